Background: an optimization exercise with open tools, aiming at small area, a short achievable clock period and few clock cycles. Do not read the settings as production practice.
At most, simulation tests tie the RTL to the original design; equivalence was not proved.
Runs are listed by start time; runs that overlapped did not see each other's results, and the first one shown may already differ from the original design.
The series may have gaps, and a smaller design here may also do less where the tests do not look.
The RTL of run 6 was laid out without a check of its function.

**flow/config.mk**
```make
export PLATFORM = sky130hd
export DESIGN_NAME = zmc_servo
export DESIGN_NICKNAME = zmc_servo
export VERILOG_FILES = /design/flow/design.v
export SDC_FILE = /design/flow/constraint.sdc
export NUM_CORES = 4
export LEC_CHECK = 0
export CAP_MARGIN = 20
export CORE_MARGIN = 2
export CORE_UTILIZATION = 40
export PLACE_DENSITY = 0.6
export SLEW_MARGIN = 20
```
**flow/constraint.sdc**
```tcl
create_clock -name core_clock -period 24.0 [get_ports {clk}]
set_input_delay 4.8000 -clock core_clock [delete_from_list [all_inputs] [get_ports {clk}]]
set_output_delay 4.8000 -clock core_clock [all_outputs]
set_load 0.01 [all_outputs]
```
**flow/design.v**
```verilog
module zmc_pid_step #(
    parameter S   = 8,    
    parameter ND  = 4,    
    parameter DCW = 2     
) (
    input  signed [31:0] e,
    input  signed [31:0] integ,
    input  signed [31:0] err_prev,
    input  signed [31:0] deriv,
    input  [DCW-1:0]     dcount,
    input  [15:0]        kp,
    input  [15:0]        ki,
    input  [15:0]        kd,
    input  signed [31:0] lo,
    input  signed [31:0] hi,
    output signed [31:0] i_acc,      
    output signed [31:0] d_new,
    output signed [31:0] ep_new,
    output [DCW-1:0]     dc_new,
    output signed [31:0] u,          
    output               sat_hi,
    output               sat_lo,
    output signed [35:0] aw_num      
);
    localparam signed [32:0] MAX32 = 33'sd2147483647;
    localparam signed [32:0] MIN32 = -33'sd2147483648;
    wire signed [32:0] i_sum = integ + e;
    assign i_acc = (i_sum > MAX32) ? MAX32[31:0] :
                   (i_sum < MIN32) ? MIN32[31:0] : i_sum[31:0];
    wire signed [32:0] d_sum = e - err_prev;
    wire signed [31:0] d_sat = (d_sum > MAX32) ? MAX32[31:0] :
                               (d_sum < MIN32) ? MIN32[31:0] : d_sum[31:0];
    wire sample = (dcount == 0);
    assign d_new  = sample ? d_sat : deriv;
    assign ep_new = sample ? e : err_prev;
    assign dc_new = (dcount == ND - 1) ? {DCW{1'b0}} : dcount + 1'b1;
    wire signed [16:0] kps = {1'b0, kp};
    wire signed [16:0] kis = {1'b0, ki};
    wire signed [16:0] kds = {1'b0, kd};
    wire signed [48:0] p_term = kps * e;
    wire signed [48:0] i_term = kis * i_acc;
    wire signed [48:0] d_term = kds * d_new;
    wire signed [50:0] raw = p_term + i_term + d_term;
    wire signed [50:0] u_full = raw >>> S;
    assign sat_hi = u_full > hi;
    assign sat_lo = u_full < lo;
    assign u = sat_hi ? hi : sat_lo ? lo : u_full[31:0];
    wire signed [31:0] bound = sat_hi ? hi : lo;
    wire signed [50:0] bound_sh = bound <<< S;
    wire signed [50:0] num = bound_sh - p_term;
    assign aw_num = num[35:0];
endmodule
module zmc_divider #(
    parameter NW = 34,    
    parameter DW = 16     
) (
    input               clk,
    input               rst,
    input               start,
    input  [NW-1:0]     dividend,
    input  [DW-1:0]     divisor,
    output reg          busy,
    output reg          done,
    output reg [NW-1:0] quot,
    output reg [DW-1:0] rem
);
    reg [$clog2(NW+1)-1:0] count;
    reg [DW-1:0]           dvs;
    wire [DW:0]   shifted = {rem, quot[NW-1]};
    wire [DW+1:0] trial   = {1'b0, shifted} - {2'b00, dvs};
    always @(posedge clk) begin
        if (rst) begin
            busy  <= 1'b0;
            done  <= 1'b0;
            count <= 0;
            quot  <= 0;
            rem   <= 0;
            dvs   <= 0;
        end else begin
            done <= 1'b0;
            if (start) begin
                busy  <= 1'b1;
                count <= NW;
                quot  <= dividend;
                rem   <= 0;
                dvs   <= divisor;
            end else if (busy) begin
                if (trial[DW+1]) begin
                    rem  <= shifted[DW-1:0];
                    quot <= {quot[NW-2:0], 1'b0};
                end else begin
                    rem  <= trial[DW-1:0];
                    quot <= {quot[NW-2:0], 1'b1};
                end
                count <= count - 1'b1;
                if (count == 1) begin
                    busy <= 1'b0;
                    done <= 1'b1;
                end
            end
        end
    end
endmodule
module zmc_servo #(
    parameter PPR      = 2000,   
    parameter S_P      = 8,      
    parameter S_C      = 8,      
    parameter N_D      = 4,      
    parameter DUTY_MAX = 4095    
) (
    input             clk,
    input             rst,
    input             in_valid,
    output            in_ready,
    input      [1:0]  in_op,
    input      [15:0] in_enc,
    input      [15:0] in_cur,
    input      [15:0] in_pos_sp,
    input      [15:0] in_limit,
    input      [15:0] kp_p,
    input      [15:0] ki_p,
    input      [15:0] kd_p,
    input      [15:0] kp_c,
    input      [15:0] ki_c,
    input      [15:0] kd_c,
    output reg        out_valid,
    output     [15:0] trk_abs,
    output     [15:0] cur_sp,
    output     [15:0] duty,
    output            bwd
);
    localparam DCW = 2;
    localparam NW  = 34;
    localparam OP_TRACK  = 2'd0;
    localparam OP_RUN    = 2'd1;
    localparam OP_ZERO   = 2'd2;
    localparam OP_TRESET = 2'd3;
    localparam ST_IDLE  = 3'd0;
    localparam ST_TRACK = 3'd1;
    localparam ST_PSTEP = 3'd2;
    localparam ST_PDIV  = 3'd3;
    localparam ST_CSTEP = 3'd4;
    localparam ST_CDIV  = 3'd5;
    localparam ST_DONE  = 3'd6;
    reg [2:0] state;
    reg [1:0]  op;
    reg [15:0] enc_q, cur_q, pos_sp_q, limit_q;
    reg [15:0] kp_p_q, ki_p_q, kd_p_q, kp_c_q, ki_c_q, kd_c_q;
    reg [15:0] trk_abs_q, trk_prev_q;
    reg signed [31:0] p_integ, p_err_prev, p_deriv;
    reg [DCW-1:0]     p_dcount;
    reg signed [31:0] c_integ, c_err_prev, c_deriv;
    reg [DCW-1:0]     c_dcount;
    reg signed [15:0] cur_sp_q;
    reg [15:0]        duty_q;
    reg               bwd_q;
    reg               aw_high;    
    reg               aw_neg;     
    assign in_ready = (state == ST_IDLE);
    assign trk_abs  = trk_abs_q;
    assign cur_sp   = cur_sp_q;
    assign duty     = duty_q;
    assign bwd      = bwd_q;
    wire [15:0]        raw      = enc_q % PPR;
    wire signed [17:0] dr       = $signed({2'b00, raw}) - $signed({2'b00, trk_prev_q});
    wire signed [17:0] dr_mod   = (dr < 0) ? dr + PPR : dr;
    wire signed [17:0] delta    = (2 * dr_mod >= PPR) ? dr_mod - PPR : dr_mod;
    wire signed [17:0] abs_sum  = $signed({2'b00, trk_abs_q}) + delta;
    wire signed [17:0] abs_next = (abs_sum < 0) ? abs_sum + PPR :
                                  (abs_sum >= PPR) ? abs_sum - PPR : abs_sum;
    wire signed [17:0] pe       = $signed({2'b00, pos_sp_q}) - $signed({2'b00, trk_abs_q});
    wire signed [17:0] pe_mod   = (pe < 0) ? pe + PPR : pe;
    wire signed [17:0] pe_s     = (2 * pe_mod >= PPR) ? pe_mod - PPR : pe_mod;
    wire signed [31:0] e_p      = pe_s;
    wire signed [31:0] p_lo = -$signed({16'd0, limit_q});
    wire signed [31:0] p_hi =  $signed({16'd0, limit_q});
    wire signed [31:0] p_i_acc, p_d_new, p_ep_new, p_u;
    wire [DCW-1:0]     p_dc_new;
    wire               p_sat_hi, p_sat_lo;
    wire signed [35:0] p_aw_num;
    zmc_pid_step #(.S(S_P), .ND(N_D), .DCW(DCW)) u_ploop (
        .e(e_p), .integ(p_integ), .err_prev(p_err_prev), .deriv(p_deriv),
        .dcount(p_dcount), .kp(kp_p_q), .ki(ki_p_q), .kd(kd_p_q),
        .lo(p_lo), .hi(p_hi),
        .i_acc(p_i_acc), .d_new(p_d_new), .ep_new(p_ep_new), .dc_new(p_dc_new),
        .u(p_u), .sat_hi(p_sat_hi), .sat_lo(p_sat_lo), .aw_num(p_aw_num)
    );
    wire [15:0]        last_cur = cur_q[15] ? 16'd32767 : cur_q;
    wire [15:0]        sp_mag   = cur_sp_q[15] ? -cur_sp_q : cur_sp_q;
    wire signed [31:0] e_c      = $signed({16'd0, sp_mag}) - $signed({16'd0, last_cur});
    wire signed [31:0] c_lo = 32'sd0;
    wire signed [31:0] c_hi = DUTY_MAX;
    wire signed [31:0] c_i_acc, c_d_new, c_ep_new, c_u;
    wire [DCW-1:0]     c_dc_new;
    wire               c_sat_hi, c_sat_lo;
    wire signed [35:0] c_aw_num;
    zmc_pid_step #(.S(S_C), .ND(N_D), .DCW(DCW)) u_cloop (
        .e(e_c), .integ(c_integ), .err_prev(c_err_prev), .deriv(c_deriv),
        .dcount(c_dcount), .kp(kp_c_q), .ki(ki_c_q), .kd(kd_c_q),
        .lo(c_lo), .hi(c_hi),
        .i_acc(c_i_acc), .d_new(c_d_new), .ep_new(c_ep_new), .dc_new(c_dc_new),
        .u(c_u), .sat_hi(c_sat_hi), .sat_lo(c_sat_lo), .aw_num(c_aw_num)
    );
    wire               in_pstep = (state == ST_PSTEP);
    wire               p_need_div = (p_sat_hi | p_sat_lo) && (ki_p_q != 0);
    wire               c_need_div = (c_sat_hi | c_sat_lo) && (ki_c_q != 0);
    wire signed [35:0] div_num  = in_pstep ? p_aw_num : c_aw_num;
    wire [35:0]        div_mag  = div_num[35] ? -div_num : div_num;
    wire [15:0]        div_dvs  = in_pstep ? ki_p_q : ki_c_q;
    wire               div_start = (in_pstep && p_need_div) ||
                                   ((state == ST_CSTEP) && c_need_div);
    wire               div_busy, div_done;
    wire [NW-1:0]      div_q;
    wire [15:0]        div_r;
    zmc_divider #(.NW(NW), .DW(16)) u_div (
        .clk(clk), .rst(rst), .start(div_start),
        .dividend(div_mag[NW-1:0]), .divisor(div_dvs),
        .busy(div_busy), .done(div_done), .quot(div_q), .rem(div_r)
    );
    wire               r_nz   = (div_r != 0);
    wire signed [35:0] q_mag  = {2'b00, div_q};
    wire signed [35:0] q_sgn  = aw_neg ? -q_mag : q_mag;
    wire signed [35:0] q_rnd  = (aw_high && aw_neg && r_nz)   ? q_sgn - 1 :
                                (!aw_high && !aw_neg && r_nz) ? q_sgn + 1 : q_sgn;
    wire signed [31:0] q_sat  = (q_rnd > 36'sd2147483647)  ? 32'sh7fffffff :
                                (q_rnd < -36'sd2147483648) ? 32'sh80000000 : q_rnd[31:0];
    always @(posedge clk) begin
        if (rst) begin
            state      <= ST_IDLE;
            out_valid  <= 1'b0;
            op         <= 2'd0;
            enc_q      <= 16'd0;
            cur_q      <= 16'd0;
            pos_sp_q   <= 16'd0;
            limit_q    <= 16'd0;
            kp_p_q     <= 16'd0;
            ki_p_q     <= 16'd0;
            kd_p_q     <= 16'd0;
            kp_c_q     <= 16'd0;
            ki_c_q     <= 16'd0;
            kd_c_q     <= 16'd0;
            trk_abs_q  <= 16'd0;
            trk_prev_q <= 16'd0;
            p_integ    <= 32'sd0;
            p_err_prev <= 32'sd0;
            p_deriv    <= 32'sd0;
            p_dcount   <= {DCW{1'b0}};
            c_integ    <= 32'sd0;
            c_err_prev <= 32'sd0;
            c_deriv    <= 32'sd0;
            c_dcount   <= {DCW{1'b0}};
            cur_sp_q   <= 16'sd0;
            duty_q     <= 16'd0;
            bwd_q      <= 1'b0;
            aw_high    <= 1'b0;
            aw_neg     <= 1'b0;
        end else begin
            out_valid <= 1'b0;
            case (state)
                ST_IDLE: begin
                    if (in_valid) begin
                        op       <= in_op;
                        enc_q    <= in_enc;
                        cur_q    <= in_cur;
                        pos_sp_q <= in_pos_sp;
                        limit_q  <= in_limit;
                        kp_p_q   <= kp_p;
                        ki_p_q   <= ki_p;
                        kd_p_q   <= kd_p;
                        kp_c_q   <= kp_c;
                        ki_c_q   <= ki_c;
                        kd_c_q   <= kd_c;
                        state    <= ST_TRACK;
                    end
                end
                ST_TRACK: begin
                    case (op)
                        OP_TRACK, OP_RUN: begin
                            trk_abs_q  <= abs_next[15:0];
                            trk_prev_q <= raw;
                        end
                        OP_ZERO: begin
                            p_integ    <= 32'sd0;
                            p_err_prev <= 32'sd0;
                            p_deriv    <= 32'sd0;
                            p_dcount   <= {DCW{1'b0}};
                            c_integ    <= 32'sd0;
                            c_err_prev <= 32'sd0;
                            c_deriv    <= 32'sd0;
                            c_dcount   <= {DCW{1'b0}};
                        end
                        default: begin
                            trk_abs_q  <= 16'd0;
                            trk_prev_q <= 16'd0;
                        end
                    endcase
                    state <= (op == OP_RUN) ? ST_PSTEP : ST_DONE;
                end
                ST_PSTEP: begin
                    p_integ    <= p_i_acc;
                    p_err_prev <= p_ep_new;
                    p_deriv    <= p_d_new;
                    p_dcount   <= p_dc_new;
                    cur_sp_q   <= p_u[15:0];
                    aw_high    <= p_sat_hi;
                    aw_neg     <= p_aw_num[35];
                    state      <= p_need_div ? ST_PDIV : ST_CSTEP;
                end
                ST_PDIV: begin
                    if (div_done) begin
                        if (aw_high) begin
                            if (q_sat < p_integ) p_integ <= q_sat;
                        end else begin
                            if (q_sat > p_integ) p_integ <= q_sat;
                        end
                        state <= ST_CSTEP;
                    end
                end
                ST_CSTEP: begin
                    c_integ    <= c_i_acc;
                    c_err_prev <= c_ep_new;
                    c_deriv    <= c_d_new;
                    c_dcount   <= c_dc_new;
                    duty_q     <= c_u[15:0];
                    bwd_q      <= cur_sp_q[15];
                    aw_high    <= c_sat_hi;
                    aw_neg     <= c_aw_num[35];
                    state      <= c_need_div ? ST_CDIV : ST_DONE;
                end
                ST_CDIV: begin
                    if (div_done) begin
                        if (aw_high) begin
                            if (q_sat < c_integ) c_integ <= q_sat;
                        end else begin
                            if (q_sat > c_integ) c_integ <= q_sat;
                        end
                        state <= ST_DONE;
                    end
                end
                default: begin   
                    out_valid <= 1'b1;
                    state     <= ST_IDLE;
                end
            endcase
        end
    end
endmodule
```
**flow/run.sh**
```bash
#!/bin/bash
# synth_recipe.tcl (not shown) runs the flow's synth.tcl, then flattens the netlist and writes it again
# the make line also repeats each setting of config.mk as NAME=value (left out here)
make -C /OpenROAD-flow-scripts/flow DESIGN_CONFIG=/design/flow/config.mk WORK_HOME=/design/flow/orfs CLKGATE_MAP_FILE= SYNTH_SCRIPT=/design/flow/synth_recipe.tcl finish
```
==> results.txt, run 1 <==
The die is 583 um wide. The nature of the critical path startpoint was a flip-flop. At the end of routability-driven placement, the weighted congestion stood at 0.997.

Yosys mapped the design onto 115 distinct sky130hd cell types. The standard cell core area was 0.334 mm2. The run finished with no timing, DRC or antenna violations. The worst pin sits at a relative slew slack of 17.4%. TritonCTS created 72 clock buffers. The total count of hold-check failures in the final report was 0; the number of antenna violations at the first check in global routing was 15. The number of nets in the layout is 19.4k, and the stage delay of the slowest cell on the critical path is 0.62 ns. The worst endpoint required time was 24.73 ns.

Global routing finished with a remaining overflow of 0. Together, buffers and inverters on the worst path number 12. The tools report the setup slack at placement as 0.274 ns. The library cells used most frequently in the layout, excluding fill and tap cells, are inv_1, fa_1, nand2_1. The floorplan has 212 rows. The first TritonRoute pass finished after 6 iterations. Counting the fill cells in the layout gives 33.4k. The maximum clock frequency came out at 0.0440 GHz.

The antenna violation net count after detailed routing is 0, and the register bit total from synthesis is 474. Data arrival time at the worst-slack endpoint: 23.44 ns. The via count is 106k.

Post-route minimum period: 22.71 ns. The path class of the tightest hold or removal check is flip-flop to flip-flop. Port buffering added 215 buffers.

The average footprint of a synthesized cell came out at 8.58 um2. The final cell area excluding filler cells was 0.145 mm2; the actual transition at the worst max-transition pin was 1.23 ns. The post-route netlist has 4.56% of its cells at a drive strength greater than 1. The number of vias per cell came out at 5.30.

The number of top-level pins was 216; the share of the clock period used by the worst path was 94.6%. The worst setup path is of the flip-flop to flip-flop kind. The tools report the number of design rule violations left after detail routing as 0. The tools report the number of global-route vias before repair as 110k.

Setup violations remaining at the end of the flow were counted as 0. For this run, the number of Yosys warnings is 2. The tools report the worst-case hold slack as 0.450 ns. For the count of maximum capacitance violations, the log shows 0.

Total wire length: 420 mm. The number of design-rule violations left by the first detailed-router iteration was 7660; the vertical die dimension was 583 um. On the critical path, the stage with the largest delay is an instance of or4_4.

Summing the sequential cell areas from Yosys gives 7.07% of the chip area. For this run, the total global-route usage over all layers was measured as 25.3%. The starting density of the core is 40.2%. After layout, the worst setup slack is 1.29 ns. The worst setup path is captured at a flip-flop.

The relative area change from synthesis to final layout works out to 7.92%. Detailed placement finished with a half-perimeter wire length of 348 mm. Clock tree synthesis found a total of 474 sinks. The number of instances in the synthesized netlist is 15.6k, and the number of enable flip-flop cells after synthesis is 0. The wire length per cell was 21.0 um; the pin count of the biggest net entering global routing was 96. The largest clock skew in the final design is 0.0780 ns. The cell family contributing the most delay on the critical path is adder cells. No sink is reached through more buffers than the 4 on the longest clock path.

The die covers 0.340 mm2. The global-route wire length before repair came out at 666 mm. TritonCTS built the clock tree. After detailed placement, the total cell area comes to 0.142 mm2. The most common cell after layout, fill and taps aside was inv_1.

Highest net fanout along the worst path: 14. Most prevalent standard cell on the critical path: fa_1. The insertion delay to the later sink of the worst-skew pair was 0.83 ns; the clock slew seen by the registers of the worst setup and hold paths was 0.06 ns. The area of the mapped netlist came out at 0.134 mm2. For the number of pins exceeding their max-slew limit in the final report, the log shows 0. The async set-reset flop share out of synthesis works out to 0%. In the synthesized netlist the dominant register cell turns out to be dfxtp_1. The count of H-tree levels built during CTS was 3.

The cell sitting at the root of the clock tree is a clkbuf_16.
## metrics by stage
| stage | setup TNS, ns | std cells | utilization (%) |
|---|---|---|---|
| floorplan | 0 | 15600 | - |
| global placement | 0 | 19900 | 42.5 |
| detailed placement | 0 | 19900 | 42.5 |
| CTS | 0 | 20000 | 43.3 |
| global route | -0.0266 | 20000 | 43.4 |
| finish | 0 | 20000 | 43.4 |
## what timing repair did
item                                    4_1_cts  5_1_grt
hold buffers                                  0        0
gates resized for setup                       0       45
endpoints found under the setup margin        0       34
setup buffers                                 0       12
hold endpoints to repair                      0        0
## cells in the mapped netlist, types with 19 or more instances
cell type / instances / area share, %
and2_1: 1262 / 5.9
nor4_1: 53 / 0.25
inv_1: 3146 / 8.8
o21a_1: 91 / 0.51
fa_1: 2748 / 41
nand3_1: 144 / 0.54
nand2b_1: 93 / 0.43
o21bai_1: 47 / 0.26
buf_1: 41 / 0.11
or2_2: 55 / 0.26
a211oi_1: 103 / 0.58
o2111ai_1: 21 / 0.14
o21ai_0: 338 / 1.3
o221ai_1: 27 / 0.18
a22oi_1: 52 / 0.29
dfxtp_1: 474 / 7.1
nor3b_1: 24 / 0.13
nand2_1: 2038 / 5.7
a21boi_0: 38 / 0.21
a21o_1: 137 / 0.77
a22o_1: 40 / 0.26
or3_1: 63 / 0.29
o211ai_1: 42 / 0.24
ha_1: 974 / 9.1
o21ai_1: 38 / 0.14
a21oi_1: 573 / 2.1
nand4_1: 56 / 0.26
o31ai_1: 50 / 0.28
a221oi_1: 28 / 0.18
nor3_1: 170 / 0.63
nor2b_1: 209 / 0.97
o41ai_1: 20 / 0.13
a31oi_1: 64 / 0.30
mux2i_1: 80 / 0.60
a311oi_1: 37 / 0.24
and3_1: 68 / 0.32
clkbuf_1: 645 / 1.8
a211o_1: 19 / 0.12
nor2_1: 648 / 1.8
xnor2_1: 322 / 2.1
or4_1: 24 / 0.13
o22ai_1: 42 / 0.20
xor2_1: 168 / 1.1
a2111oi_0: 30 / 0.20
## state kept, by name, summed over array words and instances (netlist names), 16 cells and up
name / flops
pos_sp_q: 16
p_err_prev: 18
ki_c_q: 16
u_div.dvs: 16
kp_p_q: 16
kd_p_q: 16
cur_sp_q: 16
ki_p_q: 16
limit_q: 16
p_integ: 32
enc_q: 16
u_div.rem: 16
c_err_prev: 17
c_deriv: 32
p_deriv: 32
kd_c_q: 16
cur_q: 16
duty_q: 16
trk_abs_q: 16
trk_prev_q: 16
c_integ: 32
u_div.quot: 34
kp_c_q: 16
## worst paths after layout
| check | from | end | slack, ns | depth (start not counted) |
|---|---|---|---|---|
| worst max-delay path | pos_sp_q[0] | u_div.quot[33] | 1.29 | 86 |
| worst max register to register | pos_sp_q[0] | u_div.quot[33] | 1.29 | 86 |
| worst min register to register | c_deriv[10] | c_deriv[10] | 0.45 | 2 |
| worst min-delay path | c_deriv[10] | c_deriv[10] | 0.45 | 2 |
## tightest hold or removal path: stages (launching register included)
cell	delay, ns
dfxtp_1	0.31
nand2_1	0.05
a21oi_1	0.05
## cell families (layout without fill, tap and decap cells)
logic type               Yosys count  in the layout  share of synthesized area, %
AO/OA/AOI/OAI                   2012           2012                          9.96
XOR/XNOR                         490            490                          3.20
adder cells (fa/ha/maj)         3727           3727                          50.1
buffers and inverters           3856           3833                          10.8
flip-flops                       474            474                          7.07
multiplexers                      94             94                         0.716
other                              1             13                       0.00280
AND/OR/NAND/NOR                 4974           4974                          18.1
## routing by layer
layer / vias up / wire [um] / global-route usage, %
met1: 53900 / 190000 / 36.8
met5: - / 11 / 0
li1: 48100 / - / -
met3: 491 / 33800 / 4.86
met2: 3515 / 182000 / 38.3
met4: 2 / 13000 / 6.88
## area by class of cell
class / instances / area [um2] / area share [%]
multi-input combinational: 11300 / 111000 / 76.5
inverter: 3150 / 11800 / 8.17
sequential: 474 / 9500 / 6.57
tap: 4387 / 5490 / 3.79
timing repair buffer: 556 / 4730 / 3.27
clock buffer: 100 / 2080 / 1.44
clock inverter: 27 / 339 / 0.234
antenna: 11 / 27.5 / 0.0190
Testbench counts, summed over its fixed seeds: cycles 450,610.
Power of run 1 is left out: the tool's default activity adds up to more than one toggle a clock period on the data nets, which glitch-free logic cannot reach.
==> inputs of run 2 (changes only) <==
==> flow/design.v (replaced) <==
module zmc_pid_step #(
    parameter G = 4
) (
    input                    clk,
    input                    first,      
    input                    en,
    input  [G-1:0]           kp_dig,
    input  [G-1:0]           ki_dig,
    input  [G-1:0]           kd_dig,
    input  signed [17:0]     e,
    input  signed [18:0]     d,
    input  signed [31:0]     i,
    output reg signed [34:0] acc_p,
    output reg signed [49:0] acc_i
);
    reg signed [34:0] sp;
    reg signed [49:0] si;
    integer j;
    always @* begin
        sp = first ? 35'sd0 : (acc_p <<< G);
        si = first ? 50'sd0 : (acc_i <<< G);
        for (j = 0; j < G; j = j + 1) begin
            sp = sp + ((kp_dig[j] ? {{17{e[17]}}, e} : 35'sd0) <<< j);
            si = si + ((kp_dig[j] ? {{32{e[17]}}, e} : 50'sd0) <<< j)
                    + ((ki_dig[j] ? {{18{i[31]}}, i} : 50'sd0) <<< j)
                    + ((kd_dig[j] ? {{31{d[18]}}, d} : 50'sd0) <<< j);
        end
    end
    always @(posedge clk) begin
        if (en) begin
            acc_p <= sp;
            acc_i <= si;
        end
    end
endmodule
module zmc_divider (
    input                    clk,
    input                    rst,
    input                    load,       
    input  signed [35:0]     num,
    input  [15:0]            den,        
    input                    hi,         
    output                   idle,
    output reg               done,       
    output signed [35:0]     q
);
    localparam NW = 36;
    function [5:0] blen36(input [35:0] v);
        integer i;
        begin
            blen36 = 6'd0;
            for (i = 0; i < 36; i = i + 1)
                if (v[i]) blen36 = i + 1;
        end
    endfunction
    function [4:0] blen16(input [15:0] v);
        integer i;
        begin
            blen16 = 5'd0;
            for (i = 0; i < 16; i = i + 1)
                if (v[i]) blen16 = i + 1;
        end
    endfunction
    reg [1:0]    st;         
    reg [3:0]    cnt;
    reg [NW-1:0] m;
    reg [15:0]   r;
    reg [15:0]   dvs;
    reg [17:0]   dvs3;
    reg          neg, hi_q;
    assign idle = (st == 2'd0);
    wire [NW-1:0] mx   = m;               
    wire [5:0]    bn   = blen36(mx);
    wire [4:0]    bd   = blen16(dvs);
    wire signed [7:0] nit = $signed({2'b00, bn}) - $signed({3'b000, bd}) + 8'sd1;
    wire [3:0]    nst  = (nit <= 0) ? 4'd0 : ((nit[6:0] + 7'd3) >> 2);    
    wire [6:0]    sh   = NW - {nst, 2'b00};
    wire [NW+15:0] ld  = {16'd0, mx} << sh;
    reg [15:0]   rs [0:2];
    reg [NW-1:0] ms [0:2];
    integer k;
    always @* begin
        rs[0] = r;
        ms[0] = m;
        for (k = 0; k < 2; k = k + 1) begin : st4
            reg [17:0] s;
            reg [18:0] t1, t2, t3;
            s  = {rs[k], ms[k][NW-1:NW-2]};
            t1 = {1'b0, s} - {3'b000, dvs};
            t2 = {1'b0, s} - {2'b00, dvs, 1'b0};
            t3 = {1'b0, s} - {1'b0, dvs3};
            if (!t3[18]) begin
                rs[k+1] = t3[15:0];
                ms[k+1] = {ms[k][NW-3:0], 2'b11};
            end else if (!t2[18]) begin
                rs[k+1] = t2[15:0];
                ms[k+1] = {ms[k][NW-3:0], 2'b10};
            end else if (!t1[18]) begin
                rs[k+1] = t1[15:0];
                ms[k+1] = {ms[k][NW-3:0], 2'b01};
            end else begin
                rs[k+1] = s[15:0];
                ms[k+1] = {ms[k][NW-3:0], 2'b00};
            end
        end
    end
    wire [15:0] dm1  = dvs - 16'd1;
    wire        cin  = hi_q ? 1'b0 : (neg ? (r != dm1) : (r != 16'd0));
    assign q = (neg ? ~m : m) + {{(NW-1){1'b0}}, cin};
    always @(posedge clk) begin
        if (rst) begin
            st   <= 2'd0;
            done <= 1'b0;
            cnt  <= 4'd0;
            m    <= {NW{1'b0}};
            r    <= 16'd0;
            dvs  <= 16'd0;
            dvs3 <= 18'd0;
            neg  <= 1'b0;
            hi_q <= 1'b0;
        end else begin
            done <= 1'b0;
            case (st)
                2'd1: begin
                    m    <= ld[NW-1:0];
                    r    <= ld[NW+15:NW];
                    cnt  <= nst;
                    dvs3 <= {2'b00, dvs} + {1'b0, dvs, 1'b0};
                    if (nst == 4'd0) begin
                        done <= 1'b1;
                        st   <= 2'd0;
                    end else begin
                        st   <= 2'd2;
                    end
                end
                2'd2: begin
                    m   <= ms[2];
                    r   <= rs[2];
                    cnt <= cnt - 4'd1;
                    if (cnt == 4'd1) begin
                        st   <= 2'd0;
                        done <= 1'b1;
                    end
                end
                default: ;
            endcase
            if (load) begin
                m    <= num[35] ? ~num : num;
                neg  <= num[35];
                hi_q <= hi;
                dvs  <= den;
                st   <= 2'd1;
            end
        end
    end
endmodule
module zmc_servo #(
    parameter PPR      = 2000,   
    parameter S_P      = 8,      
    parameter S_C      = 8,      
    parameter N_D      = 4,      
    parameter DUTY_MAX = 4095    
) (
    input             clk,
    input             rst,
    input             in_valid,
    output            in_ready,
    input      [1:0]  in_op,
    input      [15:0] in_enc,
    input      [15:0] in_cur,
    input      [15:0] in_pos_sp,
    input      [15:0] in_limit,
    input      [15:0] kp_p,
    input      [15:0] ki_p,
    input      [15:0] kd_p,
    input      [15:0] kp_c,
    input      [15:0] ki_c,
    input      [15:0] kd_c,
    output reg        out_valid,
    output     [15:0] trk_abs,
    output     [15:0] cur_sp,
    output     [15:0] duty,
    output            bwd
);
    localparam G  = 4;              
    localparam NM = 16 / G;         
    localparam OP_TRACK  = 2'd0;
    localparam OP_RUN    = 2'd1;
    localparam OP_ZERO   = 2'd2;
    localparam OP_TRESET = 2'd3;
    localparam S_IDLE = 4'd0;
    localparam S_T1   = 4'd1;    
    localparam S_T3P  = 4'd3;    
    localparam S_MACP = 4'd4;
    localparam S_CMPP = 4'd5;
    localparam S_E1   = 4'd6;    
    localparam S_T3C  = 4'd7;    
    localparam S_MACC = 4'd8;
    localparam S_CMPC = 4'd9;
    reg [3:0]  st;
    reg [1:0]  mcnt;                
    reg        mfirst;
    reg [1:0]  op_q;
    reg [15:0] enc_q, pos_q, lim_q;
    reg [14:0] lcur_q;              
    reg [15:0] kpp_q, kip_q, kdp_q, kpc_q, kic_q, kdc_q;
    reg [10:0] trk;
    reg signed [31:0] p_integ, c_integ;
    reg signed [17:0] p_ep, c_ep;
    reg signed [18:0] p_dv, c_dv;
    reg [1:0]         p_dc, c_dc;
    reg [15:0] up_q;
    reg [10:0] trk_o;
    reg [15:0] cs_o;
    reg [11:0] duty_o;
    assign trk_abs = {5'd0, trk_o};
    assign cur_sp  = cs_o;
    assign duty    = {4'd0, duty_o};
    assign bwd     = cs_o[15];
    reg signed [17:0] e_m;
    reg               dhi, dloop, dcmpl;
    reg               dbusy;
    wire div_idle = !dbusy;
    wire [11:0] rx  = {1'b0, enc_q[10:0]} + {2'b00, enc_q[15:11], 5'd0} + {3'b000, enc_q[15:11], 4'd0};
    wire        rc  = (rx >= 12'd2000);
    wire [10:0] raw = rc ? rx - 12'd2000 : rx[10:0];
    wire signed [17:0] y    = $signed({2'b00, pos_q}) - $signed({6'd0, rx});
    wire               lt_a = y < -18'sd1000;
    wire               lt_b = y < -18'sd3000;
    wire               ge_a = y >= 18'sd1000;
    wire               ge_b = y >= -18'sd1000;
    wire               p_lt = rc ? lt_b : lt_a;
    wire               p_ge = rc ? ge_b : ge_a;
    wire signed [17:0] y_m1 = y - 18'sd2000;
    wire signed [17:0] y_p1 = y + 18'sd2000;
    wire signed [17:0] y_p2 = y + 18'sd4000;
    wire signed [17:0] pe_s = rc ? (p_lt ? y_p2 : p_ge ? y    : y_p1)
                                 : (p_lt ? y_p1 : p_ge ? y_m1 : y);
    wire [15:0]        sp_mag = up_q[15] ? -up_q : up_q;
    wire signed [17:0] e_c    = $signed({2'b00, sp_mag}) - $signed({3'b000, lcur_q});
    wire               lc      = (st == S_T3C);
    wire signed [31:0] integ   = lc ? c_integ : p_integ;
    wire signed [17:0] ep      = lc ? c_ep : p_ep;
    wire signed [18:0] dv      = lc ? c_dv : p_dv;
    wire [1:0]         dc      = lc ? c_dc : p_dc;
    wire signed [32:0] isum    = integ + e_m;
    wire signed [31:0] i_sat   = (isum > 33'sd2147483647)  ? 32'sh7fffffff :
                                 (isum < -33'sd2147483648) ? 32'sh80000000 : isum[31:0];
    wire signed [18:0] d_samp  = e_m - ep;
    wire               samp    = (dc == 2'd0);
    wire signed [18:0] d_new   = samp ? d_samp : dv;
    wire signed [17:0] ep_new  = samp ? e_m : ep;
    wire [1:0]         dc_new  = dc + 2'd1;
    wire        nx_c   = (st == S_T3C) || (st == S_MACC);
    wire [15:0] g_kp   = nx_c ? kpc_q : kpp_q;
    wire [15:0] g_ki   = nx_c ? kic_q : kip_q;
    wire [15:0] g_kd   = nx_c ? kdc_q : kdp_q;
    wire [15:0] g_or   = g_kp | g_ki | g_kd;
    wire [1:0]  g_top  = (g_or[15:12] != 4'd0) ? 2'd3 :
                         (g_or[11:8]  != 4'd0) ? 2'd2 :
                         (g_or[7:4]   != 4'd0) ? 2'd1 : 2'd0;
    wire [1:0]  ndig   = (st == S_T3P || st == S_T3C) ? g_top : mcnt - 2'd1;
    reg [G-1:0] kp_dig, ki_dig, kd_dig;
    always @(posedge clk) begin
        kp_dig <= g_kp[ndig*G +: G];
        ki_dig <= g_ki[ndig*G +: G];
        kd_dig <= g_kd[ndig*G +: G];
    end
    reg         mac_c;                
    wire signed [34:0] acc_p;
    wire signed [49:0] acc_i;
    zmc_pid_step #(.G(G)) u_mac (
        .clk(clk), .first(mfirst), .en(st == S_MACP || st == S_MACC),
        .kp_dig(kp_dig), .ki_dig(ki_dig), .kd_dig(kd_dig),
        .e(e_m), .d(mac_c ? c_dv : p_dv), .i(mac_c ? c_integ : p_integ), .acc_p(acc_p), .acc_i(acc_i)
    );
    wire               cmp_c  = mac_c;
    wire signed [49:0] rawv   = acc_i;
    wire signed [41:0] uf     = rawv >>> 8;
    wire signed [17:0] hi     = cmp_c ? 18'sd4095 : $signed({2'b00, lim_q});
    wire signed [17:0] lo     = cmp_c ? 18'sd0    : -$signed({2'b00, lim_q});
    wire               sat_hi = uf > hi;
    wire               sat_lo = uf < lo;
    wire [15:0]        u16    = sat_hi ? hi[15:0] : sat_lo ? lo[15:0] : rawv[23:8];
    wire signed [35:0] num_h  = ($signed(hi) <<< 8) - acc_p;
    wire signed [35:0] num_l  = ($signed(lo) <<< 8) - acc_p;
    wire signed [35:0] numv   = sat_hi ? num_h : num_l;
    wire [15:0]        ki_cur = cmp_c ? kic_q : kip_q;
    wire               need_div = (sat_hi | sat_lo) && (ki_cur != 16'd0);
    wire               dv_load = ((st == S_CMPP) || (st == S_CMPC)) && need_div && div_idle;
    wire               dv_done;
    wire signed [35:0] qv;
    zmc_divider u_div (
        .clk(clk), .rst(rst), .load(dv_load), .num(numv), .den(ki_cur), .hi(sat_hi),
        .idle(), .done(dv_done), .q(qv)
    );
    wire signed [31:0] icur = dloop ? c_integ : p_integ;
    wire signed [35:0] ic36 = icur;
    wire signed [31:0] inew = dhi ? ((qv < ic36) ? ((qv < -36'sd2147483648) ? 32'sh80000000 : qv[31:0]) : icur)
                                  : ((qv > ic36) ? ((qv > 36'sd2147483647)  ? 32'sh7fffffff : qv[31:0]) : icur);
    wire is_run    = (op_q == OP_RUN);
    wire done_main = (st == S_T1 && !is_run && div_idle) || (st == S_CMPC);
    assign in_ready = (st == S_IDLE) || done_main;
    wire accept    = in_valid && in_ready;
    always @(posedge clk) begin
        if (rst) begin
            st        <= S_IDLE;
            mcnt      <= 2'd0;
            mfirst    <= 1'b0;
            out_valid <= 1'b0;
            op_q      <= 2'd0;
            enc_q     <= 16'd0;
            pos_q     <= 16'd0;
            lim_q     <= 16'd0;
            lcur_q    <= 15'd0;
            kpp_q     <= 16'd0;
            kip_q     <= 16'd0;
            kdp_q     <= 16'd0;
            kpc_q     <= 16'd0;
            kic_q     <= 16'd0;
            kdc_q     <= 16'd0;
            trk       <= 11'd0;
            p_integ   <= 32'sd0;
            c_integ   <= 32'sd0;
            p_ep      <= 18'sd0;
            c_ep      <= 18'sd0;
            p_dv      <= 19'sd0;
            c_dv      <= 19'sd0;
            p_dc      <= 2'd0;
            c_dc      <= 2'd0;
            up_q      <= 16'd0;
            trk_o     <= 11'd0;
            cs_o      <= 16'd0;
            duty_o    <= 12'd0;
            e_m       <= 18'sd0;
            dhi       <= 1'b0;
            dloop     <= 1'b0;
            dcmpl     <= 1'b0;
            dbusy     <= 1'b0;
        end else begin
            out_valid <= 1'b0;
            if (dv_done) begin
                if (dloop) c_integ <= inew;
                else       p_integ <= inew;
                if (dcmpl) out_valid <= 1'b1;
                dbusy <= 1'b0;
            end
            case (st)
                S_T1: begin
                    case (op_q)
                        OP_TRACK, OP_RUN: trk <= raw;
                        OP_TRESET:        trk <= 11'd0;
                        default: ;
                    endcase
                    if (is_run) begin
                        e_m <= pe_s;
                        st  <= S_T3P;
                    end
                    else if (div_idle) begin
                        if (op_q == OP_ZERO) begin
                            p_integ <= 32'sd0; c_integ <= 32'sd0;
                            p_ep    <= 18'sd0; c_ep    <= 18'sd0;
                            p_dv    <= 19'sd0; c_dv    <= 19'sd0;
                            p_dc    <= 2'd0;   c_dc    <= 2'd0;
                        end
                        trk_o     <= (op_q == OP_TRACK) ? raw : (op_q == OP_TRESET) ? 11'd0 : trk;
                        out_valid <= 1'b1;
                        st        <= S_IDLE;
                    end
                end
                S_T3P, S_T3C: begin
                    if (st == S_T3P || div_idle) begin
                        if (lc) begin
                            c_integ <= i_sat; c_ep <= ep_new; c_dv <= d_new; c_dc <= dc_new;
                        end else begin
                            p_integ <= i_sat; p_ep <= ep_new; p_dv <= d_new; p_dc <= dc_new;
                        end
                        mcnt   <= g_top;
                        mfirst <= 1'b1;
                        mac_c  <= lc;
                        st    <= lc ? S_MACC : S_MACP;
                    end
                end
                S_MACP, S_MACC: begin
                    mcnt   <= mcnt - 2'd1;
                    mfirst <= 1'b0;
                    if (mcnt == 2'd0) st <= (st == S_MACP) ? S_CMPP : S_CMPC;
                end
                S_CMPP: begin
                    if (!need_div || div_idle) begin
                        up_q    <= u16;
                        if (need_div) begin
                            dhi   <= sat_hi;
                            dloop <= 1'b0;
                            dcmpl <= 1'b0;
                            dbusy <= 1'b1;
                        end
                        st <= S_E1;
                    end
                end
                S_E1: begin
                    e_m <= e_c;
                    st  <= S_T3C;
                end
                S_CMPC: begin
                    trk_o   <= trk;
                    cs_o    <= up_q;
                    duty_o  <= u16[11:0];
                    if (need_div) begin
                        dhi   <= sat_hi;
                        dloop <= 1'b1;
                        dcmpl <= 1'b1;
                        dbusy <= 1'b1;
                    end else begin
                        out_valid <= 1'b1;
                    end
                    st <= S_IDLE;
                end
                default: ;
            endcase
            if (accept) begin
                op_q   <= in_op;
                enc_q  <= in_enc;
                pos_q  <= in_pos_sp;
                lim_q  <= in_limit;
                lcur_q <= in_cur[15] ? 15'h7fff : in_cur[14:0];
                kpp_q  <= kp_p;
                kip_q  <= ki_p;
                kdp_q  <= kd_p;
                kpc_q  <= kp_c;
                kic_q  <= ki_c;
                kdc_q  <= kd_c;
                st     <= S_T1;
            end
        end
    end
endmodule
--- a/flow/config.mk
+++ b/flow/config.mk
@@ -5,6 +5,7 @@
 export SDC_FILE = /design/flow/constraint.sdc
 export NUM_CORES = 4
 export LEC_CHECK = 0
+export ABC_CLOCK_PERIOD_IN_PS = 6000
 export CAP_MARGIN = 20
 export CORE_MARGIN = 2
 export CORE_UTILIZATION = 40
==> results.txt, run 2 <==
For the total number of yosys warnings, the log shows 5 (+3). The share of synthesized cell area in and, or, nand and nor gates came out at 18.4% (+0.36 points). The stage delay of the slowest cell on the critical path works out to 0.91 ns (+0.29 ns).

The weighted congestion reported at the end of routability-driven placement is 0.931 (-6.7%). The tools report the starting density of the core as 40.2% (about the same). The proportion of synthesized chip area in sequential cells came out at 20.0% (+13 points). Among all flip-flop cells after synthesis, the most frequent one is dfxtp_1.

The run gives 0 (unchanged) as the number of pins exceeding their max-slew limit in the final report. The multiplexer share of the synthesized area came out at 4.79% (+4.1 points). The number of fillers in the final layout was 15.8k (-53%); the clock slew seen by the registers of the worst setup and hold paths was 0.06 ns (about the same).

For the number of design rule violations left after detail routing, the log shows 0 (unchanged). Yosys attributes the largest share of cell area to dfxtp_1, fa_1, ha_1, nand2_1, a21oi_1. On the critical path, the stage with the largest delay is an instance of o32ai_2. The start-to-end type of the worst setup path is flip-flop to flip-flop.

The via count was 57.2k (-46%); the sink count of the clock tree was 591 (+25%). The number of vias per cell came out at 5.80 (+9.5%). The number of placement rows came out at 146 (-31%). The most used standard cell by instance count after synthesis was nand2_1. The actual transition at the worst max-transition pin is 1.10 ns (-0.133 ns). The synthesized design spends more area on one cell type than any other, namely dfxtp_1. The maximum clock path buffer count came out at 3 (-1). Leaving out fill and tap cells, the most frequent cell in the layout is nand2_1.

The worst endpoint required time is 24.58 ns (-0.15 ns), and the number of flip-flops under the largest register name is 50 (+47%). The async set-reset flop share out of synthesis is 0% (unchanged), and the first-pass iteration count of the detailed router is 7 (+1). The tools report the pin count of the biggest net entering global routing as 96 (unchanged). The worst-case hold slack is 0.452 ns (+0.00234 ns), and the hold-fix buffer count after cts is 0 (unchanged). The count of unique library cells instantiated by Yosys came out at 122 (+6.1%).

The ratio of cells with drive above 1 in the final layout was 5.66% (+1.1 points); the overall die width was 402 um (-31%). The largest clock skew in the final design came out at 0.0512 ns (-0.0268 ns). The run gives 55.6k (-49%) as the number of global-route vias before repair. The total count of hold-check failures in the final report was 0 (unchanged). By area, the combinational part of the netlist is dominated by adder cells.

TritonCTS built the clock tree. For the placed wire-length estimate after detailed placement, the log shows 168 mm (-52%). For the number of diodes added for antenna fixing, the log shows 0 (-11). The number of buffers inserted to repair setup after CTS was 0 (unchanged). The count of non-filler cells in the finished layout was 9851 (-51%); the post-route minimum period was 8.65 ns (-14.06 ns).

The max-slew headroom at the worst pin was 26.2% (+8.8 points); the adder-cell share of the synthesized area was 24.6% (-26 points). The standard cell core area was 0.158 mm2 (-53%); the maximum clock frequency was 0.116 GHz (+160%). The number of design-rule violations left by the first detailed-router iteration was 5455 (-29%).

The share of the synthesized area in the top cell type is 15.9% (-25 points). Family with the most delay on the worst path: compound AO/OA/AOI/OAI gates. The run gives 0.162 mm2 (-52%) as the die outline area. Buffer and inverter count on the worst path: 3 (-9). Counting stages on the worst path, the most repeated cell is nand2_1. The relative area change from synthesis to final layout works out to 9.97%.

The total global routing track utilization is 26.4% (+1.0 points). The count of maximum capacitance violations is 0 (unchanged). Antenna violation net count after detailed routing: 0 (unchanged).

The number of enable flip-flop cells after synthesis was 86 (+86); the post-placement cell count was 9720 (-51%). The number of instances in the synthesized netlist is 7740 (-50%), and the share of the clock period used by the worst path is 36.0% (-59 points). The tree is rooted in a clkbuf_16. The global-route wire length before repair was 336 mm (-50%); the xor-xnor portion of the synthesized cell area was 5.47% (+2.3 points). The number of buffers created by CTS is 73 (+1.4%), and the area fraction in compound gates after synthesis is 20.3% (+10 points). The vertical die dimension was 402 um (-31%).

The worst setup path is captured at a flip-flop. The highest net fanout along the worst path was 24 (+10). The average footprint of a synthesized cell came out at 8.20 um2 (-4.5%). The leftover overflow at the end of global routing was 0 (unchanged).

The run finished with no timing, DRC or antenna violations. Leaving out fill and tap cells, the most frequent cells in the layout are nand2_1, a21oi_1, nor2_1. The area of the mapped netlist is 0.0635 mm2 (-53%), and the number of nets in the layout is 8838 (-55%). The classification of the worst-slack hold path is flip-flop to flip-flop. The logs give 0 ns (unchanged) for the total negative setup slack and 1 (-14) for the number of antenna violations at the first check in global routing. The number of top-level pins is 216 (unchanged). Setup repair after global routing left no endpoint under its margin. The tools report the data arrival time at the worst-slack endpoint as 9.22 ns (-14.22 ns). The number of port buffers came out at 206 (-4.2%).

For the count of H-tree levels built during CTS, the log shows 3 (unchanged). The insertion delay to the later sink of the worst-skew pair is 0.70 ns (-0.13 ns). The register bit total from synthesis was 591 (+25%); the end-of-flow core utilization was 44.2% (+0.78 points). The post-cts sizing count was 0 (unchanged); the total wire length was 217 mm (-48%). Nature of the critical path startpoint: a flip-flop. The wire length per cell was 22.0 um (+4.8%).

After synthesis, the most frequently instantiated cells are nand2_1, a21oi_1, nor2_1. The register name with the most flops is u_mac.acc_i. For the setup-violating endpoint count in the final report, the log shows 0 (unchanged).

The largest registers in the layout are u_mac.acc_i: 50 flops, u_div.m: 36 flops, u_mac.acc_p: 35 flops.
-- run 2: final timing paths --
kind | startpoint | end | slack (ns) | depth (start not counted)
setup / recovery | u_div.dvs[1] | p_integ[29] | 15.35 | 35
hold / removal | kdc_q[0] | kdc_q[0] | 0.45 | 2
setup reg to reg | u_div.dvs[1] | p_integ[29] | 15.35 | 35
hold reg to reg | kdc_q[0] | kdc_q[0] | 0.45 | 2
-- run 2: cells by family after synthesis --
group                      after synthesis
and+or+nand+nor                       2514
muxes                                  293
xor gates and xnor gates               394
buffers and inverters                 1015
DFF                                    591
other                                    1
adders and majority gates              951
AOI/OAI and AO/OA                     1981
-- run 2: layout make-up --
cell class	count	area, um2	share of cell area [%]
Clock buffer	101	2060	2.96
Inverter	607	2280	3.27
Timing Repair Buffer	308	2830	4.06
Tap cell	2072	2590	3.71
Sequential cell	591	12700	18.2
Clock inverter	30	404	0.579
Multi-Input combinational cell	6142	46900	67.2
-- run 2: stage by stage --
| stage | instance area [um2] | worst slack, ns |
|---|---|---|
| after floorplan | 63500 | 16.06 |
| after global placement | 67300 | 15.73 |
| after CTS | 69800 | 15.45 |
| after global routing | 69800 | 14.54 |
| after detailed placement | 67300 | 15.52 |
| final | 69800 | 15.35 |
-- run 2: worst reg2reg max path: cells and delay by family (launching register included) --
| family | cells | cell delay (ns) |
|---|---|---|
| fa+ha+maj | 4 | 1.08 |
| simple gates | 11 | 1.51 |
| buf+inv | 3 | 0.79 |
| flops | 1 | 0.54 |
| xor+xnor | 2 | 0.27 |
| compound gates | 15 | 4.35 |
-- run 2: per-layer routing --
layer	global-route usage [%]	routed length, um
met1	36.6	95200
met4	7.75	6740
met2	42.0	98000
met5	0	0
met3	4.41	16700
Testbench counts for the RTL of run 2, summed over its fixed seeds: cycles 135,526.
Power of run 2 is not shown: the default activity estimate is doubtful for this run.
==> inputs of run 3 (changes only) <==
--- a/flow/design.v
+++ b/flow/design.v
@@ -42,15 +42,24 @@
     input                    hi,         
     output                   idle,
     output reg               done,       
-    output signed [35:0]     q
+    output signed [35:0]     q,
+    output signed [35:0]     qx,         
+    output                   qc
 );
     localparam NW = 36;
     function [5:0] blen36(input [35:0] v);
+        reg [8:0] nz;
+        reg [3:0] gi;
+        reg [3:0] nib;
+        reg [1:0] pos;
         integer i;
         begin
-            blen36 = 6'd0;
-            for (i = 0; i < 36; i = i + 1)
-                if (v[i]) blen36 = i + 1;
+            for (i = 0; i < 9; i = i + 1) nz[i] = |v[4*i +: 4];
+            gi = 4'd0;
+            for (i = 0; i < 9; i = i + 1) if (nz[i]) gi = i;
+            nib = v[4*gi +: 4];
+            pos = nib[3] ? 2'd3 : nib[2] ? 2'd2 : nib[1] ? 2'd1 : 2'd0;
+            blen36 = (nz == 9'd0) ? 6'd0 : {gi, 2'b00} + pos + 6'd1;
         end
     endfunction
     function [4:0] blen16(input [15:0] v);
@@ -66,6 +75,7 @@
     reg [NW-1:0] m;
     reg [15:0]   r;
     reg [15:0]   dvs;
+    reg [15:0]   dvs_m1;
     reg [17:0]   dvs3;
     reg          neg, hi_q;
     assign idle = (st == 2'd0);
@@ -76,6 +86,8 @@
     wire [3:0]    nst  = (nit <= 0) ? 4'd0 : ((nit[6:0] + 7'd3) >> 2);    
     wire [6:0]    sh   = NW - {nst, 2'b00};
     wire [NW+15:0] ld  = {16'd0, mx} << sh;
+    wire [NW-1:0]  pad = neg ? ~({NW{1'b1}} << sh) : {NW{1'b0}};
+    wire [1:0]     qi  = {2{neg}};
     reg [15:0]   rs [0:2];
     reg [NW-1:0] ms [0:2];
     integer k;
@@ -91,22 +103,23 @@
             t3 = {1'b0, s} - {1'b0, dvs3};
             if (!t3[18]) begin
                 rs[k+1] = t3[15:0];
-                ms[k+1] = {ms[k][NW-3:0], 2'b11};
+                ms[k+1] = {ms[k][NW-3:0], 2'b11 ^ qi};
             end else if (!t2[18]) begin
                 rs[k+1] = t2[15:0];
-                ms[k+1] = {ms[k][NW-3:0], 2'b10};
+                ms[k+1] = {ms[k][NW-3:0], 2'b10 ^ qi};
             end else if (!t1[18]) begin
                 rs[k+1] = t1[15:0];
-                ms[k+1] = {ms[k][NW-3:0], 2'b01};
+                ms[k+1] = {ms[k][NW-3:0], 2'b01 ^ qi};
             end else begin
                 rs[k+1] = s[15:0];
-                ms[k+1] = {ms[k][NW-3:0], 2'b00};
+                ms[k+1] = {ms[k][NW-3:0], 2'b00 ^ qi};
             end
         end
     end
-    wire [15:0] dm1  = dvs - 16'd1;
-    wire        cin  = hi_q ? 1'b0 : (neg ? (r != dm1) : (r != 16'd0));
-    assign q = (neg ? ~m : m) + {{(NW-1){1'b0}}, cin};
+    wire        cin  = hi_q ? 1'b0 : (neg ? (r != dvs_m1) : (r != 16'd0));
+    assign qx = m;
+    assign qc = cin;
+    assign q  = qx + {{(NW-1){1'b0}}, cin};
     always @(posedge clk) begin
         if (rst) begin
             st   <= 2'd0;
@@ -115,6 +128,7 @@
             m    <= {NW{1'b0}};
             r    <= 16'd0;
             dvs  <= 16'd0;
+            dvs_m1 <= 16'd0;
             dvs3 <= 18'd0;
             neg  <= 1'b0;
             hi_q <= 1'b0;
@@ -122,7 +136,7 @@
             done <= 1'b0;
             case (st)
                 2'd1: begin
-                    m    <= ld[NW-1:0];
+                    m    <= ld[NW-1:0] | pad;
                     r    <= ld[NW+15:NW];
                     cnt  <= nst;
                     dvs3 <= {2'b00, dvs} + {1'b0, dvs, 1'b0};
@@ -149,6 +163,7 @@
                 neg  <= num[35];
                 hi_q <= hi;
                 dvs  <= den;
+                dvs_m1 <= den - 16'd1;
                 st   <= 2'd1;
             end
         end
@@ -193,7 +208,6 @@
     localparam S_T3P  = 4'd3;    
     localparam S_MACP = 4'd4;
     localparam S_CMPP = 4'd5;
-    localparam S_E1   = 4'd6;    
     localparam S_T3C  = 4'd7;    
     localparam S_MACC = 4'd8;
     localparam S_CMPC = 4'd9;
@@ -236,9 +250,19 @@
     wire signed [17:0] y_p2 = y + 18'sd4000;
     wire signed [17:0] pe_s = rc ? (p_lt ? y_p2 : p_ge ? y    : y_p1)
                                  : (p_lt ? y_p1 : p_ge ? y_m1 : y);
-    wire [15:0]        sp_mag = up_q[15] ? -up_q : up_q;
-    wire signed [17:0] e_c    = $signed({2'b00, sp_mag}) - $signed({3'b000, lcur_q});
-    wire               lc      = (st == S_T3C);
+    function signed [17:0] ec_of(input [15:0] v, input [14:0] lc);
+        reg [15:0] m;
+        begin
+            m = v[15] ? -v : v;
+            ec_of = $signed({2'b00, m}) - $signed({3'b000, lc});
+        end
+    endfunction
+    reg                lsel;       
+    wire               lc      = lsel;
+    reg signed [31:0]  x_m;
+    reg signed [18:0]  d_m;
+    reg signed [17:0]  hi_r, lo_r;
+    reg                kinz;
     wire signed [31:0] integ   = lc ? c_integ : p_integ;
     wire signed [17:0] ep      = lc ? c_ep : p_ep;
     wire signed [18:0] dv      = lc ? c_dv : p_dv;
@@ -272,13 +296,13 @@
     zmc_pid_step #(.G(G)) u_mac (
         .clk(clk), .first(mfirst), .en(st == S_MACP || st == S_MACC),
         .kp_dig(kp_dig), .ki_dig(ki_dig), .kd_dig(kd_dig),
-        .e(e_m), .d(mac_c ? c_dv : p_dv), .i(mac_c ? c_integ : p_integ), .acc_p(acc_p), .acc_i(acc_i)
+        .e(e_m), .d(d_m), .i(x_m), .acc_p(acc_p), .acc_i(acc_i)
     );
     wire               cmp_c  = mac_c;
     wire signed [49:0] rawv   = acc_i;
     wire signed [41:0] uf     = rawv >>> 8;
-    wire signed [17:0] hi     = cmp_c ? 18'sd4095 : $signed({2'b00, lim_q});
-    wire signed [17:0] lo     = cmp_c ? 18'sd0    : -$signed({2'b00, lim_q});
+    wire signed [17:0] hi     = hi_r;
+    wire signed [17:0] lo     = lo_r;
     wire               sat_hi = uf > hi;
     wire               sat_lo = uf < lo;
     wire [15:0]        u16    = sat_hi ? hi[15:0] : sat_lo ? lo[15:0] : rawv[23:8];
@@ -286,25 +310,80 @@
     wire signed [35:0] num_l  = ($signed(lo) <<< 8) - acc_p;
     wire signed [35:0] numv   = sat_hi ? num_h : num_l;
     wire [15:0]        ki_cur = cmp_c ? kic_q : kip_q;
-    wire               need_div = (sat_hi | sat_lo) && (ki_cur != 16'd0);
+    wire               need_div = (sat_hi | sat_lo) && kinz;
+    wire [15:0]        rmid   = rawv[23:8];
+    wire signed [17:0] ec_m_p = $signed({2'b00, rmid}) - $signed({3'b000, lcur_q});
+    wire signed [17:0] ec_m_n = $signed({2'b00, ~rmid}) + $signed({3'b111, ~lcur_q}) + 18'sd2;
+    wire signed [17:0] e_c    = sat_hi ? ec_of(hi[15:0], lcur_q) :
+                                sat_lo ? ec_of(lo[15:0], lcur_q) :
+                                rmid[15] ? ec_m_n : ec_m_p;
     wire               dv_load = ((st == S_CMPP) || (st == S_CMPC)) && need_div && div_idle;
     wire               dv_done;
-    wire signed [35:0] qv;
+    wire signed [35:0] qv, qx;
+    wire               qc;
     zmc_divider u_div (
         .clk(clk), .rst(rst), .load(dv_load), .num(numv), .den(ki_cur), .hi(sat_hi),
-        .idle(), .done(dv_done), .q(qv)
+        .idle(), .done(dv_done), .q(qv), .qx(qx), .qc(qc)
     );
     wire signed [31:0] icur = dloop ? c_integ : p_integ;
     wire signed [35:0] ic36 = icur;
-    wire signed [31:0] inew = dhi ? ((qv < ic36) ? ((qv < -36'sd2147483648) ? 32'sh80000000 : qv[31:0]) : icur)
-                                  : ((qv > ic36) ? ((qv > 36'sd2147483647)  ? 32'sh7fffffff : qv[31:0]) : icur);
+    wire signed [35:0] dq   = qx - ic36;
+    wire               d_m1 = &dq;
+    wire               d_z  = (dq == 36'sd0);
+    wire               take = dhi ? (dq[35] && !(qc && d_m1))
+                                  : (qc ? !dq[35] : (!dq[35] && !d_z));
+    wire               x_lt = qx[35] && (qx[35:31] != 5'b11111);         
+    wire               x_em = (qx[35:31] == 5'b11110) && (&qx[30:0]);      
+    wire               x_ge = !qx[35] && (qx[35:31] != 5'b00000);        
+    wire               x_eq = (qx[35:31] == 5'b00000) && (&qx[30:0]);      
+    wire               oor  = dhi ? (x_lt && !(qc && x_em)) : (x_ge || (qc && x_eq));
+    wire signed [31:0] satv = dhi ? 32'sh80000000 : 32'sh7fffffff;
+    wire signed [31:0] q32  = qx[31:0] + {31'd0, qc};
+    wire signed [31:0] inew = take ? (oor ? satv : q32) : icur;
+    wire               df_c  = dv_done && dloop;
+    wire signed [37:0] qe    = qx + e_m + $signed({37'd0, qc});
+    wire signed [31:0] qe_s  = (qe > 38'sd2147483647)  ? 32'sh7fffffff :
+                               (qe < -38'sd2147483648) ? 32'sh80000000 : qe[31:0];
+    wire signed [32:0] se    = satv + e_m;
+    wire signed [31:0] se_s  = (se > 33'sd2147483647)  ? 32'sh7fffffff :
+                               (se < -33'sd2147483648) ? 32'sh80000000 : se[31:0];
+    wire signed [31:0] i_t3c = (df_c && take) ? (oor ? se_s : qe_s) : i_sat;
     wire is_run    = (op_q == OP_RUN);
-    wire done_main = (st == S_T1 && !is_run && div_idle) || (st == S_CMPC);
-    assign in_ready = (st == S_IDLE) || done_main;
-    wire accept    = in_valid && in_ready;
+    reg  rdy;                      
+    reg  rdy_n;                    
+    assign in_ready = !rdy_n;
+    wire accept    = in_valid && rdy;
+    reg  [3:0] st_n;
+    reg        dbusy_n;
+    always @* begin
+        st_n = st;
+        case (st)
+            S_T1:   st_n = is_run ? S_T3P : (div_idle ? S_IDLE : S_T1);
+            S_T3P:  st_n = S_MACP;
+            S_T3C:  st_n = (div_idle || df_c) ? S_MACC : S_T3C;
+            S_MACP: st_n = (mcnt == 2'd0) ? S_CMPP : S_MACP;
+            S_MACC: st_n = (mcnt == 2'd0) ? S_CMPC : S_MACC;
+            S_CMPP: st_n = (!need_div || div_idle) ? S_T3C : S_CMPP;
+            S_CMPC: st_n = S_IDLE;
+            default: ;
+        endcase
+        if (accept) st_n = S_T1;
+        dbusy_n = dbusy;
+        if (dv_done) dbusy_n = 1'b0;
+        if (dv_load) dbusy_n = 1'b1;
+    end
+    wire [1:0] op_n = accept ? in_op : op_q;
     always @(posedge clk) begin
         if (rst) begin
             st        <= S_IDLE;
+            rdy       <= 1'b1;
+            rdy_n     <= 1'b0;
+            lsel      <= 1'b0;
+            x_m       <= 32'sd0;
+            d_m       <= 19'sd0;
+            hi_r      <= 18'sd0;
+            lo_r      <= 18'sd0;
+            kinz      <= 1'b0;
             mcnt      <= 2'd0;
             mfirst    <= 1'b0;
             out_valid <= 1'b0;
@@ -339,6 +418,10 @@
             dbusy     <= 1'b0;
         end else begin
             out_valid <= 1'b0;
+            rdy   <= (st_n == S_IDLE) || (st_n == S_CMPC) ||
+                     (st_n == S_T1 && op_n != OP_RUN && !dbusy_n);
+            rdy_n <= !((st_n == S_IDLE) || (st_n == S_CMPC) ||
+                       (st_n == S_T1 && op_n != OP_RUN && !dbusy_n));
             if (dv_done) begin
                 if (dloop) c_integ <= inew;
                 else       p_integ <= inew;
@@ -353,6 +436,7 @@
                         default: ;
                     endcase
                     if (is_run) begin
+                        lsel <= 1'b0;
                         e_m <= pe_s;
                         st  <= S_T3P;
                     end
@@ -369,12 +453,17 @@
                     end
                 end
                 S_T3P, S_T3C: begin
-                    if (st == S_T3P || div_idle) begin
+                    if (st == S_T3P || div_idle || df_c) begin
                         if (lc) begin
-                            c_integ <= i_sat; c_ep <= ep_new; c_dv <= d_new; c_dc <= dc_new;
+                            c_integ <= i_t3c; c_ep <= ep_new; c_dv <= d_new; c_dc <= dc_new;
                         end else begin
                             p_integ <= i_sat; p_ep <= ep_new; p_dv <= d_new; p_dc <= dc_new;
                         end
+                        x_m  <= lc ? i_t3c : i_sat;
+                        d_m  <= d_new;
+                        hi_r <= lc ? 18'sd4095 : $signed({2'b00, lim_q});
+                        lo_r <= lc ? 18'sd0    : -$signed({2'b00, lim_q});
+                        kinz <= lc ? (kic_q != 16'd0) : (kip_q != 16'd0);
                         mcnt   <= g_top;
                         mfirst <= 1'b1;
                         mac_c  <= lc;
@@ -389,19 +478,17 @@
                 S_CMPP: begin
                     if (!need_div || div_idle) begin
                         up_q    <= u16;
+                        e_m     <= e_c;
+                        lsel    <= 1'b1;
                         if (need_div) begin
                             dhi   <= sat_hi;
                             dloop <= 1'b0;
                             dcmpl <= 1'b0;
                             dbusy <= 1'b1;
                         end
-                        st <= S_E1;
+                        st <= S_T3C;
                     end
                 end
-                S_E1: begin
-                    e_m <= e_c;
-                    st  <= S_T3C;
-                end
                 S_CMPC: begin
                     trk_o   <= trk;
                     cs_o    <= up_q;
@@ -418,7 +505,7 @@
                 end
                 default: ;
             endcase
-            if (accept) begin
+            if (rdy) begin
                 op_q   <= in_op;
                 enc_q  <= in_enc;
                 pos_q  <= in_pos_sp;
@@ -430,8 +517,8 @@
                 kpc_q  <= kp_c;
                 kic_q  <= ki_c;
                 kdc_q  <= kd_c;
-                st     <= S_T1;
             end
+            if (accept) st <= S_T1;
         end
     end
 endmodule
==> results.txt, run 3 <==
The tools report the count of maximum capacitance violations as 0 (unchanged). The run gives 8818 (+14%) as the number of instances in the synthesized netlist. The largest clock skew in the final design is 0.0391 ns (-0.0121 ns), and the number of antenna violations at the first check in global routing is 7 (+6). The tools report the number of design-rule violations left by the first detailed-router iteration as 5751 (+5.4%). The placed wire-length estimate after detailed placement was 211 mm (+26%); the setup-violating endpoint count in the final report was 0 (unchanged). The slowest stage of the critical path is the xor2_1 cell. The setup slack at placement is 15.43 ns (-0.0888 ns). For the first-pass iteration count of the detailed router, the log shows 6 (-1).

The highest net fanout along the worst path is 22 (-8.3%), and the number of port buffers is 206 (unchanged). After synthesis, the most frequently instantiated cells are nand2_1, nor2_1, a21oi_1. The tools report the data arrival time at the worst-slack endpoint as 9.29 ns (+0.07 ns). The run gives 0 (unchanged) as the number of design rule violations left after detail routing.

Among cell families on the critical path, the largest total delay comes from compound AO/OA/AOI/OAI gates. The total count of hold-check failures in the final report came out at 0 (unchanged). The tools report the pin count of the biggest net entering global routing as 88 (-8.3%). The tools report the nature of the critical path startpoint as a flip-flop.

The tools report the capturing element type of the critical path as a flip-flop. The register bit total from synthesis is 696 (+18%). Flip-flop cell with the highest count after synthesis: dfxtp_1. Post-route minimum period: 8.67 ns (+0.0229 ns). Relative area change from synthesis to final layout: 10.3%.

Leaving out fill and tap cells, the most frequent cell in the layout is nand2_1. The buffer and inverter count on the worst path is 3 (unchanged), and the die outline area is 0.183 mm2 (+13%). The logs give 20.5% (+0.55 points) for the proportion of synthesized chip area in sequential cells and 0 (unchanged) for the number of pins exceeding their max-slew limit in the final report. The stage delay of the slowest cell on the critical path came out at 0.91 ns (about the same). The post-route worst setup slack was 15.33 ns (-0.0229 ns). The vertical die dimension is 428 um (+6.5%), and the count of H-tree levels built during CTS is 3 (unchanged). The number of vias per cell was 5.90 (+1.7%). The clock slew seen by the registers of the worst setup and hold paths was 0.06 ns (about the same).

For the total negative setup slack, the log shows 0 ns (unchanged). The total number of yosys warnings was 5 (unchanged); the insertion delay to the later sink of the worst-skew pair was 0.73 ns (+0.03 ns). The logs give 0 (unchanged) for the antenna violation net count after detailed routing and 0.115 GHz (-0.26%) for the maximum clock frequency.

The overall die width is 428 um (+6.5%). The number of placement rows is 155 (+6.2%), and the number of global-route vias before repair is 65.0k (+17%). For the via count, the log shows 66.3k (+16%). The max-slew headroom at the worst pin was 14.2% (-12 points).

The top cell types in the final layout, fill and taps aside, are nand2_1, nor2_1, a21oi_1. Wire length per cell: 23.7 um (+7.9%). The tools report the total wire length as 267 mm (+23%). More flip-flops sit in one register than any other, and that register is u_mac.acc_i.

The tools report the starting density of the core as 40.3% (+0.15 points). The average footprint of a synthesized cell was 8.17 um2 (-0.42%). TritonCTS built the clock tree.

The count of unique library cells instantiated by Yosys came out at 108 (-11%). The logs give 0 (unchanged) for the hold-fix buffer count after cts and 0 (unchanged) for the leftover overflow at the end of global routing. The weighted congestion reported at the end of routability-driven placement is 1.00 (+7.9%), and the share of the clock period used by the worst path is 36.1% (+0.095 points). The run gives 28.3% (+1.9 points) as the total global routing track utilization.

The worst hold path belongs to the class flip-flop to flip-flop. The ratio of cells with drive above 1 in the final layout works out to 4.97% (-0.69 points). Among the stages of the critical path, the cell type that occurs most often is nor2_1. For the number of nets in the layout, the log shows 10.0k (+14%). The async set-reset flop share out of synthesis is 0% (unchanged). The tools report the number of top-level pins as 216 (unchanged). The largest registers in the layout are u_mac.acc_i: 50 flops, u_div.m: 36 flops, u_mac.acc_p: 35 flops. For the number of buffers created by CTS, the log shows 84 (+15%). Summed over all instances, the cell type with the most area after synthesis is dfxtp_1.

The run gives 0 (unchanged) as the post-cts sizing count. The root buffer cell was clkbuf_16. The actual transition at the worst max-transition pin came out at 1.28 ns (+0.179 ns).

The maximum clock path buffer count is 3 (unchanged), and the area of the mapped netlist is 0.0720 mm2 (+13%). The share of the synthesized area in the top cell type is 17.0% (+1.0 points), and the sink count of the clock tree is 696 (+18%). In the post-synthesis netlist, the biggest area contributors are dfxtp_1, fa_1, ha_1, mux2i_1, nand2_1. The number of buffers inserted to repair setup after CTS came out at 0 (unchanged). The flow ran to the end and the layout has no timing, DRC or antenna violations. Standard cell core area: 0.179 mm2 (+13%).

The number of flip-flops under the largest register name came out at 50 (unchanged). Setup repair after global routing left no endpoint under its margin. Number of enable flip-flop cells after synthesis: 86 (unchanged). By instance count, the leading cell after synthesis is nand2_1. The run gives 24.62 ns (+0.04 ns) as the worst endpoint required time.

For the global-route wire length before repair, the log shows 404 mm (+20%). The worst setup path is of the flip-flop to flip-flop kind.
==> run 3: changes by cell type after synthesis, moves of 49 or more <==
cell      change
dfxtp_1     +105
clkbuf_1     +79
xor2_1       +73
ha_1        +105
nand2_1      -66
o21ai_0     +178
nand3_1      +78
nor2_1      +233
and2_1       +49
mux2i_1     +144
nor2b_1      -81
==> run 3: final timing paths <==
kind	startpoint	to	slack (ns)	cells after the start
hold reg to reg	up_q[6]	cs_o[6]	0.45	2
setup reg to reg	u_div.m[13]	u_div.m[26]	15.33	30
hold / removal	up_q[6]	cs_o[6]	0.45	2
setup / recovery	u_div.m[13]	u_div.m[26]	15.33	30
==> run 3: final cells by class <==
type | count | area [um2]
Antenna cell | 3 | 7.51
Clock buffer | 122 | 2450
Clock inverter | 28 | 427
Fill cell | 17700 | 99200
Inverter | 615 | 2310
Multi-Input combinational cell | 7080 | 53400
Sequential cell | 696 | 14800
Tap cell | 2355 | 2950
Timing Repair Buffer | 333 | 3030
==> run 3: cells by family after synthesis <==
family          after synthesis  share of synthesized area (%)
buf+inv                    1050                           5.57
compound gates             2262                           20.2
xor+xnor                    495                           6.03
mux                         412                           5.84
fa+ha+maj                  1065                           23.7
flops                       696                           20.5
other cells                   1                        0.00521
simple gates               2837                           18.1
==> run 3: worst register-to-register path, delay by kind of cell, from the launching register on <==
family	cells	cell delay, ns
buffers and inverters	3	0.41
AOI/OAI and AO/OA	10	2.75
and+or+nand+nor	11	2.67
xor gates and xnor gates	2	1.10
muxes	1	0.42
DFF	1	0.48
adders and majority gates	3	0.76
==> run 3: metrics by stage <==
step	hold WS [ns]	util [%]	instances	instance area, um2
2_1_floorplan	0.420	-	8826	72000
3_3_place_gp	0.434	42.8	11100	76500
3_5_place_dp	0.441	42.8	11100	76500
4_1_cts	0.452	44.4	11200	79400
5_1_grt	0.478	44.4	11200	79400
6_report	0.449	44.4	11200	79400
==> run 3: per-layer routing <==
layer / GRT usage (%) / wire length, um / vias to the layer above
li1: - / - / 31000
met4: 11.6 / 12400 / 0
met5: 0 / 0 / -
met2: 45.8 / 122000 / 2392
met1: 37.4 / 114000 / 32400
met3: 4.59 / 18400 / 518
Testbench counts for the RTL of run 3, summed over its fixed seeds: cycles 125,559.
Power of run 3 is not shown: the default activity estimate is doubtful for this run.
==> inputs of run 4 (changes only) <==
--- a/flow/design.v
+++ b/flow/design.v
@@ -47,21 +47,6 @@
     output                   qc
 );
     localparam NW = 36;
-    function [5:0] blen36(input [35:0] v);
-        reg [8:0] nz;
-        reg [3:0] gi;
-        reg [3:0] nib;
-        reg [1:0] pos;
-        integer i;
-        begin
-            for (i = 0; i < 9; i = i + 1) nz[i] = |v[4*i +: 4];
-            gi = 4'd0;
-            for (i = 0; i < 9; i = i + 1) if (nz[i]) gi = i;
-            nib = v[4*gi +: 4];
-            pos = nib[3] ? 2'd3 : nib[2] ? 2'd2 : nib[1] ? 2'd1 : 2'd0;
-            blen36 = (nz == 9'd0) ? 6'd0 : {gi, 2'b00} + pos + 6'd1;
-        end
-    endfunction
     function [4:0] blen16(input [15:0] v);
         integer i;
         begin
@@ -70,6 +55,7 @@
                 if (v[i]) blen16 = i + 1;
         end
     endfunction
+    wire [4:0]   bdm1 = blen16(den) - 5'd1;
     reg [1:0]    st;         
     reg [3:0]    cnt;
     reg [NW-1:0] m;
@@ -78,12 +64,21 @@
     reg [15:0]   dvs_m1;
     reg [17:0]   dvs3;
     reg          neg, hi_q;
+    reg [1:0]    bg, bp;       
     assign idle = (st == 2'd0);
     wire [NW-1:0] mx   = m;               
-    wire [5:0]    bn   = blen36(mx);
-    wire [4:0]    bd   = blen16(dvs);
-    wire signed [7:0] nit = $signed({2'b00, bn}) - $signed({3'b000, bd}) + 8'sd1;
-    wire [3:0]    nst  = (nit <= 0) ? 4'd0 : ((nit[6:0] + 7'd3) >> 2);    
+    reg  [8:0]    nz;
+    reg  [3:0]    gi;
+    integer       gk;
+    always @* begin
+        for (gk = 0; gk < 9; gk = gk + 1) nz[gk] = |mx[4*gk +: 4];
+        gi = 4'd0;
+        for (gk = 0; gk < 9; gk = gk + 1) if (nz[gk]) gi = gk;
+    end
+    wire [3:0]    nib  = mx[4*gi +: 4];
+    wire [1:0]    pos  = nib[3] ? 2'd3 : nib[2] ? 2'd2 : nib[1] ? 2'd1 : 2'd0;
+    wire signed [5:0] nsd = $signed({2'b00, gi}) - $signed({4'b0000, bg}) + $signed({5'b00000, (pos >= bp)});
+    wire [3:0]    nst  = ((nz == 9'd0) || nsd <= 0) ? 4'd0 : nsd[3:0];    
     wire [6:0]    sh   = NW - {nst, 2'b00};
     wire [NW+15:0] ld  = {16'd0, mx} << sh;
     wire [NW-1:0]  pad = neg ? ~({NW{1'b1}} << sh) : {NW{1'b0}};
@@ -132,6 +127,8 @@
             dvs3 <= 18'd0;
             neg  <= 1'b0;
             hi_q <= 1'b0;
+            bg   <= 2'd0;
+            bp   <= 2'd0;
         end else begin
             done <= 1'b0;
             case (st)
@@ -163,6 +160,8 @@
                 neg  <= num[35];
                 hi_q <= hi;
                 dvs  <= den;
+                bg   <= bdm1[3:2];
+                bp   <= bdm1[1:0];
                 dvs_m1 <= den - 16'd1;
                 st   <= 2'd1;
             end
==> results.txt, run 4 <==
The flow ran to the end and the layout has no timing, DRC or antenna violations. The run gives 0.986 (-1.8%) as the weighted congestion reported at the end of routability-driven placement. Placed wire-length estimate after detailed placement: 212 mm (+0.72%).

The tools report the total negative setup slack as 0 ns (unchanged). Overall die width: 432 um (+0.93%). The sink count of the clock tree is 700 (+0.57%). The tightest min-delay check is of the flip-flop to flip-flop type.

The ratio of cells with drive above 1 in the final layout was 5.29% (+0.32 points); the number of enable flip-flop cells after synthesis was 86 (unchanged). The run gives 3 (unchanged) as the maximum clock path buffer count. The data arrival time at the worst-slack endpoint is 8.99 ns (-0.30 ns), and the async set-reset flop share out of synthesis is 0% (unchanged).

For the number of design rule violations left after detail routing, the log shows 0 (unchanged). The number of buffers inserted to repair setup after CTS was 0 (unchanged). The total number of yosys warnings is 5 (unchanged).

The post-route minimum period was 8.40 ns (-0.271 ns). Die outline area: 0.187 mm2 (+1.9%). The count of maximum capacitance violations came out at 0 (unchanged).

The via count is 67.8k (+2.3%). Most used standard cell by instance count after synthesis: nor2_1. The share of the clock period used by the worst path is 35.0% (-1.1 points), and the average footprint of a synthesized cell is 8.17 um2 (about the same). The vertical die dimension is 432 um (+0.93%), and the global-route wire length before repair is 413 mm (+2.2%).

The setup path with the least slack is of type flip-flop to flip-flop. The actual transition at the worst max-transition pin is 1.14 ns (-0.135 ns), and the number of top-level pins is 216 (unchanged). The logs give 0.0685 ns (+0.0294 ns) for the largest clock skew in the final design and 8982 (+1.9%) for the number of instances in the synthesized netlist.

The logs give 28.6% (+0.31 points) for the total global routing track utilization and 10.2k (+1.3%) for the number of nets in the layout. The logs give 23.3% (+9.1 points) for the max-slew headroom at the worst pin and 6072 (+5.6%) for the number of design-rule violations left by the first detailed-router iteration. For the antenna violation net count after detailed routing, the log shows 0 (unchanged). Wire length per cell: 24.0 um (+1.3%). For the worst endpoint required time, the log shows 24.59 ns (-0.03 ns).

The end-of-flow core utilization is 44.2% (-0.26 points), and the number of vias per cell is 5.95 (+0.82%). The tools report the first-pass iteration count of the detailed router as 6 (unchanged). The number of buffers created by CTS was 85 (+1.2%). Ranked by flip-flop count, first place goes to u_mac.acc_i. The run gives 0.75 ns (+0.02 ns) as the insertion delay to the later sink of the worst-skew pair. The count of H-tree levels built during CTS came out at 3 (unchanged). Setup repair after global routing left no endpoint under its margin.

The maximum clock frequency was 0.119 GHz (+3.2%); the relative area change from synthesis to final layout was 10.0%. For the count of unique library cells instantiated by Yosys, the log shows 101 (-6.5%). The largest registers in the layout are u_mac.acc_i: 50 flops, u_div.m: 36 flops, u_mac.acc_p: 35 flops. The number of flip-flops under the largest register name was 50 (unchanged); the register bit total from synthesis was 700 (+0.57%). By area the synthesized netlist is led by dfxtp_1, fa_1, ha_1, mux2i_1, nor2_1.

The final cell area excluding filler cells was 0.0807 mm2 (+1.7%). The total count of hold-check failures in the final report was 0 (unchanged). For the number of pins exceeding their max-slew limit in the final report, the log shows 0 (unchanged). The number of port buffers was 206 (unchanged). The tools report the total wire length as 274 mm (+2.8%). The share of the synthesized area in the top cell type is 16.8% (-0.21 points), and the highest net fanout along the worst path is 69 (+210%). The leftover overflow at the end of global routing came out at 0 (unchanged). The tools report the capturing element type of the critical path as a flip-flop. The pin count of the biggest net entering global routing is 148 (+68%). The number of placement rows was 157 (+1.3%); the number of global-route vias before repair was 66.1k (+1.7%). The tools report the post-cts sizing count as 0 (unchanged). The starting density of the core is 40.2% (-0.15 points), and the setup-violating endpoint count in the final report is 0 (unchanged). Number of antenna violations at the first check in global routing: 11 (+4). CTS placed an instance of clkbuf_16 at the clock tree root. Most common cell after layout, fill and taps aside: nor2_1.

The cell type contributing the most total cell area after synthesis is dfxtp_1. The clock slew seen by the registers of the worst setup and hold paths is 0.06 ns (about the same), and the proportion of synthesized chip area in sequential cells is 20.3% (-0.27 points). Hold-fix buffer count after cts: 0 (unchanged).

STA classifies the critical path startpoint as a flip-flop. In the layout the commonest cells are nor2_1, nand2_1, a21oi_1. The worst-case hold slack was 0.454 ns (+0.00471 ns); the post-detailed-placement cell area was 0.0777 mm2 (+1.6%). The area of the mapped netlist was 0.0734 mm2 (+1.9%). The tools report the standard cell core area as 0.183 mm2 (+2.3%). TritonCTS built the clock tree. Counting instances in the post-synthesis netlist gives the leading cell types as nor2_1, nand2_1, a21oi_1. The flip-flop cell with the highest count after synthesis is dfxtp_1.
[run 4: changes by cell type in the layout (fill, tap and decap cells not counted), moves of 21 or more]
| cell | before | now |
|---|---|---|
| o22ai_1 | 63 | 99 |
| a21o_1 | 148 | 193 |
| nand2b_1 | 68 | 89 |
| a22oi_1 | 64 | 38 |
| nor2_1 | 858 | 1040 |
| mux2i_1 | 351 | 413 |
| a211oi_1 | 131 | 157 |
| o21a_1 | 77 | 99 |
| a21oi_1 | 614 | 636 |
| nand2_1 | 886 | 755 |
| nor3_1 | 212 | 150 |
[run 4: worst max-delay path: stages, from the launching register on]
cell	delay (ns)
dfxtp_1	0.69
inv_1	0.25
ha_1	0.37
nand2_1	0.08
or3_1	0.47
a21oi_1	0.19
nor2_1	0.11
a31oi_4	0.67
buf_4	0.73
o21ai_0	0.32
ha_1	0.41
a21o_1	0.18
a21oi_1	0.15
o21ai_0	0.22
a221oi_1	0.40
o31ai_1	0.13
buf_4	0.17
a2111oi_0	0.39
buf_4	0.23
nor2_1	0.08
a21oi_1	0.26
o21ai_0	0.31
o31ai_4	0.28
buf_4	0.53
xnor2_1	0.16
a221oi_1	0.32
[run 4: logic make-up after synthesis]
| family | after synthesis | synth area share (%) |
|---|---|---|
| and+or+nand+nor | 2833 | 17.7 |
| DFF | 700 | 20.3 |
| other | 1 | 0.00511 |
| xor gates and xnor gates | 487 | 5.81 |
| buffers and inverters | 1071 | 5.63 |
| AOI/OAI and AO/OA | 2327 | 20.3 |
| adders and majority gates | 1066 | 23.3 |
| muxes | 497 | 7.00 |
[run 4: per-layer routing]
metal  global-route usage (%)  part of all wire (%)  up-vias
met5                        0                0.0047        -
met4                     13.6                   5.3        2
met3                     4.23                   6.8      592
met2                     45.4                    45     2680
met1                     38.1                    43    33100
li1                         -                     -    31400
[run 4: stage by stage]
stage	instances	setup slack (ns)
4_1_cts	11400	15.80
5_1_grt	11400	15.06
2_1_floorplan	8990	16.20
3_3_place_gp	11200	16.07
3_5_place_dp	11200	15.93
6_report	11400	15.60
[run 4: final cells by class]
class                      count  area, um2
antenna                        2       5.00
multi-input combinational   7219      54600
clock inverter                40        549
fill                       18300     102000
timing repair buffer         329       2990
tap                         2385       2980
inverter                     609       2290
sequential                   700      14900
clock buffer                 118       2430
[run 4: worst paths after layout]
check,startpoint,endpoint,slack [ns],depth (start not counted)
setup / recovery,hi[15],u_div.m[7],15.60,25
hold / removal,c_dv[6],c_dv[6],0.45,2
setup reg to reg,hi[15],u_div.m[7],15.60,25
hold reg to reg,c_dv[6],c_dv[6],0.45,2
Testbench counts for the RTL of run 4, summed over its fixed seeds: cycles 125,559.
Power of run 4 is not shown: the default activity estimate is doubtful for this run.
==> inputs of run 5 (changes only) <==
--- a/flow/design.v
+++ b/flow/design.v
@@ -207,6 +207,7 @@
     localparam S_T3P  = 4'd3;    
     localparam S_MACP = 4'd4;
     localparam S_CMPP = 4'd5;
+    localparam S_E1   = 4'd6;    
     localparam S_T3C  = 4'd7;    
     localparam S_MACC = 4'd8;
     localparam S_CMPC = 4'd9;
@@ -249,19 +250,9 @@
     wire signed [17:0] y_p2 = y + 18'sd4000;
     wire signed [17:0] pe_s = rc ? (p_lt ? y_p2 : p_ge ? y    : y_p1)
                                  : (p_lt ? y_p1 : p_ge ? y_m1 : y);
-    function signed [17:0] ec_of(input [15:0] v, input [14:0] lc);
-        reg [15:0] m;
-        begin
-            m = v[15] ? -v : v;
-            ec_of = $signed({2'b00, m}) - $signed({3'b000, lc});
-        end
-    endfunction
-    reg                lsel;       
-    wire               lc      = lsel;
-    reg signed [31:0]  x_m;
-    reg signed [18:0]  d_m;
-    reg signed [17:0]  hi_r, lo_r;
-    reg                kinz;
+    wire [15:0]        sp_mag = up_q[15] ? -up_q : up_q;
+    wire signed [17:0] e_c    = $signed({2'b00, sp_mag}) - $signed({3'b000, lcur_q});
+    wire               lc      = (st == S_T3C);
     wire signed [31:0] integ   = lc ? c_integ : p_integ;
     wire signed [17:0] ep      = lc ? c_ep : p_ep;
     wire signed [18:0] dv      = lc ? c_dv : p_dv;
@@ -295,13 +286,13 @@
     zmc_pid_step #(.G(G)) u_mac (
         .clk(clk), .first(mfirst), .en(st == S_MACP || st == S_MACC),
         .kp_dig(kp_dig), .ki_dig(ki_dig), .kd_dig(kd_dig),
-        .e(e_m), .d(d_m), .i(x_m), .acc_p(acc_p), .acc_i(acc_i)
+        .e(e_m), .d(mac_c ? c_dv : p_dv), .i(mac_c ? c_integ : p_integ), .acc_p(acc_p), .acc_i(acc_i)
     );
     wire               cmp_c  = mac_c;
     wire signed [49:0] rawv   = acc_i;
     wire signed [41:0] uf     = rawv >>> 8;
-    wire signed [17:0] hi     = hi_r;
-    wire signed [17:0] lo     = lo_r;
+    wire signed [17:0] hi     = cmp_c ? 18'sd4095 : $signed({2'b00, lim_q});
+    wire signed [17:0] lo     = cmp_c ? 18'sd0    : -$signed({2'b00, lim_q});
     wire               sat_hi = uf > hi;
     wire               sat_lo = uf < lo;
     wire [15:0]        u16    = sat_hi ? hi[15:0] : sat_lo ? lo[15:0] : rawv[23:8];
@@ -309,80 +300,32 @@
     wire signed [35:0] num_l  = ($signed(lo) <<< 8) - acc_p;
     wire signed [35:0] numv   = sat_hi ? num_h : num_l;
     wire [15:0]        ki_cur = cmp_c ? kic_q : kip_q;
-    wire               need_div = (sat_hi | sat_lo) && kinz;
-    wire [15:0]        rmid   = rawv[23:8];
-    wire signed [17:0] ec_m_p = $signed({2'b00, rmid}) - $signed({3'b000, lcur_q});
-    wire signed [17:0] ec_m_n = $signed({2'b00, ~rmid}) + $signed({3'b111, ~lcur_q}) + 18'sd2;
-    wire signed [17:0] e_c    = sat_hi ? ec_of(hi[15:0], lcur_q) :
-                                sat_lo ? ec_of(lo[15:0], lcur_q) :
-                                rmid[15] ? ec_m_n : ec_m_p;
+    wire               need_div = (sat_hi | sat_lo) && (ki_cur != 16'd0);
     wire               dv_load = ((st == S_CMPP) || (st == S_CMPC)) && need_div && div_idle;
     wire               dv_done;
-    wire signed [35:0] qv, qx;
-    wire               qc;
+    wire signed [35:0] qv;
     zmc_divider u_div (
         .clk(clk), .rst(rst), .load(dv_load), .num(numv), .den(ki_cur), .hi(sat_hi),
-        .idle(), .done(dv_done), .q(qv), .qx(qx), .qc(qc)
+        .idle(), .done(dv_done), .q(qv)
     );
     wire signed [31:0] icur = dloop ? c_integ : p_integ;
     wire signed [35:0] ic36 = icur;
-    wire signed [35:0] dq   = qx - ic36;
-    wire               d_m1 = &dq;
-    wire               d_z  = (dq == 36'sd0);
-    wire               take = dhi ? (dq[35] && !(qc && d_m1))
-                                  : (qc ? !dq[35] : (!dq[35] && !d_z));
-    wire               x_lt = qx[35] && (qx[35:31] != 5'b11111);         
-    wire               x_em = (qx[35:31] == 5'b11110) && (&qx[30:0]);      
-    wire               x_ge = !qx[35] && (qx[35:31] != 5'b00000);        
-    wire               x_eq = (qx[35:31] == 5'b00000) && (&qx[30:0]);      
-    wire               oor  = dhi ? (x_lt && !(qc && x_em)) : (x_ge || (qc && x_eq));
-    wire signed [31:0] satv = dhi ? 32'sh80000000 : 32'sh7fffffff;
-    wire signed [31:0] q32  = qx[31:0] + {31'd0, qc};
-    wire signed [31:0] inew = take ? (oor ? satv : q32) : icur;
-    wire               df_c  = dv_done && dloop;
-    wire signed [37:0] qe    = qx + e_m + $signed({37'd0, qc});
-    wire signed [31:0] qe_s  = (qe > 38'sd2147483647)  ? 32'sh7fffffff :
-                               (qe < -38'sd2147483648) ? 32'sh80000000 : qe[31:0];
-    wire signed [32:0] se    = satv + e_m;
-    wire signed [31:0] se_s  = (se > 33'sd2147483647)  ? 32'sh7fffffff :
-                               (se < -33'sd2147483648) ? 32'sh80000000 : se[31:0];
-    wire signed [31:0] i_t3c = (df_c && take) ? (oor ? se_s : qe_s) : i_sat;
+    wire signed [31:0] inew = dhi ? ((qv < ic36) ? ((qv < -36'sd2147483648) ? 32'sh80000000 : qv[31:0]) : icur)
+                                  : ((qv > ic36) ? ((qv > 36'sd2147483647)  ? 32'sh7fffffff : qv[31:0]) : icur);
+    reg        pnd, pnd_fire, pnd_zero;
+    reg [10:0] pnd_val;
     wire is_run    = (op_q == OP_RUN);
-    reg  rdy;                      
-    reg  rdy_n;                    
-    assign in_ready = !rdy_n;
-    wire accept    = in_valid && rdy;
-    reg  [3:0] st_n;
-    reg        dbusy_n;
-    always @* begin
-        st_n = st;
-        case (st)
-            S_T1:   st_n = is_run ? S_T3P : (div_idle ? S_IDLE : S_T1);
-            S_T3P:  st_n = S_MACP;
-            S_T3C:  st_n = (div_idle || df_c) ? S_MACC : S_T3C;
-            S_MACP: st_n = (mcnt == 2'd0) ? S_CMPP : S_MACP;
-            S_MACC: st_n = (mcnt == 2'd0) ? S_CMPC : S_MACC;
-            S_CMPP: st_n = (!need_div || div_idle) ? S_T3C : S_CMPP;
-            S_CMPC: st_n = S_IDLE;
-            default: ;
-        endcase
-        if (accept) st_n = S_T1;
-        dbusy_n = dbusy;
-        if (dv_done) dbusy_n = 1'b0;
-        if (dv_load) dbusy_n = 1'b1;
-    end
-    wire [1:0] op_n = accept ? in_op : op_q;
+    wire nr_go     = !pnd && !pnd_fire;
+    wire done_main = (st == S_T1 && !is_run && nr_go) || (st == S_CMPC);
+    assign in_ready = (st == S_IDLE) || done_main;
+    wire accept    = in_valid && in_ready;
     always @(posedge clk) begin
         if (rst) begin
             st        <= S_IDLE;
-            rdy       <= 1'b1;
-            rdy_n     <= 1'b0;
-            lsel      <= 1'b0;
-            x_m       <= 32'sd0;
-            d_m       <= 19'sd0;
-            hi_r      <= 18'sd0;
-            lo_r      <= 18'sd0;
-            kinz      <= 1'b0;
+            pnd       <= 1'b0;
+            pnd_fire  <= 1'b0;
+            pnd_zero  <= 1'b0;
+            pnd_val   <= 11'd0;
             mcnt      <= 2'd0;
             mfirst    <= 1'b0;
             out_valid <= 1'b0;
@@ -417,16 +360,27 @@
             dbusy     <= 1'b0;
         end else begin
             out_valid <= 1'b0;
-            rdy   <= (st_n == S_IDLE) || (st_n == S_CMPC) ||
-                     (st_n == S_T1 && op_n != OP_RUN && !dbusy_n);
-            rdy_n <= !((st_n == S_IDLE) || (st_n == S_CMPC) ||
-                       (st_n == S_T1 && op_n != OP_RUN && !dbusy_n));
             if (dv_done) begin
                 if (dloop) c_integ <= inew;
                 else       p_integ <= inew;
                 if (dcmpl) out_valid <= 1'b1;
                 dbusy <= 1'b0;
             end
+            if (dv_done && pnd) begin
+                pnd      <= 1'b0;
+                pnd_fire <= 1'b1;
+            end
+            if (pnd_fire) begin
+                pnd_fire  <= 1'b0;
+                trk_o     <= pnd_val;
+                out_valid <= 1'b1;
+                if (pnd_zero) begin
+                    c_integ <= 32'sd0;
+                    c_ep    <= 18'sd0;
+                    c_dv    <= 19'sd0;
+                    c_dc    <= 2'd0;
+                end
+            end
             case (st)
                 S_T1: begin
                     case (op_q)
@@ -435,34 +389,41 @@
                         default: ;
                     endcase
                     if (is_run) begin
-                        lsel <= 1'b0;
                         e_m <= pe_s;
                         st  <= S_T3P;
                     end
-                    else if (div_idle) begin
+                    else if (nr_go) begin
                         if (op_q == OP_ZERO) begin
-                            p_integ <= 32'sd0; c_integ <= 32'sd0;
-                            p_ep    <= 18'sd0; c_ep    <= 18'sd0;
-                            p_dv    <= 19'sd0; c_dv    <= 19'sd0;
-                            p_dc    <= 2'd0;   c_dc    <= 2'd0;
+                            p_integ <= 32'sd0;
+                            p_ep    <= 18'sd0;
+                            p_dv    <= 19'sd0;
+                            p_dc    <= 2'd0;
                         end
-                        trk_o     <= (op_q == OP_TRACK) ? raw : (op_q == OP_TRESET) ? 11'd0 : trk;
-                        out_valid <= 1'b1;
-                        st        <= S_IDLE;
+                        if (div_idle) begin
+                            if (op_q == OP_ZERO) begin
+                                c_integ <= 32'sd0;
+                                c_ep    <= 18'sd0;
+                                c_dv    <= 19'sd0;
+                                c_dc    <= 2'd0;
+                            end
+                            trk_o     <= (op_q == OP_TRACK) ? raw : (op_q == OP_TRESET) ? 11'd0 : trk;
+                            out_valid <= 1'b1;
+                        end else begin
+                            pnd_zero <= (op_q == OP_ZERO);
+                            pnd_val  <= (op_q == OP_TRACK) ? raw : (op_q == OP_TRESET) ? 11'd0 : trk;
+                            if (dv_done) pnd_fire <= 1'b1;
+                            else         pnd      <= 1'b1;
+                        end
+                        st <= S_IDLE;
                     end
                 end
                 S_T3P, S_T3C: begin
-                    if (st == S_T3P || div_idle || df_c) begin
+                    if (st == S_T3P || (div_idle && nr_go)) begin
                         if (lc) begin
-                            c_integ <= i_t3c; c_ep <= ep_new; c_dv <= d_new; c_dc <= dc_new;
+                            c_integ <= i_sat; c_ep <= ep_new; c_dv <= d_new; c_dc <= dc_new;
                         end else begin
                             p_integ <= i_sat; p_ep <= ep_new; p_dv <= d_new; p_dc <= dc_new;
                         end
-                        x_m  <= lc ? i_t3c : i_sat;
-                        d_m  <= d_new;
-                        hi_r <= lc ? 18'sd4095 : $signed({2'b00, lim_q});
-                        lo_r <= lc ? 18'sd0    : -$signed({2'b00, lim_q});
-                        kinz <= lc ? (kic_q != 16'd0) : (kip_q != 16'd0);
                         mcnt   <= g_top;
                         mfirst <= 1'b1;
                         mac_c  <= lc;
@@ -477,17 +438,19 @@
                 S_CMPP: begin
                     if (!need_div || div_idle) begin
                         up_q    <= u16;
-                        e_m     <= e_c;
-                        lsel    <= 1'b1;
                         if (need_div) begin
                             dhi   <= sat_hi;
                             dloop <= 1'b0;
                             dcmpl <= 1'b0;
                             dbusy <= 1'b1;
                         end
-                        st <= S_T3C;
+                        st <= S_E1;
                     end
                 end
+                S_E1: begin
+                    e_m <= e_c;
+                    st  <= S_T3C;
+                end
                 S_CMPC: begin
                     trk_o   <= trk;
                     cs_o    <= up_q;
@@ -504,7 +467,7 @@
                 end
                 default: ;
             endcase
-            if (rdy) begin
+            if (accept) begin
                 op_q   <= in_op;
                 enc_q  <= in_enc;
                 pos_q  <= in_pos_sp;
@@ -516,8 +479,8 @@
                 kpc_q  <= kp_c;
                 kic_q  <= ki_c;
                 kdc_q  <= kd_c;
+                st     <= S_T1;
             end
-            if (accept) st <= S_T1;
         end
     end
 endmodule
==> results.txt, run 5 <==
The logs give 23.4% (+0.13 points) for the max-slew headroom at the worst pin and 216 (unchanged) for the number of top-level pins. The number of global-route vias before repair was 58.2k (-12%). The logs give 0.0642 mm2 (-12%) for the area of the mapped netlist and 5 (unchanged) for the total number of yosys warnings. The start-to-end type of the worst setup path was flip-flop to flip-flop. nand2_1 is the most common cell in the netlist. The run gives 0 (unchanged) as the total count of hold-check failures in the final report.

The ratio of cells with drive above 1 in the final layout was 5.72% (+0.43 points); the global-route wire length before repair was 357 mm (-14%). The actual transition at the worst max-transition pin was 1.15 ns (+0.00693 ns). The kind of cell with the highest combined delay along the critical path is adder cells. The run gives 0 (unchanged) as the hold-fix buffer count after cts. Walking the worst path, the cells encountered are buf_4 -> buf_4 -> mux2_2 -> and2_1 -> fa_1 -> inv_1 -> fa_1 -> inv_1 -> fa_1 -> fa_1 -> fa_1 -> ha_1 -> a21o_1 -> a21o_1 -> a21o_1 -> a21oi_1 -> o2bb2ai_1 -> o21ai_0 -> o31ai_1 -> o21a_1 -> a221oi_1 -> mux2i_1 -> nand3_1. The cell that appears most often on the critical path is fa_1. The detailed route wirelength on metal3 was 17.6 mm (-5.8%). The largest clock skew in the final design is 0.0381 ns (-0.0304 ns), and the total area of sequential cells is 0.0134 mm2 (-10%).

The logic depth of the worst setup path including buffers works out to 23 (-8.0%). The standard cell core area is 0.160 mm2 (-12%). For the via count, the log shows 58.6k (-14%). The number of flip-flops under the largest register name is 50 (unchanged).

For the number of design-rule violations left by the first detailed-router iteration, the log shows 5378 (-11%). The share of the synthesized area in the top cell type was 16.8% (+0.052 points); the post-route minimum period was 8.62 ns (+0.224 ns). For the placed wire-length estimate after detailed placement, the log shows 179 mm (-16%).

The wire length per cell is 23.5 um (-2.1%). Worst endpoint required time: 24.46 ns (-0.13 ns). STA classifies the critical path startpoint as a flip-flop. Highest net fanout along the worst path: 59 (-14%). The weighted congestion reported at the end of routability-driven placement is 0.988 (+0.14%), and the relative area change from synthesis to final layout is 10.2%. Counting flops per register, the top entry is u_mac.acc_i. The post-cts sizing count is 0 (unchanged), and the footprint of the multi-input gates is 0.0473 mm2 (-13%). The slowest stage of the critical path is the buf_4 cell. The run gives 0 ns (unchanged) as the total negative setup slack. In this run the clock root is driven by a clkbuf_16. The run gives 0 (unchanged) as the number of buffers inserted to repair setup after CTS. By area the synthesized netlist is led by dfxtp_1, fa_1, ha_1, nand2_1, a21oi_1. The run gives 8795 (-14%) as the number of nets in the layout. For the insertion delay to the later sink of the worst-skew pair, the log shows 0.72 ns (-0.03 ns).

The first-pass iteration count of the detailed router is 6 (unchanged), and the setup-violating endpoint count in the final report is 0 (unchanged). The uppermost signal routing layer after detailed routing was met5. After synthesis, the most frequently instantiated cells are nand2_1, a21oi_1, nor2_1.

The maximum clock path buffer count was 3 (unchanged). Setup repair after global routing left no endpoint under its margin. For this run, the leading register cell type out of synthesis is dfxtp_1. Setup slack on the worst flop-to-flop path: 15.38 ns (-0.22 ns).

The clock slew seen by the registers of the worst setup and hold paths was 0.07 ns (about the same). The tools report the capturing element type of the critical path as a flip-flop. The average footprint of a synthesized cell came out at 8.32 um2 (+1.8%).

The async set-reset flop share out of synthesis works out to 0% (unchanged). The number of cell instances on the worst register-to-register path was 23 (-8.0%). The count of unique library cells instantiated by Yosys was 126 (+25%). Leaving out fill and tap cells, the most frequent cells in the layout are nand2_1, a21oi_1, nor2_1. The run gives 0.116 GHz (-2.6%) as the maximum clock frequency. The number of placement rows is 147 (-6.4%). For the number of antenna violations at the first check in global routing, the log shows 7 (-4). The largest total area in the synthesized netlist belongs to dfxtp_1. Number of cells on the worst hold path: 2 (unchanged).

The number of vias per cell is 5.95 (about the same), and the total wire length is 232 mm (-15%). The number of design rule violations left after detail routing is 0 (unchanged), and the stage delay of the slowest cell on the critical path is 0.84 ns (+0.11 ns). The run gives 100 mm (-14%) as the met1 routed wirelength after detailed routing. The run gives 106 mm (-15%) as the met2 routed wirelength. The flow ran to the end and the layout has no timing, DRC or antenna violations. The number of fillers in the final layout is 15.9k (-13%), and the number of enable flip-flop cells after synthesis is 86 (unchanged). The worst hold path begins at pnd_val[7]. The leftover overflow at the end of global routing is 0 (unchanged), and the overall die width is 405 um (-6.4%). The buffer and inverter count on the worst path came out at 4 (-1).

The logs give 0.164 mm2 (-12%) for the die outline area and 40.1% (about the same) for the starting density of the core. The number of instances in the synthesized netlist came out at 7721 (-14%). For the antenna violation net count after detailed routing, the log shows 0 (unchanged). In the final layout, the registers with the most flip-flops are u_mac.acc_i: 50 flops, u_div.m: 36 flops, u_mac.acc_p: 35 flops. The share of the clock period used by the worst path works out to 35.9% (+0.93 points).

The vertical die dimension was 405 um (-6.4%). The tools report the data arrival time at the worst-slack endpoint as 9.08 ns (+0.09 ns). The path with the worst hold slack has its endpoint at pnd_val[7]. The count of H-tree levels built during CTS is 3 (unchanged), and the number of port buffers is 206 (unchanged).

The logs give 0 (unchanged) for the count of maximum capacitance violations and 625 (-11%) for the sink count of the clock tree. The library cell used most frequently in the layout, excluding fill and tap cells, is nand2_1. The pin count of the biggest net entering global routing is 97 (-34%). Number of pins exceeding their max-slew limit in the final report: 0 (unchanged). The proportion of synthesized chip area in sequential cells is 20.8% (+0.55 points), and the total global routing track utilization is 28.1% (-0.53 points).

Startpoint of the lowest-slack register-to-register path: mac_c. TritonCTS built the clock tree. The number of buffers created by CTS is 80 (-5.9%), and the register bit total from synthesis is 625 (-11%). The endpoint identified for the worst register-to-register timing path is u_mac.acc_i[46]. The path class of the tightest hold or removal check is flip-flop to flip-flop.
run 5: logic make-up after synthesis:
group	count (synthesis)	share of synthesized area, %
simple gates	2568	18.7
compound gates	1953	20.2
buf+inv	934	5.86
fa+ha+maj	922	23.6
flops	625	20.8
xor+xnor	369	5.06
mux	349	5.67
other cells	1	0.00584
run 5: final cells by class:
| cell class | count | share of cell area [%] |
|---|---|---|
| sequential | 625 | 18.9 |
| clock buffer | 112 | 3.27 |
| tap | 2086 | 3.69 |
| multi-input combinational | 6170 | 66.8 |
| clock inverter | 29 | 0.536 |
| antenna | 3 | 0.0106 |
| inverter | 523 | 2.78 |
| timing repair buffer | 308 | 4.01 |
run 5: layer usage:
metal / global-route usage, % / vias to the layer above
li1: - / 27100
met3: 5.19 / 411
met5: 0 / -
met4: 9.22 / 2
met1: 37.7 / 28800
met2: 45.3 / 2245
run 5: worst max path at each step:
stage	from	endpoint	slack [ns]
after global placement	rst	trk_o[4]	15.50
after CTS	mac_c	u_mac.acc_i[46]	15.46
final	mac_c	u_mac.acc_i[46]	15.38
after global routing	mac_c	u_mac.acc_i[46]	15.03
after floorplan	mac_c	u_mac.acc_i[49]	14.94
after detailed placement	rst	trk_o[4]	15.45
run 5: worst reg2reg max path, cell delays in order, from the launching register on:
cell and delay, ns:
edfxtp_1 0.36, buf_4 0.60, buf_4 0.85, mux2_2 0.50
and2_1 0.19, fa_1 0.54, inv_1 0.06, fa_1 0.51
inv_1 0.05, fa_1 0.49, fa_1 0.53, fa_1 0.50
ha_1 0.40, a21o_1 0.21, a21o_1 0.17, a21o_1 0.17
a21oi_1 0.18, o2bb2ai_1 0.17, o21ai_0 0.61, o31ai_1 0.20
o21a_1 0.29, a221oi_1 0.47, mux2i_1 0.24, nand3_1 0.09
run 5: through the flow:
step	util (%)	setup WS, ns	instances	instance area, um2	hold slack (ns)
finish	44.2	15.38	9856	70800	0.451
global route	44.2	15.03	9856	70800	0.473
CTS	44.2	15.46	9851	70700	0.452
detailed placement	42.5	15.45	9710	68000	0.444
global placement	42.5	15.50	9710	68000	0.439
floorplan	-	14.94	7729	64200	0.433
Testbench counts for the RTL of run 5, summed over its fixed seeds: cycles 129,763.
Power of run 5 is not shown: the default activity estimate is doubtful for this run.
==> inputs of run 6 (changes only) <==
==> flow/design.v (replaced) <==
module zmc_pid_step (
    input                    clk,
    input                    en,
    input                    first,      
    input                    p_en,       
    input                    p_first,    
    input                    add_p,      
    input  [7:0]             kp_dig,
    input  [3:0]             ki_dig,
    input  [3:0]             kd_dig,
    input  signed [17:0]     e,
    input  signed [18:0]     d,
    input  signed [31:0]     i,
    output reg signed [34:0] acc_p,
    output reg signed [49:0] acc_i
);
    reg signed [34:0] sp;
    reg signed [49:0] si;
    integer j;
    always @* begin
        sp = p_first ? 35'sd0 : (acc_p <<< 8);
        for (j = 0; j < 8; j = j + 1)
            sp = sp + ((kp_dig[j] ? {{17{e[17]}}, e} : 35'sd0) <<< j);
        si = (first ? 50'sd0 : (acc_i <<< 4)) + (add_p ? {{15{acc_p[34]}}, acc_p} : 50'sd0);
        for (j = 0; j < 4; j = j + 1)
            si = si + ((ki_dig[j] ? {{18{i[31]}}, i} : 50'sd0) <<< j)
                    + ((kd_dig[j] ? {{31{d[18]}}, d} : 50'sd0) <<< j);
    end
    always @(posedge clk) begin
        if (en && p_en) acc_p <= sp;
        if (en)         acc_i <= si;
    end
endmodule
module zmc_divider (
    input                    clk,
    input                    rst,
    input                    load,
    input  [35:0]            mx,         
    input  [3:0]             nst,        
    input                    neg,
    input                    hi,         
    input  [15:0]            den,        
    output reg               done,       
    output [35:0]            qx,         
    output                   qc
);
    localparam NW = 36;
    reg          run;
    reg [3:0]    cnt;
    reg [NW-1:0] m;
    reg [15:0]   r;
    reg [15:0]   dvs;
    reg [15:0]   dvs_m1;
    reg [17:0]   dvs3;
    reg          neg_q, hi_q;
    wire [6:0]     sh  = NW - {nst, 2'b00};
    wire [NW+15:0] ld  = {16'd0, mx} << sh;
    wire [NW-1:0]  pad = neg ? ~({NW{1'b1}} << sh) : {NW{1'b0}};
    wire [1:0]     qi  = {2{neg_q}};
    reg [15:0]   rs [0:2];
    reg [NW-1:0] ms [0:2];
    integer k;
    always @* begin
        rs[0] = r;
        ms[0] = m;
        for (k = 0; k < 2; k = k + 1) begin : st4
            reg [17:0] s;
            reg [18:0] t1, t2, t3;
            s  = {rs[k], ms[k][NW-1:NW-2]};
            t1 = {1'b0, s} - {3'b000, dvs};
            t2 = {1'b0, s} - {2'b00, dvs, 1'b0};
            t3 = {1'b0, s} - {1'b0, dvs3};
            if (!t3[18]) begin
                rs[k+1] = t3[15:0];
                ms[k+1] = {ms[k][NW-3:0], 2'b11 ^ qi};
            end else if (!t2[18]) begin
                rs[k+1] = t2[15:0];
                ms[k+1] = {ms[k][NW-3:0], 2'b10 ^ qi};
            end else if (!t1[18]) begin
                rs[k+1] = t1[15:0];
                ms[k+1] = {ms[k][NW-3:0], 2'b01 ^ qi};
            end else begin
                rs[k+1] = s[15:0];
                ms[k+1] = {ms[k][NW-3:0], 2'b00 ^ qi};
            end
        end
    end
    assign qc = hi_q ? 1'b0 : (neg_q ? (r != dvs_m1) : (r != 16'd0));
    assign qx = m;
    always @(posedge clk) begin
        if (rst) begin
            run    <= 1'b0;
            done   <= 1'b0;
            cnt    <= 4'd0;
            m      <= {NW{1'b0}};
            r      <= 16'd0;
            dvs    <= 16'd0;
            dvs_m1 <= 16'd0;
            dvs3   <= 18'd0;
            neg_q  <= 1'b0;
            hi_q   <= 1'b0;
        end else begin
            done <= 1'b0;
            if (load) begin
                m      <= ld[NW-1:0] | pad;
                r      <= ld[NW+15:NW];
                cnt    <= nst;
                dvs    <= den;
                dvs_m1 <= den - 16'd1;
                dvs3   <= {2'b00, den} + {1'b0, den, 1'b0};
                neg_q  <= neg;
                hi_q   <= hi;
                if (nst == 4'd0) done <= 1'b1;
                else             run  <= 1'b1;
            end else if (run) begin
                m   <= ms[2];
                r   <= rs[2];
                cnt <= cnt - 4'd1;
                if (cnt == 4'd1) begin
                    run  <= 1'b0;
                    done <= 1'b1;
                end
            end
        end
    end
endmodule
module zmc_servo #(
    parameter PPR      = 2000,   
    parameter S_P      = 8,      
    parameter S_C      = 8,      
    parameter N_D      = 4,      
    parameter DUTY_MAX = 4095    
) (
    input             clk,
    input             rst,
    input             in_valid,
    output            in_ready,
    input      [1:0]  in_op,
    input      [15:0] in_enc,
    input      [15:0] in_cur,
    input      [15:0] in_pos_sp,
    input      [15:0] in_limit,
    input      [15:0] kp_p,
    input      [15:0] ki_p,
    input      [15:0] kd_p,
    input      [15:0] kp_c,
    input      [15:0] ki_c,
    input      [15:0] kd_c,
    output reg        out_valid,
    output     [15:0] trk_abs,
    output     [15:0] cur_sp,
    output     [15:0] duty,
    output            bwd
);
    localparam G  = 4;              
    localparam NM = 16 / G;         
    localparam OP_TRACK  = 2'd0;
    localparam OP_RUN    = 2'd1;
    localparam OP_ZERO   = 2'd2;
    localparam OP_TRESET = 2'd3;
    localparam S_IDLE = 4'd0;
    localparam S_T1   = 4'd1;    
    localparam S_MACP = 4'd4;
    localparam S_CMPP = 4'd5;
    localparam S_T3C  = 4'd7;    
    localparam S_MACC = 4'd8;
    localparam S_CMPC = 4'd9;
    reg [3:0]  st;
    reg [1:0]  mcnt;                
    reg        mfirst;
    reg [1:0]  op_q;
    reg [15:0] pos_q, lim_q;
    reg [11:0] rx_q;
    reg [14:0] lcur_q;              
    reg [15:0] kpp_q, kip_q, kdp_q, kpc_q, kic_q, kdc_q;
    reg [10:0] trk;
    reg signed [31:0] p_integ, c_integ;
    reg signed [17:0] p_ep, c_ep;
    reg signed [18:0] p_dv, c_dv;
    reg [1:0]         p_dc, c_dc;
    reg [15:0] up_q;
    reg [10:0] trk_o;
    reg [15:0] cs_o;
    reg [11:0] duty_o;
    assign trk_abs = {5'd0, trk_o};
    assign cur_sp  = cs_o;
    assign duty    = {4'd0, duty_o};
    assign bwd     = cs_o[15];
    reg signed [17:0] e_m;
    reg               dhi, dloop, dcmpl;
    reg               dbusy;
    wire div_idle = !dbusy;
    wire [11:0] rx_in = {1'b0, in_enc[10:0]} + {2'b00, in_enc[15:11], 5'd0} + {3'b000, in_enc[15:11], 4'd0};
    wire [11:0] rx  = rx_q;
    wire        rc  = (rx >= 12'd2000);
    wire [10:0] raw = rc ? rx - 12'd2000 : rx[10:0];
    wire signed [17:0] y    = $signed({2'b00, pos_q}) - $signed({6'd0, rx});
    wire               lt_a = y < -18'sd1000;
    wire               lt_b = y < -18'sd3000;
    wire               ge_a = y >= 18'sd1000;
    wire               ge_b = y >= -18'sd1000;
    wire               p_lt = rc ? lt_b : lt_a;
    wire               p_ge = rc ? ge_b : ge_a;
    wire signed [17:0] y_m1 = y - 18'sd2000;
    wire signed [17:0] y_p1 = y + 18'sd2000;
    wire signed [17:0] y_p2 = y + 18'sd4000;
    wire signed [17:0] pe_s = rc ? (p_lt ? y_p2 : p_ge ? y    : y_p1)
                                 : (p_lt ? y_p1 : p_ge ? y_m1 : y);
    reg  [15:0]        sp_mag;
    wire signed [17:0] e_c    = $signed({2'b00, sp_mag}) - $signed({3'b000, lcur_q});
    wire               lc      = (st == S_T3C);
    wire signed [17:0] e_t3    = lc ? e_c : pe_s;
    wire signed [31:0] integ   = lc ? c_integ : p_integ;
    wire signed [17:0] ep      = lc ? c_ep : p_ep;
    wire signed [18:0] dv      = lc ? c_dv : p_dv;
    wire [1:0]         dc      = lc ? c_dc : p_dc;
    wire signed [32:0] isum    = integ + e_t3;
    wire signed [31:0] i_sat   = (isum > 33'sd2147483647)  ? 32'sh7fffffff :
                                 (isum < -33'sd2147483648) ? 32'sh80000000 : isum[31:0];
    wire signed [18:0] d_samp  = e_t3 - ep;
    wire               samp    = (dc == 2'd0);
    wire signed [18:0] d_new   = samp ? d_samp : dv;
    wire signed [17:0] ep_new  = samp ? e_t3 : ep;
    wire [1:0]         dc_new  = dc + 2'd1;
    wire        nx_c   = (st == S_T3C) || (st == S_MACC);
    wire [15:0] g_kp   = nx_c ? kpc_q : kpp_q;
    wire [15:0] g_ki   = nx_c ? kic_q : kip_q;
    wire [15:0] g_kd   = nx_c ? kdc_q : kdp_q;
    wire [15:0] g_id   = g_ki | g_kd;
    wire [1:0]  top_id = (g_id[15:12] != 4'd0) ? 2'd3 :
                         (g_id[11:8]  != 4'd0) ? 2'd2 :
                         (g_id[7:4]   != 4'd0) ? 2'd1 : 2'd0;
    wire [1:0]  g_pp   = (g_kp[15:8] != 8'd0) ? 2'd2 : 2'd1;       
    wire [1:0]  g_top  = (top_id > g_pp) ? top_id : g_pp;           
    wire        t3_now = (st == S_T1) || (st == S_T3C);
    wire [1:0]  ndig   = t3_now ? g_top : mcnt - 2'd1;              
    wire [1:0]  npp    = t3_now ? g_pp  : mpp;
    reg [1:0]   mpp;
    reg [7:0]   kp_dig;
    reg [3:0]   ki_dig, kd_dig;
    reg         p_en, p_first, add_p;
    always @(posedge clk) begin
        kp_dig  <= (ndig == 2'd2) ? g_kp[15:8] : g_kp[7:0];
        ki_dig  <= g_ki[ndig*4 +: 4];
        kd_dig  <= g_kd[ndig*4 +: 4];
        p_en    <= (ndig != 2'd0) && (ndig <= npp);
        p_first <= (ndig == npp);
        add_p   <= (ndig == 2'd0);
    end
    reg         mac_c;                
    reg signed [31:0] x_m;
    reg signed [18:0] d_m;
    reg signed [17:0] hi_r, lo_r;
    reg               kinz;
    wire signed [34:0] acc_p;
    wire signed [49:0] acc_i;
    zmc_pid_step u_mac (
        .clk(clk), .en(st == S_MACP || st == S_MACC), .first(mfirst),
        .p_en(p_en), .p_first(p_first), .add_p(add_p),
        .kp_dig(kp_dig), .ki_dig(ki_dig), .kd_dig(kd_dig),
        .e(e_m), .d(d_m), .i(x_m), .acc_p(acc_p), .acc_i(acc_i)
    );
    wire               cmp_c  = mac_c;
    wire signed [49:0] rawv   = acc_i;
    wire signed [41:0] uf     = rawv >>> 8;
    wire signed [17:0] hi     = hi_r;
    wire signed [17:0] lo     = lo_r;
    wire signed [42:0] d_hi   = $signed(hi) - uf;      
    wire signed [42:0] d_lo   = uf - $signed(lo);      
    wire               sat_hi = d_hi[42];
    wire               sat_lo = d_lo[42];
    wire [15:0]        u16    = sat_hi ? hi[15:0] : sat_lo ? lo[15:0] : rawv[23:8];
    wire signed [35:0] num_h  = ($signed(hi) <<< 8) - acc_p;
    wire signed [35:0] num_l  = ($signed(lo) <<< 8) - acc_p;
    wire [35:0]        mx_h   = num_h[35] ? ~num_h : num_h;
    wire [35:0]        mx_l   = num_l[35] ? ~num_l : num_l;
    wire [15:0]        ki_cur = cmp_c ? kic_q : kip_q;
    function [3:0] nst_of(input [35:0] v, input [1:0] bg, input [1:0] bp);
        reg [8:0]        nz;
        reg [3:0]        gi;
        reg [3:0]        nib;
        reg [1:0]        pos;
        reg signed [5:0] nsd;
        integer i;
        begin
            for (i = 0; i < 9; i = i + 1) nz[i] = |v[4*i +: 4];
            gi = 4'd0;
            for (i = 0; i < 9; i = i + 1) if (nz[i]) gi = i;
            nib = v[4*gi +: 4];
            pos = nib[3] ? 2'd3 : nib[2] ? 2'd2 : nib[1] ? 2'd1 : 2'd0;
            nsd = $signed({2'b00, gi}) - $signed({4'b0000, bg}) + $signed({5'b00000, (pos >= bp)});
            nst_of = ((nz == 9'd0) || nsd <= 0) ? 4'd0 : nsd[3:0];
        end
    endfunction
    function [4:0] blen16(input [15:0] v);
        integer i;
        begin
            blen16 = 5'd0;
            for (i = 0; i < 16; i = i + 1)
                if (v[i]) blen16 = i + 1;
        end
    endfunction
    reg  [4:0]         bd_r;      
    reg  [3:0]         nst_h, nst_l;
    always @(posedge clk) begin
        nst_h <= nst_of(mx_h, bd_r[3:2], bd_r[1:0]);
        nst_l <= nst_of(mx_l, bd_r[3:2], bd_r[1:0]);
    end
    wire               need_div = (sat_hi | sat_lo) && kinz;
    wire               dv_load = ((st == S_CMPP) || (st == S_CMPC)) && need_div && div_idle;
    wire               dv_done;
    wire [35:0]        qx_u;
    wire signed [35:0] qx = qx_u;
    wire               qc;
    zmc_divider u_div (
        .clk(clk), .rst(rst), .load(dv_load),
        .mx(sat_hi ? mx_h : mx_l), .nst(sat_hi ? nst_h : nst_l),
        .neg(sat_hi ? num_h[35] : num_l[35]), .hi(sat_hi), .den(ki_cur),
        .done(dv_done), .qx(qx_u), .qc(qc)
    );
    wire signed [31:0] icur = dloop ? c_integ : p_integ;
    wire signed [35:0] ic36 = icur;
    wire signed [35:0] dq   = qx - ic36;
    wire               d_m1 = &dq;
    wire               d_z  = (dq == 36'sd0);
    wire               take = dhi ? (dq[35] && !(qc && d_m1))
                                  : (qc ? !dq[35] : (!dq[35] && !d_z));
    wire               x_lt = qx[35] && (qx[35:31] != 5'b11111);         
    wire               x_em = (qx[35:31] == 5'b11110) && (&qx[30:0]);      
    wire               x_ge = !qx[35] && (qx[35:31] != 5'b00000);        
    wire               x_eq = (qx[35:31] == 5'b00000) && (&qx[30:0]);      
    wire               oor  = dhi ? (x_lt && !(qc && x_em)) : (x_ge || (qc && x_eq));
    wire signed [31:0] satv = dhi ? 32'sh80000000 : 32'sh7fffffff;
    wire signed [31:0] q32  = qx[31:0] + {31'd0, qc};
    wire signed [31:0] inew = take ? (oor ? satv : q32) : icur;
    wire               df_c  = dv_done && dloop;
    wire signed [37:0] qe    = qx + e_c + $signed({37'd0, qc});
    wire signed [31:0] qe_s  = (qe > 38'sd2147483647)  ? 32'sh7fffffff :
                               (qe < -38'sd2147483648) ? 32'sh80000000 : qe[31:0];
    wire signed [32:0] se    = satv + e_c;
    wire signed [31:0] se_s  = (se > 33'sd2147483647)  ? 32'sh7fffffff :
                               (se < -33'sd2147483648) ? 32'sh80000000 : se[31:0];
    wire signed [31:0] i_t3c = (df_c && take) ? (oor ? se_s : qe_s) : i_sat;
    reg        pnd, pnd_fire, pnd_zero;
    reg [10:0] pnd_val;
    wire is_run    = (op_q == OP_RUN);
    wire nr_go     = !pnd && !pnd_fire;
    wire done_main = (st == S_T1 && !is_run && nr_go) || (st == S_CMPC);
    assign in_ready = (st == S_IDLE) || done_main;
    wire accept    = in_valid && in_ready;
    always @(posedge clk) begin
        if (rst) begin
            st        <= S_IDLE;
            x_m       <= 32'sd0;
            sp_mag    <= 16'd0;
            d_m       <= 19'sd0;
            hi_r      <= 18'sd0;
            lo_r      <= 18'sd0;
            kinz      <= 1'b0;
            pnd       <= 1'b0;
            pnd_fire  <= 1'b0;
            pnd_zero  <= 1'b0;
            pnd_val   <= 11'd0;
            mcnt      <= 2'd0;
            mfirst    <= 1'b0;
            mpp       <= 2'd0;
            bd_r      <= 5'd0;
            out_valid <= 1'b0;
            op_q      <= 2'd0;
            rx_q      <= 12'd0;
            pos_q     <= 16'd0;
            lim_q     <= 16'd0;
            lcur_q    <= 15'd0;
            kpp_q     <= 16'd0;
            kip_q     <= 16'd0;
            kdp_q     <= 16'd0;
            kpc_q     <= 16'd0;
            kic_q     <= 16'd0;
            kdc_q     <= 16'd0;
            trk       <= 11'd0;
            p_integ   <= 32'sd0;
            c_integ   <= 32'sd0;
            p_ep      <= 18'sd0;
            c_ep      <= 18'sd0;
            p_dv      <= 19'sd0;
            c_dv      <= 19'sd0;
            p_dc      <= 2'd0;
            c_dc      <= 2'd0;
            up_q      <= 16'd0;
            trk_o     <= 11'd0;
            cs_o      <= 16'd0;
            duty_o    <= 12'd0;
            e_m       <= 18'sd0;
            dhi       <= 1'b0;
            dloop     <= 1'b0;
            dcmpl     <= 1'b0;
            dbusy     <= 1'b0;
        end else begin
            out_valid <= 1'b0;
            if (dv_done) begin
                if (dloop) c_integ <= inew;
                else       p_integ <= inew;
                if (dcmpl) out_valid <= 1'b1;
                dbusy <= 1'b0;
            end
            if (dv_done && pnd) begin
                pnd      <= 1'b0;
                pnd_fire <= 1'b1;
            end
            if (pnd_fire) begin
                pnd_fire  <= 1'b0;
                trk_o     <= pnd_val;
                out_valid <= 1'b1;
                if (pnd_zero) begin
                    c_integ <= 32'sd0;
                    c_ep    <= 18'sd0;
                    c_dv    <= 19'sd0;
                    c_dc    <= 2'd0;
                end
            end
            case (st)
                S_T1: begin
                    case (op_q)
                        OP_TRACK, OP_RUN: trk <= raw;
                        OP_TRESET:        trk <= 11'd0;
                        default: ;
                    endcase
                    if (is_run) begin
                        p_integ <= i_sat; p_ep <= ep_new; p_dv <= d_new; p_dc <= dc_new;
                        e_m    <= e_t3;
                        x_m    <= i_sat;
                        d_m    <= d_new;
                        hi_r   <= $signed({2'b00, lim_q});
                        lo_r   <= -$signed({2'b00, lim_q});
                        kinz   <= (kip_q != 16'd0);
                        bd_r   <= blen16(kip_q) - 5'd1;
                        mcnt   <= g_top;
                        mpp    <= g_pp;
                        mfirst <= 1'b1;
                        mac_c  <= 1'b0;
                        st     <= S_MACP;
                    end
                    else if (nr_go) begin
                        if (op_q == OP_ZERO) begin
                            p_integ <= 32'sd0;
                            p_ep    <= 18'sd0;
                            p_dv    <= 19'sd0;
                            p_dc    <= 2'd0;
                        end
                        if (div_idle) begin
                            if (op_q == OP_ZERO) begin
                                c_integ <= 32'sd0;
                                c_ep    <= 18'sd0;
                                c_dv    <= 19'sd0;
                                c_dc    <= 2'd0;
                            end
                            trk_o     <= (op_q == OP_TRACK) ? raw : (op_q == OP_TRESET) ? 11'd0 : trk;
                            out_valid <= 1'b1;
                        end else begin
                            pnd_zero <= (op_q == OP_ZERO);
                            pnd_val  <= (op_q == OP_TRACK) ? raw : (op_q == OP_TRESET) ? 11'd0 : trk;
                            if (dv_done) pnd_fire <= 1'b1;
                            else         pnd      <= 1'b1;
                        end
                        st <= S_IDLE;
                    end
                end
                S_T3C: begin
                    if ((div_idle || df_c) && nr_go) begin
                        c_integ <= i_t3c; c_ep <= ep_new; c_dv <= d_new; c_dc <= dc_new;
                        e_m    <= e_t3;
                        x_m    <= i_t3c;
                        d_m    <= d_new;
                        hi_r   <= 18'sd4095;
                        lo_r   <= 18'sd0;
                        kinz   <= (kic_q != 16'd0);
                        bd_r   <= blen16(kic_q) - 5'd1;
                        mcnt   <= g_top;
                        mpp    <= g_pp;
                        mfirst <= 1'b1;
                        mac_c  <= 1'b1;
                        st     <= S_MACC;
                    end
                end
                S_MACP, S_MACC: begin
                    mcnt   <= mcnt - 2'd1;
                    mfirst <= 1'b0;
                    if (mcnt == 2'd0) st <= (st == S_MACP) ? S_CMPP : S_CMPC;
                end
                S_CMPP: begin
                    if (!need_div || div_idle) begin
                        up_q    <= u16;
                        sp_mag  <= u16[15] ? -u16 : u16;
                        if (need_div) begin
                            dhi   <= sat_hi;
                            dloop <= 1'b0;
                            dcmpl <= 1'b0;
                            dbusy <= 1'b1;
                        end
                        st <= S_T3C;
                    end
                end
                S_CMPC: begin
                    trk_o   <= trk;
                    cs_o    <= up_q;
                    duty_o  <= u16[11:0];
                    if (need_div) begin
                        dhi   <= sat_hi;
                        dloop <= 1'b1;
                        dcmpl <= 1'b1;
                        dbusy <= 1'b1;
                    end else begin
                        out_valid <= 1'b1;
                    end
                    st <= S_IDLE;
                end
                default: ;
            endcase
            if (accept) begin
                op_q   <= in_op;
                rx_q   <= rx_in;
                pos_q  <= in_pos_sp;
                lim_q  <= in_limit;
                lcur_q <= in_cur[15] ? 15'h7fff : in_cur[14:0];
                kpp_q  <= kp_p;
                kip_q  <= ki_p;
                kdp_q  <= kd_p;
                kpc_q  <= kp_c;
                kic_q  <= ki_c;
                kdc_q  <= kd_c;
                st     <= S_T1;
            end
        end
    end
endmodule
==> results.txt, run 6 <==
The ratio of cells with drive above 1 in the final layout is 4.39% (-1.3 points), and the number of vias per cell is 5.84 (-1.8%). The run gives 21.6% (+0.74 points) as the proportion of synthesized chip area in sequential cells. The run finished with no timing, DRC or antenna violations.

The tools report the number of design rule violations left after detail routing as 0 (unchanged). The maximum clock path buffer count came out at 3 (unchanged). The run gives 0 (unchanged) as the number of buffers inserted to repair setup after CTS. For the antenna violation net count after detailed routing, the log shows 0 (unchanged). Starting density of the core: 40.1% (about the same). Count of H-tree levels built during CTS: 3 (unchanged).

The total negative setup slack was 0 ns (unchanged); the total wire length was 265 mm (+14%). The data arrival time at the worst-slack endpoint was 9.51 ns (+0.43 ns). The final cell area excluding filler cells was 0.0799 mm2 (+13%); the setup slack at placement was 15.37 ns (-0.0828 ns). The max-slew headroom at the worst pin came out at 16.8% (-6.7 points).

The run gives 0.991 (+0.34%) as the weighted congestion reported at the end of routability-driven placement. The number of port buffers is 206 (unchanged), and the number of design-rule violations left by the first detailed-router iteration is 6530 (+21%). The vertical die dimension works out to 429 um (+6.1%). The tools report the largest clock skew in the final design as 0.0195 ns (-0.0185 ns).

The post-route minimum period came out at 8.86 ns (+0.240 ns). After synthesis, the cell types taking the most area are dfxtp_1, fa_1, ha_1, nand2_1, a21oi_1. The library cell used most frequently in the layout, excluding fill and tap cells, is nand2_1.

The number of flip-flops under the largest register name works out to 50 (unchanged). TritonCTS built the clock tree. The library cells used most frequently in the layout, excluding fill and tap cells, are nand2_1, a21oi_1, nor2_1. The global-route wire length before repair was 402 mm (+13%). The register with the most flip-flops in the final layout is u_mac.acc_i. The logs give 0.0767 mm2 (+13%) for the post-detailed-placement cell area and 0 (unchanged) for the post-cts sizing count. The logs give 737 (+18%) for the sink count of the clock tree and 24.65 ns (+0.19 ns) for the worst endpoint required time. Total count of hold-check failures in the final report: 0 (unchanged). The average footprint of a synthesized cell was 7.92 um2 (-4.8%). The most critical setup path has its startpoint at rx_q[1]. The tree is rooted in a clkbuf_16.

By count the netlist is led by nand2_1, a21oi_1, nor2_1. Insertion delay to the later sink of the worst-skew pair: 0.75 ns (+0.03 ns). The die outline area was 0.184 mm2 (+13%).

In the final layout, the registers with the most flip-flops are u_mac.acc_i: 50 flops, u_div.m: 36 flops, u_mac.acc_p: 35 flops. The wire length per cell came out at 23.0 um (-2.3%). The run gives 6 (unchanged) as the first-pass iteration count of the detailed router. Number of buffers created by CTS: 89 (+11%). Cell type contributing the most total cell area after synthesis: dfxtp_1.

The clock slew seen by the registers of the worst setup and hold paths is 0.07 ns (about the same). The startpoint of the lowest-slack register-to-register path was rx_q[1]. The number of global-route vias before repair is 65.5k (+13%).

The tools report the number of top-level pins as 216 (unchanged). Setup repair after global routing left no endpoint under its margin. The tools report the hold-fix buffer count after cts as 0 (unchanged). The tools report the standard cell core area as 0.180 mm2 (+13%).

The total number of yosys warnings came out at 5 (unchanged). Area of the mapped netlist: 0.0724 mm2 (+13%). The worst hold path begins at up_q[14].

The flip-flop cell with the highest count after synthesis was dfxtp_1. The share of the clock period used by the worst path is 36.9% (+1.0 points), and the count of maximum capacitance violations is 0 (unchanged). The overall die width came out at 429 um (+6.1%). The worst setup path is of the flip-flop to flip-flop kind. The placed wire-length estimate after detailed placement is 206 mm (+15%). The number of enable flip-flop cells after synthesis came out at 86 (unchanged). The total global routing track utilization was 28.1% (about the same). The cell with the largest stage delay on the worst path was nor3_2. The logs give 9141 (+18%) for the number of instances in the synthesized netlist and 0 (unchanged) for the leftover overflow at the end of global routing. The post-route worst setup slack is 15.14 ns (-0.240 ns). The path class of the tightest hold or removal check is flip-flop to flip-flop. The share of the synthesized area in the top cell type was 18.0% (+1.2 points); the setup-violating endpoint count in the final report was 0 (unchanged). The register bit total from synthesis is 737 (+18%), and the relative area change from synthesis to final layout is 10.3%. The pin count of the biggest net entering global routing came out at 214 (+120%). The most used standard cell by instance count after synthesis was nand2_1. The actual transition at the worst max-transition pin came out at 1.25 ns (+0.102 ns). The async set-reset flop share out of synthesis came out at 0% (unchanged).

The most prevalent standard cell on the critical path was a21oi_1. Maximum clock frequency: 0.113 GHz (-2.7%). The highest net fanout along the worst path is 27 (-54%). The worst setup path is launched from a flip-flop. The end-of-flow core utilization came out at 44.3% (+0.058 points).

The stage delay of the slowest cell on the critical path is 0.92 ns (+0.08 ns). For the number of antenna violations at the first check in global routing, the log shows 13 (+6). The via count came out at 67.4k (+15%). The tools report the number of placement rows as 156 (+6.1%).

The number of nets in the layout is 10.3k (+17%), and the count of unique library cells instantiated by Yosys is 96 (-24%). The tools report the capturing element type of the critical path as a flip-flop. The number of pins exceeding their max-slew limit in the final report was 0 (unchanged).
-- run 6: changes by cell type in the layout (fill, tap and decap cells not counted), moves of 40 or more --
cell / change
nand2_1: +236
o221ai_1: -43
dfxtp_1: +111
nor2_1: +258
mux2_2: -40
a21oi_1: +245
xnor2_1: +136
and2_1: +124
o21ai_0: +168
inv_1: +66
o211ai_1: +53
ha_1: +102
mux2i_1: -52
-- run 6: stage by stage --
stage | hold WS [ns] | instances
2_1_floorplan | 0.428 | 9149
3_3_place_gp | 0.437 | 11400
3_5_place_dp | 0.445 | 11400
4_1_cts | 0.453 | 11500
5_1_grt | 0.466 | 11500
6_report | 0.447 | 11500
-- run 6: final timing paths --
check	to	slack, ns	cells past startpoint
worst max-delay path	x_m[12]	15.14	31
worst max register to register	x_m[12]	15.14	31
worst min-delay path	cs_o[14]	0.45	2
worst min register to register	cs_o[14]	0.45	2
-- run 6: worst max-delay path: cells and delay by family, from the launching register on --
| family | cells | cell delay [ns] |
|---|---|---|
| XOR/XNOR | 2 | 0.83 |
| flip-flops | 1 | 0.43 |
| buffers and inverters | 3 | 0.47 |
| adder cells (fa/ha/maj) | 2 | 0.64 |
| AO/OA/AOI/OAI | 16 | 3.82 |
| AND/OR/NAND/NOR | 8 | 2.55 |
-- run 6: per-layer routing --
layer	GRT usage (%)	part of all wire [%]	wire, um
met1	38.7	43	115000
met2	43.1	43	115000
met3	4.85	8.4	22400
met4	12.2	4.8	12800
met5	0	0.026	69
-- run 6: layout make-up --
cell class | instances | area [um2]
Tap cell | 2370 | 2970
Multi-Input combinational cell | 7356 | 53000
Clock inverter | 32 | 460
Fill cell | 18100 | 100000
Timing Repair Buffer | 324 | 2980
Antenna cell | 4 | 10.0
Inverter | 584 | 2190
Sequential cell | 737 | 15600
Clock buffer | 132 | 2650
-- run 6: logic make-up after synthesis --
family / synth area share (%)
compound gates: 20.6
xor+xnor: 5.94
fa+ha+maj: 22.3
buf+inv: 5.60
flops: 21.6
mux: 3.62
other cells: 0.00518
simple gates: 20.4
Power of run 6 is not shown: the default activity estimate is doubtful for this run.
==> inputs of run 7 (changes only) <==
--- a/flow/design.v
+++ b/flow/design.v
@@ -169,8 +169,10 @@
     reg [1:0]  mcnt;                
     reg        mfirst;
     reg [1:0]  op_q;
-    reg [15:0] pos_q, lim_q;
-    reg [11:0] rx_q;
+    reg [15:0] lim_q;
+    reg signed [17:0] y_q;          
+    reg        rc_q;                
+    reg [10:0] raw_q;               
     reg [14:0] lcur_q;              
     reg [15:0] kpp_q, kip_q, kdp_q, kpc_q, kic_q, kdc_q;
     reg [10:0] trk;
@@ -190,11 +192,13 @@
     reg               dhi, dloop, dcmpl;
     reg               dbusy;
     wire div_idle = !dbusy;
-    wire [11:0] rx_in = {1'b0, in_enc[10:0]} + {2'b00, in_enc[15:11], 5'd0} + {3'b000, in_enc[15:11], 4'd0};
-    wire [11:0] rx  = rx_q;
-    wire        rc  = (rx >= 12'd2000);
-    wire [10:0] raw = rc ? rx - 12'd2000 : rx[10:0];
-    wire signed [17:0] y    = $signed({2'b00, pos_q}) - $signed({6'd0, rx});
+    wire [11:0] rx_in  = {1'b0, in_enc[10:0]} + {2'b00, in_enc[15:11], 5'd0} + {3'b000, in_enc[15:11], 4'd0};
+    wire        rc_in  = (rx_in >= 12'd2000);
+    wire [10:0] raw_in = rc_in ? rx_in - 12'd2000 : rx_in[10:0];
+    wire signed [17:0] y_in = $signed({2'b00, in_pos_sp}) - $signed({6'd0, rx_in});
+    wire        rc  = rc_q;
+    wire [10:0] raw = raw_q;
+    wire signed [17:0] y    = y_q;
     wire               lt_a = y < -18'sd1000;
     wire               lt_b = y < -18'sd3000;
     wire               ge_a = y >= 18'sd1000;
@@ -206,8 +210,14 @@
     wire signed [17:0] y_p2 = y + 18'sd4000;
     wire signed [17:0] pe_s = rc ? (p_lt ? y_p2 : p_ge ? y    : y_p1)
                                  : (p_lt ? y_p1 : p_ge ? y_m1 : y);
-    reg  [15:0]        sp_mag;
-    wire signed [17:0] e_c    = $signed({2'b00, sp_mag}) - $signed({3'b000, lcur_q});
+    function signed [17:0] ec_of(input [15:0] v, input [14:0] c);
+        reg [15:0] m;
+        begin
+            m = v[15] ? -v : v;
+            ec_of = $signed({2'b00, m}) - $signed({3'b000, c});
+        end
+    endfunction
+    wire signed [17:0] e_c    = e_m;
     wire               lc      = (st == S_T3C);
     wire signed [17:0] e_t3    = lc ? e_c : pe_s;
     wire signed [31:0] integ   = lc ? c_integ : p_integ;
@@ -307,6 +317,12 @@
         nst_l <= nst_of(mx_l, bd_r[3:2], bd_r[1:0]);
     end
     wire               need_div = (sat_hi | sat_lo) && kinz;
+    wire [15:0]        rmid   = rawv[23:8];
+    wire signed [17:0] ec_m_p = $signed({2'b00, rmid}) - $signed({3'b000, lcur_q});
+    wire signed [17:0] ec_m_n = $signed({2'b00, ~rmid}) + $signed({3'b111, ~lcur_q}) + 18'sd2;
+    wire signed [17:0] e_cmp  = sat_hi ? ec_of(hi[15:0], lcur_q) :
+                                sat_lo ? ec_of(lo[15:0], lcur_q) :
+                                rmid[15] ? ec_m_n : ec_m_p;
     wire               dv_load = ((st == S_CMPP) || (st == S_CMPC)) && need_div && div_idle;
     wire               dv_done;
     wire [35:0]        qx_u;
@@ -352,7 +368,6 @@
         if (rst) begin
             st        <= S_IDLE;
             x_m       <= 32'sd0;
-            sp_mag    <= 16'd0;
             d_m       <= 19'sd0;
             hi_r      <= 18'sd0;
             lo_r      <= 18'sd0;
@@ -367,8 +382,9 @@
             bd_r      <= 5'd0;
             out_valid <= 1'b0;
             op_q      <= 2'd0;
-            rx_q      <= 12'd0;
-            pos_q     <= 16'd0;
+            y_q       <= 18'sd0;
+            rc_q      <= 1'b0;
+            raw_q     <= 11'd0;
             lim_q     <= 16'd0;
             lcur_q    <= 15'd0;
             kpp_q     <= 16'd0;
@@ -490,7 +506,7 @@
                 S_CMPP: begin
                     if (!need_div || div_idle) begin
                         up_q    <= u16;
-                        sp_mag  <= u16[15] ? -u16 : u16;
+                        e_m     <= e_cmp;
                         if (need_div) begin
                             dhi   <= sat_hi;
                             dloop <= 1'b0;
@@ -518,8 +534,9 @@
             endcase
             if (accept) begin
                 op_q   <= in_op;
-                rx_q   <= rx_in;
-                pos_q  <= in_pos_sp;
+                y_q    <= y_in;
+                rc_q   <= rc_in;
+                raw_q  <= raw_in;
                 lim_q  <= in_limit;
                 lcur_q <= in_cur[15] ? 15'h7fff : in_cur[14:0];
                 kpp_q  <= kp_p;
==> results.txt, run 7 <==
Post-cts sizing count: 0 (unchanged). The number of nets in the layout was 10.7k (+4.3%); the multiplexer share of the synthesized area was 3.90% (+0.27 points). Relative area change from synthesis to final layout: 10.3% (about the same). For the global-route wire length before repair, the log shows 433 mm (+7.6%).

Most used standard cell by instance count after synthesis: nand2_1. Total negative setup slack: 0 ns (unchanged). The area fraction in compound gates after synthesis was 21.1% (+0.55 points); the antenna violation net count after detailed routing was 0 (unchanged). The highest net fanout along the worst path was 17 (-37%); the number of port buffers was 206 (unchanged). The ratio of cells with drive above 1 in the final layout came out at 4.99% (+0.61 points). Setup repair after global routing left no endpoint under its margin. The number of design-rule violations left by the first detailed-router iteration came out at 6779 (+3.8%).

The tools report the setup slack at placement as 15.00 ns (-0.371 ns). The run gives 223 mm (+7.9%) as the placed wire-length estimate after detailed placement. Met2 routed wirelength: 125 mm (+9.2%). The synthesized design spends more area on one cell type than any other, namely dfxtp_1. Weighted congestion reported at the end of routability-driven placement: 0.969 (-2.2%).

The met1 routed wirelength after detailed routing came out at 122 mm (+5.9%). Buffer and inverter count on the worst path: 1 (-2). The area of the mapped netlist was 0.0755 mm2 (+4.3%).

The logs give 88 (-1.1%) for the number of buffers created by CTS and 0.75 ns (about the same) for the insertion delay to the later sink of the worst-skew pair. In the final layout, the registers with the most flip-flops are u_mac.acc_i: 50 flops, u_div.m: 36 flops, u_mac.acc_p: 35 flops. STA classifies the critical path endpoint as a flip-flop. The number of antenna violations at the first check in global routing was 22 (+9).

Worst endpoint required time: 24.57 ns (-0.08 ns). The proportion of synthesized chip area in sequential cells came out at 20.3% (-1.3 points). The xor-xnor portion of the synthesized cell area is 6.41% (+0.47 points).

The run gives 11.9k (+4.3%) as the post-placement cell count. Sorting the synthesized cells by how often they occur yields nand2_1, a21oi_1, nor2_1. The count of H-tree levels built during CTS is 3 (unchanged).

The count of maximum capacitance violations is 0 (unchanged). The leftover overflow at the end of global routing came out at 0 (unchanged). The average footprint of a synthesized cell is 7.94 um2 (+0.33%), and the number of instances in the synthesized netlist is 9500 (+3.9%). For the pin count of the biggest net entering global routing, the log shows 127 (-41%). The share of the clock period used by the worst path works out to 36.2% (-0.74 points). The register with the most flip-flops in the final layout is u_mac.acc_i.

The total number of yosys warnings was 5 (unchanged). By area, the combinational part of the netlist is dominated by adder cells. The number of placement rows was 159 (+1.9%); the number of cell instances on the worst register-to-register path was 22 (-29%). The most used flip-flop cell after synthesis is dfxtp_1.

The logic depth of the worst setup path including buffers is 22 (-29%). The die outline area was 0.192 mm2 (+4.2%); the stage delay of the slowest cell on the critical path was 0.99 ns (+0.07 ns). Count of non-filler cells in the finished layout: 12.0k (+4.3%). The library cell used most frequently in the layout, excluding fill and tap cells, is nand2_1.

The overall die width works out to 438 um (+2.1%). The adder-cell share of the synthesized area came out at 22.6% (+0.30 points). The async set-reset flop share out of synthesis was 0% (unchanged). The share of synthesized cell area in and, or, nand and nor gates came out at 20.0% (-0.35 points). The logs give 0 (unchanged) for the number of buffers inserted to repair setup after CTS and 0 (unchanged) for the number of pins exceeding their max-slew limit in the final report. The logs give 14.1% (-2.7 points) for the max-slew headroom at the worst pin and 0.115 GHz (+2.0%) for the maximum clock frequency.

The tools report the total count of hold-check failures in the final report as 0 (unchanged). Most prevalent standard cell on the critical path: o21ai_0. The flow ran to the end and the layout has no timing, DRC or antenna violations. The logs give 40.2% (+0.097 points) for the starting density of the core and 9.26 ns (-0.25 ns) for the data arrival time at the worst-slack endpoint.

The standard cell core area is 0.188 mm2 (+4.0%). The number of top-level pins was 216 (unchanged). The start-to-end type of the worst setup path is flip-flop to flip-flop. The clock slew seen by the registers of the worst setup and hold paths works out to 0.06 ns (about the same). The via count was 71.4k (+5.9%). The kind of cell with the highest combined delay along the critical path is compound AO/OA/AOI/OAI gates.

The post-route worst setup slack came out at 15.31 ns (+0.177 ns). The actual transition at the worst max-transition pin came out at 1.28 ns (+0.0269 ns). The post-route minimum period came out at 8.69 ns (-0.177 ns). The number of enable flip-flop cells after synthesis works out to 86 (unchanged). The uppermost signal routing layer after detailed routing was met5. The tools report the total global routing track utilization as 29.2% (+1.1 points).

Root buffer cell: clkbuf_16. The library cells used most frequently in the layout, excluding fill and tap cells, are nand2_1, a21oi_1, nor2_1. Vertical die dimension: 438 um (+2.1%).

The number of global-route vias before repair is 69.4k (+5.8%). The cell with the largest stage delay on the worst path was o21ai_0. The tools report the detailed route wirelength on metal3 as 23.7 mm (+5.9%). STA classifies the critical path startpoint as a flip-flop. The register bit total from synthesis came out at 723 (-1.9%). The number of cells on the worst hold path came out at 2 (unchanged). The signal on the critical path passes through nor4b_1 -> a31oi_1 -> o311ai_1 -> o21ai_0 -> nand2_1 -> o22ai_1 -> nand3_1 -> o21ai_0 -> xnor2_1 -> o21ai_0 -> ha_1 -> inv_1 -> o41ai_1 -> a31oi_1 -> nor4_1 -> o22ai_1 -> mux2i_1 -> nand2_1 -> a21oi_2 -> o21ai_0 -> a22oi_1 -> a21oi_1. By area the synthesized netlist is led by dfxtp_1, fa_1, ha_1, nand2_1, a21oi_1. The share of the synthesized area in the top cell type works out to 16.9% (-1.1 points).

TritonCTS built the clock tree. The setup slack on the worst flop-to-flop path came out at 15.31 ns (+0.18 ns). The wire length per cell was 23.9 um (+3.8%); the number of design rule violations left after detail routing was 0 (unchanged). Number of vias per cell: 5.93 (+1.5%).

The total wire length was 287 mm (+8.3%). The number of flip-flops under the largest register name came out at 50 (unchanged). The worst hold path belongs to the class flip-flop to flip-flop. Largest clock skew in the final design: 0.0715 ns (+0.0519 ns). The hold-fix buffer count after cts was 0 (unchanged); the sink count of the clock tree was 723 (-1.9%). The maximum clock path buffer count is 3 (unchanged), and the setup-violating endpoint count in the final report is 0 (unchanged). For the count of unique library cells instantiated by Yosys, the log shows 116 (+21%). The first-pass iteration count of the detailed router was 8 (+2).
==> run 7: kinds of logic after synthesis <==
logic type                 count (synthesis)
AOI/OAI and AO/OA                       2509
xor gates and xnor gates                 549
adders and majority gates               1082
buffers and inverters                   1098
DFF                                      723
muxes                                    287
other                                      1
and+or+nand+nor                         3251
==> run 7: layer usage <==
metal	up-vias	track usage, %
li1	33200	-
met1	34700	38.9
met2	2877	45.1
met3	566	5.35
met4	16	15.1
met5	-	0
==> run 7: through the flow <==
stage	util, %	instance area (um2)	hold WS, ns
after floorplan	-	75500	0.425
after global placement	42.7	80100	0.438
after detailed placement	42.7	80100	0.442
after CTS	44.4	83200	0.454
after global routing	44.4	83300	0.465
final	44.4	83300	0.454
==> run 7: path summary, 6_finish.rpt <==
check / start / endpoint
worst min register to register: duty_o[2] / duty_o[2]
worst max-delay path: y_q[3] / x_m[10]
worst min-delay path: duty_o[2] / duty_o[2]
worst max register to register: y_q[3] / x_m[10]
==> run 7: cell type report <==
| type | count | area, um2 |
|---|---|---|
| Fill cell | 18700 | 104000 |
| Multi-Input combinational cell | 7687 | 56200 |
| Sequential cell | 723 | 15300 |
| Timing Repair Buffer | 361 | 3250 |
| Tap cell | 2495 | 3120 |
| Clock buffer | 116 | 2480 |
| Inverter | 598 | 2250 |
| Clock inverter | 47 | 634 |
| Antenna cell | 11 | 27.5 |
==> run 7: worst min-delay path, delay by kind of cell, from the launching register on <==
kind | cells | cell delay, ns
and+or+nand+nor | 1 | 0.05
AOI/OAI and AO/OA | 1 | 0.05
DFF | 1 | 0.31
Testbench counts for the RTL of run 7, summed over its fixed seeds: cycles 108,482.
Power of run 7 is not shown: the default activity estimate is doubtful for this run.
==> inputs of run 8 (changes only) <==
==> flow/design.v: back to that of run 5 <==
--- a/flow/config.mk
+++ b/flow/config.mk
@@ -6,8 +6,8 @@
 export NUM_CORES = 4
 export LEC_CHECK = 0
 export ABC_CLOCK_PERIOD_IN_PS = 6000
-export CAP_MARGIN = 20
+export CAP_MARGIN = 5
 export CORE_MARGIN = 2
 export CORE_UTILIZATION = 40
 export PLACE_DENSITY = 0.6
-export SLEW_MARGIN = 20
+export SLEW_MARGIN = 5
==> results.txt, run 8 <==
The relative area change from synthesis to final layout is 10.0%. The family with the most delay on the worst path is adder cells. The tools report the number of antenna violations at the first check in global routing as 8 (-64%). The count of maximum capacitance violations was 0 (unchanged); the number of port buffers was 206 (unchanged). The overall die width is 405 um (-7.7%). The total count of hold-check failures in the final report is 0 (unchanged). Sorting the synthesized cells by how often they occur yields nand2_1, a21oi_1, nor2_1. The largest registers in the layout are u_mac.acc_i: 50 flops, u_div.m: 36 flops, u_mac.acc_p: 35 flops. The met2 routed wirelength came out at 105 mm (-16%). The vertical die dimension was 405 um (-7.7%); the maximum clock path buffer count was 3 (unchanged). The share of the synthesized area in the top cell type was 16.8% (-0.090 points). The die outline area is 0.164 mm2 (-15%).

The logs give 9.09 ns (-0.17 ns) for the data arrival time at the worst-slack endpoint and 0 (unchanged) for the number of buffers inserted to repair setup after CTS. Leaving out fill and tap cells, the most frequent cells in the layout are nand2_1, a21oi_1, nor2_1. Counting flops per register, the top entry is u_mac.acc_i.

The post-cts sizing count is 0 (unchanged). For this design, the slowest cell found on the critical path is buf_4. The total global routing track utilization is 28.0% (-1.2 points). After synthesis, the cell types taking the most area are dfxtp_1, fa_1, ha_1, nand2_1, a21oi_1.

Total negative setup slack: 0 ns (unchanged). The critical path startpoint was mac_c. The run gives 5506 (-19%) as the number of design-rule violations left by the first detailed-router iteration.

The number of flip-flops under the largest register name came out at 50 (unchanged). The proportion of synthesized chip area in sequential cells is 20.8% (+0.51 points), and the total number of yosys warnings is 5 (unchanged). The number of top-level pins is 216 (unchanged), and the number of buffers created by CTS is 79 (-10%). The tools report the root buffer cell as clkbuf_16. The critical path is of the flip-flop to flip-flop type. Number of design rule violations left after detail routing: 0 (unchanged).

Area of the mapped netlist: 0.0642 mm2 (-15%). The highest net fanout along the worst path is 59 (+42), and the met1 routed wirelength after detailed routing is 100 mm (-18%). The clock slew seen by the registers of the worst setup and hold paths is 0.06 ns (about the same). The share of the clock period used by the worst path is 36.0% (-0.21 points), and the wire length per cell is 23.5 um (-1.7%). The logs give 0.0284 ns (-0.0431 ns) for the largest clock skew in the final design and 8792 (-18%) for the number of nets in the layout. In this run the most critical hold path is launched from pnd_val[7]. The number of enable flip-flop cells after synthesis came out at 86 (unchanged). The global-route wire length before repair came out at 356 mm (-18%). The buffer and inverter count on the worst path is 4 (+3).

The setup-violating endpoint count in the final report came out at 0 (unchanged). The post-route minimum period was 8.64 ns (-0.0514 ns). Yosys instantiated no cell more often than nand2_1. Most prevalent standard cell on the critical path: fa_1. The weighted congestion reported at the end of routability-driven placement is 0.988 (+1.9%).

For the antenna violation net count after detailed routing, the log shows 0 (unchanged). The actual transition at the worst max-transition pin is 1.32 ns (+0.0414 ns). For the pin count of the biggest net entering global routing, the log shows 97 (-24%). Register bit total from synthesis: 625 (-14%).

Total area of sequential cells: 0.0134 mm2 (-13%). The worst hold path belongs to the class flip-flop to flip-flop. The run gives 17.8 mm (-25%) as the detailed route wirelength on metal3.

The maximum clock frequency is 0.116 GHz (+0.60%), and the count of H-tree levels built during CTS is 3 (unchanged). The run gives 0.71 ns (-0.04 ns) as the insertion delay to the later sink of the worst-skew pair. The count of unique library cells instantiated by Yosys is 126 (+8.6%). For the number of fillers in the final layout, the log shows 15.9k (-15%). The run finished with no timing, DRC or antenna violations. The number of vias per cell was 5.95 (+0.27%).

In this run the critical register-to-register path is launched from mac_c. The most common cell after layout, fill and taps aside was nand2_1. The run gives 40.1% (-0.11 points) as the starting density of the core. The standard cell core area is 0.160 mm2 (-15%).

STA classifies the critical path endpoint as a flip-flop. The async set-reset flop share out of synthesis works out to 0% (unchanged). The ratio of cells with drive above 1 in the final layout came out at 5.60% (+0.61 points).

Footprint of the multi-input gates: 0.0473 mm2 (-16%). The stage delay of the slowest cell on the critical path works out to 0.85 ns (-0.14 ns). The via count came out at 58.6k (-18%).

Walking the worst path, the cells encountered are buf_4 -> buf_4 -> mux2_2 -> and2_1 -> fa_1 -> inv_1 -> fa_1 -> inv_1 -> fa_1 -> fa_1 -> fa_1 -> ha_1 -> a21o_1 -> a21o_1 -> a21o_1 -> a21oi_1 -> o2bb2ai_1 -> o21ai_0 -> o31ai_1 -> o21a_1 -> a221oi_1 -> mux2i_1 -> nand3_1. STA classifies the critical path startpoint as a flip-flop. The total wire length is 231 mm (-20%). Number of placement rows: 147 (-7.5%). The flip-flop cell with the highest count after synthesis is dfxtp_1.

Number of pins exceeding their max-slew limit in the final report: 0 (unchanged). First-pass iteration count of the detailed router: 9 (+1). The hold-fix buffer count after cts is 0 (unchanged), and the average footprint of a synthesized cell is 8.32 um2 (+4.7%). The leftover overflow at the end of global routing came out at 0 (unchanged).

The max-slew headroom at the worst pin is 12.0% (-2.1 points). Of all cell types, the one taking the most synthesized area is dfxtp_1. The run gives 625 (-14%) as the sink count of the clock tree. The number of instances in the synthesized netlist was 7721 (-19%). The number of global-route vias before repair is 58.2k (-16%).

Setup repair after global routing left no endpoint under its margin. In this run the top signal layer used is met5. The placed wire-length estimate after detailed placement was 179 mm (-20%); the worst endpoint required time was 24.45 ns (-0.12 ns). TritonCTS built the clock tree.
run 8: changes by cell type in the layout (fill, tap and decap cells not counted), moves of 135 or more:
cell     change
a21oi_1    -197
xnor2_1    -135
nand2_1    -278
nor2_1     -177
ha_1       -169
o21ai_0    -184
run 8: cell families after synthesis:
logic type | after synthesis | share of synthesized area, %
other | 1 | 0.00584
AOI/OAI and AO/OA | 1953 | 20.2
buffers and inverters | 934 | 5.86
xor gates and xnor gates | 369 | 5.06
adders and majority gates | 922 | 23.6
muxes | 349 | 5.67
DFF | 625 | 20.8
and+or+nand+nor | 2568 | 18.7
run 8: cell type report:
type	count	share of cell area, %
antenna	4	0.0142
clock buffer	113	3.19
clock inverter	29	0.514
inverter	523	2.78
multi-input combinational	6170	66.9
sequential	625	18.9
tap	2086	3.69
timing repair buffer	306	3.99
run 8: per-stage QoR:
step	utilization [%]	area (um2)	std cells	worst slack, ns	hold WS (ns)
final	44.2	70700	9856	15.36	0.452
after global routing	44.2	70700	9856	14.96	0.473
after CTS	44.1	70600	9852	15.45	0.452
after detailed placement	42.5	68000	9710	15.43	0.444
after global placement	42.5	68000	9710	15.50	0.439
after floorplan	-	64200	7729	14.94	0.433
run 8: worst reg2reg max path, stage by stage (launching register included):
cell and delay (ns):
edfxtp_1 0.36, buf_4 0.60, buf_4 0.86, mux2_2 0.47
and2_1 0.19, fa_1 0.56, inv_1 0.07, fa_1 0.51
inv_1 0.05, fa_1 0.49, fa_1 0.53, fa_1 0.50
ha_1 0.40, a21o_1 0.21, a21o_1 0.18, a21o_1 0.17
a21oi_1 0.18, o2bb2ai_1 0.17, o21ai_0 0.60, o31ai_1 0.20
o21a_1 0.29, a221oi_1 0.47, mux2i_1 0.24, nand3_1 0.08
run 8: path summary, 6_finish.rpt:
check / slack [ns] / cells past startpoint / endpoint
max: 15.36 / 23 / u_mac.acc_i[46]
min: 0.45 / 2 / pnd_val[7]
max reg2reg: 15.36 / 23 / u_mac.acc_i[46]
min reg2reg: 0.45 / 2 / pnd_val[7]
run 8: per-layer routing:
metal | GRT usage (%) | up-vias
met4 | 9.63 | 4
li1 | - | 27100
met1 | 37.6 | 28800
met2 | 45.0 | 2196
met5 | 0 | -
met3 | 5.24 | 440
Testbench counts for the RTL of run 8, summed over its fixed seeds: cycles 129,763.
Power of run 8 is not shown: the default activity estimate is doubtful for this run.
==> inputs of run 9 (changes only) <==
==> flow/design.v (replaced) <==
module zmc_pid_step (
    input                    clk,
    input                    en,
    input                    first,      
    input                    p_en,       
    input                    p_first,    
    input                    add_p,      
    input  [7:0]             kp_dig,     
    input  [3:0]             ki_dig,
    input  [3:0]             kd_dig,
    input  [7:0]             kp_dig_h,   
    input  [3:0]             ki_dig_h,
    input  [3:0]             kd_dig_h,
    input  signed [17:0]     e,
    input  signed [18:0]     d,
    input  signed [31:0]     i,
    output reg signed [34:0] acc_p,
    output reg signed [49:0] acc_i
);
    function signed [34:0] row_e(input signed [17:0] v, input bl, input bh);
        row_e = {{17{v[17] & bh}}, v[17:9] & {9{bh}}, v[8:0] & {9{bl}}};
    endfunction
    function signed [49:0] row_i(input signed [31:0] v, input bl, input bh);
        row_i = {{18{v[31] & bh}}, v[31:16] & {16{bh}}, v[15:0] & {16{bl}}};
    endfunction
    function signed [49:0] row_d(input signed [18:0] v, input bl, input bh);
        row_d = {{31{v[18] & bh}}, v[18:10] & {9{bh}}, v[9:0] & {10{bl}}};
    endfunction
    reg signed [34:0] sp;
    reg signed [49:0] si;
    integer j;
    always @* begin
        sp = p_first ? 35'sd0 : (acc_p <<< 8);
        for (j = 0; j < 8; j = j + 1)
            sp = sp + (row_e(e, kp_dig[j], kp_dig_h[j]) <<< j);
        si = (first ? 50'sd0 : (acc_i <<< 4)) + (add_p ? {{15{acc_p[34]}}, acc_p} : 50'sd0);
        for (j = 0; j < 4; j = j + 1)
            si = si + (row_i(i, ki_dig[j], ki_dig_h[j]) <<< j)
                    + (row_d(d, kd_dig[j], kd_dig_h[j]) <<< j);
    end
    always @(posedge clk) begin
        if (en && p_en) acc_p <= sp;
        if (en)         acc_i <= si;
    end
endmodule
module zmc_divider (
    input                    clk,
    input                    rst,
    input                    load,
    input  [35:0]            mx,         
    input  [3:0]             nst,        
    input                    neg,
    input                    hi,         
    input  [15:0]            den,        
    output reg               done,       
    output [35:0]            qx,         
    output                   qc
);
    localparam NW = 36;
    reg          run;
    reg [3:0]    cnt;
    reg [NW-1:0] m;
    reg [15:0]   r;
    reg [15:0]   dvs;
    reg [15:0]   dvs_m1;
    reg [17:0]   dvs3;
    reg          neg_q, hi_q;
    wire [6:0]     sh  = NW - {nst, 2'b00};
    wire [NW+15:0] ld  = {16'd0, mx} << sh;
    wire [NW-1:0]  pad = neg ? ~({NW{1'b1}} << sh) : {NW{1'b0}};
    wire [1:0]     qi  = {2{neg_q}};
    reg [15:0]   rs [0:2];
    reg [NW-1:0] ms [0:2];
    integer k;
    always @* begin
        rs[0] = r;
        ms[0] = m;
        for (k = 0; k < 2; k = k + 1) begin : st4
            reg [17:0] s;
            reg [18:0] t1, t2, t3;
            s  = {rs[k], ms[k][NW-1:NW-2]};
            t1 = {1'b0, s} - {3'b000, dvs};
            t2 = {1'b0, s} - {2'b00, dvs, 1'b0};
            t3 = {1'b0, s} - {1'b0, dvs3};
            if (!t3[18]) begin
                rs[k+1] = t3[15:0];
                ms[k+1] = {ms[k][NW-3:0], 2'b11 ^ qi};
            end else if (!t2[18]) begin
                rs[k+1] = t2[15:0];
                ms[k+1] = {ms[k][NW-3:0], 2'b10 ^ qi};
            end else if (!t1[18]) begin
                rs[k+1] = t1[15:0];
                ms[k+1] = {ms[k][NW-3:0], 2'b01 ^ qi};
            end else begin
                rs[k+1] = s[15:0];
                ms[k+1] = {ms[k][NW-3:0], 2'b00 ^ qi};
            end
        end
    end
    assign qc = hi_q ? 1'b0 : (neg_q ? (r != dvs_m1) : (r != 16'd0));
    assign qx = m;
    always @(posedge clk) begin
        if (rst) begin
            run    <= 1'b0;
            done   <= 1'b0;
            cnt    <= 4'd0;
            m      <= {NW{1'b0}};
            r      <= 16'd0;
            dvs    <= 16'd0;
            dvs_m1 <= 16'd0;
            dvs3   <= 18'd0;
            neg_q  <= 1'b0;
            hi_q   <= 1'b0;
        end else begin
            done <= 1'b0;
            if (load) begin
                m      <= ld[NW-1:0] | pad;
                r      <= ld[NW+15:NW];
                cnt    <= nst;
                dvs    <= den;
                dvs_m1 <= den - 16'd1;
                dvs3   <= {2'b00, den} + {1'b0, den, 1'b0};
                neg_q  <= neg;
                hi_q   <= hi;
                if (nst == 4'd0) done <= 1'b1;
                else             run  <= 1'b1;
            end else if (run) begin
                m   <= ms[2];
                r   <= rs[2];
                cnt <= cnt - 4'd1;
                if (cnt == 4'd1) begin
                    run  <= 1'b0;
                    done <= 1'b1;
                end
            end
        end
    end
endmodule
module zmc_servo #(
    parameter PPR      = 2000,   
    parameter S_P      = 8,      
    parameter S_C      = 8,      
    parameter N_D      = 4,      
    parameter DUTY_MAX = 4095    
) (
    input             clk,
    input             rst,
    input             in_valid,
    output            in_ready,
    input      [1:0]  in_op,
    input      [15:0] in_enc,
    input      [15:0] in_cur,
    input      [15:0] in_pos_sp,
    input      [15:0] in_limit,
    input      [15:0] kp_p,
    input      [15:0] ki_p,
    input      [15:0] kd_p,
    input      [15:0] kp_c,
    input      [15:0] ki_c,
    input      [15:0] kd_c,
    output reg        out_valid,
    output     [15:0] trk_abs,
    output     [15:0] cur_sp,
    output     [15:0] duty,
    output            bwd
);
    localparam G  = 4;              
    localparam NM = 16 / G;         
    localparam OP_TRACK  = 2'd0;
    localparam OP_RUN    = 2'd1;
    localparam OP_ZERO   = 2'd2;
    localparam OP_TRESET = 2'd3;
    localparam S_IDLE = 4'd0;
    localparam S_T1   = 4'd1;    
    localparam S_MACP = 4'd4;
    localparam S_CMPP = 4'd5;
    localparam S_T3C  = 4'd7;    
    localparam S_MACC = 4'd8;
    localparam S_CMPC = 4'd9;
    reg [3:0]  st;
    reg [1:0]  mcnt;                
    reg        mfirst;
    reg [1:0]  op_q;
    reg [15:0] lim_q;
    reg signed [17:0] y_q;          
    reg        rc_q;                
    reg [10:0] raw_q;               
    reg [14:0] lcur_q;              
    reg [15:0] kpp_q, kip_q, kdp_q, kpc_q, kic_q, kdc_q;
    reg [10:0] trk;
    reg signed [31:0] p_integ, c_integ;
    reg signed [17:0] p_ep, c_ep;
    reg signed [18:0] p_dv, c_dv;
    reg [1:0]         p_dc, c_dc;
    reg [15:0] up_q;
    reg [10:0] trk_o;
    reg [15:0] cs_o;
    reg [11:0] duty_o;
    assign trk_abs = {5'd0, trk_o};
    assign cur_sp  = cs_o;
    assign duty    = {4'd0, duty_o};
    assign bwd     = cs_o[15];
    reg signed [17:0] e_m;
    reg               dhi, dloop, dcmpl;
    reg               dbusy;
    wire div_idle = !dbusy;
    wire [11:0] rx_in  = {1'b0, in_enc[10:0]} + {2'b00, in_enc[15:11], 5'd0} + {3'b000, in_enc[15:11], 4'd0};
    wire        rc_in  = (rx_in >= 12'd2000);
    wire [10:0] raw_in = rc_in ? rx_in - 12'd2000 : rx_in[10:0];
    wire signed [17:0] y_in = $signed({2'b00, in_pos_sp}) - $signed({6'd0, rx_in});
    wire        rc  = rc_q;
    wire [10:0] raw = raw_q;
    wire signed [17:0] y    = y_q;
    wire               lt_a = y < -18'sd1000;
    wire               lt_b = y < -18'sd3000;
    wire               ge_a = y >= 18'sd1000;
    wire               ge_b = y >= -18'sd1000;
    wire               p_lt = rc ? lt_b : lt_a;
    wire               p_ge = rc ? ge_b : ge_a;
    wire signed [17:0] y_m1 = y - 18'sd2000;
    wire signed [17:0] y_p1 = y + 18'sd2000;
    wire signed [17:0] y_p2 = y + 18'sd4000;
    wire signed [17:0] pe_s = rc ? (p_lt ? y_p2 : p_ge ? y    : y_p1)
                                 : (p_lt ? y_p1 : p_ge ? y_m1 : y);
    function signed [17:0] ec_of(input [15:0] v, input [14:0] c);
        reg [15:0] m;
        begin
            m = v[15] ? -v : v;
            ec_of = $signed({2'b00, m}) - $signed({3'b000, c});
        end
    endfunction
    wire signed [17:0] e_c    = e_m;
    wire               lc      = (st == S_T3C);
    wire signed [17:0] e_t3    = lc ? e_c : pe_s;
    wire signed [31:0] integ   = lc ? c_integ : p_integ;
    wire signed [17:0] ep      = lc ? c_ep : p_ep;
    wire signed [18:0] dv      = lc ? c_dv : p_dv;
    wire [1:0]         dc      = lc ? c_dc : p_dc;
    wire signed [32:0] isum    = integ + e_t3;
    wire signed [31:0] i_sat   = (isum > 33'sd2147483647)  ? 32'sh7fffffff :
                                 (isum < -33'sd2147483648) ? 32'sh80000000 : isum[31:0];
    wire signed [18:0] d_samp  = e_t3 - ep;
    wire               samp    = (dc == 2'd0);
    wire signed [18:0] d_new   = samp ? d_samp : dv;
    wire signed [17:0] ep_new  = samp ? e_t3 : ep;
    wire [1:0]         dc_new  = dc + 2'd1;
    wire        nx_c   = (st == S_T3C) || (st == S_MACC);
    wire [15:0] g_kp   = nx_c ? kpc_q : kpp_q;
    wire [15:0] g_ki   = nx_c ? kic_q : kip_q;
    wire [15:0] g_kd   = nx_c ? kdc_q : kdp_q;
    wire [15:0] g_id   = g_ki | g_kd;
    wire [1:0]  top_id = (g_id[15:12] != 4'd0) ? 2'd3 :
                         (g_id[11:8]  != 4'd0) ? 2'd2 :
                         (g_id[7:4]   != 4'd0) ? 2'd1 : 2'd0;
    wire [1:0]  g_pp   = (g_kp[15:8] != 8'd0) ? 2'd2 : 2'd1;       
    wire [1:0]  g_top  = (top_id > g_pp) ? top_id : g_pp;           
    wire        t3_now = (st == S_T1) || (st == S_T3C);
    wire [1:0]  ndig   = t3_now ? g_top : mcnt - 2'd1;              
    wire [1:0]  npp    = t3_now ? g_pp  : mpp;
    reg [1:0]   mpp;
    reg [7:0]   kp_dig;
    reg [3:0]   ki_dig, kd_dig;
    reg         p_en, p_first, add_p;
    reg [7:0]   kp_dig_n;
    reg [3:0]   ki_dig_n, kd_dig_n;
    always @(posedge clk) begin
        kp_dig_n <= ~((ndig == 2'd2) ? g_kp[15:8] : g_kp[7:0]);
        ki_dig_n <= ~g_ki[ndig*4 +: 4];
        kd_dig_n <= ~g_kd[ndig*4 +: 4];
        kp_dig  <= (ndig == 2'd2) ? g_kp[15:8] : g_kp[7:0];
        ki_dig  <= g_ki[ndig*4 +: 4];
        kd_dig  <= g_kd[ndig*4 +: 4];
        p_en    <= (ndig != 2'd0) && (ndig <= npp);
        p_first <= (ndig == npp);
        add_p   <= (ndig == 2'd0);
    end
    reg         mac_c;                
    reg signed [31:0] x_m;
    reg signed [18:0] d_m;
    reg signed [17:0] hi_r, lo_r;
    reg               kinz;
    wire signed [34:0] acc_p;
    wire signed [49:0] acc_i;
    zmc_pid_step u_mac (
        .clk(clk), .en(st == S_MACP || st == S_MACC), .first(mfirst),
        .p_en(p_en), .p_first(p_first), .add_p(add_p),
        .kp_dig(kp_dig), .ki_dig(ki_dig), .kd_dig(kd_dig),
        .kp_dig_h(~kp_dig_n), .ki_dig_h(~ki_dig_n), .kd_dig_h(~kd_dig_n),
        .e(e_m), .d(d_m), .i(x_m), .acc_p(acc_p), .acc_i(acc_i)
    );
    wire               cmp_c  = mac_c;
    wire signed [49:0] rawv   = acc_i;
    wire signed [41:0] uf     = rawv >>> 8;
    wire signed [17:0] hi     = hi_r;
    wire signed [17:0] lo     = lo_r;
    wire signed [42:0] d_hi   = $signed(hi) - uf;      
    wire signed [42:0] d_lo   = uf - $signed(lo);      
    wire               sat_hi = d_hi[42];
    wire               sat_lo = d_lo[42];
    wire [15:0]        u16    = sat_hi ? hi[15:0] : sat_lo ? lo[15:0] : rawv[23:8];
    wire signed [35:0] num_h  = ($signed(hi) <<< 8) - acc_p;
    wire signed [35:0] num_l  = ($signed(lo) <<< 8) - acc_p;
    wire [35:0]        mx_h   = num_h[35] ? ~num_h : num_h;
    wire [35:0]        mx_l   = num_l[35] ? ~num_l : num_l;
    wire [15:0]        ki_cur = cmp_c ? kic_q : kip_q;
    function [3:0] nst_of(input [35:0] v, input [1:0] bg, input [1:0] bp);
        reg [8:0]        nz;
        reg [3:0]        gi;
        reg [3:0]        nib;
        reg [1:0]        pos;
        reg signed [5:0] nsd;
        integer i;
        begin
            for (i = 0; i < 9; i = i + 1) nz[i] = |v[4*i +: 4];
            gi = 4'd0;
            for (i = 0; i < 9; i = i + 1) if (nz[i]) gi = i;
            nib = v[4*gi +: 4];
            pos = nib[3] ? 2'd3 : nib[2] ? 2'd2 : nib[1] ? 2'd1 : 2'd0;
            nsd = $signed({2'b00, gi}) - $signed({4'b0000, bg}) + $signed({5'b00000, (pos >= bp)});
            nst_of = ((nz == 9'd0) || nsd <= 0) ? 4'd0 : nsd[3:0];
        end
    endfunction
    function [4:0] blen16(input [15:0] v);
        integer i;
        begin
            blen16 = 5'd0;
            for (i = 0; i < 16; i = i + 1)
                if (v[i]) blen16 = i + 1;
        end
    endfunction
    reg  [4:0]         bd_r;      
    reg  [3:0]         nst_h, nst_l;
    always @(posedge clk) begin
        nst_h <= nst_of(mx_h, bd_r[3:2], bd_r[1:0]);
        nst_l <= nst_of(mx_l, bd_r[3:2], bd_r[1:0]);
    end
    wire               need_div = (sat_hi | sat_lo) && kinz;
    wire [15:0]        rmid   = rawv[23:8];
    wire signed [17:0] ec_m_p = $signed({2'b00, rmid}) - $signed({3'b000, lcur_q});
    wire signed [17:0] ec_m_n = $signed({2'b00, ~rmid}) + $signed({3'b111, ~lcur_q}) + 18'sd2;
    wire signed [17:0] e_cmp  = sat_hi ? ec_of(hi[15:0], lcur_q) :
                                sat_lo ? ec_of(lo[15:0], lcur_q) :
                                rmid[15] ? ec_m_n : ec_m_p;
    wire               dv_load = ((st == S_CMPP) || (st == S_CMPC)) && need_div && div_idle;
    wire               dv_done;
    wire [35:0]        qx_u;
    wire signed [35:0] qx = qx_u;
    wire               qc;
    zmc_divider u_div (
        .clk(clk), .rst(rst), .load(dv_load),
        .mx(sat_hi ? mx_h : mx_l), .nst(sat_hi ? nst_h : nst_l),
        .neg(sat_hi ? num_h[35] : num_l[35]), .hi(sat_hi), .den(ki_cur),
        .done(dv_done), .qx(qx_u), .qc(qc)
    );
    wire signed [31:0] icur = dloop ? c_integ : p_integ;
    wire signed [35:0] ic36 = icur;
    wire signed [35:0] dq   = qx - ic36;
    wire               d_m1 = &dq;
    wire               d_z  = (dq == 36'sd0);
    wire               take = dhi ? (dq[35] && !(qc && d_m1))
                                  : (qc ? !dq[35] : (!dq[35] && !d_z));
    wire               x_lt = qx[35] && (qx[35:31] != 5'b11111);         
    wire               x_em = (qx[35:31] == 5'b11110) && (&qx[30:0]);      
    wire               x_ge = !qx[35] && (qx[35:31] != 5'b00000);        
    wire               x_eq = (qx[35:31] == 5'b00000) && (&qx[30:0]);      
    wire               oor  = dhi ? (x_lt && !(qc && x_em)) : (x_ge || (qc && x_eq));
    wire signed [31:0] satv = dhi ? 32'sh80000000 : 32'sh7fffffff;
    wire signed [31:0] q32  = qx[31:0] + {31'd0, qc};
    wire signed [31:0] inew = take ? (oor ? satv : q32) : icur;
    wire               df_c  = dv_done && dloop;
    wire signed [37:0] qe    = qx + e_c + $signed({37'd0, qc});
    wire signed [31:0] qe_s  = (qe > 38'sd2147483647)  ? 32'sh7fffffff :
                               (qe < -38'sd2147483648) ? 32'sh80000000 : qe[31:0];
    wire signed [32:0] se    = satv + e_c;
    wire signed [31:0] se_s  = (se > 33'sd2147483647)  ? 32'sh7fffffff :
                               (se < -33'sd2147483648) ? 32'sh80000000 : se[31:0];
    wire signed [31:0] i_t3c = (df_c && take) ? (oor ? se_s : qe_s) : i_sat;
    reg        pnd, pnd_fire, pnd_zero;
    reg [10:0] pnd_val;
    wire is_run    = (op_q == OP_RUN);
    wire nr_go     = !pnd && !pnd_fire;
    wire done_main = (st == S_T1 && !is_run && nr_go) || (st == S_CMPC);
    assign in_ready = (st == S_IDLE) || done_main;
    wire accept    = in_valid && in_ready;
    always @(posedge clk) begin
        if (rst) begin
            st        <= S_IDLE;
            x_m       <= 32'sd0;
            d_m       <= 19'sd0;
            hi_r      <= 18'sd0;
            lo_r      <= 18'sd0;
            kinz      <= 1'b0;
            pnd       <= 1'b0;
            pnd_fire  <= 1'b0;
            pnd_zero  <= 1'b0;
            pnd_val   <= 11'd0;
            mcnt      <= 2'd0;
            mfirst    <= 1'b0;
            mpp       <= 2'd0;
            bd_r      <= 5'd0;
            out_valid <= 1'b0;
            op_q      <= 2'd0;
            y_q       <= 18'sd0;
            rc_q      <= 1'b0;
            raw_q     <= 11'd0;
            lim_q     <= 16'd0;
            lcur_q    <= 15'd0;
            kpp_q     <= 16'd0;
            kip_q     <= 16'd0;
            kdp_q     <= 16'd0;
            kpc_q     <= 16'd0;
            kic_q     <= 16'd0;
            kdc_q     <= 16'd0;
            trk       <= 11'd0;
            p_integ   <= 32'sd0;
            c_integ   <= 32'sd0;
            p_ep      <= 18'sd0;
            c_ep      <= 18'sd0;
            p_dv      <= 19'sd0;
            c_dv      <= 19'sd0;
            p_dc      <= 2'd0;
            c_dc      <= 2'd0;
            up_q      <= 16'd0;
            trk_o     <= 11'd0;
            cs_o      <= 16'd0;
            duty_o    <= 12'd0;
            e_m       <= 18'sd0;
            dhi       <= 1'b0;
            dloop     <= 1'b0;
            dcmpl     <= 1'b0;
            dbusy     <= 1'b0;
        end else begin
            out_valid <= 1'b0;
            if (dv_done) begin
                if (dloop) c_integ <= inew;
                else       p_integ <= inew;
                if (dcmpl) out_valid <= 1'b1;
                dbusy <= 1'b0;
            end
            if (dv_done && pnd) begin
                pnd      <= 1'b0;
                pnd_fire <= 1'b1;
            end
            if (pnd_fire) begin
                pnd_fire  <= 1'b0;
                trk_o     <= pnd_val;
                out_valid <= 1'b1;
                if (pnd_zero) begin
                    c_integ <= 32'sd0;
                    c_ep    <= 18'sd0;
                    c_dv    <= 19'sd0;
                    c_dc    <= 2'd0;
                end
            end
            case (st)
                S_T1: begin
                    case (op_q)
                        OP_TRACK, OP_RUN: trk <= raw;
                        OP_TRESET:        trk <= 11'd0;
                        default: ;
                    endcase
                    if (is_run) begin
                        p_integ <= i_sat; p_ep <= ep_new; p_dv <= d_new; p_dc <= dc_new;
                        e_m    <= e_t3;
                        x_m    <= i_sat;
                        d_m    <= d_new;
                        hi_r   <= $signed({2'b00, lim_q});
                        lo_r   <= -$signed({2'b00, lim_q});
                        kinz   <= (kip_q != 16'd0);
                        bd_r   <= blen16(kip_q) - 5'd1;
                        mcnt   <= g_top;
                        mpp    <= g_pp;
                        mfirst <= 1'b1;
                        mac_c  <= 1'b0;
                        st     <= S_MACP;
                    end
                    else if (nr_go) begin
                        if (op_q == OP_ZERO) begin
                            p_integ <= 32'sd0;
                            p_ep    <= 18'sd0;
                            p_dv    <= 19'sd0;
                            p_dc    <= 2'd0;
                        end
                        if (div_idle) begin
                            if (op_q == OP_ZERO) begin
                                c_integ <= 32'sd0;
                                c_ep    <= 18'sd0;
                                c_dv    <= 19'sd0;
                                c_dc    <= 2'd0;
                            end
                            trk_o     <= (op_q == OP_TRACK) ? raw : (op_q == OP_TRESET) ? 11'd0 : trk;
                            out_valid <= 1'b1;
                        end else begin
                            pnd_zero <= (op_q == OP_ZERO);
                            pnd_val  <= (op_q == OP_TRACK) ? raw : (op_q == OP_TRESET) ? 11'd0 : trk;
                            if (dv_done) pnd_fire <= 1'b1;
                            else         pnd      <= 1'b1;
                        end
                        st <= S_IDLE;
                    end
                end
                S_T3C: begin
                    if ((div_idle || df_c) && nr_go) begin
                        c_integ <= i_t3c; c_ep <= ep_new; c_dv <= d_new; c_dc <= dc_new;
                        e_m    <= e_t3;
                        x_m    <= i_t3c;
                        d_m    <= d_new;
                        hi_r   <= 18'sd4095;
                        lo_r   <= 18'sd0;
                        kinz   <= (kic_q != 16'd0);
                        bd_r   <= blen16(kic_q) - 5'd1;
                        mcnt   <= g_top;
                        mpp    <= g_pp;
                        mfirst <= 1'b1;
                        mac_c  <= 1'b1;
                        st     <= S_MACC;
                    end
                end
                S_MACP, S_MACC: begin
                    mcnt   <= mcnt - 2'd1;
                    mfirst <= 1'b0;
                    if (mcnt == 2'd0) st <= (st == S_MACP) ? S_CMPP : S_CMPC;
                end
                S_CMPP: begin
                    if (!need_div || div_idle) begin
                        up_q    <= u16;
                        e_m     <= e_cmp;
                        if (need_div) begin
                            dhi   <= sat_hi;
                            dloop <= 1'b0;
                            dcmpl <= 1'b0;
                            dbusy <= 1'b1;
                        end
                        st <= S_T3C;
                    end
                end
                S_CMPC: begin
                    trk_o   <= trk;
                    cs_o    <= up_q;
                    duty_o  <= u16[11:0];
                    if (need_div) begin
                        dhi   <= sat_hi;
                        dloop <= 1'b1;
                        dcmpl <= 1'b1;
                        dbusy <= 1'b1;
                    end else begin
                        out_valid <= 1'b1;
                    end
                    st <= S_IDLE;
                end
                default: ;
            endcase
            if (accept) begin
                op_q   <= in_op;
                y_q    <= y_in;
                rc_q   <= rc_in;
                raw_q  <= raw_in;
                lim_q  <= in_limit;
                lcur_q <= in_cur[15] ? 15'h7fff : in_cur[14:0];
                kpp_q  <= kp_p;
                kip_q  <= ki_p;
                kdp_q  <= kd_p;
                kpc_q  <= kp_c;
                kic_q  <= ki_c;
                kdc_q  <= kd_c;
                st     <= S_T1;
            end
        end
    end
endmodule
--- a/flow/config.mk
+++ b/flow/config.mk
@@ -6,8 +6,8 @@
 export NUM_CORES = 4
 export LEC_CHECK = 0
 export ABC_CLOCK_PERIOD_IN_PS = 6000
-export CAP_MARGIN = 5
+export CAP_MARGIN = 20
 export CORE_MARGIN = 2
 export CORE_UTILIZATION = 40
 export PLACE_DENSITY = 0.6
-export SLEW_MARGIN = 5
+export SLEW_MARGIN = 20
==> results.txt, run 9 <==
Insertion delay to the later sink of the worst-skew pair: 0.77 ns (+0.06 ns). Die outline area: 0.196 mm2 (+20%). Yosys instantiated no cell more often than nand2_1. The number of instances in the synthesized netlist was 9575 (+24%); the number of cell instances on the worst register-to-register path was 24 (+4.3%). The run gives 0.987 (about the same) as the weighted congestion reported at the end of routability-driven placement. The pin count of the biggest net entering global routing came out at 198 (+100%).

The via count came out at 72.0k (+23%). In the layout the commonest cells are nand2_1, nor2_1, a21oi_1. The share of synthesized cell area in and, or, nand and nor gates came out at 19.9% (+1.1 points). The clock slew seen by the registers of the worst setup and hold paths works out to 0.06 ns (about the same). The antenna violation net count after detailed routing was 0 (unchanged); the number of cells on the worst hold path was 2 (unchanged). Vertical die dimension: 443 um (+9.4%). The cell type contributing the most total cell area after synthesis was dfxtp_1. The relative area change from synthesis to final layout was 10.2%. The number of buffers created by CTS was 89 (+13%). The tools report the first-pass iteration count of the detailed router as 8 (-1). The start-to-end type of the worst setup path is flip-flop to flip-flop. The run gives 6639 (+21%) as the number of design-rule violations left by the first detailed-router iteration.

Final cell area excluding filler cells: 0.0848 mm2 (+20%). The run gives 0.0157 mm2 (+17%) as the total area of sequential cells. The total count of hold-check failures in the final report was 0 (unchanged). The logs give 12.1k (+23%) for the count of non-filler cells in the finished layout and 0 (unchanged) for the number of pins exceeding their max-slew limit in the final report.

Yosys attributes the largest share of cell area to dfxtp_1, fa_1, ha_1, nand2_1, a21oi_1. The logs give 3 (unchanged) for the count of H-tree levels built during CTS and 0.450 ns (-0.00165 ns) for the worst-case hold slack. The number of vias per cell works out to 5.93 (-0.28%). The tools report the total wire length as 294 mm (+27%).

The number of enable flip-flop cells after synthesis came out at 86 (unchanged). For the number of buffers inserted to repair setup after CTS, the log shows 0 (unchanged). The number of antenna violations at the first check in global routing came out at 13 (+5). Clock tree synthesis selected as its root buffer the cell clkbuf_16. After synthesis, the largest family of logic cells by area is adder cells.

The tools report the total number of yosys warnings as 5 (unchanged). The max-slew headroom at the worst pin is 18.5% (+6.5 points), and the average footprint of a synthesized cell is 8.03 um2 (-3.4%). In the final layout, the registers with the most flip-flops are u_mac.acc_i: 50 flops, u_div.m: 36 flops, u_mac.acc_p: 35 flops. The run gives 0.0769 mm2 (+20%) as the area of the mapped netlist. TritonCTS built the clock tree. The hold-fix buffer count after cts is 0 (unchanged).

The ratio of cells with drive above 1 in the final layout was 4.80% (-0.80 points). The number of nets in the layout came out at 10.8k (+23%). The proportion of synthesized chip area in sequential cells is 20.4% (-0.48 points), and the highest net fanout along the worst path is 25 (-58%).

In this run the most critical hold path is launched from u_div.dvs3[8]. The logs give 40.4% (+0.24 points) for the starting density of the core and 0.0939 ns (+0.0655 ns) for the largest clock skew in the final design. STA classifies the critical path startpoint as a flip-flop. The tools report the critical path startpoint as mfirst.

The wire length per cell was 24.2 um (+3.4%). The number of flip-flops under the largest register name came out at 50 (unchanged). The number of fillers in the final layout was 19.1k (+20%). The sink count of the clock tree was 739 (+18%); the post-route minimum period was 8.73 ns (+0.0908 ns). In the synthesized netlist the dominant register cell turns out to be dfxtp_1. The capturing element type of the critical path was a flip-flop. The number of port buffers was 206 (unchanged); the xor-xnor portion of the synthesized cell area was 6.25% (+1.2 points). Ranked by instance count, the synthesized netlist is headed by nand2_1, nor2_1, a21oi_1.

The register bit total from synthesis was 739 (+18%); the count of maximum capacitance violations was 0 (unchanged). The number of global-route vias before repair came out at 69.3k (+19%). Setup repair after global routing left no endpoint under its margin. Ranked by flip-flop count, first place goes to u_mac.acc_i. The async set-reset flop share out of synthesis was 0% (unchanged); the total negative setup slack was 0 ns (unchanged).

The worst endpoint required time came out at 24.50 ns (+0.05 ns). The global-route wire length before repair is 442 mm (+24%), and the actual transition at the worst max-transition pin is 1.22 ns (-0.0967 ns). The share of the synthesized area in the top cell type was 17.0% (+0.19 points); the area fraction in compound gates after synthesis was 20.3% (+0.13 points). Maximum clock path buffer count: 3 (unchanged). For the placed wire-length estimate after detailed placement, the log shows 230 mm (+29%). The tools report the startpoint of the lowest-slack register-to-register path as mfirst. The share of the clock period used by the worst path was 36.4% (+0.38 points).

The most common cell after layout, fill and taps aside was nand2_1. The number of top-level pins is 216 (unchanged). The worst hold path belongs to the class flip-flop to flip-flop. The run finished with no timing, DRC or antenna violations. The setup-violating endpoint count in the final report was 0 (unchanged). The footprint of the multi-input gates is 0.0574 mm2 (+21%). The leftover overflow at the end of global routing is 0 (unchanged), and the number of placement rows is 160 (+8.8%).

The standard cell core area came out at 0.191 mm2 (+19%). For the data arrival time at the worst-slack endpoint, the log shows 9.23 ns (+0.14 ns). The count of unique library cells instantiated by Yosys is 99 (-21%). The number of design rule violations left after detail routing is 0 (unchanged), and the post-cts sizing count is 0 (unchanged). Multiplexer share of the synthesized area: 4.37% (-1.3 points).

The adder-cell share of the synthesized area came out at 23.4% (-0.21 points). The total global routing track utilization is 29.3% (+1.3 points), and the overall die width is 443 um (+9.4%). For the post-detailed-placement cell area, the log shows 0.0816 mm2 (+20%).

The tools report the maximum clock frequency as 0.115 GHz (-1.0%). For the post-placement cell count, the log shows 12.0k (+23%).
==> run 9: cell types whose count changed in the layout (fill, tap and decap cells not counted), sizes merged, moves of 149 or more <==
cell    previous run  this run
a21oi            645       795
nor2             569       793
ha               438       600
o21ai            263       539
nand2b            80       229
nand2            992      1176
==> run 9: cell type report <==
| type | count | area share (%) |
|---|---|---|
| clock buffers | 118 | 3.03 |
| clock inverters | 40 | 0.707 |
| multi-input cells | 7761 | 67.7 |
| inverters | 620 | 2.75 |
| flip-flops and latches | 739 | 18.5 |
| repair buffers | 340 | 3.66 |
| well taps | 2511 | 3.71 |
| diodes | 7 | 0.0207 |
==> run 9: per-layer routing <==
layer	up-vias	global-route usage [%]	share of wire, %
li1	33300	-	-
met1	35000	39.5	43
met2	2972	43.3	42
met3	611	6.04	8.8
met4	12	16.8	6.6
met5	-	0	0.028
==> run 9: metrics by stage <==
step           worst slack (ns)  utilization (%)
2_1_floorplan             15.76                -
5_1_grt                   14.76             44.5
3_5_place_dp              14.86             42.8
6_report                  15.27             44.5
3_3_place_gp              14.87             42.8
4_1_cts                   15.43             44.5
==> run 9: kinds of logic (layout without fill, tap and decap cells) <==
| kind of cell | after synthesis | count (layout) |
|---|---|---|
| multiplexers | 323 | 323 |
| XOR/XNOR | 549 | 549 |
| flip-flops | 739 | 739 |
| AO/OA/AOI/OAI | 2477 | 2477 |
| adder cells (fa/ha/maj) | 1128 | 1128 |
| AND/OR/NAND/NOR | 3275 | 3275 |
| other | 1 | 16 |
| buffers and inverters | 1083 | 1118 |
==> run 9: critical path, cell delays in order, from the launching register on <==
cell       delay [ns]
dfxtp_1          0.82
buf_4            0.44
nand2b_1         0.18
fa_1             0.41
inv_1            0.09
fa_1             0.42
fa_1             0.55
fa_1             0.54
fa_1             0.53
ha_1             0.27
or3_1            0.38
a221oi_1         0.35
o22ai_1          0.30
a221o_1          0.38
a31oi_1          0.49
nand4b_1         0.23
a31oi_1          0.18
a31oi_1          0.38
o2111ai_1        0.22
and2_1           0.24
nor4_1           0.33
a211oi_1         0.17
o21a_1           0.22
a211oi_1         0.25
xnor2_1          0.09
==> run 9: path summary, 6_finish.rpt <==
kind	to	slack, ns
worst min register to register	u_div.dvs3[8]	0.45
worst min-delay path	u_div.dvs3[8]	0.45
worst max register to register	u_mac.acc_i[46]	15.27
worst max-delay path	u_mac.acc_i[46]	15.27
Testbench counts for the RTL of run 9, summed over its fixed seeds: cycles 108,482.
Power of run 9 is not shown: the default activity estimate is doubtful for this run.

## port drivers added, routing unchanged
Ports are ideal in the flow. The routed layouts listed here were re-timed in OpenROAD. Step 1: set_driving_cell puts a clkbuf_16 on clk and a buf_2 on each other input, an assumption about the parent block. Step 2 times the ports against the registers' clock, not the clock port: input delays grow and output delays shrink by t, the midpoint of the rising clock arrivals with the driver on. Slacks: ideal ports / drivers / drivers and shift; pairs: ideal ports / drivers.
| run | t, ns | slack for setup (ns) | worst setup path after step 2 | latest minus earliest clock arrival (ns) | pins driven straight from the clock port |
|---|---|---|---|---|---|
| run 1 | 0.901 | 1.294 / 1.294 / 1.294 | register to register | 0.080 / 0.080 | 1 |
| run 2 | 0.758 | 15.353 / 15.353 / 15.353 | register to register | 0.051 / 0.051 | 1 |
| run 3 | 0.793 | 15.330 / 15.330 / 15.330 | register to register | 0.039 / 0.039 | 1 |
| run 4 | 0.811 | 15.601 / 15.601 / 15.601 | register to register | 0.068 / 0.068 | 1 |
| run 5 | 0.791 | 15.376 / 15.376 / 15.289 | input to register | 0.038 / 0.038 | 1 |
| run 6 | 0.827 | 15.136 / 15.136 / 15.136 | register to register | 0.023 / 0.023 | 1 |
| run 7 | 0.804 | 15.313 / 15.313 / 14.998 | input to register | 0.074 / 0.074 | 1 |
| run 8 | 0.784 | 15.365 / 15.365 / 15.339 | input to register | 0.029 / 0.029 | 1 |
| run 9 | 0.803 | 15.274 / 15.274 / 14.885 | input to register | 0.094 / 0.094 | 1 |
After both steps setup and hold are still met in every run listed. The setup slack of run 9, which loses most, moves by 0.000 ns with the drivers and by -0.389 ns with both steps.
